Context: an optimization exercise on an open-source flow, tuned for small area, a short achievable clock period and few clock cycles. The choices shown serve that exercise and are no tape-out recipe.
RTL that was checked went through simulation tests only; none was proved equivalent to the original.
The runs stand in the order in which they began. Some may have run side by side, so a run need not build on the results above it, and the first need not be the original design.
The series may have gaps, and a smaller design here may also do less where the tests do not look.
Function not checked in run 3: the RTL went through the layout flow alone.

===== flow/design.v =====
module vmstack_core (
    input  wire        clk,
    input  wire        rst,           
    input  wire        start,         
    input  wire [8:0]  img_len,       
    output reg         mem_req,
    output reg         mem_we,
    output reg  [7:0]  mem_addr,
    output reg  [31:0] mem_wdata,
    input  wire        mem_ack,
    input  wire [31:0] mem_rdata,
    output wire [1:0]  run,
    output wire [2:0]  fcause,
    output wire [8:0]  pc,
    output wire [8:0]  sp,
    output wire [31:0] result,
    output wire        result_valid,
    output reg         trace_valid,
    output reg  [8:0]  trace_pc,
    output reg  [2:0]  trace_op,
    output reg  [31:0] trace_tos,
    output reg         trace_tos_valid
);
    localparam [8:0] ORIGIN    = 9'd100;
    localparam [8:0] MEM_WORDS = 9'd256;
    localparam [1:0] RUNNING = 2'd0, HALTED = 2'd1, FAULTED = 2'd2, NORUN = 2'd3;
    localparam [2:0] F_ILLEGAL   = 3'd1, F_UNDERFLOW = 3'd2, F_OVERFLOW = 3'd3,
                     F_DIVZERO   = 3'd4, F_RESERVED  = 3'd5, F_PCRANGE  = 3'd6;
    localparam [2:0] OP_HALT = 3'd0, OP_ADD = 3'd1, OP_SUB = 3'd2, OP_MUL = 3'd3,
                     OP_DIV  = 3'd4, OP_PUSH = 3'd5;
    localparam [3:0] S_IDLE    = 4'd0,
                     S_FETCH   = 4'd1,
                     S_DECODE  = 4'd2,
                     S_PUSH    = 4'd3,
                     S_HALT_RD = 4'd4,
                     S_RD_TOP  = 4'd5,
                     S_RD_SEC  = 4'd6,
                     S_EXEC    = 4'd7,
                     S_DIV     = 4'd8,
                     S_WRITE   = 4'd9;
    reg [3:0]  state;
    reg [1:0]  run_r;
    reg [2:0]  fcause_r;
    reg [8:0]  pc_r;
    reg [8:0]  sp_r;
    reg [8:0]  limit_r;
    reg [31:0] ir;
    reg [31:0] top_r;       
    reg [31:0] sec_r;       
    reg [31:0] res_r;       
    reg [31:0] result_r;
    reg [31:0] div_rem;
    reg [31:0] div_quo;
    reg [31:0] div_dvsr;
    reg        div_neg;
    reg [5:0]  div_cnt;
    assign run          = run_r;
    assign fcause       = fcause_r;
    assign pc           = pc_r;
    assign sp           = sp_r;
    assign result       = result_r;
    assign result_valid = (run_r == HALTED) && (sp_r < ORIGIN);
    wire [1:0]  tag     = ir[31:30];
    wire [29:0] payload = ir[29:0];
    wire        is_push     = (tag == 2'b00);
    wire        is_op       = (tag == 2'b01) && (payload <= 30'd4);
    wire        is_reserved = (tag == 2'b10);
    wire [2:0]  op_id       = payload[2:0];
    wire [31:0] sum  = sec_r + top_r;
    wire [31:0] diff = sec_r - top_r;
    wire [31:0] prod = sec_r * top_r;
    wire [32:0] div_sh   = {div_rem, div_quo[31]};
    wire [33:0] div_trial = {1'b0, div_sh} - {2'b00, div_dvsr};
    wire        div_fits  = ~div_trial[33];
    always @(*) begin
        mem_req   = 1'b0;
        mem_we    = 1'b0;
        mem_addr  = 8'd0;
        mem_wdata = 32'd0;
        case (state)
            S_FETCH: begin
                mem_req  = (pc_r < limit_r);
                mem_addr = pc_r[7:0];
            end
            S_PUSH: begin
                mem_req   = 1'b1;
                mem_we    = 1'b1;
                mem_addr  = sp_r[7:0] - 8'd1;
                mem_wdata = {2'b00, payload};
            end
            S_HALT_RD: begin
                mem_req  = 1'b1;
                mem_addr = sp_r[7:0];
            end
            S_RD_TOP: begin
                mem_req  = 1'b1;
                mem_addr = sp_r[7:0];
            end
            S_RD_SEC: begin
                mem_req  = 1'b1;
                mem_addr = sp_r[7:0] + 8'd1;
            end
            S_WRITE: begin
                mem_req   = 1'b1;
                mem_we    = 1'b1;
                mem_addr  = sp_r[7:0] + 8'd1;
                mem_wdata = res_r;
            end
            default: ;
        endcase
    end
    always @(posedge clk) begin
        if (rst) begin
            state       <= S_IDLE;
            run_r       <= NORUN;
            fcause_r    <= 3'd0;
            trace_valid <= 1'b0;
        end else begin
            trace_valid <= 1'b0;
            case (state)
                S_IDLE: begin
                    if (start) begin
                        if (img_len > (MEM_WORDS - ORIGIN)) begin
                            run_r    <= NORUN;      
                            fcause_r <= 3'd0;
                        end else begin
                            run_r    <= RUNNING;
                            fcause_r <= 3'd0;
                            pc_r     <= ORIGIN;
                            sp_r     <= ORIGIN;
                            limit_r  <= ORIGIN + img_len;
                            state    <= S_FETCH;
                        end
                    end
                end
                S_FETCH: begin
                    if (pc_r >= limit_r) begin
                        run_r    <= FAULTED;
                        fcause_r <= F_PCRANGE;
                        state    <= S_IDLE;
                    end else if (mem_ack) begin
                        ir    <= mem_rdata;
                        state <= S_DECODE;
                    end
                end
                S_DECODE: begin
                    if (is_reserved) begin
                        run_r    <= FAULTED;
                        fcause_r <= F_RESERVED;
                        state    <= S_IDLE;
                    end else if (!is_push && !is_op) begin
                        run_r    <= FAULTED;
                        fcause_r <= F_ILLEGAL;
                        state    <= S_IDLE;
                    end else if (is_push) begin
                        if (sp_r == 9'd0) begin
                            run_r    <= FAULTED;
                            fcause_r <= F_OVERFLOW;
                            state    <= S_IDLE;
                        end else begin
                            state <= S_PUSH;
                        end
                    end else if (op_id == OP_HALT) begin
                        if (sp_r < ORIGIN) begin
                            state <= S_HALT_RD;
                        end else begin
                            run_r           <= HALTED;
                            pc_r            <= pc_r + 9'd1;
                            trace_valid     <= 1'b1;
                            trace_pc        <= pc_r;
                            trace_op        <= OP_HALT;
                            trace_tos       <= 32'd0;
                            trace_tos_valid <= 1'b0;
                            state           <= S_IDLE;
                        end
                    end else begin
                        if (sp_r > ORIGIN - 9'd2) begin
                            run_r    <= FAULTED;
                            fcause_r <= F_UNDERFLOW;
                            state    <= S_IDLE;
                        end else begin
                            state <= S_RD_TOP;
                        end
                    end
                end
                S_PUSH: begin
                    if (mem_ack) begin
                        sp_r            <= sp_r - 9'd1;
                        pc_r            <= pc_r + 9'd1;
                        trace_valid     <= 1'b1;
                        trace_pc        <= pc_r;
                        trace_op        <= OP_PUSH;
                        trace_tos       <= {2'b00, payload};
                        trace_tos_valid <= 1'b1;
                        state           <= S_FETCH;
                    end
                end
                S_HALT_RD: begin
                    if (mem_ack) begin
                        result_r        <= mem_rdata;
                        run_r           <= HALTED;
                        pc_r            <= pc_r + 9'd1;
                        trace_valid     <= 1'b1;
                        trace_pc        <= pc_r;
                        trace_op        <= OP_HALT;
                        trace_tos       <= mem_rdata;
                        trace_tos_valid <= 1'b1;
                        state           <= S_IDLE;
                    end
                end
                S_RD_TOP: begin
                    if (mem_ack) begin
                        top_r <= mem_rdata;
                        state <= S_RD_SEC;
                    end
                end
                S_RD_SEC: begin
                    if (mem_ack) begin
                        sec_r <= mem_rdata;
                        state <= S_EXEC;
                    end
                end
                S_EXEC: begin
                    case (op_id)
                        OP_ADD: begin res_r <= sum;  state <= S_WRITE; end
                        OP_SUB: begin res_r <= diff; state <= S_WRITE; end
                        OP_MUL: begin res_r <= prod; state <= S_WRITE; end
                        default: begin  
                            if (top_r == 32'd0) begin
                                run_r    <= FAULTED;
                                fcause_r <= F_DIVZERO;
                                state    <= S_IDLE;
                            end else begin
                                div_rem  <= 32'd0;
                                div_quo  <= sec_r[31] ? -sec_r : sec_r;
                                div_dvsr <= top_r[31] ? -top_r : top_r;
                                div_neg  <= sec_r[31] ^ top_r[31];
                                div_cnt  <= 6'd32;
                                state    <= S_DIV;
                            end
                        end
                    endcase
                end
                S_DIV: begin
                    if (div_cnt == 6'd0) begin
                        res_r <= div_neg ? -div_quo : div_quo;
                        state <= S_WRITE;
                    end else begin
                        div_cnt <= div_cnt - 6'd1;
                        if (div_fits) begin
                            div_rem <= div_trial[31:0];
                            div_quo <= {div_quo[30:0], 1'b1};
                        end else begin
                            div_rem <= div_sh[31:0];
                            div_quo <= {div_quo[30:0], 1'b0};
                        end
                    end
                end
                S_WRITE: begin
                    if (mem_ack) begin
                        sp_r            <= sp_r + 9'd1;
                        pc_r            <= pc_r + 9'd1;
                        trace_valid     <= 1'b1;
                        trace_pc        <= pc_r;
                        trace_op        <= op_id;
                        trace_tos       <= res_r;
                        trace_tos_valid <= 1'b1;
                        state           <= S_FETCH;
                    end
                end
                default: state <= S_IDLE;
            endcase
        end
    end
endmodule

===== flow/run.sh =====
#!/bin/bash
# synth_recipe.tcl (not shown) runs the flow's synth.tcl, then flattens the netlist and writes it again
# the make line also repeats each setting of config.mk as NAME=value (left out here)
make -C /OpenROAD-flow-scripts/flow DESIGN_CONFIG=/design/flow/config.mk WORK_HOME=/design/flow/orfs CLKGATE_MAP_FILE= SYNTH_SCRIPT=/design/flow/synth_recipe.tcl finish

===== flow/config.mk =====
export PLATFORM = sky130hd
export DESIGN_NAME = vmstack_core
export DESIGN_NICKNAME = vmstack_core
export VERILOG_FILES = /design/flow/design.v
export SDC_FILE = /design/flow/constraint.sdc
export NUM_CORES = 4
export LEC_CHECK = 0
export CAP_MARGIN = 20
export CORE_MARGIN = 2
export CORE_UTILIZATION = 40
export SLEW_MARGIN = 20

===== flow/constraint.sdc =====
create_clock -name core_clock -period 10.0 [get_ports {clk}]
set_input_delay 2.0000 -clock core_clock [delete_from_list [all_inputs] [get_ports {clk}]]
set_output_delay 2.0000 -clock core_clock [all_outputs]
set_load 0.01 [all_outputs]

==> results of run 1 <==
## tightest hold or removal path: stages (launching register included)
cell and delay (ns):
dfxtp_1 0.31, nand2_1 0.05, a21oi_1 0.05
## metrics by stage
| step | hold slack, ns | worst slack (ns) | instances |
|---|---|---|---|
| after global routing | 0.466 | 1.42 | 4974 |
| final | 0.458 | 1.72 | 4976 |
| after global placement | 0.441 | 1.90 | 4908 |
| after floorplan | 0.476 | 2.62 | 3665 |
| after CTS | 0.459 | 1.79 | 4973 |
| after detailed placement | 0.452 | 1.87 | 4908 |
## registers in the layout (all words and copies together) (netlist names), 3 cells and up
| name | count |
|---|---|
| div_dvsr | 32 |
| top_r | 32 |
| trace_pc | 9 |
| sec_r | 32 |
| div_cnt | 6 |
| result_r | 32 |
| state | 4 |
| pc_r | 9 |
| trace_tos | 32 |
| div_rem | 32 |
| ir | 32 |
| trace_op | 3 |
| fcause_r | 3 |
| res_r | 32 |
| limit_r | 9 |
| div_quo | 32 |
| sp_r | 9 |
## per-layer routing
metal  GRT usage  up-vias
met5           0        -
met4      0.0874        2
met3      0.0351      210
met2       0.393     1024
met1       0.334    13460
li1            -    12219
## cell type report
cell class	instances	area [µm²]	share of cell area
Clock inverter	21	196	0.00488
Tap cell	1165	1460	0.0362
Inverter	540	2030	0.0503
Antenna cell	2	5.00	0.000124
Sequential cell	345	10300	0.255
Clock buffer	44	995	0.0247
Timing Repair Buffer	269	2500	0.0621
Multi-Input combinational cell	2590	22800	0.567
## cells by family (layout without fill, tap and decap cells)
| group | Yosys count | after routing |
|---|---|---|
| and+or+nand+nor | 1089 | 1089 |
| buffers and inverters | 730 | 874 |
| adders and majority gates | 628 | 628 |
| AOI/OAI and AO/OA | 570 | 570 |
| DFF | 345 | 345 |
| xor gates and xnor gates | 277 | 277 |
| muxes | 26 | 26 |
| other | 0 | 2 |
## synth_stat cells (127+ instances only)
cell type,n,share of area
ha_1,216,0.075
nor2_1,153,0.016
nand2_1,397,0.042
a21oi_1,154,0.022
edfxtp_1,335,0.28
clkbuf_1,174,0.018
xor2_1,127,0.031
xnor2_1,150,0.037
and2_1,313,0.055
fa_1,412,0.23
o21ai_0,135,0.019
inv_1,540,0.057
## worst paths after layout
check                                start                  endpoint
hold / removal    fcause_r[0]$_SDFFE_PP0P_  fcause_r[0]$_SDFFE_PP0P_
setup / recovery       top_r[10]$_DFFE_PP_       res_r[19]$_DFFE_PP_
setup reg to reg       top_r[10]$_DFFE_PP_       res_r[19]$_DFFE_PP_
hold reg to reg   fcause_r[0]$_SDFFE_PP0P_  fcause_r[0]$_SDFFE_PP0P_
==> flow_metrics.py, run 1 <==
metrics = {
    "clock_network": {
        "cts.sinks": 345,
        "cts_resized": 0,
        "cts_buffers": 38,
        "insertion_delay_ns": 0.57,
        "cts_tree": "done",
        "clk_pin_slew_ns": 0.06,
        "post-cts-setup-buffers": 0,
        "cts_root_buf": "clkbuf_16",
        "cts_hold_buf": 0,
        "htreeDepth": 2,
        "cts_max_path_buffers": 3,
    },
    "place": {
        "post-dp-hpwl_mm": 84.9,
        "numPortBuffers": 188,
        "gp_congestion": 0.954,
        "placed_area_um2": 39100,
    },
    "synthesis": {
        "synth_cell_types": 76,
        "synth-xor-area-share": 0.0678,
        "synth_edf_count": 335,
        "synth-adder-area-share": 0.306,
        "yosysWarnings": 1,
        "netlist_instances": 3665,
        "synth_comb_area_leader": "adder cells",
        "synth_async_sr_flop_share": 0,
        "seq_area_frac_synth": 0.287,
        "synth_compound_area_frac": 0.102,
        "synth-simple-area-share": 0.153,
        "synth_area_per_cell_um2": 9.77,
        "synthMuxAreaShare": 0.00727,
        "ys_ff_latch": 345,
        "ys.flop_type": "edfxtp_1",
        "syn_area_um2": 35800,
    },
    "grt": {
        "grt_pass1_wl_mm": 168,
        "grt_usage": 0.243,
        "grt_max_degree": 81,
        "antenna_found_initial": 4,
        "overflow": 0,
        "grt_pass1_vias": 27162,
    },
    "route": {
        "viasPerCell": 5.41,
        "drt-initial-drc-count": 2499,
        "antenna_left": 0,
        "wl_met3_mm": 7.87,
        "dr.max_layer_used": "met5",
        "wl_met2_mm": 51.5,
        "via_count": 26915,
        "wl_met1_mm": 47.3,
        "wl_per_cell_um": 22.3,
        "drc": 0,
        "drt-total-wl_mm": 111,
        "first_pass_iters": 6,
    },
    "hold_path": {
        "hp-class": "flop to flop",
        "hold_path_depth": 2,
    },
    "critical_path": {
        "crit_buf_inv": 5,
        "worstSetupPathType": "flop to flop",
        "rrSetupSlack_ns": 1.72,
        "cpPeakStageDelay_ns": 0.96,
        "critPathArrivalTime_ns": 8.57,
        "end_kind": "flop",
        "crit_family": "adder cells",
        "path_common_cell": "fa_1",
        "critPathSlowestCell": "edfxtp_1",
        "crit_path_start_kind": "flop",
        "critPathRequiredTime_ns": 10.29,
        "path_max_fanout": 20,
        "path_depth": 23,
        "path_cells": "nand2_1 -> fa_1 -> inv_1 -> fa_1 -> fa_1 -> inv_1 -> fa_1 -> inv_1 -> fa_1 -> ha_1 -> fa_1 -> inv_1 -> fa_1 -> inv_1 -> ha_1 -> or3_1 -> a2111oi_0 -> nor3_1 -> a21o_1 -> a21oi_1 -> xnor2_1 -> a221oi_1 -> a21oi_1",
        "rr_worst_depth": 23,
    },
    "finish": {
        "syn2layout_area_growth_pct": 12.5,
        "drive_above_1_share": 0.0431,
        "final_area_um2": 40300,
        "nets": 4457,
        "final_cell_mix": "540 x inv_1, 412 x fa_1, 397 x nand2_1",
        "post-route-util": 0.455,
        "layout_commonest_cell": "inv_1",
        "fillers": 8383,
    },
    "floorplanning": {
        "die_y_um": 303,
        "core_um2": 88500,
        "start_util": 0.404,
        "ios": 189,
        "fp-row-count": 109,
        "die_x_um": 303,
        "dieArea_um2": 91900,
    },
    "run": {
        "cap_violations": 0,
    },
    "sta": {
        "max_freq_ghz": 0.121,
        "finalCritPeriodShare": 0.828,
        "rsz0062_at_grt": "no",
        "slew_violations": 0,
        "finalSetupViolCount": 0,
        "finalHoldViolCount": 0,
        "setup_tns_ns": 0,
        "max_slew.worst_pin.slew_ns": 1.08,
        "skew_ns": 0.0223,
        "maxSlewHeadroom": 0.278,
        "period_minus_slack_ns": 8.28,
    },
    "outcome": {
        "status": "timing/DRC/antenna clean",
    },
}
Testbench counts, summed over its fixed seeds: cycles 142,053.
Power of run 1 is not shown: the default activity estimate is doubtful for this run.
==> inputs of run 2 (changes only) <==
==> flow/design.v (replaced) <==
module vmstack_core (
    input  wire        clk,
    input  wire        rst,           
    input  wire        start,         
    input  wire [8:0]  img_len,       
    output wire        mem_req,
    output wire        mem_we,
    output wire [7:0]  mem_addr,
    output wire [31:0] mem_wdata,
    input  wire        mem_ack,
    input  wire [31:0] mem_rdata,
    output wire [1:0]  run,
    output wire [2:0]  fcause,
    output wire [8:0]  pc,
    output wire [8:0]  sp,
    output wire [31:0] result,
    output wire        result_valid,
    output reg         trace_valid,
    output reg  [8:0]  trace_pc,
    output reg  [2:0]  trace_op,
    output wire [31:0] trace_tos,
    output wire        trace_tos_valid
);
    localparam [8:0] ORIGIN = 9'd100;
    localparam [1:0] RUNNING = 2'd0, HALTED = 2'd1, FAULTED = 2'd2, NORUN = 2'd3;
    localparam [2:0] F_ILLEGAL   = 3'd1, F_UNDERFLOW = 3'd2, F_OVERFLOW = 3'd3,
                     F_DIVZERO   = 3'd4, F_RESERVED  = 3'd5, F_PCRANGE  = 3'd6;
    localparam [2:0] K_HALT = 3'd0, K_ADD = 3'd1, K_SUB = 3'd2, K_MUL = 3'd3,
                     K_DIV  = 3'd4, K_PUSH = 3'd5, K_ILL = 3'd6, K_RES = 3'd7;
    localparam [2:0] X_EX = 3'd0, X_MUL = 3'd1, X_DIV = 3'd2, X_DNEG = 3'd3, X_DFIX = 3'd4;
    reg [1:0]  run_r;
    reg [2:0]  fc_r;
    reg [8:0]  fpc;         
    reg [8:0]  lim;
    reg        more;        
    reg [6:0]  sp_r;
    reg [29:0] ir;          
    reg [2:0]  kind;        
    reg        irv;
    reg [31:0] T, N, A;
    reg        nv, nd;
    reg [2:0]  xs;
    reg [5:0]  cnt;
    reg        qneg;
    wire running = (run_r == RUNNING);
    assign run          = run_r;
    assign fcause       = fc_r;
    assign pc           = fpc;
    assign sp           = {2'b00, sp_r};
    assign result       = T;
    wire   sp_empty     = (sp_r == 7'd100);
    assign result_valid = (run_r == HALTED) && !sp_empty;
    assign trace_tos    = T;
    assign trace_tos_valid = !sp_empty;
    wire [1:0] rtag = mem_rdata[31:30];
    wire       rlow = (mem_rdata[29:3] == 27'd0);
    reg  [2:0] rkind;
    always @(*) begin
        case (rtag)
            2'b00: rkind = K_PUSH;
            2'b01: rkind = (rlow && mem_rdata[2:0] <= 3'd4) ? mem_rdata[2:0] : K_ILL;
            2'b10: rkind = K_RES;
            default: rkind = K_ILL;
        endcase
    end
    wire ex      = running && (xs == X_EX);
    wire k_push  = (kind == K_PUSH);
    wire k_bin   = (kind == K_ADD) || (kind == K_SUB) || (kind == K_MUL) || (kind == K_DIV);
    wire need_spill = ex && irv && k_push && nv && nd;
    wire need_fill  = ex && irv && k_bin && !nv;
    wire ex_go   = ex && irv && !(k_push && nv && nd) && !(k_bin && !nv);
    wire do_fetch = running && more && (!irv || ex_go);
    assign mem_req   = need_spill || need_fill || do_fetch;
    assign mem_we    = need_spill;
    assign mem_addr  = (need_spill || need_fill) ? {1'b0, sp_r} : fpc[7:0];
    assign mem_wdata = N;
    wire        t_zero  = (T == 32'd0);
    wire [31:0] rem_sh  = {A[30:0], T[31]};
    reg  [1:0]  xsel;      
    reg         ysT, ysN, inv, zen;
    always @(*) begin
        xsel = 2'd0; ysT = 1'b0; ysN = 1'b0; inv = 1'b0; zen = 1'b0;
        case (xs)
            X_EX: begin
                if (kind == K_ADD)      begin xsel = 2'd0; ysT = 1'b1; end
                else if (kind == K_SUB) begin xsel = 2'd0; ysT = 1'b1; inv = 1'b1; end
                else if (kind == K_MUL) begin xsel = 2'd3; ysN = 1'b1; end
                else                    begin xsel = 2'd3; ysN = 1'b1; inv = N[31]; end
            end
            X_MUL:  begin xsel = 2'd1; ysN = T[0]; zen = T[1]; end
            X_DNEG: begin xsel = 2'd3; ysN = 1'b1; inv = 1'b1; end
            X_DIV:  begin xsel = 2'd2; ysN = 1'b1; inv = 1'b1; end
            default: begin xsel = 2'd3; ysT = 1'b1; inv = 1'b1; end  
        endcase
    end
    reg [31:0] X;
    always @(*) begin
        case (xsel)
            2'd0: X = N;
            2'd1: X = A;
            2'd2: X = rem_sh;
            default: X = 32'd0;
        endcase
    end
    wire [31:0] Y  = ({32{ysT}} & T) | ({32{ysN}} & N);
    wire [31:0] Yi = Y ^ {32{inv}};
    wire [31:0] Z  = {32{zen}} & {N[30:0], 1'b0};
    wire [32:0] S  = {1'b0, X} + {1'b0, Yi} + {1'b0, Z} + {32'd0, inv};
    wire        fits = S[32];
    wire [7:0] gT, gN;
    genvar g;
    generate for (g = 0; g < 8; g = g + 1) begin : grp
        assign gT[g] = |T[4*g+3:4*g];
        assign gN[g] = |N[4*g+3:4*g];
    end endgenerate
    wire mul_swap = (gN < gT);
    wire mul_last = (T[31:2] == 30'd0);
    wire div_skip = (cnt <= 6'd24) && (A[31:24] == 8'd0) && ({A[23:0], T[31:24]} < N);
    wire div_last = div_skip ? (cnt == 6'd24) : (cnt == 6'd31);
    wire [8:0] fpc_inc = fpc + 9'd1;
    wire [8:0] fpc_dec = fpc - 9'd1;
    always @(posedge clk) begin
        if (rst) begin
            run_r       <= NORUN;
            trace_valid <= 1'b0;
        end else begin
            trace_valid <= 1'b0;
            if (!running) begin
                if (start) begin
                    if (img_len > 9'd156) begin
                        run_r <= NORUN;
                    end else begin
                        run_r <= RUNNING;
                        fc_r  <= 3'd0;
                        fpc   <= ORIGIN;
                        lim   <= ORIGIN + img_len;
                        more  <= (img_len != 9'd0);
                        sp_r  <= 7'd100;
                        irv   <= 1'b0;
                        nv    <= 1'b0;
                        nd    <= 1'b0;
                        xs    <= X_EX;
                    end
                end
            end else begin
                if (do_fetch) begin
                    ir   <= mem_rdata[29:0];
                    kind <= rkind;
                    irv  <= mem_ack;
                    if (mem_ack) begin
                        fpc  <= fpc_inc;
                        more <= (fpc_inc != lim);
                    end
                end else if (ex_go) begin
                    irv <= 1'b0;
                end
                if (need_spill && mem_ack) nd <= 1'b0;
                if (need_fill) begin
                    N  <= mem_rdata;
                    nv <= mem_ack;
                    nd <= 1'b0;
                end
                case (xs)
                    X_EX: begin
                        if (!irv) begin
                            if (!more) begin
                                run_r <= FAULTED;
                                fc_r  <= F_PCRANGE;
                            end
                        end else if (ex_go) begin
                            case (kind)
                                K_ILL: begin
                                    run_r <= FAULTED; fc_r <= F_ILLEGAL; fpc <= fpc_dec;
                                end
                                K_RES: begin
                                    run_r <= FAULTED; fc_r <= F_RESERVED; fpc <= fpc_dec;
                                end
                                K_PUSH: begin
                                    if (sp_r == 7'd0) begin
                                        run_r <= FAULTED; fc_r <= F_OVERFLOW; fpc <= fpc_dec;
                                    end else begin
                                        T    <= {2'b00, ir};
                                        N    <= T;
                                        nv   <= !sp_empty;
                                        nd   <= 1'b1;
                                        sp_r <= sp_r - 7'd1;
                                        trace_valid <= 1'b1;
                                        trace_pc    <= fpc_dec;
                                        trace_op    <= K_PUSH;
                                    end
                                end
                                K_HALT: begin
                                    run_r <= HALTED;
                                    fpc   <= fpc;
                                    trace_valid <= 1'b1;
                                    trace_pc    <= fpc_dec;
                                    trace_op    <= K_HALT;
                                end
                                default: begin  
                                    if (sp_r > 7'd98) begin
                                        run_r <= FAULTED; fc_r <= F_UNDERFLOW; fpc <= fpc_dec;
                                    end else if (kind == K_DIV && t_zero) begin
                                        run_r <= FAULTED; fc_r <= F_DIVZERO; fpc <= fpc_dec;
                                    end else begin
                                        trace_pc <= fpc_dec;
                                        trace_op <= kind;
                                        case (kind)
                                            K_ADD, K_SUB: begin
                                                T    <= S[31:0];
                                                nv   <= 1'b0;
                                                sp_r <= sp_r + 7'd1;
                                                trace_valid <= 1'b1;
                                            end
                                            K_MUL: begin
                                                if (mul_swap) begin
                                                    T <= S[31:0];
                                                    N <= T;
                                                end
                                                A  <= 32'd0;
                                                xs <= X_MUL;
                                            end
                                            default: begin  
                                                T    <= S[31:0];      
                                                N    <= T;
                                                qneg <= N[31] ^ T[31];
                                                A    <= 32'd0;
                                                cnt  <= 6'd0;
                                                xs   <= T[31] ? X_DNEG : X_DIV;
                                            end
                                        endcase
                                    end
                                end
                            endcase
                        end
                    end
                    X_MUL: begin
                        A <= S[31:0];
                        N <= {N[29:0], 2'b00};
                        if (mul_last) begin
                            T    <= S[31:0];
                            nv   <= 1'b0;
                            sp_r <= sp_r + 7'd1;
                            trace_valid <= 1'b1;
                            xs   <= X_EX;
                        end else begin
                            T <= {2'b00, T[31:2]};
                        end
                    end
                    X_DNEG: begin
                        N  <= S[31:0];
                        xs <= X_DIV;
                    end
                    X_DIV: begin
                        if (div_skip) begin
                            A   <= {A[23:0], T[31:24]};
                            T   <= {T[23:0], 8'd0};
                            cnt <= cnt + 6'd8;
                        end else begin
                            A   <= fits ? S[31:0] : rem_sh;
                            T   <= {T[30:0], fits};
                            cnt <= cnt + 6'd1;
                        end
                        if (div_last) begin
                            if (qneg) begin
                                xs <= X_DFIX;
                            end else begin
                                nv   <= 1'b0;
                                sp_r <= sp_r + 7'd1;
                                trace_valid <= 1'b1;
                                xs   <= X_EX;
                            end
                        end
                    end
                    default: begin  
                        T    <= S[31:0];
                        nv   <= 1'b0;
                        sp_r <= sp_r + 7'd1;
                        trace_valid <= 1'b1;
                        xs   <= X_EX;
                    end
                endcase
            end
        end
    end
endmodule
==> flow_metrics.py, run 2 <==
metrics = {
    "outcome": {
        "status": "timing/DRC/antenna clean",
    },
    "floorplanning": {
        "fp-row-count": 73,
        "die_y_um": 204,
        "core_um2": 39700,
        "ios": 189,
        "dieArea_um2": 41800,
        "start_util": 0.405,
        "die_x_um": 204,
    },
    "route": {
        "first_pass_iters": 8,
        "drt-total-wl_mm": 68.0,
        "antenna_left": 0,
        "wl_per_cell_um": 28.0,
        "via_count": 16109,
        "drt-initial-drc-count": 2422,
        "drc": 0,
        "viasPerCell": 6.64,
    },
    "critical_path": {
        "critPathRequiredTime_ns": 10.18,
        "worstSetupPathType": "flop to flop",
        "path_max_fanout": 32,
        "path_common_cell": "fa_1",
        "end_kind": "flop",
        "rrSetupSlack_ns": 3.57,
        "critPathSlowestCell": "edfxtp_1",
        "r2r_start": "xs[2]$_SDFFCE_PN0P_",
        "cpPeakStageDelay_ns": 0.74,
        "rr_worst_depth": 18,
        "r2r_end": "A[29]$_DFFE_PP_",
        "crit_path_start_kind": "flop",
        "critPathArrivalTime_ns": 6.62,
        "path_cells": "nor2_1 -> nand2_1 -> o21ai_2 -> buf_4 -> a22oi_1 -> xnor2_1 -> fa_1 -> ha_1 -> fa_1 -> a211oi_1 -> o21bai_1 -> a2111o_1 -> a22oi_2 -> a21boi_2 -> o41ai_4 -> nor3b_1 -> a311oi_1 -> o22ai_1",
    },
    "hold_path": {
        "hold_path_depth": 2,
        "hold_start": "ir[21]$_DFFE_PP_",
        "min_to": "T[21]$_DFFE_PP_",
        "hp-class": "flop to flop",
    },
    "sta": {
        "rsz0062_at_grt": "no",
        "max_slew.worst_pin.slew_ns": 1.20,
        "maxSlewHeadroom": 0.197,
        "period_minus_slack_ns": 6.43,
        "max_freq_ghz": 0.155,
        "finalSetupViolCount": 0,
        "setup_tns_ns": 0,
        "finalCritPeriodShare": 0.643,
        "skew_ns": 0.0206,
        "finalHoldViolCount": 0,
        "slew_violations": 0,
    },
    "clock_network": {
        "cts_max_path_buffers": 2,
        "cts_buffers": 17,
        "cts.sinks": 186,
        "cts_tree": "done",
        "post-cts-setup-buffers": 0,
        "cts_root_buf": "clkbuf_16",
        "clk_pin_slew_ns": 0.09,
        "cts_resized": 0,
        "htreeDepth": 4,
        "cts_hold_buf": 0,
        "insertion_delay_ns": 0.48,
    },
    "grt": {
        "grt_pass1_wl_mm": 99.6,
        "grt_usage": 0.321,
        "grt_max_degree": 66,
        "antenna_found_initial": 2,
        "overflow": 0,
        "grt_pass1_vias": 15063,
    },
    "synthesis": {
        "ys.flop_type": "edfxtp_1",
        "netlist_instances": 1788,
        "yosysWarnings": 1,
        "synth_area_leader_cell": "edfxtp_1",
        "synth_edf_count": 183,
        "seq_area_frac_synth": 0.346,
        "synth_async_sr_flop_share": 0,
        "yosysMostFrequentCell": "nand2_1",
        "synth_common_cells": "200 x nand2_1, 183 x edfxtp_1, 155 x o21ai_0",
        "ys_ff_latch": 186,
        "synth_area_per_cell_um2": 8.99,
        "yosysTopAreaCellShare": 0.342,
        "synth_cell_types": 86,
        "syn_area_um2": 16100,
        "synth_area_leaders": "edfxtp_1 34%, ha_1 6.2%, o21ai_0 4.8%",
    },
    "finish": {
        "layout_commonest_cell": "nand2_1",
        "multiInputGateArea_um2": 9490,
        "nets": 2046,
        "reg_top3": "A (32), N (32), T (32)",
        "fillers": 3805,
        "syn2layout_area_growth_pct": 17.6,
        "drive_above_1_share": 0.0657,
        "seq_area_um2": 5560,
        "n_antenna_cell": 0,
        "final_cell_mix": "200 x nand2_1, 186 x clkdlybuf4s50_1, 183 x edfxtp_1",
    },
    "place": {
        "post-dp-hpwl_mm": 48.0,
        "gp_congestion": 0.955,
        "numPortBuffers": 186,
    },
    "run": {
        "cap_violations": 0,
    },
}
## run 2: final cells by class
cell class / count / area share
clock buffers: 17 / 0.0225
clock inverters: 15 / 0.0115
inverters: 119 / 0.0236
multi-input cells: 1344 / 0.502
flip-flops and latches: 186 / 0.294
well taps: 525 / 0.0347
repair buffers: 221 / 0.112
## run 2: worst max-delay path, delay by kind of cell (launching register included)
family | cells | cell delay (ns)
adder cells (fa/ha/maj) | 3 | 1.12
AND/OR/NAND/NOR | 3 | 0.81
XOR/XNOR | 1 | 0.22
AO/OA/AOI/OAI | 10 | 2.82
flip-flops | 1 | 0.74
buffers and inverters | 1 | 0.39
## run 2: logic make-up (layout without fill, tap and decap cells)
kind of cell	after synthesis	after routing	share of synthesized area
AO/OA/AOI/OAI	587	587	0.249
flip-flops	186	186	0.346
AND/OR/NAND/NOR	481	481	0.138
multiplexers	60	60	0.0383
adder cells (fa/ha/maj)	113	113	0.103
other	1	2	0.000233
XOR/XNOR	101	101	0.0550
buffers and inverters	259	372	0.0707
## run 2: how the worst max path moves through the flow
stage                   startpoint              end  slack, ns  depth (start not counted)
2_1_floorplan    kind[1]$_DFFE_PP_  N[19]$_DFFE_PP_       4.78                         17
3_3_place_gp   xs[2]$_SDFFCE_PN0P_  T[29]$_DFFE_PP_       3.95                         18
3_5_place_dp   xs[2]$_SDFFCE_PN0P_  A[29]$_DFFE_PP_       3.73                         18
4_1_cts        xs[2]$_SDFFCE_PN0P_  A[29]$_DFFE_PP_       3.69                         18
5_1_grt        xs[2]$_SDFFCE_PN0P_  A[29]$_DFFE_PP_       3.35                         18
6_report       xs[2]$_SDFFCE_PN0P_  A[29]$_DFFE_PP_       3.57                         18
## run 2: layer usage
layer | GRT usage | part of all wire
met5 | 0 | 0
met4 | 0.150 | 0.050
met3 | 0.0776 | 0.12
met2 | 0.475 | 0.43
met1 | 0.442 | 0.40
## run 2: stage by stage
stage               hold slack, ns  setup slack, ns  utilization  instance area, µm²  std cells
floorplan                    0.529             4.78            -               16100       1789
global placement             0.544             3.95        0.459               18200       2394
detailed placement           0.550             3.73        0.460               18300       2394
CTS                          0.568             3.69        0.476               18900       2426
global route                 0.607             3.35        0.476               18900       2427
finish                       0.564             3.57        0.476               18900       2427
Testbench counts for the RTL of run 2, summed over its fixed seeds: cycles 56,919.
Power of run 2 is not shown: the default activity estimate is doubtful for this run.
==> inputs of run 3 (changes only) <==
==> flow/design.v (replaced) <==
module vmstack_core (
    input  wire        clk,
    input  wire        rst,           
    input  wire        start,         
    input  wire [8:0]  img_len,       
    output wire        mem_req,
    output wire        mem_we,
    output wire [7:0]  mem_addr,
    output wire [31:0] mem_wdata,
    input  wire        mem_ack,
    input  wire [31:0] mem_rdata,
    output wire [1:0]  run,
    output wire [2:0]  fcause,
    output wire [8:0]  pc,
    output wire [8:0]  sp,
    output wire [31:0] result,
    output wire        result_valid,
    output reg         trace_valid,
    output reg  [8:0]  trace_pc,
    output reg  [2:0]  trace_op,
    output wire [31:0] trace_tos,
    output wire        trace_tos_valid
);
    localparam [8:0] ORIGIN = 9'd100;
    localparam [1:0] RUNNING = 2'd0, HALTED = 2'd1, FAULTED = 2'd2, NORUN = 2'd3;
    localparam [2:0] F_ILLEGAL   = 3'd1, F_UNDERFLOW = 3'd2, F_OVERFLOW = 3'd3,
                     F_DIVZERO   = 3'd4, F_RESERVED  = 3'd5, F_PCRANGE  = 3'd6;
    localparam [2:0] OP_HALT = 3'd0, OP_ADD = 3'd1, OP_SUB = 3'd2, OP_MUL = 3'd3,
                     OP_DIV  = 3'd4, OP_PUSH = 3'd5;
    reg [1:0]  run_r;
    reg [2:0]  fc_r;
    reg [8:0]  fpc;         
    reg [8:0]  lim;
    reg        more;        
    reg [6:0]  sp_r;
    reg [29:0] ir;          
    reg        irv;
    reg        k_push, k_halt, k_add, k_sub, k_mul, k_div, k_ill, k_res;
    reg [31:0] T, N, A;
    reg        nv, nd;
    reg        s_mul, s_div, s_dneg, s_dfix;
    reg        d_first;     
    reg [5:0]  cnt;
    reg        qneg;
    wire running = (run_r == RUNNING);
    wire s_ex    = !(s_mul || s_div || s_dneg || s_dfix);
    assign run          = run_r;
    assign fcause       = fc_r;
    assign pc           = fpc;
    assign sp           = {2'b00, sp_r};
    assign result       = T;
    wire   sp_empty     = (sp_r == 7'd100);
    assign result_valid = (run_r == HALTED) && !sp_empty;
    assign trace_tos    = T;
    assign trace_tos_valid = !sp_empty;
    wire [1:0] rtag = mem_rdata[31:30];
    wire       rlow = (mem_rdata[29:3] == 27'd0);
    wire [2:0] rop  = mem_rdata[2:0];
    wire       r_op = (rtag == 2'b01) && rlow;
    wire k_bin      = k_add || k_sub || k_mul || k_div;
    wire stall      = (k_push && nv && nd) || (k_bin && !nv);
    wire xv         = running && s_ex && irv;
    wire need_spill = xv && k_push && nv && nd;
    wire need_fill  = xv && k_bin && !nv;
    wire ex_go      = xv && !stall;
    wire do_fetch   = running && more && (!irv || ex_go);
    assign mem_req   = need_spill || need_fill || do_fetch;
    assign mem_we    = need_spill;
    assign mem_addr  = (xv && stall) ? {1'b0, sp_r} : fpc[7:0];
    assign mem_wdata = N;
    wire e_as   = s_ex && (k_add || k_sub);
    wire e_md   = s_ex && (k_mul || k_div);
    wire xs_N   = e_as;
    wire xs_A   = s_mul;
    wire xs_R   = s_div;
    wire ys_T   = e_as || s_dfix;
    wire ys_N   = e_md || s_dneg || s_div || (s_mul && T[0]);
    wire inv    = (s_ex && (k_sub || (k_div && N[31]))) || s_dneg || s_dfix || (s_div && !A[31]);
    wire zen    = s_mul && T[1];
    wire [31:0] X  = ({32{xs_N}} & N) | ({32{xs_A}} & A) | ({32{xs_R}} & {A[30:0], T[31]});
    wire [31:0] Yi = (({32{ys_T}} & T) | ({32{ys_N}} & N)) ^ {32{inv}};
    wire [31:0] Z  = {32{zen}} & {N[30:0], 1'b0};
    wire [31:0] cs_s = X ^ Yi ^ Z;
    wire [31:0] cs_c = (X & Yi) | (X & Z) | (Yi & Z);
    wire [31:0] S  = cs_s + {cs_c[30:0], inv};
    wire [7:0] gT, gN;
    genvar g;
    generate for (g = 0; g < 8; g = g + 1) begin : grp
        assign gT[g] = |T[4*g+3:4*g];
        assign gN[g] = |N[4*g+3:4*g];
    end endgenerate
    wire mul_swap = (gN < gT);
    wire mul_last = (T[31:2] == 30'd0);
    wire div_q0   = d_first && (T < N);
    wire div_skip = (cnt <= 6'd24) && (A[31:24] == 8'd0) && ({A[23:0], T[31:24]} < N);
    wire div_last = div_skip ? (cnt == 6'd24) : (cnt == 6'd31);
    wire t_zero   = (T == 32'd0);
    wire [8:0] fpc_inc = fpc + 9'd1;
    wire [8:0] fpc_dec = fpc - 9'd1;
    always @(posedge clk) begin
        if (rst) begin
            run_r       <= NORUN;
            trace_valid <= 1'b0;
        end else begin
            trace_valid <= 1'b0;
            if (!running) begin
                if (start) begin
                    if (img_len > 9'd156) begin
                        run_r <= NORUN;
                    end else begin
                        run_r  <= RUNNING;
                        fc_r   <= 3'd0;
                        fpc    <= ORIGIN;
                        lim    <= ORIGIN + img_len;
                        more   <= (img_len != 9'd0);
                        sp_r   <= 7'd100;
                        irv    <= 1'b0;
                        nv     <= 1'b0;
                        nd     <= 1'b0;
                        s_mul  <= 1'b0;
                        s_div  <= 1'b0;
                        s_dneg <= 1'b0;
                        s_dfix <= 1'b0;
                    end
                end
            end else begin
                if (do_fetch) begin
                    ir     <= mem_rdata[29:0];
                    k_push <= (rtag == 2'b00);
                    k_res  <= (rtag == 2'b10);
                    k_ill  <= rtag[0] && !(r_op && rop <= 3'd4);
                    k_halt <= r_op && rop == 3'd0;
                    k_add  <= r_op && rop == 3'd1;
                    k_sub  <= r_op && rop == 3'd2;
                    k_mul  <= r_op && rop == 3'd3;
                    k_div  <= r_op && rop == 3'd4;
                    irv    <= mem_ack;
                    if (mem_ack) begin
                        fpc  <= fpc_inc;
                        more <= (fpc_inc != lim);
                    end
                end else if (ex_go) begin
                    irv <= 1'b0;
                end
                if (need_spill && mem_ack) nd <= 1'b0;
                if (need_fill) begin
                    N  <= mem_rdata;
                    nv <= mem_ack;
                    nd <= 1'b0;
                end
                if (s_ex) begin
                    if (!irv) begin
                        if (!more) begin
                            run_r <= FAULTED;
                            fc_r  <= F_PCRANGE;
                        end
                    end else if (!stall) begin
                        if (k_ill) begin
                            run_r <= FAULTED; fc_r <= F_ILLEGAL; fpc <= fpc_dec;
                        end else if (k_res) begin
                            run_r <= FAULTED; fc_r <= F_RESERVED; fpc <= fpc_dec;
                        end else if (k_push) begin
                            if (sp_r == 7'd0) begin
                                run_r <= FAULTED; fc_r <= F_OVERFLOW; fpc <= fpc_dec;
                            end else begin
                                T    <= {2'b00, ir};
                                N    <= T;
                                nv   <= !sp_empty;
                                nd   <= 1'b1;
                                sp_r <= sp_r - 7'd1;
                                trace_valid <= 1'b1;
                                trace_pc    <= fpc_dec;
                                trace_op    <= OP_PUSH;
                            end
                        end else if (k_halt) begin
                            run_r <= HALTED;
                            fpc   <= fpc;
                            trace_valid <= 1'b1;
                            trace_pc    <= fpc_dec;
                            trace_op    <= OP_HALT;
                        end else begin  
                            if (sp_r > 7'd98) begin
                                run_r <= FAULTED; fc_r <= F_UNDERFLOW; fpc <= fpc_dec;
                            end else if (k_div && t_zero) begin
                                run_r <= FAULTED; fc_r <= F_DIVZERO; fpc <= fpc_dec;
                            end else begin
                                trace_pc <= fpc_dec;
                                if (k_add || k_sub) begin
                                    T    <= S;
                                    nv   <= 1'b0;
                                    sp_r <= sp_r + 7'd1;
                                    trace_valid <= 1'b1;
                                    trace_op    <= k_add ? OP_ADD : OP_SUB;
                                end else if (k_mul) begin
                                    if (mul_swap) begin
                                        T <= S;           
                                        N <= T;
                                    end
                                    A     <= 32'd0;
                                    s_mul <= 1'b1;
                                    trace_op <= OP_MUL;
                                end else begin       
                                    T       <= S;     
                                    N       <= T;
                                    qneg    <= N[31] ^ T[31];
                                    A       <= 32'd0;
                                    cnt     <= 6'd0;
                                    d_first <= 1'b1;
                                    s_dneg  <= T[31];
                                    s_div   <= !T[31];
                                    trace_op <= OP_DIV;
                                end
                            end
                        end
                    end
                end
                if (s_mul) begin
                    A <= S;
                    N <= {N[29:0], 2'b00};
                    if (mul_last) begin
                        T     <= S;
                        nv    <= 1'b0;
                        sp_r  <= sp_r + 7'd1;
                        trace_valid <= 1'b1;
                        s_mul <= 1'b0;
                    end else begin
                        T <= {2'b00, T[31:2]};
                    end
                end
                if (s_dneg) begin
                    N      <= S;
                    s_dneg <= 1'b0;
                    s_div  <= 1'b1;
                end
                if (s_div) begin
                    d_first <= 1'b0;
                    if (div_q0) begin
                        T     <= 32'd0;
                        nv    <= 1'b0;
                        sp_r  <= sp_r + 7'd1;
                        trace_valid <= 1'b1;
                        s_div <= 1'b0;
                    end else begin
                        if (div_skip) begin
                            A   <= {A[23:0], T[31:24]};
                            T   <= {T[23:0], 8'd0};
                            cnt <= cnt + 6'd8;
                        end else begin
                            A   <= S;
                            T   <= {T[30:0], !S[31]};
                            cnt <= cnt + 6'd1;
                        end
                        if (div_last) begin
                            s_div <= 1'b0;
                            if (qneg) begin
                                s_dfix <= 1'b1;
                            end else begin
                                nv    <= 1'b0;
                                sp_r  <= sp_r + 7'd1;
                                trace_valid <= 1'b1;
                            end
                        end
                    end
                end
                if (s_dfix) begin
                    T      <= S;
                    nv     <= 1'b0;
                    sp_r   <= sp_r + 7'd1;
                    trace_valid <= 1'b1;
                    s_dfix <= 1'b0;
                end
            end
        end
    end
endmodule
--- a/flow/config.mk
+++ b/flow/config.mk
@@ -8,4 +8,5 @@
 export CAP_MARGIN = 20
 export CORE_MARGIN = 2
-export CORE_UTILIZATION = 40
+export CORE_UTILIZATION = 50
+export SETUP_SLACK_MARGIN = 5
 export SLEW_MARGIN = 20
==> flow_metrics.py, run 3 <==
metrics = {
    "outcome": {
        "status": "timing/DRC/antenna clean",
    },
    "place": {
        "placed_area_um2": 19300,
        "post-dp-hpwl_mm": 49.8,
        "numPortBuffers": 186,
        "gp_congestion": 1.03,
    },
    "route": {
        "drc": 0,
        "via_count": 17248,
        "antenna_left": 0,
        "drt-total-wl_mm": 73.6,
        "drt-initial-drc-count": 2885,
        "viasPerCell": 6.96,
        "wl_per_cell_um": 29.7,
        "first_pass_iters": 8,
    },
    "sta": {
        "setup_tns_ns": 0,
        "finalHoldViolCount": 0,
        "skew_ns": 0.0165,
        "max_slew.worst_pin.slew_ns": 1.17,
        "finalSetupViolCount": 0,
        "slew_violations": 0,
        "period_minus_slack_ns": 5.04,
        "maxSlewHeadroom": 0.213,
        "max_freq_ghz": 0.199,
        "finalCritPeriodShare": 0.504,
        "rsz0062_at_grt": "yes",
    },
    "synthesis": {
        "synth_cell_types": 85,
        "netlist_instances": 1870,
        "yosysWarnings": 1,
        "syn_area_um2": 17300,
        "seq_area_frac_synth": 0.334,
        "synth_area_leader_cell": "edfxtp_1",
        "yosysMostFrequentCell": "edfxtp_1",
        "synth_async_sr_flop_share": 0,
        "yosysTopAreaCellShare": 0.330,
        "synth_edf_count": 190,
        "ys_ff_latch": 193,
        "synth_area_leaders": "edfxtp_1 33%, ha_1 8.1%, mux2i_1 4.6%",
        "synth_common_cells": "190 x edfxtp_1, 158 x a21oi_1, 137 x nand2_1, 114 x o21ai_0, 112 x ha_1",
        "synth_area_per_cell_um2": 9.23,
        "ys.flop_type": "edfxtp_1",
    },
    "grt": {
        "overflow": 0,
        "grt_pass1_wl_mm": 106,
        "antenna_found_initial": 1,
        "grt_max_degree": 84,
        "grt_pass1_vias": 16115,
        "grt_usage": 0.401,
    },
    "clock_network": {
        "cts_buffers": 17,
        "cts_tree": "done",
        "cts.sinks": 193,
        "cts_root_buf": "clkbuf_16",
        "cts_max_path_buffers": 2,
        "htreeDepth": 4,
        "clk_pin_slew_ns": 0.09,
        "insertion_delay_ns": 0.48,
    },
    "critical_path": {
        "path_common_cell": "buf_12",
        "crit_path_start_kind": "flop",
        "critPathRequiredTime_ns": 10.31,
        "critPathSlowestCell": "fa_1",
        "critPathArrivalTime_ns": 5.35,
        "cpPeakStageDelay_ns": 0.54,
        "crit_buf_inv": 4,
        "path_max_fanout": 6,
        "worstSetupPathType": "flop to flop",
        "path_cells": "buf_12 -> nor4_4 -> and2_4 -> buf_12 -> or2_4 -> buf_12 -> a22oi_2 -> xnor2_2 -> fa_1 -> fa_2 -> a21o_1 -> nand4_1 -> a211oi_2 -> o311ai_2 -> buf_4 -> a21oi_4 -> o311a_4 -> o21ai_2 -> mux2_4 -> a211oi_2",
        "end_kind": "flop",
        "crit_family": "compound AO/OA/AOI/OAI gates",
    },
    "finish": {
        "final_cell_mix": "190 x edfxtp_1, 183 x clkdlybuf4s50_1, 146 x a21oi_1",
        "fillers": 2969,
        "n_antenna_cell": 0,
        "reg_top3": "A (32), N (32), T (32)",
        "post-route-util": 0.616,
        "nets": 2198,
        "layout_commonest_cell": "edfxtp_1",
        "syn2layout_area_growth_pct": 22.2,
        "drive_above_1_share": 0.119,
        "final_area_um2": 21100,
    },
    "floorplanning": {
        "die_x_um": 190,
        "start_util": 0.504,
        "fp-row-count": 68,
        "core_um2": 34300,
        "dieArea_um2": 36000,
        "ios": 189,
        "die_y_um": 190,
    },
    "run": {
        "cap_violations": 0,
    },
    "hold_path": {
        "hp-class": "flop to flop",
    },
}
-- run 3: layout make-up --
| type | instances | area (µm²) | area share |
|---|---|---|---|
| multi-input cells | 1424 | 11000 | 0.521 |
| flip-flops and latches | 193 | 5770 | 0.273 |
| repair buffers | 276 | 2800 | 0.132 |
| well taps | 455 | 569 | 0.0270 |
| clock buffers | 17 | 425 | 0.0202 |
| inverters | 98 | 373 | 0.0177 |
| clock inverters | 15 | 180 | 0.00854 |
-- run 3: worst reg2reg max path, stage by stage (launching register included) --
cell,delay [ns]
edfxtp_1,0.46
buf_12,0.17
nor4_4,0.31
and2_4,0.21
buf_12,0.10
or2_4,0.18
buf_12,0.16
a22oi_2,0.11
xnor2_2,0.17
fa_1,0.54
fa_2,0.42
a21o_1,0.18
nand4_1,0.17
a211oi_2,0.11
o311ai_2,0.25
buf_4,0.19
a21oi_4,0.08
o311a_4,0.42
o21ai_2,0.17
mux2_4,0.32
a211oi_2,0.17
-- run 3: timing repair --
item                       CTS  global route
hold buffers                 0             0
gates cloned                 6             1
setup buffers               22            18
pin swaps                   19            74
setup endpoints to repair  101            66
resized for setup           62            74
-- run 3: logic make-up (layout without fill, tap and decap cells) --
| logic type | Yosys count | in the layout | share of synthesized area |
|---|---|---|---|
| other cells | 1 | 2 | 0.000217 |
| simple gates | 461 | 462 | 0.131 |
| flops | 193 | 193 | 0.334 |
| compound gates | 620 | 620 | 0.245 |
| fa+ha+maj | 143 | 143 | 0.117 |
| xor+xnor | 109 | 109 | 0.0557 |
| mux | 88 | 88 | 0.0516 |
| buf+inv | 255 | 406 | 0.0651 |
-- run 3: final timing paths --
path / startpoint / end / slack (ns) / depth (start not counted)
worst max register to register: s_div$_SDFFCE_PN0P_ / N[28]$_DFFE_PP_ / 4.96 / 20
worst max-delay path: s_div$_SDFFCE_PN0P_ / N[28]$_DFFE_PP_ / 4.96 / 20
worst min-delay path: run_r[1]$_SDFFE_PP1P_ / run_r[1]$_SDFFE_PP1P_ / 0.55 / 1
worst min register to register: run_r[1]$_SDFFE_PP1P_ / run_r[1]$_SDFFE_PP1P_ / 0.55 / 1
-- run 3: metal layers --
layer | track usage | vias up | share of wire
li1 | - | 7369 | -
met1 | 0.529 | 8278 | 0.38
met2 | 0.609 | 1301 | 0.43
met3 | 0.103 | 298 | 0.12
met4 | 0.205 | 2 | 0.065
met5 | 0 | - | 0.00023
-- run 3: per-stage QoR --
| stage | hold slack, ns | setup WS (ns) | cells |
|---|---|---|---|
| after global routing | 0.581 | 4.79 | 2478 |
| after floorplan | 0.556 | 5.00 | 1871 |
| after global placement | 0.523 | 3.43 | 2398 |
| after CTS | 0.549 | 4.97 | 2458 |
| after detailed placement | 0.530 | 3.27 | 2398 |
| final | 0.545 | 4.96 | 2478 |
Power of run 3 is not shown: the default activity estimate is doubtful for this run.
==> inputs of run 4 (changes only) <==
==> flow/design.v (replaced) <==
module vmstack_core (
    input  wire        clk,
    input  wire        rst,           
    input  wire        start,         
    input  wire [8:0]  img_len,       
    output wire        mem_req,
    output wire        mem_we,
    output wire [7:0]  mem_addr,
    output wire [31:0] mem_wdata,
    input  wire        mem_ack,
    input  wire [31:0] mem_rdata,
    output wire [1:0]  run,
    output wire [2:0]  fcause,
    output wire [8:0]  pc,
    output wire [8:0]  sp,
    output wire [31:0] result,
    output wire        result_valid,
    output reg         trace_valid,
    output reg  [8:0]  trace_pc,
    output reg  [2:0]  trace_op,
    output wire [31:0] trace_tos,
    output wire        trace_tos_valid
);
    localparam [8:0] ORIGIN = 9'd100;
    localparam [1:0] RUNNING = 2'd0, HALTED = 2'd1, FAULTED = 2'd2, NORUN = 2'd3;
    localparam [2:0] F_ILLEGAL   = 3'd1, F_UNDERFLOW = 3'd2, F_OVERFLOW = 3'd3,
                     F_DIVZERO   = 3'd4, F_RESERVED  = 3'd5, F_PCRANGE  = 3'd6;
    localparam [2:0] OP_HALT = 3'd0, OP_ADD = 3'd1, OP_SUB = 3'd2, OP_MUL = 3'd3,
                     OP_DIV  = 3'd4, OP_PUSH = 3'd5;
    reg [1:0]  run_r;
    reg [2:0]  fc_r;
    reg [8:0]  fpc;         
    reg [8:0]  lim;
    reg        more;        
    reg [6:0]  sp_r;
    reg        sp_emp;      
    reg [29:0] ir;          
    reg        irv;
    reg        k_push, k_halt, k_add, k_sub, k_mul, k_div, k_ill, k_res;
    reg        k_as, k_md;  
    reg [31:0] T, N, A;
    reg        nv, nd;
    reg        s_ex, s_mul, s_div, s_dneg, s_dfix;
    reg        d_first;
    reg [5:0]  cnt;
    reg        qneg;
    reg        stl;         
    reg        sf;          
    reg        fq;          
    wire running = (run_r == RUNNING);
    assign run          = run_r;
    assign fcause       = fc_r;
    assign pc           = fpc;
    assign sp           = {2'b00, sp_r};
    assign result       = T;
    assign result_valid = (run_r == HALTED) && !sp_emp;
    assign trace_tos    = T;
    assign trace_tos_valid = !sp_emp;
    assign mem_req   = sf || fq;
    assign mem_we    = sf && k_push;
    assign mem_addr  = sf ? {1'b0, sp_r} : fpc[7:0];
    assign mem_wdata = N;
    wire [1:0] rtag = mem_rdata[31:30];
    wire       rlow = (mem_rdata[29:3] == 27'd0);
    wire [2:0] rop  = mem_rdata[2:0];
    wire       r_op = (rtag == 2'b01) && rlow;
    wire ex_go = running && s_ex && irv && !stl;
    wire e_as  = s_ex && k_as;
    wire e_md  = s_ex && k_md;
    wire xs_N  = e_as;
    wire xs_R  = s_div;
    wire ys_T  = e_as || s_dfix;
    wire ys_N  = e_md || s_dneg || s_div;
    wire inv   = (s_ex && (k_sub || (k_div && N[31]))) || s_dneg || s_dfix || (s_div && !A[31]);
    wire [31:0] pp0  = {32{T[0]}} & N;
    wire [31:0] pp1  = {32{T[1]}} & {N[30:0], 1'b0};
    wire [31:0] cs_s = A ^ pp0 ^ pp1;
    wire [31:0] cs_c = (A & pp0) | (A & pp1) | (pp0 & pp1);
    wire [31:0] P = ({32{s_mul}} & cs_s) | ({32{xs_N}} & N) | ({32{xs_R}} & {A[30:0], T[31]});
    wire [31:0] Q = ({32{s_mul}} & {cs_c[30:0], 1'b0}) |
                    ((({32{ys_T}} & T) | ({32{ys_N}} & N)) ^ {32{inv}});
    wire [31:0] S = P + Q + {31'd0, inv};
    wire [7:0] gT, gN;
    genvar g;
    generate for (g = 0; g < 8; g = g + 1) begin : grp
        assign gT[g] = |T[4*g+3:4*g];
        assign gN[g] = |N[4*g+3:4*g];
    end endgenerate
    wire mul_swap = (gN < gT);
    wire mul_last = (T[31:2] == 30'd0);
    wire div_q0   = d_first && (T < N);
    wire div_skip = (cnt <= 6'd24) && (A[31:24] == 8'd0) && ({A[23:0], T[31:24]} < N);
    wire div_last = div_skip ? (cnt == 6'd24) : (cnt == 6'd31);
    wire t_zero   = (T == 32'd0);
    wire [8:0] fpc_inc = fpc + 9'd1;
    wire [8:0] fpc_dec = fpc - 9'd1;
    reg [1:0]  n_run;
    reg [2:0]  n_fc;
    reg [8:0]  n_fpc, n_lim;
    reg        n_more;
    reg [6:0]  n_sp;
    reg [29:0] n_ir;
    reg        n_irv;
    reg        n_push, n_halt, n_add, n_sub, n_mul, n_div, n_ill, n_res, n_as, n_md;
    reg [31:0] n_T, n_N, n_A;
    reg        n_nv, n_nd;
    reg        n_ex, n_smul, n_sdiv, n_sdneg, n_sdfix, n_dfirst;
    reg [5:0]  n_cnt;
    reg        n_qneg;
    reg        n_tv;
    reg [8:0]  n_tpc;
    reg [2:0]  n_top;
    reg        n_stl, n_sf, n_fq;
    reg        n_ret;       
    always @(*) begin
        n_run = run_r;  n_fc = fc_r;  n_fpc = fpc;  n_lim = lim;  n_more = more;
        n_sp = sp_r;    n_ir = ir;    n_irv = irv;
        n_push = k_push; n_halt = k_halt; n_add = k_add; n_sub = k_sub; n_mul = k_mul;
        n_div = k_div;  n_ill = k_ill; n_res = k_res; n_as = k_as; n_md = k_md;
        n_T = T;  n_N = N;  n_A = A;  n_nv = nv;  n_nd = nd;
        n_ex = s_ex; n_smul = s_mul; n_sdiv = s_div; n_sdneg = s_dneg; n_sdfix = s_dfix;
        n_dfirst = d_first; n_cnt = cnt; n_qneg = qneg;
        n_tv = 1'b0; n_tpc = trace_pc; n_top = trace_op;
        n_ret = 1'b0;
        if (!running) begin
            if (start) begin
                if (img_len > 9'd156) begin
                    n_run = NORUN;
                end else begin
                    n_run   = RUNNING;
                    n_fc    = 3'd0;
                    n_fpc   = ORIGIN;
                    n_lim   = ORIGIN + img_len;
                    n_more  = (img_len != 9'd0);
                    n_sp    = 7'd100;
                    n_irv   = 1'b0;
                    n_nv    = 1'b0;
                    n_nd    = 1'b0;
                    n_ex    = 1'b1;
                    n_smul  = 1'b0;
                    n_sdiv  = 1'b0;
                    n_sdneg = 1'b0;
                    n_sdfix = 1'b0;
                end
            end
        end else begin
            if (fq) begin
                n_ir   = mem_rdata[29:0];
                n_push = (rtag == 2'b00);
                n_res  = (rtag == 2'b10);
                n_ill  = rtag[0] && !(r_op && rop <= 3'd4);
                n_halt = r_op && rop == 3'd0;
                n_add  = r_op && rop == 3'd1;
                n_sub  = r_op && rop == 3'd2;
                n_mul  = r_op && rop == 3'd3;
                n_div  = r_op && rop == 3'd4;
                n_as   = r_op && (rop == 3'd1 || rop == 3'd2);
                n_md   = r_op && (rop == 3'd3 || rop == 3'd4);
                n_irv  = mem_ack;
                if (mem_ack) begin
                    n_fpc  = fpc_inc;
                    n_more = (fpc_inc != lim);
                end
            end else if (ex_go) begin
                n_irv = 1'b0;
            end
            if (sf) begin
                if (k_push) begin
                    if (mem_ack) n_nd = 1'b0;
                end else begin
                    n_N  = mem_rdata;
                    n_nv = mem_ack;
                    n_nd = 1'b0;
                end
            end
            if (s_ex) begin
                if (!irv) begin
                    if (!more) begin
                        n_run = FAULTED;
                        n_fc  = F_PCRANGE;
                    end
                end else if (!stl) begin
                    if (k_ill) begin
                        n_run = FAULTED; n_fc = F_ILLEGAL; n_fpc = fpc_dec;
                    end else if (k_res) begin
                        n_run = FAULTED; n_fc = F_RESERVED; n_fpc = fpc_dec;
                    end else if (k_push) begin
                        if (sp_r == 7'd0) begin
                            n_run = FAULTED; n_fc = F_OVERFLOW; n_fpc = fpc_dec;
                        end else begin
                            n_T  = {2'b00, ir};
                            n_N  = T;
                            n_nv = !sp_emp;
                            n_nd = 1'b1;
                            n_sp = sp_r - 7'd1;
                            n_tv = 1'b1;
                            n_tpc = fpc_dec;
                            n_top = OP_PUSH;
                        end
                    end else if (k_halt) begin
                        n_run = HALTED;
                        n_fpc = fpc;
                        n_tv  = 1'b1;
                        n_tpc = fpc_dec;
                        n_top = OP_HALT;
                    end else begin  
                        if (sp_r > 7'd98) begin
                            n_run = FAULTED; n_fc = F_UNDERFLOW; n_fpc = fpc_dec;
                        end else if (k_div && t_zero) begin
                            n_run = FAULTED; n_fc = F_DIVZERO; n_fpc = fpc_dec;
                        end else begin
                            n_tpc = fpc_dec;
                            if (k_as) begin
                                n_T = S;
                                n_ret = 1'b1;
                                n_top = k_add ? OP_ADD : OP_SUB;
                            end else if (k_mul) begin
                                if (mul_swap) begin
                                    n_T = S;     
                                    n_N = T;
                                end
                                n_A    = 32'd0;
                                n_ex   = 1'b0;
                                n_smul = 1'b1;
                                n_top  = OP_MUL;
                            end else begin       
                                n_T      = S;    
                                n_N      = T;
                                n_qneg   = N[31] ^ T[31];
                                n_A      = 32'd0;
                                n_cnt    = 6'd0;
                                n_dfirst = 1'b1;
                                n_ex     = 1'b0;
                                n_sdneg  = T[31];
                                n_sdiv   = !T[31];
                                n_top    = OP_DIV;
                            end
                        end
                    end
                end
            end
            if (s_mul) begin
                n_A = S;
                n_N = {N[29:0], 2'b00};
                if (mul_last) begin
                    n_T    = S;
                    n_ret = 1'b1;
                    n_smul = 1'b0;
                    n_ex   = 1'b1;
                end else begin
                    n_T = {2'b00, T[31:2]};
                end
            end
            if (s_dneg) begin
                n_N     = S;
                n_sdneg = 1'b0;
                n_sdiv  = 1'b1;
            end
            if (s_div) begin
                n_dfirst = 1'b0;
                if (div_q0) begin
                    n_T    = 32'd0;
                    n_ret = 1'b1;
                    n_sdiv = 1'b0;
                    n_ex   = 1'b1;
                end else begin
                    if (div_skip) begin
                        n_A   = {A[23:0], T[31:24]};
                        n_T   = {T[23:0], 8'd0};
                        n_cnt = cnt + 6'd8;
                    end else begin
                        n_A   = S;
                        n_T   = {T[30:0], !S[31]};
                        n_cnt = cnt + 6'd1;
                    end
                    if (div_last) begin
                        n_sdiv = 1'b0;
                        if (qneg) begin
                            n_sdfix = 1'b1;
                        end else begin
                            n_ret = 1'b1;
                            n_ex = 1'b1;
                        end
                    end
                end
            end
            if (s_dfix) begin
                n_T     = S;
                n_ret = 1'b1;
                n_sdfix = 1'b0;
                n_ex    = 1'b1;
            end
        end
        if (n_ret) begin
            n_nv = 1'b0;
            n_sp = sp_r + 7'd1;
            n_tv = 1'b1;
        end
        if (rst) begin
            n_run = NORUN;
            n_tv  = 1'b0;
        end
        n_stl = (n_push && n_nv && n_nd) || ((n_as || n_md) && !n_nv);
        n_sf  = (n_run == RUNNING) && n_ex && n_irv && n_stl;
        n_fq  = (n_run == RUNNING) && n_more && (!n_irv || (n_ex && !n_stl));
    end
    always @(posedge clk) begin
        run_r <= n_run;  fc_r <= n_fc;  fpc <= n_fpc;  lim <= n_lim;  more <= n_more;
        sp_r <= n_sp;    sp_emp <= (n_sp == 7'd100);
        ir <= n_ir;      irv <= n_irv;
        k_push <= n_push; k_halt <= n_halt; k_add <= n_add; k_sub <= n_sub;
        k_mul <= n_mul;  k_div <= n_div;  k_ill <= n_ill;  k_res <= n_res;
        k_as <= n_as;    k_md <= n_md;
        T <= n_T;  N <= n_N;  A <= n_A;  nv <= n_nv;  nd <= n_nd;
        s_ex <= n_ex;  s_mul <= n_smul;  s_div <= n_sdiv;  s_dneg <= n_sdneg;  s_dfix <= n_sdfix;
        d_first <= n_dfirst;  cnt <= n_cnt;  qneg <= n_qneg;
        trace_valid <= n_tv;  trace_pc <= n_tpc;  trace_op <= n_top;
        stl <= n_stl;  sf <= n_sf;  fq <= n_fq;
    end
endmodule
--- a/flow/config.mk
+++ b/flow/config.mk
@@ -8,5 +8,5 @@
 export CAP_MARGIN = 20
 export CORE_MARGIN = 2
-export CORE_UTILIZATION = 50
+export CORE_UTILIZATION = 40
 export SETUP_SLACK_MARGIN = 5
 export SLEW_MARGIN = 20
==> flow_metrics.py, run 4 <==
metrics = {
    "route": {
        "drt-total-wl_mm": 67.4,
        "drt-initial-drc-count": 2044,
        "drc": 0,
        "wl_per_cell_um": 25.9,
        "via_count": 16700,
        "antenna_left": 0,
        "first_pass_iters": 7,
        "viasPerCell": 6.43,
    },
    "clock_network": {
        "cts_max_path_buffers": 2,
        "htreeDepth": 4,
        "clk_pin_slew_ns": 0.08,
        "cts_buffers": 17,
        "cts.sinks": 200,
        "cts_root_buf": "clkbuf_16",
        "insertion_delay_ns": 0.47,
        "cts_tree": "done",
    },
    "synthesis": {
        "synth_area_per_cell_um2": 8.80,
        "synth_area_leader_cell": "edfxtp_1",
        "netlist_instances": 1956,
        "synth_async_sr_flop_share": 0,
        "yosysWarnings": 1,
        "yosysMostFrequentCell": "nand2_1",
        "synth_cell_types": 81,
        "synth_edf_count": 178,
        "syn_area_um2": 17200,
        "seq_area_frac_synth": 0.336,
        "synth_area_leaders": "edfxtp_1 31%, ha_1 8.1%, a21oi_1 4.2%",
        "ys_ff_latch": 200,
        "ys.flop_type": "edfxtp_1",
        "synth_common_cells": "189 x nand2_1, 178 x edfxtp_1, 168 x nor2_1, 146 x a21oi_1, 112 x ha_1",
        "yosysTopAreaCellShare": 0.311,
    },
    "floorplanning": {
        "ios": 189,
        "start_util": 0.407,
        "dieArea_um2": 44700,
        "die_x_um": 211,
        "die_y_um": 211,
        "fp-row-count": 75,
        "core_um2": 42200,
    },
    "grt": {
        "overflow": 0,
        "grt_pass1_wl_mm": 101,
        "grt_max_degree": 74,
        "antenna_found_initial": 0,
        "grt_usage": 0.301,
        "grt_pass1_vias": 16063,
    },
    "finish": {
        "syn2layout_area_growth_pct": 16.7,
        "layout_commonest_cell": "nand2_1",
        "final_cell_mix": "188 x nand2_1, 186 x clkdlybuf4s50_1, 178 x edfxtp_1",
        "drive_above_1_share": 0.0573,
        "n_antenna_cell": 0,
        "nets": 2235,
        "reg_top3": "A (32), N (32), T (32)",
        "instances_no_fill": 2599,
    },
    "place": {
        "numPortBuffers": 186,
        "post-dp-hpwl_mm": 47.1,
        "dp_cells": 2562,
        "gp_congestion": 0.940,
    },
    "sta": {
        "skew_ns": 0.0161,
        "maxSlewHeadroom": 0.349,
        "max_freq_ghz": 0.208,
        "slew_violations": 0,
        "finalSetupViolCount": 0,
        "setup_tns_ns": 0,
        "finalCritPeriodShare": 0.481,
        "rsz0062_at_grt": "no",
        "max_slew.worst_pin.slew_ns": 0.968,
        "finalHoldViolCount": 0,
        "fin_hold_ws_ns": 0.485,
        "period_minus_slack_ns": 4.81,
    },
    "critical_path": {
        "crit_path_start_kind": "flop",
        "crit_buf_inv": 1,
        "path_max_fanout": 18,
        "end_kind": "flop",
        "critPathSlowestCell": "a21oi_4",
        "critPathArrivalTime_ns": 5.03,
        "critPathRequiredTime_ns": 10.22,
        "worstSetupPathType": "flop to flop",
        "path_cells": "inv_1 -> ha_1 -> nand4_1 -> or4_1 -> a211o_1 -> a311oi_1 -> nor2_4 -> and3_1 -> a21oi_4 -> nand3_1 -> mux2i_1 -> nor3_1",
        "cpPeakStageDelay_ns": 0.70,
        "crit_family": "simple AND/OR/NAND/NOR gates",
    },
    "outcome": {
        "status": "timing/DRC/antenna clean",
    },
    "hold_path": {
        "hp-class": "flop to flop",
    },
    "run": {
        "cap_violations": 0,
    },
}
run 4: worst reg2reg max path, cell delays in order, from the launching register on:
cell,delay [ns]
edfxtp_1,0.56
inv_1,0.16
ha_1,0.32
nand4_1,0.19
or4_1,0.65
a211o_1,0.31
a311oi_1,0.56
nor2_4,0.17
and3_1,0.55
a21oi_4,0.70
nand3_1,0.15
mux2i_1,0.19
nor3_1,0.07
run 4: area by class of cell:
cell class                      instances  area [µm²]
Multi-Input combinational cell       1491       10400
Clock inverter                         14         138
Inverter                              113         425
Fill cell                            4072       22100
Tap cell                              539         674
Clock buffer                           18         439
Sequential cell                       200        5790
Timing Repair Buffer                  224        2190
run 4: cells by family (layout without fill, tap and decap cells):
logic type | after synthesis | after routing | synth area share
adder cells (fa/ha/maj) | 143 | 143 | 0.118
AND/OR/NAND/NOR | 619 | 619 | 0.171
multiplexers | 42 | 42 | 0.0250
XOR/XNOR | 99 | 99 | 0.0504
AO/OA/AOI/OAI | 585 | 586 | 0.233
buffers and inverters | 267 | 369 | 0.0668
other | 1 | 2 | 0.000218
flip-flops | 200 | 200 | 0.336
run 4: routing by layer:
layer	global-route usage	share of wire	up-vias
li1	-	-	7418
met1	0.400	0.41	8160
met2	0.486	0.46	978
met3	0.0573	0.093	144
met4	0.111	0.036	0
met5	0	0	-
run 4: stage by stage:
stage          utilization  area, µm²  setup WS (ns)
2_1_floorplan            -      17200           5.51
3_3_place_gp         0.458      19300           4.68
3_5_place_dp         0.458      19300           4.58
4_1_cts              0.474      20000           5.02
5_1_grt              0.476      20100           5.01
6_report             0.476      20100           5.19
run 4: final timing paths:
kind	endpoint	depth (start not counted)	startpoint	slack [ns]
worst min register to register	k_md$_DFF_P_	2	k_md$_DFF_P_	0.49
worst max register to register	A[31]$_DFFE_PP_	12	N[14]$_DFFE_PP_	5.19
worst min-delay path	k_md$_DFF_P_	2	k_md$_DFF_P_	0.49
worst max-delay path	A[31]$_DFFE_PP_	12	N[14]$_DFFE_PP_	5.19
run 4: what timing repair did:
action                     CTS  global route
setup buffers                3             1
pin swaps                    1             1
setup endpoints to repair   31            45
gates cloned                 1             0
gates resized for setup      7            16
hold buffers                 0             0
Testbench counts for the RTL of run 4, summed over its fixed seeds: cycles 54,286.
Power of run 4 is not shown: the default activity estimate is doubtful for this run.
==> inputs of run 5 (changes only) <==
--- a/flow/design.v
+++ b/flow/design.v
@@ -17,5 +17,5 @@
     output wire        result_valid,
     output reg         trace_valid,
-    output reg  [8:0]  trace_pc,
+    output wire [8:0]  trace_pc,
     output reg  [2:0]  trace_op,
     output wire [31:0] trace_tos,
@@ -42,5 +42,4 @@
     reg        nv, nd;
     reg        s_ex, s_mul, s_div, s_dneg, s_dfix;
-    reg        d_first;
     reg [5:0]  cnt;
     reg        qneg;
@@ -57,7 +56,10 @@
     assign trace_tos    = T;
     assign trace_tos_valid = !sp_emp;
-    assign mem_req   = sf || fq;
+    assign trace_pc     = fpc - 9'd1 - {8'd0, irv};
+    wire img_ok   = (img_len != 9'd0) && (img_len <= 9'd156);
+    wire st_fetch = start && !running && img_ok;
+    assign mem_req   = sf || fq || st_fetch;
     assign mem_we    = sf && k_push;
-    assign mem_addr  = sf ? {1'b0, sp_r} : fpc[7:0];
+    assign mem_addr  = sf ? {1'b0, sp_r} : (running ? fpc[7:0] : ORIGIN[7:0]);
     assign mem_wdata = N;
     wire [1:0] rtag = mem_rdata[31:30];
@@ -65,4 +67,6 @@
     wire [2:0] rop  = mem_rdata[2:0];
     wire       r_op = (rtag == 2'b01) && rlow;
+    wire       r_opx = (rtag == 2'b01);
+    wire       r_binx = r_opx && (rop != 3'd0) && (rop <= 3'd4);
     wire ex_go = running && s_ex && irv && !stl;
     wire e_as  = s_ex && k_as;
@@ -89,5 +93,5 @@
     wire mul_swap = (gN < gT);
     wire mul_last = (T[31:2] == 30'd0);
-    wire div_q0   = d_first && (T < N);
+    wire div_q0   = (cnt == 6'd0) && (T < N);    
     wire div_skip = (cnt <= 6'd24) && (A[31:24] == 8'd0) && ({A[23:0], T[31:24]} < N);
     wire div_last = div_skip ? (cnt == 6'd24) : (cnt == 6'd31);
@@ -105,9 +109,8 @@
     reg [31:0] n_T, n_N, n_A;
     reg        n_nv, n_nd;
-    reg        n_ex, n_smul, n_sdiv, n_sdneg, n_sdfix, n_dfirst;
+    reg        n_ex, n_smul, n_sdiv, n_sdneg, n_sdfix;
     reg [5:0]  n_cnt;
     reg        n_qneg;
     reg        n_tv;
-    reg [8:0]  n_tpc;
     reg [2:0]  n_top;
     reg        n_stl, n_sf, n_fq;
@@ -120,6 +123,6 @@
         n_T = T;  n_N = N;  n_A = A;  n_nv = nv;  n_nd = nd;
         n_ex = s_ex; n_smul = s_mul; n_sdiv = s_div; n_sdneg = s_dneg; n_sdfix = s_dfix;
-        n_dfirst = d_first; n_cnt = cnt; n_qneg = qneg;
-        n_tv = 1'b0; n_tpc = trace_pc; n_top = trace_op;
+        n_cnt = cnt; n_qneg = qneg;
+        n_tv = 1'b0; n_top = trace_op;
         n_ret = 1'b0;
         if (!running) begin
@@ -135,4 +138,22 @@
                     n_sp    = 7'd100;
                     n_irv   = 1'b0;
+                    if (img_ok) begin
+                        n_ir   = mem_rdata[29:0];
+                        n_push = (rtag == 2'b00);
+                        n_res  = (rtag == 2'b10);
+                        n_ill  = rtag[0] && !(r_op && rop <= 3'd4);
+                        n_halt = r_opx && rop == 3'd0;
+                        n_add  = r_opx && rop == 3'd1;
+                        n_sub  = r_opx && rop == 3'd2;
+                        n_mul  = r_opx && rop == 3'd3;
+                        n_div  = r_opx && rop == 3'd4;
+                        n_as   = r_opx && (rop == 3'd1 || rop == 3'd2);
+                        n_md   = r_opx && (rop == 3'd3 || rop == 3'd4);
+                        n_irv  = mem_ack;
+                        if (mem_ack) begin
+                            n_fpc  = ORIGIN + 9'd1;
+                            n_more = (img_len != 9'd1);
+                        end
+                    end
                     n_nv    = 1'b0;
                     n_nd    = 1'b0;
@@ -150,11 +171,11 @@
                 n_res  = (rtag == 2'b10);
                 n_ill  = rtag[0] && !(r_op && rop <= 3'd4);
-                n_halt = r_op && rop == 3'd0;
-                n_add  = r_op && rop == 3'd1;
-                n_sub  = r_op && rop == 3'd2;
-                n_mul  = r_op && rop == 3'd3;
-                n_div  = r_op && rop == 3'd4;
-                n_as   = r_op && (rop == 3'd1 || rop == 3'd2);
-                n_md   = r_op && (rop == 3'd3 || rop == 3'd4);
+                n_halt = r_opx && rop == 3'd0;
+                n_add  = r_opx && rop == 3'd1;
+                n_sub  = r_opx && rop == 3'd2;
+                n_mul  = r_opx && rop == 3'd3;
+                n_div  = r_opx && rop == 3'd4;
+                n_as   = r_opx && (rop == 3'd1 || rop == 3'd2);
+                n_md   = r_opx && (rop == 3'd3 || rop == 3'd4);
                 n_irv  = mem_ack;
                 if (mem_ack) begin
@@ -195,5 +216,4 @@
                             n_sp = sp_r - 7'd1;
                             n_tv = 1'b1;
-                            n_tpc = fpc_dec;
                             n_top = OP_PUSH;
                         end
@@ -201,6 +221,6 @@
                         n_run = HALTED;
                         n_fpc = fpc;
+                        n_irv = 1'b0;
                         n_tv  = 1'b1;
-                        n_tpc = fpc_dec;
                         n_top = OP_HALT;
                     end else begin  
@@ -210,5 +230,4 @@
                             n_run = FAULTED; n_fc = F_DIVZERO; n_fpc = fpc_dec;
                         end else begin
-                            n_tpc = fpc_dec;
                             if (k_as) begin
                                 n_T = S;
@@ -230,5 +249,4 @@
                                 n_A      = 32'd0;
                                 n_cnt    = 6'd0;
-                                n_dfirst = 1'b1;
                                 n_ex     = 1'b0;
                                 n_sdneg  = T[31];
@@ -258,5 +276,4 @@
             end
             if (s_div) begin
-                n_dfirst = 1'b0;
                 if (div_q0) begin
                     n_T    = 32'd0;
@@ -302,6 +319,14 @@
         end
         n_stl = (n_push && n_nv && n_nd) || ((n_as || n_md) && !n_nv);
-        n_sf  = (n_run == RUNNING) && n_ex && n_irv && n_stl;
-        n_fq  = (n_run == RUNNING) && n_more && (!n_irv || (n_ex && !n_stl));
+        if (rst) begin
+            n_sf = 1'b0;
+            n_fq = 1'b0;
+        end else if (running) begin
+            n_sf = (n_run == RUNNING) && n_ex && n_irv && n_stl;
+            n_fq = (n_run == RUNNING) && n_more && (!n_irv || (n_ex && !n_stl));
+        end else begin
+            n_sf = st_fetch && mem_ack && r_binx;
+            n_fq = st_fetch && (!mem_ack || (img_len != 9'd1 && !r_binx));
+        end
     end
     always @(posedge clk) begin
@@ -314,6 +339,6 @@
         T <= n_T;  N <= n_N;  A <= n_A;  nv <= n_nv;  nd <= n_nd;
         s_ex <= n_ex;  s_mul <= n_smul;  s_div <= n_sdiv;  s_dneg <= n_sdneg;  s_dfix <= n_sdfix;
-        d_first <= n_dfirst;  cnt <= n_cnt;  qneg <= n_qneg;
-        trace_valid <= n_tv;  trace_pc <= n_tpc;  trace_op <= n_top;
+        cnt <= n_cnt;  qneg <= n_qneg;
+        trace_valid <= n_tv;  trace_op <= n_top;
         stl <= n_stl;  sf <= n_sf;  fq <= n_fq;
     end
==> flow_metrics.py, run 5 <==
metrics = {
    "grt": {
        "grt_pass1_wl_mm": 105,
        "antenna_found_initial": 0,
        "grt_pass1_vias": 16575,
        "overflow": 0,
        "grt_max_degree": 72,
        "grt_usage": 0.315,
    },
    "route": {
        "viasPerCell": 6.50,
        "drt-initial-drc-count": 2148,
        "drt-total-wl_mm": 70.5,
        "via_count": 17122,
        "drc": 0,
        "antenna_left": 0,
        "first_pass_iters": 10,
        "wl_per_cell_um": 26.8,
    },
    "place": {
        "post-dp-hpwl_mm": 48.0,
        "dp_cells": 2550,
        "placed_area_um2": 19300,
        "gp_congestion": 0.972,
        "numPortBuffers": 186,
        "dp_slack_ns": 3.75,
    },
    "synthesis": {
        "yosysWarnings": 1,
        "yosysMostFrequentCell": "nand2_1",
        "ys_ff_latch": 190,
        "synth_area_leaders": "edfxtp_1 29%, ha_1 8.3%, nand2_1 4.9%",
        "yosysTopAreaCellShare": 0.294,
        "synth_area_leader_cell": "edfxtp_1",
        "synth_area_per_cell_um2": 8.82,
        "ys.flop_type": "edfxtp_1",
        "synth_common_cells": "226 x nand2_1, 168 x edfxtp_1, 135 x a21oi_1, 114 x ha_1, 107 x clkbuf_1",
        "synth_edf_count": 168,
        "synth_cell_types": 87,
        "seq_area_frac_synth": 0.319,
        "synth_async_sr_flop_share": 0,
        "syn_area_um2": 17200,
        "netlist_instances": 1948,
    },
    "sta": {
        "setup_tns_ns": 0,
        "max_freq_ghz": 0.181,
        "skew_ns": 0.00971,
        "setup_ws_ns": 4.48,
        "slew_violations": 0,
        "period_minus_slack_ns": 5.52,
        "finalHoldViolCount": 0,
        "finalCritPeriodShare": 0.552,
        "max_slew.worst_pin.slew_ns": 1.09,
        "finalSetupViolCount": 0,
        "rsz0062_at_grt": "yes",
        "maxSlewHeadroom": 0.270,
    },
    "finish": {
        "seq_area_um2": 5490,
        "nets": 2271,
        "fillers": 3981,
        "layout_commonest_cell": "nand2_1",
        "n_antenna_cell": 0,
        "final_cell_mix": "226 x nand2_1, 173 x clkdlybuf4s50_1, 168 x edfxtp_1",
        "multiInputGateArea_um2": 10800,
        "instances_no_fill": 2633,
        "reg_top3": "A (32), N (32), T (32)",
        "final_area_um2": 20500,
        "syn2layout_area_growth_pct": 19.3,
        "drive_above_1_share": 0.0931,
    },
    "critical_path": {
        "critPathRequiredTime_ns": 10.27,
        "path_max_fanout": 3,
        "path_common_cell": "buf_4",
        "critPathSlowestCell": "buf_4",
        "cpPeakStageDelay_ns": 0.13,
        "crit_path_start_kind": "input port",
        "critPathArrivalTime_ns": 5.79,
        "worstSetupPathType": "input port to flop",
        "end_kind": "flop",
    },
    "clock_network": {
        "cts.sinks": 190,
        "cts_tree": "done",
        "cts_hold_buf": 0,
        "cts_root_buf": "clkbuf_16",
        "htreeDepth": 4,
        "clk_pin_slew_ns": 0.07,
        "cts_max_path_buffers": 2,
        "insertion_delay_ns": 0.51,
        "cts_buffers": 17,
    },
    "floorplanning": {
        "die_y_um": 211,
        "dieArea_um2": 44600,
        "start_util": 0.408,
        "ios": 189,
        "fp-row-count": 75,
        "core_um2": 42100,
        "die_x_um": 211,
    },
    "run": {
        "cap_violations": 0,
    },
    "hold_path": {
        "hp-class": "flop to flop",
    },
    "outcome": {
        "status": "timing/DRC/antenna clean",
    },
}
-- run 5: cell count changes in the layout (fill, tap and decap cells not counted), sizes merged, moves of 13 or more --
cell | before | now
nor2 | 168 | 93
o211ai | 13 | 67
buf | 37 | 90
a211oi | 55 | 13
nand2 | 189 | 226
a22oi | 76 | 92
clkdlybuf4s50 | 186 | 173
-- run 5: final timing paths --
| path | from | endpoint | slack [ns] | cells after the start |
|---|---|---|---|---|
| worst min-delay path | nd$_DFF_P_ | nd$_DFF_P_ | 0.46 | 2 |
| worst max-delay path | img_len[2] | lim[2]$_DFFE_PP_ | 4.48 | 33 |
| worst min register to register | nd$_DFF_P_ | nd$_DFF_P_ | 0.46 | 2 |
| worst max register to register | s_div$_SDFFCE_PN0P_ | A[25]$_DFFE_PP_ | 5.26 | 18 |
-- run 5: critical path: cells and delay by family --
family	cells	cell delay (ns)
buffers and inverters	33	3.76
-- run 5: cells by family (layout without fill, tap and decap cells) --
kind of cell    after synthesis  count (layout)  synth area share
compound gates              604             604             0.248
simple gates                604             604             0.173
buf+inv                     265             410            0.0660
flops                       190             190             0.319
fa+ha+maj                   145             145             0.119
xor+xnor                     99              99            0.0505
mux                          40              40            0.0239
other cells                   1               2          0.000218
-- run 5: per-stage QoR --
step	hold WS (ns)	utilization
floorplan	0.426	-
global placement	0.443	0.458
detailed placement	0.454	0.458
CTS	0.463	0.483
global route	0.518	0.486
finish	0.465	0.486
-- run 5: final cells by class --
class	instances	share of cell area
clock buffers	20	0.0239
clock inverters	12	0.00568
inverters	108	0.0201
multi-input cells	1494	0.526
flip-flops and latches	190	0.268
well taps	539	0.0329
repair buffers	270	0.123
-- run 5: timing repair --
item	CTS	global route
gates resized for setup	64	24
pin swaps	9	6
setup buffers	45	6
gates cloned	0	0
endpoints found under the setup margin	68	38
-- run 5: metal layers --
metal,track usage,vias to the layer above,routed length [µm]
met2,0.494,1005,32000
met1,0.428,8373,28900
met4,0.132,0,2850
met3,0.0558,179,6680
li1,-,7565,-
met5,0,-,0
Testbench counts for the RTL of run 5, summed over its fixed seeds: cycles 53,518.
Power of run 5 is not shown: the default activity estimate is doubtful for this run.
==> inputs of run 6 (changes only) <==
--- a/flow/design.v
+++ b/flow/design.v
@@ -57,9 +57,7 @@
     assign trace_tos_valid = !sp_emp;
     assign trace_pc     = fpc - 9'd1 - {8'd0, irv};
-    wire img_ok   = (img_len != 9'd0) && (img_len <= 9'd156);
-    wire st_fetch = start && !running && img_ok;
-    assign mem_req   = sf || fq || st_fetch;
+    assign mem_req   = sf || fq;
     assign mem_we    = sf && k_push;
-    assign mem_addr  = sf ? {1'b0, sp_r} : (running ? fpc[7:0] : ORIGIN[7:0]);
+    assign mem_addr  = sf ? {1'b0, sp_r} : fpc[7:0];
     assign mem_wdata = N;
     wire [1:0] rtag = mem_rdata[31:30];
@@ -138,22 +136,4 @@
                     n_sp    = 7'd100;
                     n_irv   = 1'b0;
-                    if (img_ok) begin
-                        n_ir   = mem_rdata[29:0];
-                        n_push = (rtag == 2'b00);
-                        n_res  = (rtag == 2'b10);
-                        n_ill  = rtag[0] && !(r_op && rop <= 3'd4);
-                        n_halt = r_opx && rop == 3'd0;
-                        n_add  = r_opx && rop == 3'd1;
-                        n_sub  = r_opx && rop == 3'd2;
-                        n_mul  = r_opx && rop == 3'd3;
-                        n_div  = r_opx && rop == 3'd4;
-                        n_as   = r_opx && (rop == 3'd1 || rop == 3'd2);
-                        n_md   = r_opx && (rop == 3'd3 || rop == 3'd4);
-                        n_irv  = mem_ack;
-                        if (mem_ack) begin
-                            n_fpc  = ORIGIN + 9'd1;
-                            n_more = (img_len != 9'd1);
-                        end
-                    end
                     n_nv    = 1'b0;
                     n_nd    = 1'b0;
@@ -326,6 +306,6 @@
             n_fq = (n_run == RUNNING) && n_more && (!n_irv || (n_ex && !n_stl));
         end else begin
-            n_sf = st_fetch && mem_ack && r_binx;
-            n_fq = st_fetch && (!mem_ack || (img_len != 9'd1 && !r_binx));
+            n_sf = 1'b0;
+            n_fq = start && (img_len != 9'd0) && (img_len <= 9'd156);
         end
     end
==> flow_metrics.py, run 6 <==
metrics = {
    "sta": {
        "max_slew.worst_pin.slew_ns": 1.20,
        "period_minus_slack_ns": 4.86,
        "rsz0062_at_grt": "yes",
        "finalHoldViolCount": 0,
        "finalSetupViolCount": 0,
        "max_freq_ghz": 0.206,
        "fin_hold_ws_ns": 0.495,
        "maxSlewHeadroom": 0.199,
        "setup_tns_ns": 0,
        "slew_violations": 0,
        "finalCritPeriodShare": 0.486,
        "skew_ns": 0.0213,
    },
    "finish": {
        "drive_above_1_share": 0.0791,
        "n_antenna_cell": 0,
        "seq_area_um2": 5490,
        "final_area_um2": 20300,
        "syn2layout_area_growth_pct": 18.3,
        "multiInputGateArea_um2": 10700,
        "fillers": 3976,
        "final_cell_mix": "201 x nand2_1, 184 x clkdlybuf4s50_1, 168 x edfxtp_1",
        "layout_commonest_cell": "nand2_1",
        "reg_top3": "A (32), N (32), T (32)",
        "nets": 2250,
        "post-route-util": 0.482,
    },
    "clock_network": {
        "cts_buffers": 17,
        "cts_hold_buf": 0,
        "cts.sinks": 190,
        "cts_tree": "done",
        "cts_root_buf": "clkbuf_16",
        "htreeDepth": 4,
        "insertion_delay_ns": 0.48,
        "cts_max_path_buffers": 2,
        "clk_pin_slew_ns": 0.07,
    },
    "critical_path": {
        "critPathRequiredTime_ns": 8.00,
        "path_max_fanout": 6,
        "end_kind": "output pin",
        "worstSetupPathType": "flop to output pin",
        "r2r_end": "T[20]$_DFFE_PP_",
        "rr_worst_depth": 17,
        "critPathArrivalTime_ns": 2.86,
        "rrSetupSlack_ns": 5.14,
        "crit_path_start_kind": "flop",
        "r2r_start": "s_div$_SDFFCE_PN0P_",
    },
    "place": {
        "gp_congestion": 0.970,
        "numPortBuffers": 186,
        "placed_area_um2": 19200,
        "post-dp-hpwl_mm": 47.8,
    },
    "route": {
        "via_count": 16762,
        "drc": 0,
        "wl_per_cell_um": 26.6,
        "drt-total-wl_mm": 69.4,
        "drt-initial-drc-count": 2380,
        "antenna_left": 0,
        "first_pass_iters": 8,
        "viasPerCell": 6.42,
    },
    "synthesis": {
        "synth_async_sr_flop_share": 0,
        "ys_ff_latch": 190,
        "synth_area_leader_cell": "edfxtp_1",
        "syn_area_um2": 17100,
        "synth_cell_types": 93,
        "synth_common_cells": "202 x nand2_1, 168 x edfxtp_1, 163 x nor2_1, 116 x inv_1",
        "yosysTopAreaCellShare": 0.294,
        "synth_area_per_cell_um2": 8.85,
        "netlist_instances": 1938,
        "yosysWarnings": 1,
        "seq_area_frac_synth": 0.320,
        "ys.flop_type": "edfxtp_1",
        "synth_area_leaders": "edfxtp_1 29%, ha_1 8.3%, nand2_1 4.4%",
        "synth_edf_count": 168,
        "yosysMostFrequentCell": "nand2_1",
    },
    "grt": {
        "antenna_found_initial": 0,
        "grt_usage": 0.307,
        "grt_pass1_vias": 16018,
        "grt_max_degree": 91,
        "overflow": 0,
        "grt_pass1_wl_mm": 103,
    },
    "floorplanning": {
        "die_y_um": 211,
        "die_x_um": 211,
        "ios": 189,
        "start_util": 0.407,
        "dieArea_um2": 44500,
        "fp-row-count": 75,
        "core_um2": 42100,
    },
    "hold_path": {
        "hold_start": "nd$_DFF_P_",
        "hold_path_depth": 1,
        "min_to": "nd$_DFF_P_",
        "hp-class": "flop to flop",
    },
    "outcome": {
        "status": "timing/DRC/antenna clean",
    },
    "run": {
        "cap_violations": 0,
    },
}
==> run 6: critical path, cell delays in order, from the launching register on <==
cell and delay [ns]:
edfxtp_1 0.43, buf_4 0.18, buf_4 0.13, ha_1 0.22
ha_1 0.29, and4_1 0.20, o21ai_1 0.15, nand2_1 0.10
xor2_1 0.13, clkdlybuf4s50_1 0.56
==> run 6: kinds of logic after synthesis <==
logic type | after synthesis | synth area share
AND/OR/NAND/NOR | 622 | 0.176
AO/OA/AOI/OAI | 562 | 0.234
buffers and inverters | 263 | 0.0657
flip-flops | 190 | 0.320
adder cells (fa/ha/maj) | 145 | 0.119
XOR/XNOR | 98 | 0.0509
multiplexers | 57 | 0.0338
other | 1 | 0.000219
==> run 6: stage by stage <==
stage	instances	setup WS, ns
floorplan	1939	5.29
global placement	2542	4.16
detailed placement	2542	3.98
CTS	2599	5.01
global route	2612	4.98
finish	2612	5.14
==> run 6: final cells by class <==
type                            count  area share
Sequential cell                   190       0.270
Clock buffer                       18      0.0211
Inverter                          116      0.0215
Multi-Input combinational cell   1486       0.530
Timing Repair Buffer              249       0.118
Clock inverter                     14     0.00629
Tap cell                          539      0.0332
==> run 6: routing by layer <==
metal,track usage,share of wire,up-vias
met5,0,0,-
met4,0.124,0.039,0
li1,-,-,7413
met1,0.413,0.41,8215
met3,0.0511,0.093,154
met2,0.491,0.46,980
==> run 6: how the worst max path moves through the flow <==
| stage | start | depth (start not counted) | endpoint | slack [ns] |
|---|---|---|---|---|
| after floorplan | T[1]$_DFFE_PP_ | 18 | T[20]$_DFFE_PP_ | 5.29 |
| after global placement | s_div$_SDFFCE_PN0P_ | 18 | T[20]$_DFFE_PP_ | 4.16 |
| final | fpc[0]$_SDFFCE_PN0P_ | 9 | trace_pc[6] | 5.14 |
| after CTS | fpc[0]$_SDFFCE_PN0P_ | 10 | trace_pc[7] | 5.01 |
| after global routing | s_div$_SDFFCE_PN0P_ | 17 | A[30]$_DFFE_PP_ | 4.98 |
| after detailed placement | s_div$_SDFFCE_PN0P_ | 18 | T[20]$_DFFE_PP_ | 3.98 |
==> run 6: repair_timing <==
item | 4_1_cts | 5_1_grt
resized for setup | 14 | 23
pin swaps | 2 | 6
setup buffers | 25 | 11
endpoints found under the setup margin | 71 | 43
cloned | 0 | 1
Testbench counts for the RTL of run 6, summed over its fixed seeds: cycles 54,286.
Power of run 6 is not shown: the default activity estimate is doubtful for this run.
==> inputs of run 7 (changes only) <==
==> flow/flow/run.sh (new file) <==
#!/bin/bash
set -euo pipefail
cd "$(dirname "$0")/.."
bash ./standard.sh "BUFFER_PORTS_ARGS=-buffer_cell sky130_fd_sc_hd__buf_1" finish > run_flow.log 2>&1
==> flow/standard.sh (new file) <==
#!/bin/bash
# synth_recipe.tcl (not shown) runs the flow's synth.tcl, then flattens the netlist and writes it again
# the make line also repeats each setting of config.mk as NAME=value (left out here)
make -C /OpenROAD-flow-scripts/flow DESIGN_CONFIG=/design/flow/config.mk WORK_HOME=/design/flow/orfs CLKGATE_MAP_FILE= SYNTH_SCRIPT=/design/flow/synth_recipe.tcl "${@:-finish}"
removed: flow/run.sh
==> flow_metrics.py, run 7 <==
metrics = {
    "clock_network": {
        "insertion_delay_ns": 0.51,
        "cts_root_buf": "clkbuf_16",
        "cts_buffers": 17,
        "cts.sinks": 190,
        "htreeDepth": 4,
        "clk_pin_slew_ns": 0.09,
        "cts_tree": "done",
        "cts_max_path_buffers": 2,
        "cts_hold_buf": 0,
    },
    "hold_path": {
        "hp-class": "flop to flop",
    },
    "grt": {
        "grt_pass1_vias": 15618,
        "grt_max_degree": 79,
        "grt_usage": 0.295,
        "overflow": 0,
        "antenna_found_initial": 0,
        "grt_pass1_wl_mm": 98.1,
    },
    "sta": {
        "max_freq_ghz": 0.203,
        "period_minus_slack_ns": 4.92,
        "finalCritPeriodShare": 0.492,
        "setup_tns_ns": 0,
        "finalHoldViolCount": 0,
        "fin_hold_ws_ns": 0.502,
        "max_slew.worst_pin.slew_ns": 1.15,
        "finalSetupViolCount": 0,
        "rsz0062_at_grt": "no",
        "slew_violations": 0,
        "maxSlewHeadroom": 0.232,
        "skew_ns": 0.0198,
    },
    "finish": {
        "nets": 2244,
        "layout_commonest_cell": "nand2_1",
        "final_cell_mix": "202 x nand2_1, 186 x buf_1, 168 x edfxtp_1",
        "final_area_um2": 19000,
        "instances_no_fill": 2606,
        "syn2layout_area_growth_pct": 11.1,
        "n_antenna_cell": 0,
        "reg_top3": "A (32), N (32), T (32)",
        "drive_above_1_share": 0.0740,
    },
    "place": {
        "gp_congestion": 0.956,
        "dp_cells": 2545,
        "placed_area_um2": 18100,
        "numPortBuffers": 186,
        "post-dp-hpwl_mm": 46.2,
    },
    "critical_path": {
        "crit_path_start_kind": "flop",
        "worstSetupPathType": "flop to flop",
        "path_max_fanout": 28,
        "end_kind": "flop",
        "critPathRequiredTime_ns": 10.24,
        "critPathArrivalTime_ns": 5.15,
    },
    "run": {
        "cap_violations": 0,
    },
    "synthesis": {
        "synth_common_cells": "202 x nand2_1, 168 x edfxtp_1, 163 x nor2_1, 116 x inv_1",
        "syn_area_um2": 17100,
        "synth_area_leaders": "edfxtp_1 29%, ha_1 8.3%, nand2_1 4.4%",
        "yosysTopAreaCellShare": 0.294,
        "yosysMostFrequentCell": "nand2_1",
        "ys_ff_latch": 190,
        "synth_cell_types": 93,
        "synth_area_leader_cell": "edfxtp_1",
        "ys.flop_type": "edfxtp_1",
        "netlist_instances": 1938,
        "seq_area_frac_synth": 0.320,
        "synth_async_sr_flop_share": 0,
        "synth_edf_count": 168,
        "synth_area_per_cell_um2": 8.85,
        "yosysWarnings": 1,
    },
    "floorplanning": {
        "core_um2": 42100,
        "die_x_um": 211,
        "die_y_um": 211,
        "fp-row-count": 75,
        "dieArea_um2": 44500,
        "start_util": 0.407,
        "ios": 189,
    },
    "route": {
        "first_pass_iters": 7,
        "viasPerCell": 6.39,
        "drc": 0,
        "via_count": 16658,
        "antenna_left": 0,
        "wl_per_cell_um": 25.5,
        "drt-initial-drc-count": 2223,
        "drt-total-wl_mm": 66.5,
    },
    "outcome": {
        "status": "timing/DRC/antenna clean",
    },
}
## run 7: cell counts after synthesis
Identical to the previous run, type by type.
## run 7: worst paths after layout
path	slack (ns)	depth (start not counted)	to	from
worst min register to register	0.50	1	nd$_DFF_P_	nd$_DFF_P_
worst min-delay path	0.50	1	nd$_DFF_P_	nd$_DFF_P_
worst max register to register	5.08	16	T[20]$_DFFE_PP_	T[0]$_DFFE_PP_
worst max-delay path	5.08	16	T[20]$_DFFE_PP_	T[0]$_DFFE_PP_
## run 7: timing repair
item / in CTS / in global routing
setup endpoints to repair: 52 / 15
gates cloned: 0 / 1
pin swaps: 0 / 2
setup buffers: 8 / 19
gates resized for setup: 8 / 12
## run 7: metrics by stage
stage / utilization / worst slack (ns)
final: 0.452 / 5.08
after global routing: 0.452 / 4.98
after floorplan: - / 5.29
after CTS: 0.446 / 5.02
after global placement: 0.430 / 4.40
after detailed placement: 0.430 / 4.24
## run 7: logic make-up after synthesis
logic type      count (synthesis)  share of synthesized area
fa+ha+maj                     145                      0.119
compound gates                562                      0.234
other cells                     1                   0.000219
flops                         190                      0.320
buf+inv                       263                     0.0657
mux                            57                     0.0338
xor+xnor                       98                     0.0509
simple gates                  622                      0.176
## run 7: area by class of cell
cell class              count  area, µm²
well taps                 539        674
repair buffers            242       1140
fillers                  4179      23100
clock inverters            15        178
multi-input cells        1487      10700
flip-flops and latches    190       5490
inverters                 116        437
clock buffers              17        425
## run 7: critical path: stages (launching register included)
cell and delay (ns):
edfxtp_1 0.49, buf_4 0.44, and2_1 0.23, fa_1 0.41, a222oi_1 0.35, inv_1 0.08, ha_1 0.38, nand3_1 0.17
nor2_1 0.06, a211oi_1 0.40, o21ai_1 0.29, a32o_1 0.36, or4_1 0.41, a31oi_1 0.21, xnor2_1 0.14, nand2_1 0.08
o221ai_1 0.12
## run 7: metal layers
metal,vias to the layer above,wire [µm],GRT usage
met2,930,30400,0.468
li1,7417,-,-
met3,153,6410,0.0694
met5,-,0,0
met1,8158,26700,0.378
met4,0,3060,0.141
Power of run 7 is not shown: the default activity estimate is doubtful for this run.
==> inputs of run 8 (changes only) <==
==> flow/flow/run.sh (replaced) <==
#!/bin/bash
set -euo pipefail
cd "$(dirname "$0")/.."
bash ./standard.sh "BUFFER_PORTS_ARGS=-buffer_cell sky130_fd_sc_hd__buf_1" \
    SETUP_SLACK_MARGIN=5.5 finish > run_flow.log 2>&1
--- a/flow/config.mk
+++ b/flow/config.mk
@@ -9,4 +9,3 @@
 export CORE_MARGIN = 2
 export CORE_UTILIZATION = 40
-export SETUP_SLACK_MARGIN = 5
 export SLEW_MARGIN = 20
==> flow_metrics.py, run 8 <==
metrics = {
    "route": {
        "viasPerCell": 6.39,
        "drt-initial-drc-count": 2075,
        "drt-total-wl_mm": 70.8,
        "first_pass_iters": 6,
        "drc": 0,
        "via_count": 17094,
        "wl_per_cell_um": 26.5,
        "antenna_left": 0,
    },
    "grt": {
        "grt_pass1_wl_mm": 101,
        "grt_usage": 0.303,
        "overflow": 0,
        "grt_pass1_vias": 15867,
        "antenna_found_initial": 0,
        "grt_max_degree": 74,
    },
    "sta": {
        "period_minus_slack_ns": 4.68,
        "rsz0062_at_grt": "yes",
        "finalHoldViolCount": 0,
        "finalSetupViolCount": 0,
        "skew_ns": 0.0210,
        "setup_tns_ns": 0,
        "finalCritPeriodShare": 0.468,
        "max_freq_ghz": 0.214,
        "setup_ws_ns": 5.32,
        "slew_violations": 0,
        "max_slew.worst_pin.slew_ns": 1.13,
        "maxSlewHeadroom": 0.240,
        "fin_hold_ws_ns": 0.487,
    },
    "place": {
        "dp_slack_ns": 4.20,
        "gp_congestion": 0.956,
        "post-dp-hpwl_mm": 47.2,
        "dp_cells": 2544,
        "numPortBuffers": 186,
    },
    "synthesis": {
        "synth_area_leaders": "edfxtp_1 29%, ha_1 8.3%, nand2_1 4.4%",
        "seq_area_frac_synth": 0.320,
        "netlist_instances": 1938,
        "ys_ff_latch": 190,
        "synth_cell_types": 93,
        "yosysTopAreaCellShare": 0.294,
        "synth_edf_count": 168,
        "synth_common_cells": "202 x nand2_1, 168 x edfxtp_1, 163 x nor2_1, 116 x inv_1",
        "synth_async_sr_flop_share": 0,
        "yosysMostFrequentCell": "nand2_1",
        "syn_area_um2": 17100,
        "ys.flop_type": "edfxtp_1",
        "synth_area_leader_cell": "edfxtp_1",
        "synth_area_per_cell_um2": 8.85,
        "yosysWarnings": 1,
    },
    "critical_path": {
        "cpPeakStageDelay_ns": 0.43,
        "crit_path_start_kind": "flop",
        "rr_worst_depth": 18,
        "setup.worst_path.start": "fpc[1]$_SDFFCE_PN0P_",
        "path_max_fanout": 5,
        "r2r_end": "T[20]$_DFFE_PP_",
        "critPathArrivalTime_ns": 2.68,
        "rrSetupSlack_ns": 5.40,
        "path_cells": "buf_4 -> inv_4 -> ha_4 -> nand2_2 -> nor3_2 -> a31oi_2 -> o32ai_2 -> nand4_1 -> or3b_4 -> xor2_1 -> buf_2",
        "r2r_start": "s_div$_SDFFCE_PN0P_",
        "critPathSlowestCell": "or3b_4",
        "end_kind": "output pin",
        "worstSetupPathType": "flop to output pin",
        "critPathRequiredTime_ns": 8.00,
        "crit_buf_inv": 3,
        "crit_family": "simple AND/OR/NAND/NOR gates",
    },
    "floorplanning": {
        "core_um2": 42100,
        "fp-row-count": 75,
        "die_y_um": 211,
        "die_x_um": 211,
        "dieArea_um2": 44500,
        "start_util": 0.407,
        "ios": 189,
    },
    "clock_network": {
        "cts.sinks": 190,
        "cts_buffers": 17,
        "cts_tree": "done",
        "cts_max_path_buffers": 2,
        "insertion_delay_ns": 0.49,
        "cts_hold_buf": 0,
        "htreeDepth": 4,
        "clk_pin_slew_ns": 0.08,
        "cts_root_buf": "clkbuf_16",
    },
    "finish": {
        "syn2layout_area_growth_pct": 18.1,
        "n_antenna_cell": 0,
        "final_cell_mix": "198 x nand2_1, 183 x buf_1, 168 x edfxtp_1",
        "fillers": 4033,
        "reg_top3": "A (32), N (32), T (32)",
        "instances_no_fill": 2677,
        "layout_commonest_cell": "nand2_1",
        "drive_above_1_share": 0.138,
        "nets": 2315,
    },
    "hold_path": {
        "hold_path_depth": 1,
        "min_to": "nd$_DFF_P_",
        "hp-class": "flop to flop",
        "hold_start": "nd$_DFF_P_",
    },
    "run": {
        "cap_violations": 0,
    },
    "outcome": {
        "status": "timing/DRC/antenna clean",
    },
}
-- run 8: stage by stage --
step | area, µm² | utilization
global placement | 18100 | 0.430
CTS | 19300 | 0.458
finish | 20200 | 0.481
global route | 20200 | 0.481
floorplan | 17200 | -
detailed placement | 18100 | 0.430
-- run 8: routing by layer --
layer / routed length (µm) / track usage
met4: 3900 / 0.147
met2: 32800 / 0.498
met5: 0 / 0
met3: 6360 / 0.0618
met1: 27800 / 0.381
-- run 8: cell families (layout without fill, tap and decap cells) --
| group | after synthesis | count (layout) | share of synthesized area |
|---|---|---|---|
| simple gates | 622 | 623 | 0.176 |
| fa+ha+maj | 145 | 145 | 0.119 |
| xor+xnor | 98 | 98 | 0.0509 |
| buf+inv | 263 | 461 | 0.0657 |
| compound gates | 562 | 562 | 0.234 |
| mux | 57 | 57 | 0.0338 |
| flops | 190 | 190 | 0.320 |
| other cells | 1 | 2 | 0.000219 |
-- run 8: what timing repair did --
| action | in CTS | in global routing |
|---|---|---|
| setup buffers | 40 | 54 |
| pin swaps | 12 | 51 |
| endpoints found under the hold margin | 0 | 0 |
| cloned | 2 | 5 |
| gates resized for setup | 49 | 88 |
| setup endpoints to repair | 87 | 57 |
-- run 8: area by class of cell --
| class | count | area, µm² | share of cell area |
|---|---|---|---|
| Multi-Input combinational cell | 1487 | 11100 | 0.549 |
| Sequential cell | 190 | 5490 | 0.271 |
| Timing Repair Buffer | 313 | 1890 | 0.0934 |
| Tap cell | 539 | 674 | 0.0333 |
| Clock buffer | 18 | 450 | 0.0222 |
| Inverter | 116 | 444 | 0.0219 |
| Clock inverter | 14 | 178 | 0.00878 |
-- run 8: worst max path at each step --
| stage | slack, ns | end | depth (start not counted) |
|---|---|---|---|
| final | 5.32 | trace_pc[7] | 11 |
| after global routing | 5.22 | trace_pc[7] | 11 |
| after CTS | 5.42 | A[31]$_DFFE_PP_ | 16 |
| after detailed placement | 4.20 | A[31]$_DFFE_PP_ | 18 |
| after global placement | 4.27 | A[31]$_DFFE_PP_ | 18 |
| after floorplan | 5.51 | T[20]$_DFFE_PP_ | 18 |
Power of run 8 is not shown: the default activity estimate is doubtful for this run.
==> inputs of run 9 (changes only) <==
==> flow/flow/run.sh (replaced) <==
#!/bin/bash
set -euo pipefail
cd "$(dirname "$0")/.."
bash ./standard.sh "BUFFER_PORTS_ARGS=-buffer_cell sky130_fd_sc_hd__buf_1" \
    SETUP_SLACK_MARGIN=5.3 finish > run_flow.log 2>&1
==> flow_metrics.py, run 9 <==
metrics = {
    "grt": {
        "overflow": 0,
        "use_met1": 0.393,
        "grt_pass1_wl_mm": 102,
        "busiest_layer": "met2",
        "grt_pass1_vias": 16071,
        "antenna_found_initial": 3,
        "grt_usage": 0.306,
        "met3_usage": 0.0700,
        "grt_max_degree": 79,
        "use_met2": 0.483,
    },
    "sta": {
        "setup_tns_ns": 0,
        "max_freq_ghz": 0.211,
        "rsz0062_at_grt": "yes",
        "max_slew.worst_pin.slew_ns": 1.22,
        "finalHoldViolCount": 0,
        "slew_violations": 0,
        "finalSetupViolCount": 0,
        "skew_ns": 0.0161,
        "period_minus_slack_ns": 4.74,
        "finalCritPeriodShare": 0.474,
        "maxSlewHeadroom": 0.180,
    },
    "route": {
        "antenna_left": 0,
        "drt-total-wl_mm": 69.5,
        "drc": 0,
        "viasPerCell": 6.50,
        "drt-initial-drc-count": 2370,
        "first_pass_iters": 10,
        "wl_per_cell_um": 26.4,
        "via_count": 17089,
    },
    "clock_network": {
        "clk_pin_slew_ns": 0.08,
        "htreeDepth": 4,
        "cts_buffers": 17,
        "cts_root_buf": "clkbuf_16",
        "cts_tree": "done",
        "insertion_delay_ns": 0.51,
        "cts.sinks": 190,
        "cts_max_path_buffers": 2,
    },
    "synthesis": {
        "netlist_instances": 1938,
        "synth_area_leaders": "edfxtp_1 29%, ha_1 8.3%, nand2_1 4.4%",
        "yosysWarnings": 1,
        "synth_cell_types": 93,
        "synth_common_cells": "202 x nand2_1, 168 x edfxtp_1, 163 x nor2_1, 116 x inv_1",
        "yosysMostFrequentCell": "nand2_1",
        "synth_area_per_cell_um2": 8.85,
        "synth_area_leader_cell": "edfxtp_1",
        "synth_edf_count": 168,
        "synth_async_sr_flop_share": 0,
        "syn_area_um2": 17100,
        "yosysTopAreaCellShare": 0.294,
        "ys_ff_latch": 190,
        "ys.flop_type": "edfxtp_1",
        "seq_area_frac_synth": 0.320,
    },
    "finish": {
        "drive_above_1_share": 0.0956,
        "syn2layout_area_growth_pct": 13.1,
        "final_cell_mix": "200 x nand2_1, 183 x buf_1, 168 x edfxtp_1",
        "reg_top3": "A (32), N (32), T (32)",
        "nets": 2268,
        "layout_commonest_cell": "nand2_1",
    },
    "outcome": {
        "status": "timing/DRC/antenna clean",
    },
    "floorplanning": {
        "die_y_um": 211,
        "ios": 189,
        "fp-row-count": 75,
        "die_x_um": 211,
        "core_um2": 42100,
        "dieArea_um2": 44500,
        "start_util": 0.407,
    },
    "critical_path": {
        "crit_path_start_kind": "flop",
        "critPathRequiredTime_ns": 8.00,
        "worstSetupPathType": "flop to output pin",
        "crit_buf_inv": 3,
        "crit_family": "simple AND/OR/NAND/NOR gates",
        "path_max_fanout": 4,
        "end_kind": "output pin",
        "critPathSlowestCell": "edfxtp_1",
        "cpPeakStageDelay_ns": 0.52,
        "path_cells": "inv_2 -> ha_4 -> nand2_2 -> nor3_2 -> a31oi_1 -> o32ai_2 -> buf_4 -> nand4_1 -> or3b_4 -> xor2_1 -> buf_2",
        "critPathArrivalTime_ns": 2.74,
    },
    "place": {
        "post-dp-hpwl_mm": 46.7,
        "gp_congestion": 0.957,
        "numPortBuffers": 186,
    },
    "run": {
        "cap_violations": 0,
    },
    "hold_path": {
        "hp-class": "flop to flop",
    },
}
run 9: cell counts after synthesis:
Identical to the previous run, type by type.
run 9: final cells by class:
type,count,area [µm²]
Tap cell,539,674
Clock inverter,14,125
Inverter,116,437
Sequential cell,190,5490
Antenna cell,1,2.50
Multi-Input combinational cell,1486,10800
Timing Repair Buffer,267,1410
Fill cell,4139,22700
Clock buffer,18,439
run 9: stage by stage:
step	instances	instance area, µm²	util	hold slack (ns)	setup WS [ns]
finish	2631	19400	0.460	0.499	5.26
global route	2630	19400	0.460	0.525	5.13
CTS	2600	19000	0.450	0.495	5.28
detailed placement	2544	18100	0.430	0.475	4.50
global placement	2544	18100	0.429	0.467	4.61
floorplan	1939	17200	-	0.455	5.31
run 9: kinds of logic after synthesis:
group           Yosys count  share of synthesized area
mux                      57                     0.0338
xor+xnor                 98                     0.0509
flops                   190                      0.320
simple gates            622                      0.176
buf+inv                 263                     0.0657
compound gates          562                      0.234
other cells               1                   0.000219
fa+ha+maj               145                      0.119
run 9: worst register-to-register path, stage by stage (launching register included):
cell and delay (ns):
edfxtp_1 0.46, buf_12 0.19, a211o_1 0.31, buf_12 0.19, a22oi_2 0.20, mux2_4 0.33
fa_2 0.40, a21o_1 0.18, a21oi_2 0.16, o211ai_1 0.18, a31oi_2 0.21, buf_4 0.16
o21ai_4 0.09, a32o_2 0.31, or4_4 0.43, a31oi_4 0.21, xnor2_2 0.11, nand2_1 0.07
o221ai_1 0.12
run 9: final timing paths:
path	start	end	slack [ns]	cells after the start
max	fpc[1]$_SDFFCE_PN0P_	trace_pc[7]	5.26	11
min	nd$_DFF_P_	nd$_DFF_P_	0.50	1
max reg2reg	s_div$_SDFFCE_PN0P_	T[20]$_DFFE_PP_	5.39	18
min reg2reg	nd$_DFF_P_	nd$_DFF_P_	0.50	1
run 9: what timing repair did:
action | CTS | global route
gates resized for setup | 27 | 39
pin swaps | 6 | 11
hold buffers | 0 | 0
endpoints found under the setup margin | 64 | 40
cloned | 0 | 2
setup buffers | 24 | 28
run 9: routing by layer:
layer  wire length, µm  vias up
li1                  -     7467
met2             31800     1041
met5                21        -
met1             27000     8365
met4              3540        4
met3              7140      212
Power of run 9 is not shown: the default activity estimate is doubtful for this run.
==> inputs of run 10 (changes only) <==
--- a/flow/design.v
+++ b/flow/design.v
@@ -126,8 +126,6 @@
         if (!running) begin
             if (start) begin
-                if (img_len > 9'd156) begin
-                    n_run = NORUN;
-                end else begin
-                    n_run   = RUNNING;
+                n_run = (img_len > 9'd156) ? NORUN : RUNNING;
+                begin
                     n_fc    = 3'd0;
                     n_fpc   = ORIGIN;
==> flow/flow/run.sh (replaced) <==
#!/bin/bash
set -euo pipefail
cd "$(dirname "$0")/.."
bash ./standard.sh "BUFFER_PORTS_ARGS=-buffer_cell sky130_fd_sc_hd__buf_1" \
    SETUP_SLACK_MARGIN=5.5 finish > run_flow.log 2>&1
==> flow_metrics.py, run 10 <==
metrics = {
    "critical_path": {
        "cpPeakStageDelay_ns": 0.46,
        "rrSetupSlack_ns": 5.47,
        "critPathArrivalTime_ns": 4.79,
        "path_cells": "buf_6 -> buf_12 -> and2_1 -> fa_1 -> a222oi_1 -> inv_1 -> ha_4 -> a21o_1 -> a21o_1 -> a211o_1 -> a211oi_4 -> a211oi_4 -> buf_6 -> and4_4 -> a2111oi_4 -> xnor2_2 -> a221oi_2 -> a21oi_1",
        "crit_path_start_kind": "flop",
        "path_max_fanout": 7,
        "r2r_end": "A[29]$_DFFE_PP_",
        "critPathSlowestCell": "fa_1",
        "end_kind": "flop",
        "r2r_start": "T[1]$_DFFE_PP_",
        "rr_worst_depth": 18,
        "worstSetupPathType": "flop to flop",
        "critPathRequiredTime_ns": 10.26,
    },
    "synthesis": {
        "synth_area_leader_cell": "edfxtp_1",
        "synth-xor-area-share": 0.0554,
        "synth_cell_types": 77,
        "yosysMostFrequentCell": "nand2_1",
        "synth_area_per_cell_um2": 8.70,
        "seq_area_frac_synth": 0.324,
        "yosysWarnings": 1,
        "synthMuxAreaShare": 0.0272,
        "ys_ff_latch": 190,
        "synth_async_sr_flop_share": 0,
        "netlist_instances": 1947,
        "synth_common_cells": "191 x nand2_1, 168 x edfxtp_1, 155 x a21oi_1, 151 x nor2_1, 114 x ha_1",
        "synth-simple-area-share": 0.168,
        "synth_comb_area_leader": "compound AO/OA/AOI/OAI gates",
        "ys.flop_type": "edfxtp_1",
        "synth-adder-area-share": 0.121,
        "yosysTopAreaCellShare": 0.298,
        "synth_edf_count": 168,
        "synth_compound_area_frac": 0.238,
        "syn_area_um2": 16900,
        "synth_area_leaders": "edfxtp_1 30%, ha_1 8.4%, a21oi_1 4.6%",
    },
    "route": {
        "drt-total-wl_mm": 70.9,
        "antenna_left": 0,
        "via_count": 17002,
        "first_pass_iters": 9,
        "wl_per_cell_um": 26.9,
        "drt-initial-drc-count": 2452,
        "viasPerCell": 6.45,
        "drc": 0,
    },
    "place": {
        "dp_slack_ns": 4.32,
        "post-dp-hpwl_mm": 47.9,
        "dp_cells": 2549,
        "numPortBuffers": 186,
        "gp_congestion": 0.956,
    },
    "grt": {
        "grt_pass1_vias": 15986,
        "grt_pass1_wl_mm": 104,
        "grt_usage": 0.317,
        "overflow": 0,
        "grt_max_degree": 67,
        "antenna_found_initial": 2,
    },
    "hold_path": {
        "hp-class": "flop to flop",
        "hold_start": "nd$_DFF_P_",
        "hold_path_depth": 2,
        "min_to": "nd$_DFF_P_",
    },
    "floorplanning": {
        "dieArea_um2": 44000,
        "fp-row-count": 75,
        "core_um2": 41900,
        "start_util": 0.405,
        "ios": 189,
        "die_x_um": 210,
        "die_y_um": 210,
    },
    "finish": {
        "syn2layout_area_growth_pct": 16.2,
        "reg_top3": "A (32), N (32), T (32)",
        "layout_commonest_cell": "nand2_1",
        "fillers": 4086,
        "drive_above_1_share": 0.112,
        "post-route-util": 0.470,
        "instances_no_fill": 2634,
        "nets": 2271,
        "final_cell_mix": "186 x nand2_1, 185 x buf_1, 168 x edfxtp_1",
    },
    "sta": {
        "finalHoldViolCount": 0,
        "max_slew.worst_pin.slew_ns": 1.02,
        "slew_violations": 0,
        "finalCritPeriodShare": 0.453,
        "maxSlewHeadroom": 0.316,
        "rsz0062_at_grt": "yes",
        "max_freq_ghz": 0.221,
        "setup_ws_ns": 5.47,
        "finalSetupViolCount": 0,
        "setup_tns_ns": 0,
        "period_minus_slack_ns": 4.53,
        "skew_ns": 0.0129,
    },
    "clock_network": {
        "cts_max_path_buffers": 2,
        "insertion_delay_ns": 0.50,
        "cts_hold_buf": 0,
        "cts_tree": "done",
        "cts.sinks": 190,
        "clk_pin_slew_ns": 0.08,
        "cts_buffers": 17,
        "cts_root_buf": "clkbuf_16",
        "htreeDepth": 4,
    },
    "run": {
        "cap_violations": 0,
    },
    "outcome": {
        "status": "timing/DRC/antenna clean",
    },
}
run 10: cell types whose count changed in the layout (fill, tap and decap cells not counted), moves of 14 or more:
cell,before,now
a211oi_1,13,62
ha_1,112,97
nor4_1,15,32
a31oi_1,29,10
nor2_1,160,145
nand2_1,200,186
a21oi_1,111,147
a22oi_1,72,87
a222oi_1,48,31
a211o_1,26,4
o21ai_0,80,101
run 10: stage by stage:
stage	area [µm²]	hold slack [ns]
CTS	19000	0.501
finish	19700	0.498
detailed placement	17900	0.479
floorplan	17000	0.442
global route	19700	0.532
global placement	17900	0.472
run 10: cell type report:
type,count,area (µm²),area share
clock inverter,14,151,0.00770
clock buffer,18,429,0.0218
inverter,105,405,0.0206
tap,539,674,0.0343
antenna,1,2.50,0.000127
sequential,190,5490,0.279
multi-input combinational,1496,11000,0.561
timing repair buffer,271,1490,0.0756
run 10: kinds of logic (layout without fill, tap and decap cells):
| group | after synthesis | in the layout |
|---|---|---|
| flops | 190 | 190 |
| fa+ha+maj | 145 | 145 |
| other cells | 1 | 3 |
| simple gates | 596 | 596 |
| xor+xnor | 107 | 107 |
| compound gates | 601 | 601 |
| mux | 45 | 45 |
| buf+inv | 262 | 408 |
run 10: worst max-delay path by stage:
stage	startpoint	cells past startpoint	end
finish	T[1]$_DFFE_PP_	18	A[29]$_DFFE_PP_
global route	T[1]$_DFFE_PP_	19	A[29]$_DFFE_PP_
CTS	T[0]$_DFFE_PP_	18	A[24]$_DFFE_PP_
detailed placement	s_div$_SDFFCE_PN0N_	16	A[28]$_DFFE_PP_
global placement	s_div$_SDFFCE_PN0N_	16	A[28]$_DFFE_PP_
floorplan	T[0]$_DFFE_PP_	17	A[29]$_DFFE_PP_
run 10: repair_timing:
action / 4_1_cts / 5_1_grt
gates resized for setup: 54 / 77
gates cloned: 2 / 1
setup buffers: 27 / 21
setup endpoints to repair: 93 / 56
pin swaps: 15 / 60
run 10: worst max-delay path, delay by kind of cell (launching register included):
kind / cells / cell delay [ns]
adders and majority gates: 2 / 0.71
AOI/OAI and AO/OA: 9 / 2.11
xor gates and xnor gates: 1 / 0.15
DFF: 1 / 0.42
buffers and inverters: 4 / 0.58
and+or+nand+nor: 2 / 0.34
run 10: metal layers:
metal	part of all wire	routed length (µm)	track usage	up-vias
met5	0	0	0	-
met1	0.40	28200	0.420	8261
li1	-	-	-	7480
met2	0.45	31700	0.497	1077
met4	0.050	3570	0.146	0
met3	0.10	7430	0.0691	184
Testbench counts for the RTL of run 10, summed over its fixed seeds: cycles 54,286.
Power of run 10 is not shown: the default activity estimate is doubtful for this run.
==> inputs of run 11 (changes only) <==
==> flow/flow/run.sh (replaced) <==
#!/bin/bash
set -euo pipefail
cd "$(dirname "$0")/.."
bash ./standard.sh "BUFFER_PORTS_ARGS=-buffer_cell sky130_fd_sc_hd__buf_1" \
    SETUP_SLACK_MARGIN=5.3 finish > run_flow.log 2>&1
==> flow_metrics.py, run 11 <==
metrics = {
    "route": {
        "drt-total-wl_mm": 69.5,
        "viasPerCell": 6.46,
        "first_pass_iters": 8,
        "antenna_left": 0,
        "via_count": 16933,
        "drt-initial-drc-count": 2347,
        "wl_per_cell_um": 26.5,
        "drc": 0,
    },
    "synthesis": {
        "ys.flop_type": "edfxtp_1",
        "yosysTopAreaCellShare": 0.298,
        "netlist_instances": 1947,
        "seq_area_frac_synth": 0.324,
        "yosysWarnings": 1,
        "synth_area_leaders": "edfxtp_1 30%, ha_1 8.4%, a21oi_1 4.6%",
        "synth_area_leader_cell": "edfxtp_1",
        "synth_edf_count": 168,
        "synth_cell_types": 77,
        "synth_common_cells": "191 x nand2_1, 168 x edfxtp_1, 155 x a21oi_1, 151 x nor2_1, 114 x ha_1",
        "syn_area_um2": 16900,
        "synth_async_sr_flop_share": 0,
        "synth_area_per_cell_um2": 8.70,
        "ys_ff_latch": 190,
        "yosysMostFrequentCell": "nand2_1",
    },
    "critical_path": {
        "rr_worst_depth": 16,
        "critPathArrivalTime_ns": 4.86,
        "path_max_fanout": 39,
        "cpPeakStageDelay_ns": 0.46,
        "rrSetupSlack_ns": 5.36,
        "crit_buf_inv": 2,
        "crit_family": "compound AO/OA/AOI/OAI gates",
        "worstSetupPathType": "flop to flop",
        "r2r_end": "A[29]$_DFFE_PP_",
        "critPathSlowestCell": "fa_1",
        "crit_path_start_kind": "flop",
        "r2r_start": "T[1]$_DFFE_PP_",
        "end_kind": "flop",
        "path_cells": "buf_12 -> ha_1 -> fa_1 -> a222oi_1 -> inv_1 -> ha_4 -> nand4_1 -> a221oi_1 -> a221o_1 -> o2111ai_4 -> a211oi_4 -> and4_1 -> a2111oi_4 -> xnor2_2 -> a221oi_1 -> a21oi_1",
        "path_common_cell": "a221oi_1",
        "critPathRequiredTime_ns": 10.22,
    },
    "finish": {
        "final_cell_mix": "190 x nand2_1, 186 x buf_1, 168 x edfxtp_1",
        "fillers": 4158,
        "nets": 2257,
        "layout_commonest_cell": "nand2_1",
        "drive_above_1_share": 0.0793,
        "syn2layout_area_growth_pct": 12.5,
        "instances_no_fill": 2620,
        "reg_top3": "A (32), N (32), T (32)",
    },
    "grt": {
        "antenna_found_initial": 0,
        "grt_max_degree": 67,
        "grt_pass1_vias": 16197,
        "grt_pass1_wl_mm": 103,
        "overflow": 0,
        "grt_usage": 0.312,
    },
    "sta": {
        "skew_ns": 0.0207,
        "maxSlewHeadroom": 0.343,
        "finalSetupViolCount": 0,
        "finalHoldViolCount": 0,
        "max_freq_ghz": 0.216,
        "finalCritPeriodShare": 0.464,
        "period_minus_slack_ns": 4.64,
        "slew_violations": 0,
        "setup_tns_ns": 0,
        "max_slew.worst_pin.slew_ns": 0.981,
        "rsz0062_at_grt": "yes",
    },
    "clock_network": {
        "cts_root_buf": "clkbuf_16",
        "cts_buffers": 17,
        "htreeDepth": 4,
        "insertion_delay_ns": 0.49,
        "clk_pin_slew_ns": 0.08,
        "cts_max_path_buffers": 2,
        "cts.sinks": 190,
        "cts_tree": "done",
    },
    "floorplanning": {
        "die_x_um": 210,
        "core_um2": 41900,
        "dieArea_um2": 44000,
        "die_y_um": 210,
        "ios": 189,
        "fp-row-count": 75,
        "start_util": 0.405,
    },
    "place": {
        "numPortBuffers": 186,
        "post-dp-hpwl_mm": 48.1,
        "gp_congestion": 0.921,
        "dp_cells": 2552,
    },
    "outcome": {
        "status": "timing/DRC/antenna clean",
    },
    "hold_path": {
        "min_to": "nd$_DFF_P_",
        "hp-class": "flop to flop",
        "hold_path_depth": 2,
        "hold_start": "nd$_DFF_P_",
    },
    "run": {
        "cap_violations": 0,
    },
}
[run 11: through the flow]
step / worst slack [ns] / util / instance area, µm² / hold slack [ns]
6_report: 5.36 / 0.455 / 19000 / 0.516
5_1_grt: 5.19 / 0.455 / 19000 / 0.534
4_1_cts: 5.30 / 0.446 / 18700 / 0.519
3_5_place_dp: 4.53 / 0.428 / 17900 / 0.501
3_3_place_gp: 4.59 / 0.428 / 17900 / 0.483
2_1_floorplan: 5.34 / - / 16900 / 0.442
[run 11: area by class of cell]
| cell class | instances | area, µm² | area share |
|---|---|---|---|
| inverters | 105 | 398 | 0.0209 |
| repair buffers | 256 | 1290 | 0.0677 |
| diodes | 1 | 2.50 | 0.000131 |
| clock buffers | 19 | 443 | 0.0233 |
| flip-flops and latches | 190 | 5490 | 0.288 |
| clock inverters | 13 | 118 | 0.00618 |
| well taps | 539 | 674 | 0.0354 |
| multi-input cells | 1497 | 10600 | 0.558 |
[run 11: kinds of logic after synthesis]
kind of cell    synth area share
mux                       0.0272
buf+inv                   0.0660
fa+ha+maj                  0.121
simple gates               0.168
xor+xnor                  0.0554
compound gates             0.238
other cells             0.000222
flops                      0.324
[run 11: worst max-delay path by stage]
stage	startpoint	end	slack, ns	cells past startpoint
detailed placement	s_dfix$_SDFFCE_PP0N_	A[28]$_DFFE_PP_	4.53	16
finish	T[1]$_DFFE_PP_	A[29]$_DFFE_PP_	5.36	16
global route	T[1]$_DFFE_PP_	A[29]$_DFFE_PP_	5.19	16
floorplan	T[0]$_DFFE_PP_	A[29]$_DFFE_PP_	5.34	17
CTS	fpc[1]$_SDFFCE_PN0P_	trace_pc[8]	5.30	8
global placement	s_dfix$_SDFFCE_PP0N_	A[28]$_DFFE_PP_	4.59	16
[run 11: metal layers]
layer  vias to the layer above  wire [µm]  global-route usage
li1                       7443          -                   -
met1                      8293      27900               0.407
met2                       993      31000               0.484
met3                       204       7040              0.0730
met4                         0       3520               0.157
met5                         -          0                   0
[run 11: timing repair]
action	CTS	global route
endpoints found under the hold margin	0	0
gates cloned	1	0
setup endpoints to repair	74	66
hold buffers	0	0
setup buffers	8	26
pin swaps	3	5
resized for setup	28	37
[run 11: worst reg2reg max path: cells and delay by family (launching register included)]
family                   cells  cell delay, ns
AND/OR/NAND/NOR              2            0.49
buffers and inverters        2            0.34
AO/OA/AOI/OAI                8            1.95
XOR/XNOR                     1            0.18
flip-flops                   1            0.42
adder cells (fa/ha/maj)      3            1.01
Power of run 11 is not shown: the default activity estimate is doubtful for this run.
==> inputs of run 12 (changes only) <==
--- a/flow/design.v
+++ b/flow/design.v
@@ -57,5 +57,5 @@
     assign trace_tos_valid = !sp_emp;
     assign trace_pc     = fpc - 9'd1 - {8'd0, irv};
-    assign mem_req   = sf || fq;
+    assign mem_req   = sf || (fq && running);
     assign mem_we    = sf && k_push;
     assign mem_addr  = sf ? {1'b0, sp_r} : fpc[7:0];
@@ -305,5 +305,5 @@
         end else begin
             n_sf = 1'b0;
-            n_fq = start && (img_len != 9'd0) && (img_len <= 9'd156);
+            n_fq = start && (img_len != 9'd0);
         end
     end
==> flow/flow/run.sh (replaced) <==
#!/bin/bash
set -euo pipefail
cd "$(dirname "$0")/.."
bash ./standard.sh "BUFFER_PORTS_ARGS=-buffer_cell sky130_fd_sc_hd__buf_1" \
    SETUP_SLACK_MARGIN=5.5 finish > run_flow.log 2>&1
==> flow_metrics.py, run 12 <==
metrics = {
    "outcome": {
        "status": "timing/DRC/antenna clean",
    },
    "critical_path": {
        "cpPeakStageDelay_ns": 0.47,
        "critPathSlowestCell": "edfxtp_1",
        "end_kind": "flop",
        "critPathArrivalTime_ns": 4.79,
        "worstSetupPathType": "flop to flop",
        "path_cells": "buf_4 -> buf_12 -> and2_1 -> ha_1 -> a22oi_1 -> nand2_1 -> mux2_4 -> fa_2 -> a21o_1 -> a21o_1 -> a21oi_2 -> o21ai_4 -> a31o_2 -> o41ai_4 -> o21a_1 -> xnor2_2 -> a221oi_1 -> a21oi_1",
        "rr_worst_depth": 18,
        "path_common_cell": "a21o_1",
        "crit_path_start_kind": "flop",
        "path_max_fanout": 7,
        "critPathRequiredTime_ns": 10.20,
    },
    "synthesis": {
        "synth_async_sr_flop_share": 0,
        "yosysMostFrequentCell": "nand2_1",
        "synth_edf_count": 168,
        "ys_ff_latch": 190,
        "synth_area_per_cell_um2": 8.69,
        "synth_cell_types": 83,
        "syn_area_um2": 17300,
        "synth-adder-area-share": 0.118,
        "netlist_instances": 1994,
        "yosysWarnings": 1,
        "synth_area_leaders": "edfxtp_1 29%, ha_1 8.2%, a21oi_1 5.2%",
        "yosysTopAreaCellShare": 0.291,
        "synth_area_leader_cell": "edfxtp_1",
        "seq_area_frac_synth": 0.316,
        "synth-xor-area-share": 0.0520,
        "synth_common_cells": "195 x nand2_1, 180 x a21oi_1, 168 x edfxtp_1, 152 x nor2_1, 114 x ha_1",
        "synthMuxAreaShare": 0.0400,
        "synth-simple-area-share": 0.169,
        "ys.flop_type": "edfxtp_1",
        "synth_compound_area_frac": 0.235,
        "synth_comb_area_leader": "compound AO/OA/AOI/OAI gates",
    },
    "finish": {
        "final_cell_mix": "195 x nand2_1, 186 x buf_1, 175 x a21oi_1",
        "n_antenna_cell": 0,
        "fillers": 4248,
        "drive_above_1_share": 0.0866,
        "seq_area_um2": 5490,
        "reg_top3": "A (32), N (32), T (32)",
        "nets": 2289,
        "layout_commonest_cell": "nand2_1",
        "syn2layout_area_growth_pct": 13.0,
        "post-route-util": 0.457,
        "multiInputGateArea_um2": 11100,
    },
    "floorplanning": {
        "ios": 189,
        "dieArea_um2": 45000,
        "core_um2": 42900,
        "fp-row-count": 76,
        "die_x_um": 212,
        "start_util": 0.404,
        "die_y_um": 212,
    },
    "clock_network": {
        "clk_pin_slew_ns": 0.08,
        "cts_max_path_buffers": 2,
        "cts_buffers": 17,
        "htreeDepth": 4,
        "cts.sinks": 190,
        "insertion_delay_ns": 0.49,
        "cts_tree": "done",
        "cts_root_buf": "clkbuf_16",
    },
    "route": {
        "antenna_left": 0,
        "via_count": 17239,
        "drc": 0,
        "drt-initial-drc-count": 2343,
        "viasPerCell": 6.39,
        "wl_per_cell_um": 25.6,
        "first_pass_iters": 6,
        "drt-total-wl_mm": 69.1,
    },
    "grt": {
        "grt_max_degree": 74,
        "grt_pass1_vias": 16081,
        "grt_pass1_wl_mm": 102,
        "grt_usage": 0.303,
        "antenna_found_initial": 0,
        "overflow": 0,
    },
    "sta": {
        "max_slew.worst_pin.slew_ns": 0.984,
        "slew_violations": 0,
        "skew_ns": 0.0144,
        "setup_tns_ns": 0,
        "finalCritPeriodShare": 0.458,
        "maxSlewHeadroom": 0.341,
        "rsz0062_at_grt": "yes",
        "finalHoldViolCount": 0,
        "period_minus_slack_ns": 4.58,
        "finalSetupViolCount": 0,
        "max_freq_ghz": 0.218,
    },
    "run": {
        "cap_violations": 0,
    },
    "hold_path": {
        "hold_path_depth": 2,
        "hp-class": "flop to flop",
    },
    "place": {
        "post-dp-hpwl_mm": 47.5,
        "gp_congestion": 0.913,
        "numPortBuffers": 186,
    },
}
==> run 12: per-layer routing <==
metal,part of all wire,vias up,GRT usage
met1,0.40,8357,0.404
met5,0,-,0
li1,-,7592,-
met3,0.10,213,0.0558
met4,0.049,0,0.149
met2,0.45,1077,0.472
==> run 12: worst paths after layout <==
path | start | to | slack, ns
min reg2reg | nd$_DFF_P_ | nd$_DFF_P_ | 0.52
min | nd$_DFF_P_ | nd$_DFF_P_ | 0.52
max reg2reg | T[0]$_DFFE_PP_ | A[20]$_DFFE_PP_ | 5.42
max | T[0]$_DFFE_PP_ | A[20]$_DFFE_PP_ | 5.42
==> run 12: logic make-up (layout without fill, tap and decap cells) <==
logic type | Yosys count | after routing
mux | 68 | 68
compound gates | 603 | 603
simple gates | 616 | 616
flops | 190 | 190
buf+inv | 268 | 385
xor+xnor | 103 | 103
fa+ha+maj | 145 | 145
other cells | 1 | 2
==> run 12: final cells by class <==
cell class | instances | share of cell area
inverter | 105 | 0.0204
clock inverter | 12 | 0.00568
timing repair buffer | 248 | 0.0667
clock buffer | 20 | 0.0228
sequential | 190 | 0.280
multi-input combinational | 1537 | 0.567
tap | 585 | 0.0373
==> run 12: metrics by stage <==
stage          worst slack [ns]  hold slack [ns]  area [µm²]  cells
2_1_floorplan              5.61            0.453       17300   1995
3_3_place_gp               4.85            0.469       18300   2634
3_5_place_dp               4.73            0.495       18300   2634
4_1_cts                    5.43            0.518       19100   2678
5_1_grt                    5.23            0.528       19600   2697
6_report                   5.42            0.521       19600   2697
==> run 12: worst max-delay path: cells and delay by family, from the launching register on <==
family | cells | cell delay (ns)
adders and majority gates | 2 | 0.70
AOI/OAI and AO/OA | 10 | 2.10
DFF | 1 | 0.47
xor gates and xnor gates | 1 | 0.09
buffers and inverters | 2 | 0.33
muxes | 1 | 0.33
and+or+nand+nor | 2 | 0.27
==> run 12: what timing repair did <==
| action | in CTS | in global routing |
|---|---|---|
| gates resized for setup | 29 | 55 |
| pin swaps | 4 | 28 |
| setup buffers | 11 | 17 |
| cloned | 1 | 2 |
| hold buffers | 0 | 0 |
| endpoints found under the setup margin | 63 | 43 |
Testbench counts for the RTL of run 12, summed over its fixed seeds: cycles 54,286.
Power of run 12 is not shown: the default activity estimate is doubtful for this run.
==> inputs of run 13 (changes only) <==
--- a/flow/design.v
+++ b/flow/design.v
@@ -47,4 +47,5 @@
     reg        sf;          
     reg        fq;          
+    reg [1:0]  mb;          
     wire running = (run_r == RUNNING);
     assign run          = run_r;
@@ -75,6 +76,6 @@
     wire ys_N  = e_md || s_dneg || s_div;
     wire inv   = (s_ex && (k_sub || (k_div && N[31]))) || s_dneg || s_dfix || (s_div && !A[31]);
-    wire [31:0] pp0  = {32{T[0]}} & N;
-    wire [31:0] pp1  = {32{T[1]}} & {N[30:0], 1'b0};
+    wire [31:0] pp0  = {32{mb[0]}} & N;
+    wire [31:0] pp1  = {32{mb[1]}} & {N[30:0], 1'b0};
     wire [31:0] cs_s = A ^ pp0 ^ pp1;
     wire [31:0] cs_c = (A & pp0) | (A & pp1) | (pp0 & pp1);
@@ -320,4 +321,5 @@
         trace_valid <= n_tv;  trace_op <= n_top;
         stl <= n_stl;  sf <= n_sf;  fq <= n_fq;
+        mb  <= s_mul ? T[3:2] : (mul_swap ? N[1:0] : T[1:0]);
     end
 endmodule
==> flow/flow/run.sh (replaced) <==
#!/bin/bash
set -euo pipefail
cd "$(dirname "$0")/.."
bash ./standard.sh "BUFFER_PORTS_ARGS=-buffer_cell sky130_fd_sc_hd__buf_1" \
    SETUP_SLACK_MARGIN=5.4 finish > run_flow.log 2>&1
==> flow_metrics.py, run 13 <==
metrics = {
    "floorplanning": {
        "start_util": 0.407,
        "dieArea_um2": 45700,
        "core_um2": 43300,
        "die_x_um": 214,
        "ios": 189,
        "fp-row-count": 76,
        "die_y_um": 214,
    },
    "route": {
        "drt-initial-drc-count": 2325,
        "viasPerCell": 6.43,
        "drt-total-wl_mm": 70.6,
        "antenna_left": 0,
        "drc": 0,
        "wl_per_cell_um": 26.0,
        "via_count": 17467,
        "first_pass_iters": 9,
    },
    "synthesis": {
        "synth_cell_types": 88,
        "seq_area_frac_synth": 0.314,
        "netlist_instances": 2008,
        "yosysWarnings": 1,
        "synth_async_sr_flop_share": 0,
        "yosysMostFrequentCell": "nand2_1",
        "synth_area_per_cell_um2": 8.76,
        "synth_area_leader_cell": "edfxtp_1",
        "synth_common_cells": "193 x nand2_1, 175 x a21oi_1, 168 x edfxtp_1, 156 x nor2_1, 113 x ha_1",
        "ys.flop_type": "edfxtp_1",
        "synth_area_leaders": "edfxtp_1 29%, ha_1 8.0%, a21oi_1 5.0%",
        "yosysTopAreaCellShare": 0.287,
        "syn_area_um2": 17600,
        "synth_edf_count": 168,
        "ys_ff_latch": 192,
    },
    "grt": {
        "grt_usage": 0.304,
        "antenna_found_initial": 0,
        "overflow": 0,
        "grt_max_degree": 162,
        "grt_pass1_wl_mm": 102,
        "grt_pass1_vias": 15885,
    },
    "clock_network": {
        "insertion_delay_ns": 0.53,
        "cts_buffers": 17,
        "cts_tree": "done",
        "clk_pin_slew_ns": 0.09,
        "htreeDepth": 4,
        "cts.sinks": 192,
        "cts_root_buf": "clkbuf_16",
        "cts_max_path_buffers": 2,
    },
    "place": {
        "placed_area_um2": 18500,
        "post-dp-hpwl_mm": 47.6,
        "numPortBuffers": 186,
        "gp_congestion": 0.914,
    },
    "finish": {
        "syn2layout_area_growth_pct": 12.5,
        "n_antenna_cell": 0,
        "nets": 2306,
        "final_cell_mix": "191 x nand2_1, 186 x buf_1, 168 x edfxtp_1",
        "final_area_um2": 19800,
        "drive_above_1_share": 0.0901,
        "reg_top3": "A (32), N (32), T (32)",
        "layout_commonest_cell": "nand2_1",
    },
    "run": {
        "cap_violations": 0,
    },
    "sta": {
        "finalHoldViolCount": 0,
        "slew_violations": 0,
        "period_minus_slack_ns": 4.52,
        "finalSetupViolCount": 0,
        "finalCritPeriodShare": 0.452,
        "max_freq_ghz": 0.221,
        "fin_hold_ws_ns": 0.530,
        "max_slew.worst_pin.slew_ns": 1.15,
        "skew_ns": 0.0230,
        "rsz0062_at_grt": "yes",
        "setup_tns_ns": 0,
        "maxSlewHeadroom": 0.233,
    },
    "critical_path": {
        "rrSetupSlack_ns": 5.48,
        "worstSetupPathType": "flop to flop",
        "critPathRequiredTime_ns": 10.27,
        "path_max_fanout": 24,
        "r2r_start": "T[5]$_DFFE_PP_",
        "critPathArrivalTime_ns": 4.79,
        "end_kind": "flop",
        "rr_worst_depth": 10,
        "r2r_end": "T[2]$_DFFE_PP_",
        "crit_path_start_kind": "flop",
    },
    "hold_path": {
        "min_to": "nd$_DFF_P_",
        "hold_start": "nd$_DFF_P_",
        "hp-class": "flop to flop",
        "hold_path_depth": 2,
    },
    "outcome": {
        "status": "timing/DRC/antenna clean",
    },
}
run 13: cell types whose count changed after synthesis, moves of 8 or more:
cell / previous run / this run
o21ai_0: 64 / 87
xor2_1: 60 / 30
xnor2_1: 43 / 78
a211oi_1: 40 / 53
o21ai_1: 31 / 8
nor4_1: 28 / 20
run 13: worst max-delay path by stage:
stage	startpoint	to	cells past startpoint
after floorplan	N[31]$_DFFE_PP_	T[30]$_DFFE_PP_	16
after global placement	mb[0]$_DFF_P_	T[30]$_DFFE_PP_	15
after detailed placement	mb[0]$_DFF_P_	T[30]$_DFFE_PP_	15
after CTS	s_div$_SDFFCE_PN0N_	A[25]$_DFFE_PP_	18
after global routing	N[25]$_DFFE_PP_	sp_emp$_DFF_P_	11
final	T[5]$_DFFE_PP_	T[2]$_DFFE_PP_	10
run 13: cells by family (layout without fill, tap and decap cells):
| kind of cell | Yosys count | after routing | synth area share |
|---|---|---|---|
| AND/OR/NAND/NOR | 621 | 621 | 0.173 |
| AO/OA/AOI/OAI | 609 | 609 | 0.237 |
| multiplexers | 68 | 68 | 0.0398 |
| XOR/XNOR | 108 | 108 | 0.0538 |
| adder cells (fa/ha/maj) | 144 | 144 | 0.116 |
| buffers and inverters | 265 | 386 | 0.0663 |
| other | 1 | 2 | 0.000213 |
| flip-flops | 192 | 192 | 0.314 |
run 13: through the flow:
stage	setup WS, ns	util	instances
floorplan	5.54	-	2009
global placement	4.80	0.427	2636
detailed placement	4.69	0.427	2636
CTS	5.41	0.447	2680
global route	5.34	0.457	2715
finish	5.48	0.457	2715
run 13: repair_timing:
| action | 4_1_cts | 5_1_grt |
|---|---|---|
| resized for setup | 35 | 34 |
| hold buffers | 0 | 0 |
| pin swaps | 2 | 13 |
| cloned | 1 | 2 |
| endpoints found under the setup margin | 65 | 50 |
| setup buffers | 11 | 33 |
run 13: critical path: stages, from the launching register on:
cell and delay, ns:
edfxtp_1 0.74, ha_1 0.36, a21o_1 0.17, a221oi_1 0.23, o21ai_1 0.19, a221oi_2 0.55, a2111oi_4 0.20, o21ai_4 0.90
a21oi_1 0.48, a211oi_1 0.38, a21oi_1 0.07
run 13: routing by layer:
| metal | vias to the layer above | GRT usage | wire, µm |
|---|---|---|---|
| met2 | 1068 | 0.466 | 31500 |
| met3 | 165 | 0.0614 | 7350 |
| met5 | - | 0 | 0 |
| met1 | 8572 | 0.416 | 28900 |
| li1 | 7662 | - | - |
| met4 | 0 | 0.129 | 2820 |
run 13: final cells by class:
type,count,area (µm²)
multi-input cells,1552,11200
flip-flops and latches,192,5530
repair buffers,256,1340
inverters,98,373
clock buffers,17,425
clock inverters,15,148
fillers,4209,23500
well taps,585,732
Testbench counts for the RTL of run 13, summed over its fixed seeds: cycles 54,286.
Power of run 13 is not shown: the default activity estimate is doubtful for this run.
==> inputs of run 14 (changes only) <==
--- a/flow/design.v
+++ b/flow/design.v
@@ -34,5 +34,4 @@
     reg        more;        
     reg [6:0]  sp_r;
-    reg        sp_emp;      
     reg [29:0] ir;          
     reg        irv;
@@ -54,4 +53,5 @@
     assign sp           = {2'b00, sp_r};
     assign result       = T;
+    wire   sp_emp       = (sp_r == 7'd100);
     assign result_valid = (run_r == HALTED) && !sp_emp;
     assign trace_tos    = T;
@@ -311,5 +311,5 @@
     always @(posedge clk) begin
         run_r <= n_run;  fc_r <= n_fc;  fpc <= n_fpc;  lim <= n_lim;  more <= n_more;
-        sp_r <= n_sp;    sp_emp <= (n_sp == 7'd100);
+        sp_r <= n_sp;
         ir <= n_ir;      irv <= n_irv;
         k_push <= n_push; k_halt <= n_halt; k_add <= n_add; k_sub <= n_sub;
==> flow/flow/run.sh (replaced) <==
#!/bin/bash
set -euo pipefail
cd "$(dirname "$0")/.."
bash ./standard.sh "BUFFER_PORTS_ARGS=-buffer_cell sky130_fd_sc_hd__buf_1" \
    SETUP_SLACK_MARGIN=5.5 finish > run_flow.log 2>&1
==> flow_metrics.py, run 14 <==
metrics = {
    "synthesis": {
        "synth_area_leaders": "edfxtp_1 30%, ha_1 8.2%, a21oi_1 4.5%",
        "yosysMostFrequentCell": "nand2_1",
        "synthMuxAreaShare": 0.0330,
        "synth_area_leader_cell": "edfxtp_1",
        "synth_async_sr_flop_share": 0,
        "synth-xor-area-share": 0.0536,
        "synth_compound_area_frac": 0.248,
        "syn_area_um2": 17300,
        "synth_edf_count": 175,
        "synth_comb_area_leader": "compound AO/OA/AOI/OAI gates",
        "synth_cell_types": 80,
        "synth_common_cells": "190 x nand2_1, 175 x edfxtp_1, 156 x a21oi_1, 113 x ha_1, 113 x nor2_1",
        "ys_ff_latch": 191,
        "yosysWarnings": 1,
        "synth-adder-area-share": 0.117,
        "synth_area_per_cell_um2": 8.92,
        "netlist_instances": 1943,
        "seq_area_frac_synth": 0.322,
        "synth-simple-area-share": 0.158,
        "yosysTopAreaCellShare": 0.303,
        "ys.flop_type": "edfxtp_1",
    },
    "grt": {
        "overflow": 0,
        "grt_pass1_wl_mm": 105,
        "grt_pass1_vias": 16416,
        "antenna_found_initial": 5,
        "grt_max_degree": 71,
        "grt_usage": 0.316,
    },
    "sta": {
        "finalCritPeriodShare": 0.447,
        "max_freq_ghz": 0.224,
        "setup_tns_ns": 0,
        "period_minus_slack_ns": 4.47,
        "skew_ns": 0.0166,
        "rsz0062_at_grt": "yes",
        "finalSetupViolCount": 0,
        "max_slew.worst_pin.slew_ns": 1.00,
        "slew_violations": 0,
        "finalHoldViolCount": 0,
        "maxSlewHeadroom": 0.333,
    },
    "floorplanning": {
        "die_x_um": 212,
        "die_y_um": 212,
        "ios": 189,
        "dieArea_um2": 45000,
        "core_um2": 42900,
        "fp-row-count": 76,
        "start_util": 0.404,
    },
    "route": {
        "drc": 0,
        "viasPerCell": 6.56,
        "wl_met1_mm": 29.2,
        "wl_met3_mm": 8.27,
        "drt-total-wl_mm": 73.5,
        "antenna_left": 0,
        "first_pass_iters": 9,
        "via_count": 17695,
        "drt-initial-drc-count": 2209,
        "dr.max_layer_used": "met5",
        "wl_per_cell_um": 27.3,
        "wl_met2_mm": 31.4,
    },
    "clock_network": {
        "cts_root_buf": "clkbuf_16",
        "cts_hold_buf": 0,
        "cts_max_path_buffers": 2,
        "cts_buffers": 17,
        "clk_pin_slew_ns": 0.08,
        "cts_tree": "done",
        "insertion_delay_ns": 0.48,
        "cts.sinks": 191,
        "htreeDepth": 4,
    },
    "critical_path": {
        "crit_path_start_kind": "flop",
        "critPathArrivalTime_ns": 4.67,
        "path_max_fanout": 5,
        "end_kind": "flop",
        "worstSetupPathType": "flop to flop",
        "critPathRequiredTime_ns": 10.20,
    },
    "finish": {
        "final_area_um2": 20200,
        "syn2layout_area_growth_pct": 16.7,
        "post-route-util": 0.472,
        "final_cell_mix": "188 x nand2_1, 186 x buf_1, 175 x edfxtp_1",
        "nets": 2285,
        "drive_above_1_share": 0.120,
        "reg_top3": "A (32), N (32), T (32)",
        "layout_commonest_cell": "nand2_1",
    },
    "place": {
        "placed_area_um2": 18300,
        "post-dp-hpwl_mm": 49.2,
        "gp_congestion": 0.953,
        "numPortBuffers": 186,
    },
    "outcome": {
        "status": "timing/DRC/antenna clean",
    },
    "run": {
        "cap_violations": 0,
    },
    "hold_path": {
        "hp-class": "flop to flop",
    },
}
==> run 14: changes by cell type after synthesis, sizes merged, moves of 19 or more <==
cell and change:
a21oi -19, xor2 +37, xnor2 -39, nor2 -43
o21ai -23, a211oi -36, o211ai +64
==> run 14: routing by layer <==
| metal | vias up | global-route usage |
|---|---|---|
| li1 | 7583 | - |
| met1 | 8610 | 0.424 |
| met2 | 1231 | 0.467 |
| met3 | 269 | 0.0743 |
| met4 | 2 | 0.179 |
| met5 | - | 0 |
==> run 14: area by class of cell <==
cell class	instances	area, µm²
Fill cell	4090	22700
Multi-Input combinational cell	1485	11200
Sequential cell	191	5580
Timing Repair Buffer	293	1690
Tap cell	585	732
Clock buffer	17	425
Inverter	108	410
Clock inverter	15	154
Antenna cell	4	10.0
==> run 14: worst paths after layout <==
path / slack, ns / endpoint / start / cells past startpoint
worst min-delay path: 0.52 / nd$_DFF_P_ / nd$_DFF_P_ / 1
worst max register to register: 5.53 / A[21]$_DFFE_PP_ / N[3]$_DFFE_PP_ / 15
worst max-delay path: 5.53 / A[21]$_DFFE_PP_ / N[3]$_DFFE_PP_ / 15
worst min register to register: 0.52 / nd$_DFF_P_ / nd$_DFF_P_ / 1
==> run 14: logic make-up (layout without fill, tap and decap cells) <==
family | after synthesis | count (layout)
AO/OA/AOI/OAI | 611 | 612
AND/OR/NAND/NOR | 565 | 565
buffers and inverters | 269 | 433
flip-flops | 191 | 191
adder cells (fa/ha/maj) | 144 | 144
XOR/XNOR | 106 | 106
multiplexers | 56 | 56
other | 1 | 6
==> run 14: what timing repair did <==
item                       in CTS  in global routing
setup endpoints to repair      90                 81
gates cloned                    2                  3
pin swaps                       6                 25
setup buffers                  23                 48
resized for setup              42                 77
==> run 14: per-stage QoR <==
stage,setup slack (ns),instances,hold WS (ns)
finish,5.53,2698,0.522
global route,5.27,2698,0.557
CTS,5.50,2643,0.515
detailed placement,4.40,2586,0.494
global placement,4.41,2586,0.494
floorplan,5.69,1944,0.449
==> run 14: worst max-delay path, stage by stage, from the launching register on <==
cell	delay [ns]
edfxtp_1	0.51
and2_1	0.21
fa_1	0.45
a222oi_1	0.33
inv_1	0.14
ha_4	0.26
and3_4	0.18
a221oi_4	0.31
o21ai_2	0.14
a2111oi_4	0.33
o2bb2ai_4	0.13
a31oi_4	0.35
xor2_1	0.47
nor2_1	0.09
a211oi_1	0.24
a21oi_1	0.07
Testbench counts for the RTL of run 14, summed over its fixed seeds: cycles 54,286.
Power of run 14 is not shown: the default activity estimate is doubtful for this run.
==> inputs of run 15 (changes only) <==
==> flow/flow/run.sh (replaced) <==
#!/bin/bash
set -euo pipefail
cd "$(dirname "$0")/.."
bash ./standard.sh "BUFFER_PORTS_ARGS=-buffer_cell sky130_fd_sc_hd__buf_1" \
    SETUP_SLACK_MARGIN=5.7 finish > run_flow.log 2>&1
==> flow_metrics.py, run 15 <==
metrics = {
    "finish": {
        "fillers": 4013,
        "reg_top3": "A (32), N (32), T (32)",
        "nets": 2318,
        "n_antenna_cell": 0,
        "final_cell_mix": "188 x nand2_1, 182 x buf_1, 175 x edfxtp_1",
        "syn2layout_area_growth_pct": 20.2,
        "drive_above_1_share": 0.152,
        "layout_commonest_cell": "nand2_1",
    },
    "floorplanning": {
        "dieArea_um2": 45000,
        "start_util": 0.404,
        "die_y_um": 212,
        "core_um2": 42900,
        "fp-row-count": 76,
        "ios": 189,
        "die_x_um": 212,
    },
    "route": {
        "wl_met3_mm": 8.18,
        "drt-initial-drc-count": 2308,
        "wl_per_cell_um": 27.5,
        "wl_met1_mm": 29.3,
        "wl_met2_mm": 33.4,
        "drt-total-wl_mm": 75.0,
        "antenna_left": 0,
        "first_pass_iters": 6,
        "dr.max_layer_used": "met4",
        "via_count": 17758,
        "viasPerCell": 6.51,
        "drc": 0,
    },
    "place": {
        "post-dp-hpwl_mm": 49.5,
        "gp_congestion": 0.931,
        "numPortBuffers": 186,
    },
    "synthesis": {
        "synth_area_per_cell_um2": 8.92,
        "yosysTopAreaCellShare": 0.303,
        "ys.flop_type": "edfxtp_1",
        "synth_edf_count": 175,
        "synth_cell_types": 80,
        "synth_area_leaders": "edfxtp_1 30%, ha_1 8.2%, a21oi_1 4.5%",
        "synth_area_leader_cell": "edfxtp_1",
        "synth_async_sr_flop_share": 0,
        "netlist_instances": 1943,
        "seq_area_frac_synth": 0.322,
        "yosysWarnings": 1,
        "yosysMostFrequentCell": "nand2_1",
        "ys_ff_latch": 191,
        "syn_area_um2": 17300,
        "synth_common_cells": "190 x nand2_1, 175 x edfxtp_1, 156 x a21oi_1, 113 x ha_1, 113 x nor2_1",
    },
    "grt": {
        "grt_usage": 0.322,
        "grt_pass1_wl_mm": 107,
        "grt_pass1_vias": 16624,
        "overflow": 0,
        "antenna_found_initial": 0,
        "grt_max_degree": 127,
    },
    "clock_network": {
        "cts_max_path_buffers": 2,
        "clk_pin_slew_ns": 0.08,
        "cts_root_buf": "clkbuf_16",
        "cts_tree": "done",
        "insertion_delay_ns": 0.48,
        "htreeDepth": 4,
        "cts_buffers": 17,
        "cts.sinks": 191,
    },
    "critical_path": {
        "path_max_fanout": 4,
        "critPathArrivalTime_ns": 4.63,
        "crit_family": "compound AO/OA/AOI/OAI gates",
        "path_common_cell": "buf_6",
        "crit_buf_inv": 5,
        "critPathRequiredTime_ns": 10.19,
        "worstSetupPathType": "flop to flop",
        "path_cells": "buf_6 -> and2_1 -> fa_1 -> a222oi_1 -> inv_1 -> ha_4 -> a21o_1 -> a21oi_2 -> o21ai_2 -> nand3_4 -> a2111oi_4 -> o22ai_2 -> buf_4 -> buf_6 -> xnor2_4 -> inv_2 -> a221oi_2 -> a21oi_1",
        "crit_path_start_kind": "flop",
        "cpPeakStageDelay_ns": 0.49,
        "end_kind": "flop",
        "critPathSlowestCell": "edfxtp_1",
    },
    "sta": {
        "maxSlewHeadroom": 0.177,
        "finalSetupViolCount": 0,
        "rsz0062_at_grt": "yes",
        "skew_ns": 0.0166,
        "max_freq_ghz": 0.225,
        "finalCritPeriodShare": 0.444,
        "setup_tns_ns": 0,
        "slew_violations": 0,
        "period_minus_slack_ns": 4.44,
        "finalHoldViolCount": 0,
        "max_slew.worst_pin.slew_ns": 1.23,
    },
    "outcome": {
        "status": "timing/DRC/antenna clean",
    },
    "run": {
        "cap_violations": 0,
    },
    "hold_path": {
        "hp-class": "flop to flop",
    },
}
run 15: changes by cell type in the layout (fill, tap and decap cells not counted), sizes merged:
cell and change:
buf +32, diode -4, clkinv -3, clkbuf +2, bufbuf +1, clkinvlp +1
inv -1, nor2 +1
run 15: kinds of logic after synthesis:
| logic type | count (synthesis) | share of synthesized area |
|---|---|---|
| XOR/XNOR | 106 | 0.0536 |
| AO/OA/AOI/OAI | 611 | 0.248 |
| flip-flops | 191 | 0.322 |
| multiplexers | 56 | 0.0330 |
| other | 1 | 0.000216 |
| adder cells (fa/ha/maj) | 144 | 0.117 |
| buffers and inverters | 269 | 0.0684 |
| AND/OR/NAND/NOR | 565 | 0.158 |
run 15: path summary, 6_finish.rpt:
path	start	endpoint	slack [ns]	cells past startpoint
min reg2reg	nd$_DFF_P_	nd$_DFF_P_	0.54	1
max	N[2]$_DFFE_PP_	A[26]$_DFFE_PP_	5.56	18
max reg2reg	N[2]$_DFFE_PP_	A[26]$_DFFE_PP_	5.56	18
min	nd$_DFF_P_	nd$_DFF_P_	0.54	1
run 15: final cells by class:
| class | instances | area [µm²] | area share |
|---|---|---|---|
| Clock buffer | 20 | 457 | 0.0219 |
| Tap cell | 585 | 732 | 0.0351 |
| Timing Repair Buffer | 325 | 1980 | 0.0950 |
| Multi-Input combinational cell | 1486 | 11500 | 0.554 |
| Inverter | 108 | 410 | 0.0197 |
| Clock inverter | 12 | 124 | 0.00595 |
| Sequential cell | 191 | 5590 | 0.268 |
run 15: metrics by stage:
step / setup slack (ns) / instance area (µm²) / util / hold WS, ns / cells
after floorplan: 5.73 / 17300 / - / 0.449 / 1944
after global placement: 4.40 / 18300 / 0.427 / 0.496 / 2587
after detailed placement: 4.36 / 18300 / 0.427 / 0.504 / 2587
after CTS: 5.60 / 19900 / 0.465 / 0.523 / 2678
after global routing: 5.46 / 20800 / 0.486 / 0.550 / 2727
final: 5.56 / 20800 / 0.486 / 0.538 / 2727
run 15: per-layer routing:
| metal | GRT usage | vias up |
|---|---|---|
| li1 | - | 7636 |
| met1 | 0.422 | 8657 |
| met2 | 0.498 | 1226 |
| met3 | 0.0805 | 239 |
| met4 | 0.152 | 0 |
| met5 | 0 | - |
run 15: timing repair:
action / in CTS / in global routing
pin swaps: 19 / 31
resized for setup: 93 / 94
gates cloned: 3 / 3
setup endpoints to repair: 90 / 90
hold buffers: 0 / 0
setup buffers: 56 / 46
Power of run 15 is not shown: the default activity estimate is doubtful for this run.

==> separate check: timing with driven ports <==
The flow's constraints put no driver on any port. The routed layouts listed below were extracted and timed again, unchanged, in two steps. Step 1, drivers: a clkbuf_16 drives clk and a buf_2 each remaining input, both assumed. Step 2 moves the port delays by t, midway between the first and last clock arrival at a register: inputs arrive t later, outputs are due t later. That takes back most of the time a late clock gives input paths. Three values: no drivers, after step 1, after step 2; two values: the first two.
run | shift t [ns] | setup slack, ns | latest minus earliest clock arrival (ns) | worst data-port slew with drivers (ns) | cell pins on the clock port's net
run 1 | 0.629 | 1.717 / 1.717 / 1.717 | 0.023 / 0.023 | 0.07 | 1
run 2 | 0.522 | 3.565 / 3.565 / 3.565 | 0.021 / 0.021 | 0.05 | 1
run 3 | 0.528 | 4.963 / 4.963 / 4.963 | 0.017 / 0.017 | 0.04 | 1
run 4 | 0.518 | 5.191 / 5.191 / 4.847 | 0.016 / 0.016 | 0.05 | 1
run 5 | 0.558 | 4.476 / 4.447 / 3.898 | 0.009 / 0.010 | 0.07 | 1
run 6 | 0.528 | 5.137 / 5.080 / 4.804 | 0.021 / 0.021 | 0.07 | 1
run 7 | 0.557 | 5.082 / 5.082 / 4.887 | 0.020 / 0.020 | 0.07 | 1
run 8 | 0.536 | 5.322 / 5.266 / 5.377 | 0.021 / 0.021 | 0.08 | 1
run 9 | 0.560 | 5.263 / 5.207 / 5.202 | 0.016 / 0.016 | 0.08 | 1
run 10 | 0.552 | 5.466 / 5.466 / 5.466 | 0.014 / 0.014 | 0.07 | 1
run 11 | 0.536 | 5.361 / 5.361 / 5.361 | 0.021 / 0.020 | 0.05 | 1
run 12 | 0.538 | 5.418 / 5.418 / 5.418 | 0.015 / 0.015 | 0.05 | 1
run 13 | 0.574 | 5.478 / 5.478 / 5.478 | 0.024 / 0.024 | 0.07 | 1
run 14 | 0.528 | 5.528 / 5.528 / 5.528 | 0.017 / 0.017 | 0.07 | 1
run 15 | 0.522 | 5.565 / 5.555 / 5.565 | 0.018 / 0.018 | 0.06 | 1
After both steps setup and hold are still met in every run listed. For run 5, which loses most, drivers alone change the setup slack by -0.029 ns; drivers and shift together by -0.578 ns.
